Background: an optimization exercise with open tools, aiming at small area, a short achievable clock period and few clock cycles. Do not read the settings as production practice.
Function was checked by simulation only, so behaviour that the tests miss may differ from the original.
Order is by start time. A run may have started before the one above it ended, and the first run may already hold edits.
Some runs may be left out. An edit can pass the tests and still lose a function that they never use.
Power and IR drop assume default switching activity.

`flow/run.sh`:
```
#!/bin/bash
# synth_recipe.tcl (not shown) runs the flow's synth.tcl, then flattens the netlist and writes it again
# the make line also repeats each setting of config.mk as NAME=value (left out here)
make -C /OpenROAD-flow-scripts/flow DESIGN_CONFIG=/design/flow/config.mk WORK_HOME=/design/flow/orfs CLKGATE_MAP_FILE= SYNTH_SCRIPT=/design/flow/synth_recipe.tcl finish
```
`flow/config.mk`:
```
export PLATFORM = sky130hd
export DESIGN_NAME = framing_core
export DESIGN_NICKNAME = framing_core
export VERILOG_FILES = /design/flow/design.v
export SDC_FILE = /design/flow/constraint.sdc
export NUM_CORES = 4
export LEC_CHECK = 0
export CAP_MARGIN = 20
export CORE_MARGIN = 2
export CORE_UTILIZATION = 40
export SLEW_MARGIN = 20
```
`flow/constraint.sdc`:
```
create_clock -name core_clock -period 8.0 [get_ports {clk}]
set_input_delay 1.6000 -clock core_clock [delete_from_list [all_inputs] [get_ports {clk}]]
set_output_delay 1.6000 -clock core_clock [all_outputs]
set_load 0.01 [all_outputs]
```
`flow/design.v`:
```
module fc_crc8_step (
    input  wire [7:0] acc_in,
    input  wire [7:0] data,
    output wire [7:0] acc_out
);
    wire [7:0] x = acc_in ^ data;
    assign acc_out[0] = x[2] ^ x[4] ^ x[5];
    assign acc_out[1] = x[0] ^ x[3] ^ x[5] ^ x[6];
    assign acc_out[2] = x[0] ^ x[1] ^ x[4] ^ x[6] ^ x[7];
    assign acc_out[3] = x[0] ^ x[1] ^ x[4] ^ x[7];
    assign acc_out[4] = x[0] ^ x[1] ^ x[4];
    assign acc_out[5] = x[1] ^ x[2] ^ x[5];
    assign acc_out[6] = x[0] ^ x[2] ^ x[3] ^ x[6];
    assign acc_out[7] = x[1] ^ x[3] ^ x[4] ^ x[7];
endmodule
module fc_dec #(
    parameter CAP = 32
) (
    input  wire       clk,
    input  wire       rst,
    input  wire       clr,         
    input  wire       wr,          
    input  wire [7:0] wr_byte,
    output reg        acc,         
    input  wire       rd_next,     
    output wire [7:0] rd_data,     
    output wire       rd_ok,       
    output wire [7:0] avail,       
    output reg        open,
    output reg  [1:0] err,
    output reg  [5:0] total,
    output wire       done_ok
);
    localparam [7:0] START = 8'h02;
    localparam [7:0] END_  = 8'h04;
    localparam NB = CAP - 4;
    reg [7:0] buf_q [0:NB-1];
    reg [5:0] explen;
    reg [7:0] crc;
    reg [4:0] ridx;
    wire [7:0] crc_in = (total == 6'd1) ? 8'h00 : crc;
    wire [7:0] crc_nx;
    fc_crc8_step u_step (.acc_in(crc_in), .data(wr_byte), .acc_out(crc_nx));
    assign done_ok = !open && (err == 2'd0) && (total != 6'd0);
    assign rd_data = buf_q[ridx];
    assign rd_ok   = done_ok && ({1'b0, ridx} + 6'd4 < total);
    assign avail   = {2'b00, total} - 8'd4 - {3'b000, ridx};
    wire in_body = ({1'b0, total} + 7'd1 < {1'b0, explen});
    reg       n_open;
    reg [1:0] n_err;
    reg [5:0] n_total;
    reg [5:0] n_explen;
    reg       n_crc_we;
    reg       buf_we;
    always @(*) begin
        acc      = 1'b0;
        n_open   = open;
        n_err    = err;
        n_total  = total;
        n_explen = explen;
        n_crc_we = 1'b0;
        buf_we   = 1'b0;
        if (wr && err == 2'd0) begin
            if (!open) begin
                if (total == 6'd0 && wr_byte == START) begin
                    n_open  = 1'b1;
                    n_total = 6'd1;
                    acc     = 1'b1;
                end
            end else if (total == 6'd1) begin
                n_explen = wr_byte[5:0];
                if (wr_byte > CAP) begin
                    n_open = 1'b0;
                    n_err  = 2'd1;
                end else begin
                    n_total  = 6'd2;
                    n_crc_we = 1'b1;
                    acc      = 1'b1;
                end
            end else if (in_body) begin
                buf_we   = 1'b1;
                n_total  = total + 6'd1;
                n_crc_we = 1'b1;
                acc      = 1'b1;
            end else begin
                n_open  = 1'b0;
                n_total = total + 6'd1;
                if (wr_byte != END_ || total == 6'd2)
                    n_err = 2'd1;
                else if (crc != 8'h00)
                    n_err = 2'd2;
                else
                    acc = 1'b1;
            end
        end
    end
    integer k;
    always @(posedge clk) begin
        for (k = 0; k < NB; k = k + 1)
            if (buf_we && total == k + 2)
                buf_q[k] <= wr_byte;
    end
    always @(posedge clk) begin
        if (rst || clr) begin
            open   <= 1'b0;
            err    <= 2'd0;
            total  <= 6'd0;
            explen <= 6'd0;
            crc    <= 8'h00;
            ridx   <= 5'd0;
        end else begin
            open   <= n_open;
            err    <= n_err;
            total  <= n_total;
            explen <= n_explen;
            if (n_crc_we)
                crc <= crc_nx;
            if (rd_next)
                ridx <= ridx + 5'd1;
        end
    end
endmodule
module framing_core #(
    parameter CAP = 32
) (
    input  wire        clk,
    input  wire        rst,           
    input  wire        cmd_valid,
    input  wire [15:0] cmd_data,
    output wire        cmd_ready,
    output reg         resp_valid,
    output reg  [9:0]  resp_data,     
    output reg         ev_valid,
    output reg  [2:0]  ev_kind,       
    output reg  [23:0] ev_arg,
    input  wire        wait_done,
    input  wire        rx_valid,
    input  wire [7:0]  rx_data,
    input  wire        rx_last,
    input  wire        rx_empty,
    output wire        rx_ready
);
    localparam [7:0] START = 8'h02;
    localparam [7:0] END_  = 8'h04;
    localparam NB = CAP - 4;           
    localparam [2:0] EV_TXBEGIN = 3'd1, EV_TXWRITE = 3'd2, EV_TXEND = 3'd3,
                     EV_WAIT = 3'd4, EV_POLL = 3'd5;
    reg        rdy;
    reg        cv;
    reg [15:0] cq;
    wire [7:0] opc  = cq[15:8];
    wire [7:0] imm8 = cq[7:0];
    assign cmd_ready = rdy;
    wire take = cmd_valid && rdy;
    localparam [1:0] R_IDLE = 2'd0, R_TRIG = 2'd1, R_WDONE = 2'd2, R_RX = 2'd3;
    reg [1:0] rs;
    reg       eval;         
    wire req_busy = (rs != R_IDLE) || eval;
    wire ex = cv && !req_busy;
    reg legal;
    always @(*) begin
        case (opc)
            8'h11, 8'h12, 8'h21, 8'h31, 8'h40, 8'h41, 8'h42, 8'h43, 8'h44:
                legal = 1'b1;
            8'h10, 8'h13, 8'h20, 8'h22, 8'h23, 8'h24, 8'h25,
            8'h30, 8'h32, 8'h33, 8'h34, 8'h35, 8'h36, 8'h37,
            8'h45, 8'h46, 8'h47, 8'h48:
                legal = (imm8 == 8'h00);
            default:
                legal = 1'b0;
        endcase
    end
    wire exl = ex && legal;
    reg  [7:0] crc_acc;
    wire [7:0] crc_nx;
    fc_crc8_step u_crc (.acc_in(opc[0] ? 8'h00 : crc_acc), .data(imm8), .acc_out(crc_nx));
    reg [7:0] enc_buf [2:NB+1];
    reg       eopen;
    reg [4:0] ew;
    reg [5:0] ecur;
    reg [7:0] ecrc;
    wire [7:0] ecrc_nx;
    fc_crc8_step u_ecrc (.acc_in(ecrc), .data(imm8), .acc_out(ecrc_nx));
    wire [5:0] en = {1'b0, ew} + 6'd2;         
    reg  [7:0] klen;                           
    always @(*) begin
        case (ew)
        5'd2:  klen = 8'h61; 5'd3:  klen = 8'hff; 5'd4:  klen = 8'hd1; 5'd5:  klen = 8'h86;
        5'd6:  klen = 8'h3e; 5'd7:  klen = 8'h96; 5'd8:  klen = 8'h8b; 5'd9:  klen = 8'hef;
        5'd10: klen = 8'hff; 5'd11: klen = 8'hfb; 5'd12: klen = 8'h32; 5'd13: klen = 8'h6a;
        5'd14: klen = 8'h8a; 5'd15: klen = 8'hde; 5'd16: klen = 8'hd1; 5'd17: klen = 8'h85;
        5'd18: klen = 8'h7e; 5'd19: klen = 8'h85; 5'd20: klen = 8'hc1; 5'd21: klen = 8'h5f;
        5'd22: klen = 8'h21; 5'd23: klen = 8'hea; 5'd24: klen = 8'h38; 5'd25: klen = 8'hd1;
        5'd26: klen = 8'hae; 5'd27: klen = 8'hd7; 5'd28: klen = 8'he7; 5'd29: klen = 8'h5e;
        5'd30: klen = 8'h8a;
        default: klen = 8'h00;
        endcase
    end
    wire       ew_ok   = (ew < CAP - 2);
    wire       erd_ok  = !eopen && (ecur < en);
    reg  [7:0] erd_byte;
    always @(*) begin
        if (ecur == 6'd0)                 erd_byte = START;
        else if (ecur == 6'd1)            erd_byte = {2'b00, en};
        else if (ecur < {1'b0, ew})       erd_byte = enc_buf[ecur[4:0]];
        else if (ecur == {1'b0, ew})      erd_byte = ecrc;
        else                              erd_byte = END_;
    end
    wire [5:0] eavail = en - ecur;
    wire       dec_clr = exl && (opc == 8'h30);
    wire       dec_wr  = exl && (opc == 8'h31);
    wire       dec_rd  = exl && (opc == 8'h33);
    wire       dec_acc, dec_rd_ok, dec_open, dec_done_ok;
    wire [7:0] dec_rd_data, dec_avail;
    wire [1:0] dec_err;
    wire [5:0] dec_total;
    fc_dec #(.CAP(CAP)) u_dec (
        .clk(clk), .rst(rst), .clr(dec_clr),
        .wr(dec_wr), .wr_byte(imm8), .acc(dec_acc),
        .rd_next(dec_rd && dec_rd_ok), .rd_data(dec_rd_data), .rd_ok(dec_rd_ok),
        .avail(dec_avail), .open(dec_open), .err(dec_err), .total(dec_total),
        .done_ok(dec_done_ok)
    );
    reg [7:0]  req_addr, req_resplen, req_maxatt, req_left;
    reg [15:0] req_delay;
    reg [2:0]  req_status;
    reg [2:0]  trig_i;
    reg [23:0] wacc;            
    reg [1:0]  aph;             
    reg        acy;
    reg        bv, bl, be;
    reg [7:0]  bd;
    assign rx_ready = 1'b1;
    reg        rdec_clr_ev;
    wire       rdec_clr = (exl && opc == 8'h45) || rdec_clr_ev;
    wire       rdec_wr  = (rs == R_RX) && bv && !be;
    wire       rdec_rd  = exl && (opc == 8'h48);
    wire       rdec_acc, rdec_rd_ok, rdec_open, rdec_done_ok;
    wire [7:0] rdec_rd_data, rdec_avail;
    wire [1:0] rdec_err;
    wire [5:0] rdec_total;
    wire       rx_ok = (req_status == 3'd1);     
    fc_dec #(.CAP(CAP)) u_rdec (
        .clk(clk), .rst(rst), .clr(rdec_clr),
        .wr(rdec_wr), .wr_byte(bd), .acc(rdec_acc),
        .rd_next(rdec_rd && rx_ok && rdec_rd_ok), .rd_data(rdec_rd_data), .rd_ok(rdec_rd_ok),
        .avail(rdec_avail), .open(rdec_open), .err(rdec_err), .total(rdec_total),
        .done_ok(rdec_done_ok)
    );
    reg       r_f;
    reg [7:0] r_d;
    always @(*) begin
        r_f = 1'b1;
        r_d = 8'h00;
        case (opc)
        8'h11, 8'h12: r_d = crc_nx;
        8'h13: r_d = crc_acc;
        8'h21: r_f = eopen && ew_ok;
        8'h22: begin r_f = eopen; r_d = eopen ? {2'b00, en} : 8'h00; end
        8'h23: r_d = eopen ? 8'h00 : {2'b00, eavail};
        8'h24: begin r_f = erd_ok; r_d = erd_ok ? erd_byte : 8'h00; end
        8'h25: r_d = {2'b00, en};
        8'h31: r_f = dec_acc;
        8'h32: r_d = dec_done_ok ? dec_avail : 8'h00;
        8'h33: begin r_f = dec_rd_ok; r_d = dec_rd_ok ? dec_rd_data : 8'h00; end
        8'h34: r_d = {7'd0, dec_open};
        8'h35: r_d = {7'd0, dec_err != 2'd0};
        8'h36: r_d = {6'd0, dec_err};
        8'h37: r_d = {2'b00, dec_total};
        8'h46: r_d = {5'd0, req_status};
        8'h47: r_d = rx_ok ? rdec_avail : 8'h00;
        8'h48: begin
            r_f = rx_ok && rdec_rd_ok;
            r_d = (rx_ok && rdec_rd_ok) ? rdec_rd_data : 8'h00;
        end
        default: ;
        endcase
    end
    wire start_req = exl && (opc == 8'h45);
    reg  busy_nx;
    always @(*) begin
        busy_nx = req_busy;
        if (start_req)
            busy_nx = (req_maxatt != 8'd0);
        if (eval) begin
            busy_nx = !rdec_done_ok && (req_left != 8'd1);
        end
        if (rs == R_RX && bv && be)
            busy_nx = 1'b0;
    end
    wire cv_nx = take || (cv && !ex);
    integer k;
    always @(posedge clk) begin
        for (k = 2; k < NB + 2; k = k + 1)
            if (exl && opc == 8'h21 && eopen && ew_ok && ew == k)
                enc_buf[k] <= imm8;
    end
    always @(posedge clk) begin
        resp_valid  <= 1'b0;
        ev_valid    <= 1'b0;
        rdec_clr_ev <= 1'b0;
        bv <= rx_valid && (rs == R_RX);
        bd <= rx_data;
        bl <= rx_last;
        be <= rx_empty;
        if (rst) begin
            rdy        <= 1'b1;
            cv         <= 1'b0;
            cq         <= 16'h0000;
            rs         <= R_IDLE;
            eval       <= 1'b0;
            crc_acc    <= 8'h00;
            eopen      <= 1'b1;
            ew         <= 5'd2;
            ecur       <= 6'd0;
            ecrc       <= 8'h00;
            req_addr   <= 8'd0;
            req_resplen <= 8'd0;
            req_delay  <= 16'd0;
            req_maxatt <= 8'd0;
            req_left   <= 8'd0;
            req_status <= 3'd0;
            trig_i     <= 3'd0;
            aph        <= 2'd0;
            acy        <= 1'b0;
            bv         <= 1'b0;
        end else begin
            rdy <= !(cv_nx && busy_nx);
            cv  <= cv_nx;
            if (take)
                cq <= cmd_data;
            case (aph)
            2'd1: begin {acy, wacc[7:0]} <= {1'b0, wacc[7:0]} + {1'b0, req_delay[7:0]}; aph <= 2'd2; end
            2'd2: begin {acy, wacc[15:8]} <= {1'b0, wacc[15:8]} + {1'b0, req_delay[15:8]} + {8'd0, acy}; aph <= 2'd3; end
            2'd3: begin wacc[23:16] <= wacc[23:16] + {7'd0, acy}; aph <= 2'd0; end
            default: ;
            endcase
            if (ex) begin
                resp_valid <= 1'b1;
                resp_data  <= legal ? {1'b0, r_f, r_d} : {1'b1, 1'b0, 8'h00};
            end
            if (exl) begin
                case (opc)
                8'h10: crc_acc <= 8'h00;
                8'h11, 8'h12: crc_acc <= crc_nx;
                8'h20: begin eopen <= 1'b1; ew <= 5'd2; ecrc <= 8'h00; end
                8'h21: if (eopen && ew_ok) begin ew <= ew + 5'd1; ecrc <= ecrc_nx; end
                8'h22: if (eopen) begin eopen <= 1'b0; ecur <= 6'd0; ecrc <= ecrc ^ klen; end
                8'h24: if (erd_ok) ecur <= ecur + 6'd1;
                8'h40: req_addr    <= imm8;
                8'h41: req_resplen <= imm8;
                8'h42: req_delay[7:0]  <= imm8;
                8'h43: req_delay[15:8] <= imm8;
                8'h44: req_maxatt  <= imm8;
                8'h45: begin
                    req_left   <= req_maxatt;
                    wacc       <= {8'd0, req_delay};
                    aph        <= 2'd0;
                    if (req_maxatt == 8'd0) begin
                        req_status <= 3'd4;
                        resp_data  <= {1'b0, 1'b0, 8'h04};
                    end else begin
                        req_status <= 3'd0;
                        resp_valid <= 1'b0;
                        ev_valid   <= 1'b1;
                        ev_kind    <= EV_TXBEGIN;
                        ev_arg     <= {16'd0, req_addr};
                        trig_i     <= 3'd1;
                        rs         <= R_TRIG;
                    end
                end
                default: ;
                endcase
            end
            case (rs)
            R_TRIG: begin
                ev_valid <= 1'b1;
                trig_i   <= trig_i + 3'd1;
                case (trig_i)
                3'd1: begin ev_kind <= EV_TXWRITE; ev_arg <= {16'd0, START}; end
                3'd2: begin ev_kind <= EV_TXWRITE; ev_arg <= 24'h000004; end
                3'd3: begin ev_kind <= EV_TXWRITE; ev_arg <= 24'h000061; end
                3'd4: begin ev_kind <= EV_TXWRITE; ev_arg <= {16'd0, END_}; end
                3'd5: begin ev_kind <= EV_TXEND;   ev_arg <= 24'd0; end
                default: begin
                    ev_kind <= EV_WAIT;
                    ev_arg  <= wacc;
                    aph     <= 2'd1;
                    rs      <= R_WDONE;
                end
                endcase
            end
            R_WDONE: begin
                ev_kind <= EV_POLL;
                ev_arg  <= {8'd0, req_addr, req_resplen};
                if (wait_done) begin
                    ev_valid <= 1'b1;
                    rs       <= R_RX;
                end
            end
            R_RX: begin
                if (bv) begin
                    if (be) begin
                        req_status <= 3'd2;
                        resp_valid <= 1'b1;
                        resp_data  <= {1'b0, 1'b0, 8'h02};
                        rs         <= R_IDLE;
                    end else if (bl) begin
                        eval <= 1'b1;
                        rs   <= R_IDLE;
                    end
                end
            end
            default: ;
            endcase
            if (eval) begin
                eval <= 1'b0;
                if (rdec_done_ok) begin
                    req_status <= 3'd1;
                    resp_valid <= 1'b1;
                    resp_data  <= {1'b0, 1'b1, 8'h01};
                end else begin
                    req_left <= req_left - 8'd1;
                    if (rdec_err != 2'd0)
                        rdec_clr_ev <= 1'b1;
                    if (req_left == 8'd1) begin
                        req_status <= (rdec_err != 2'd0) ? 3'd3 : 3'd4;
                        resp_valid <= 1'b1;
                        resp_data  <= {1'b0, 1'b0, (rdec_err != 2'd0) ? 8'h03 : 8'h04};
                    end else if (rdec_err != 2'd0) begin
                        ev_valid <= 1'b1;
                        ev_kind  <= EV_TXBEGIN;
                        ev_arg   <= {16'd0, req_addr};
                        trig_i   <= 3'd1;
                        rs       <= R_TRIG;
                    end else begin
                        ev_valid <= 1'b1;
                        ev_kind  <= EV_WAIT;
                        ev_arg   <= wacc;
                        aph      <= 2'd1;
                        rs       <= R_WDONE;
                    end
                end
            end
        end
    end
endmodule
```
==> summary.txt, run 1 <==
- Outcome: finished clean
- Power Dens Cells: between 200 and 250 mW/mm²
- Final Cycle Share: between 50 and 60%
- Diodes inserted: 0
- 1st-iter DRT viols: 4,563
- Synth top area cells: edfxtp_1 (52%), dfxtp_1 (8.6%), ha_1 (3.8%)
- Worst path required time: 8.32 ns
- Setup crit start kind: register
- Worst-path clk slew: 0.06 ns
- DRC Markers: 0
- Total Wirelength: 132.9 mm
- GP Congestion: 0.9614
- CTS tree: built
- First-pass GRT wire length: 196.9 mm
- Post-Layout Cell Count: 5,032
- Worst r2r src: cq[8]
- Post-synthesis register bit count: slightly above 900
- Initial Utilization: 40.43%
- Via/cell ratio: 6.125
- Worst Path Max Fanout: 27
- Synth Cell Area: 0.04268 mm²
- Top cells by count, synth: edfxtp_1 (733), nand2_1 (301), nor2_1 (258), dfxtp_1 (184), clkbuf_1 (151)
- Largest net degree at the start of global routing: 73
- Setup Fix Bufs, Post-CTS: 0
- Total global routing overflow: 0
- Area grow syn2layout: 12.86%
- Syn Nets: around 3,700
- Number of enable flip-flop cells after synthesis: 733
- CTS resizes: 0
- Achievable Freq: 220.0 MHz
- Critical Path Sink Type: register
- Fin crit period: 4.545 ns
- Setup violators final: 0
- Leakage: 0.01665 µW
- Reg2reg end: enc_buf[21][7]
- Total global-route track usage: 23.98%
- Sequential share of the synthesized area: 60.21%
- Leading area contributor after synthesis: edfxtp_1
- Arr. time, crit path: 4.87 ns
- Worst VDD drop: about 0.25 mV
- Later-pin clock latency in the skew report: 0.71 ns
- Synth warnings: 20
- Layout fillers: 9,537
- Post-synthesis async set-or-reset flop share: 0%
- Top-area cell type share of the netlist area: about half
- Post-synthesis cell count: 3,539
- Hold Fails Final Rpt: 0
- Avg Inst Size Synth: ~12 µm²
- Post-CTS Hold Buffers: 0
- Num CTS Buffers: 95
- Worst slew pin tran: 1.129 ns
- Max clock buf depth: 3
- Die Area: about 0.11 mm²
- Top-count cell post-synth: edfxtp_1
- Antenna Nets Post-Route: 0
- Port bufs: 70
- Die height: roughly 330 µm
- Reg2Reg Depth: 7
- Io pins: 72
- Hold path cells: 2
- Layout Nets: 3,723
- Htree depth: 3
- Core area: 0.1056 mm²
- Reg2reg setup slack: 3.46 ns
- Slew headroom: roughly 23%
- HP Start: bl
- RSZ-0062 raised after global routing: no
- Via count: 30,820
- Setup TNS Final: 0 ns
- Die W: between 300 and 400 µm
- Final hold slack: 0.4503 ns
- Clock sinks: 917
- Max Cap Violations: 0
- Placed Instances: 4,851
- # rows: 119
- Setup CP Type: reg2reg
- Worst Hold Class: reg2reg
- Worst hold endpoint: eval
- Count of different cell masters after synthesis: 100
- WL/cell: 26.41 µm
- Layout Skew: 0.06086 ns
- Placed wire-length estimate: 86.54 mm
- Root Buffer: clkbuf_16
- Initial antenna violation count: 2
- Final Max Slew Viols: 0
- Share of layout cells above drive strength 1: 9.036%
- Vias in the first global route: 29,300
- Drt first pass iters: 6
- Main flop type after synthesis: edfxtp_1
[cell type report]
cell class | instances | area [µm²] | area share [%]
clock buffer | 118 | 2575 | 5.346
clock inverter | 62 | 784.5 | 1.629
multi-input combinational | 2294 | 15720 | 32.64
timing repair buffer | 137 | 1199 | 2.489
tap | 1391 | 1740 | 3.614
inverter | 113 | 425.4 | 0.8833
sequential | 917 | 25720 | 53.40
[cell families after synthesis]
kind of cell | after synthesis | synth area share, %
AO/OA/AOI/OAI | 852 | 14.56
XOR/XNOR | 153 | 3.172
adder cells (fa/ha/maj) | 134 | 4.034
buffers and inverters | 328 | 3.055
flip-flops | 917 | 60.21
multiplexers | 127 | 3.075
other | 1 | 0.008787
AND/OR/NAND/NOR | 1027 | 11.89
[through the flow]
stage          power (µW)  cell area [µm²]  utilization, %  worst slack [ns]
6_report            10230            48160           45.62             3.455
5_1_grt             10490            48160           45.62             3.096
4_1_cts             10260            48150           45.61             3.584
3_3_place_gp         5636            44780           42.42             3.670
2_1_floorplan        5488            42680               -             3.495
3_5_place_dp         5636            44790           42.43             3.519
[power breakdown]
group	leakage (µW)	total (µW)	switching, µW	internal [µW]
logic	0.00685	313	203	110
registers	0.00818	5230	52.2	5170
clock network	0.00162	4690	2000	2680
[registers in the layout, indices dropped and copies added, names as in the netlist, 8 cells and up]
name and count:
bd 8, cq 16, crc_acc 8, ecrc 8, enc_buf 224, ev_arg 24, klen 8, req_addr 8
req_delay 16, req_left 8, req_maxatt 8, req_resplen 8, resp_data 10, u_dec.buf_q 224, u_dec.crc 8, u_rdec.buf_q 224
u_rdec.crc 8, wacc 24
[how the worst max path moves through the flow]
stage	start	endpoint	slack [ns]
global route	cq[8]	enc_buf[4][2]	3.10
floorplan	rst	klen[4]	3.49
CTS	cq[8]	enc_buf[10][2]	3.58
finish	cq[8]	enc_buf[21][7]	3.46
global placement	cq[8]	enc_buf[6][4]	3.67
detailed placement	cq[8]	enc_buf[6][0]	3.52
[cell usage in the layout, fill, tap and decap left out, types with 38 or more instances in the layout]
cell type	synthesis	final
o21ai_0	124	123
nand3_1	121	121
a22oi_1	109	109
nor2_1	258	257
nor2b_1	38	38
mux2i_1	96	96
xor2_1	55	55
ha_1	128	127
dfxtp_1	184	172
clkbuf_16	0	96
xnor2_1	97	97
a222oi_1	43	43
clkdlybuf4s50_1	0	69
and3_1	79	79
inv_1	107	107
nand2_1	301	301
buf_4	8	67
a32oi_1	55	55
edfxtp_1	733	733
a21oi_1	144	144
a22o_1	62	62
nor3_1	50	48
[layer usage]
| metal | wire length (µm) | track usage, % | part of all wire [%] | vias up |
|---|---|---|---|---|
| li1 | - | - | - | 13590 |
| met1 | 55820 | 34.08 | 42 | 15170 |
| met2 | 59320 | 36.77 | 45 | 1755 |
| met3 | 13090 | 4.336 | 9.9 | 302 |
| met4 | 4634 | 8.578 | 3.5 | 2 |
| met5 | 15 | 0 | 0.011 | - |
[worst max-delay path: stages (launching register included)]
cell      delay [ns]
dfxtp_1         0.92
nor4bb_2        0.63
a22oi_1         0.21
nand4_1         0.22
o21ai_2         0.14
nand2_1         0.52
nand4_1         0.74
nor2_1          0.81
Testbench counts, summed over its fixed seeds: cycles 21,164.
==> inputs of run 2 (changes only) <==
--- a/flow/config.mk
+++ b/flow/config.mk
@@ -8,4 +8,5 @@
 export CAP_MARGIN = 20
 export CORE_MARGIN = 2
 export CORE_UTILIZATION = 40
+export SETUP_SLACK_MARGIN = 4.5
 export SLEW_MARGIN = 20
==> run 2 against run 1 <==
Clock power down 3%. Global-route usage is 0.095 points higher. Critical path depth grew 5. Largest power group unchanged. Power shrank 1.2%. Utilization grew 1.0 points. First-iteration DRC count decreased by 15%. Still clean.
==> summary.txt, run 2 <==
- Most used cell, CP: buf_4
- Worst-path clk slew: approximately 0.060 ns
- CP top delay family: compound AO/OA/AOI/OAI gates
- Num CTS Buffers: 95
- Total global routing overflow: 0
- 1st-iter DRT viols: slightly below 4,000
- Compound-gate portion of the synthesized area: 14.56%
- Setup violators final: 0
- Post-DP Area: about 0.045 mm²
- Slowest Stage Delay on Critical Path: around 0.43 ns
- Total Wirelength: 134.0 mm
- Clock share of power: 45.1%
- Reg2Reg Depth: 12
- # rows: 119
- Top-count cell post-synth: edfxtp_1
- Achievable Freq: 274.5 MHz
- Outcome: finished clean
- Slowest cell on the critical path: a211oi_4
- XOR/XNOR Fraction of Synth Area: 3.172%
- Commonest non-fill, non-tap cell in the layout: edfxtp_1
- Share of layout cells above drive strength 1: 14.51%
- Max Cap Violations: 0
- Final Cycle Share: 45.53%
- Sw Ratio: 22.14%
- Post-synthesis async set-or-reset flop share: 0%
- First-pass GRT wire length: about 200 mm
- Simple-gate share of the synthesized area: a little under an eighth
- Worst slew pin tran: ~1.1 ns
- Avg Inst Size Synth: 12.06 µm²
- Post-synthesis adder-cell area fraction: 4.034%
- Leakage: 0.01690 µW
- Critical Path Sink Type: register
- Setup crit start kind: register
- Post-synthesis cell count: between 3,000 and 4,000
- Worst path required time: 8.43 ns
- Worst Hold Class: reg2reg
- WL/cell: 26.47 µm
- Via/cell ratio: around 6
- Post-synthesis register bit count: 917
- Critical path depth: 12
- Area grow syn2layout: 15.33%
- Top-area cell type share of the netlist area: 51.58%
- Clock sinks: roughly 920
- Synth warnings: 20
- Total global-route track usage: 24.08%
- Main combinational cell family by area after synthesis: compound AO/OA/AOI/OAI gates
- Post-CTS Hold Buffers: 0
- Core area: 0.1056 mm²
- Layout Skew: between 0.04 and 0.05 ns
- Main flop type after synthesis: edfxtp_1
- Worst path bufs/invs: 3
- Layout Nets: 3,763
- Total power: 10,100 µW
- Reg power frac: 51.7%
- Final Max Slew Viols: 0
- DRC Markers: 0
- Initial Utilization: 40.43%
- CTS tree: built
- Drt first pass iters: 8
- Commonest cells after routing, fill and taps aside: edfxtp_1 (733), nand2_1 (297), nor2_1 (233)
- Antenna Nets Post-Route: 0
- Internal Power: 7864 µW
- Net Switching: 2237 µW
- Diodes inserted: 0
- Number of enable flip-flop cells after synthesis: around 730
- Root Buffer: clkbuf_16
- Max clock buf depth: 3
- Worst Path Max Fanout: 26
- Io pins: 72
- Slew headroom: about 30%
- Post-synthesis mux area share: approximately 3.1%
- Sequential share of the synthesized area: 60.21%
- Leading area contributor after synthesis: edfxtp_1
- Die height: 330.6 µm
- Placed wire-length estimate: 86.05 mm
- Hold Fails Final Rpt: 0
- Vias in the first global route: 29,370
- Worst VDD drop: approximately 0.19 mV
- Via count: 30,890
- Die W: 330.6 µm
- Synth top area cells: edfxtp_1 (52%), dfxtp_1 (8.6%), ha_1 (3.8%)
- Largest registers: enc_buf: 224 flops, u_dec.buf_q: 224 flops, u_rdec.buf_q: 224 flops
- Port bufs: 70
- Htree depth: 3
- Die Area: 0.1093 mm²
- Later-pin clock latency in the skew report: a little over 0.7 ns
- Arr. time, crit path: 4.08 ns
- Combinational share of power: approximately 3.2%
- Count of different cell masters after synthesis: 100
- Reg2reg setup slack: ~4.4 ns
- GP Congestion: 0.9726
- RSZ-0062 raised after global routing: yes
- Layout fillers: 9,417
- Largest net degree at the start of global routing: 71
- Setup CP Type: reg2reg
- Hold path cells: 2
- Cell area after layout: 0.04922 mm²
- Power Dens Cells: 205.2 mW/mm²
- Fin crit period: 3.643 ns
- Syn Nets: 3,704
- Initial antenna violation count: 1
- Top cells by count, synth: edfxtp_1 (733), nand2_1 (301), nor2_1 (258), dfxtp_1 (184), clkbuf_1 (151)
- Crit path cell chain: inv_1 > ha_1 > buf_4 > nor2b_1 > buf_4 > a32o_1 > a221oi_1 > nand4_1 > a211oi_4 > o2111ai_1 > a211oi_2 > a211oi_1
- Synth Cell Area: 0.04268 mm²
- Setup TNS Final: 0 ns
[run 2: cell count changes in the layout (fill, tap and decap cells not counted), sizes merged]
cell / previous run / this run
clkinvlp: 10 / 4
buf: 68 / 108
clkinv: 43 / 51
clkbuf: 118 / 109
inv: 111 / 110
[run 2: logic make-up after synthesis]
kind of cell	after synthesis
simple gates	1027
flops	917
compound gates	852
buf+inv	328
xor+xnor	153
fa+ha+maj	134
mux	127
other cells	1
[run 2: cell type report]
cell class / instances / area (µm²) / share of cell area, %
tap: 1391 / 1740 / 3.536
sequential: 917 / 25750 / 52.33
clock buffer: 109 / 2450 / 4.977
clock inverter: 63 / 735.7 / 1.495
multi-input combinational: 2294 / 16530 / 33.58
timing repair buffer: 177 / 1543 / 3.134
inverter: 113 / 465.4 / 0.9457
[run 2: tightest hold or removal path, cell delays in order (launching register included)]
cell and delay (ns):
dfxtp_1 0.31, nand3_1 0.07, nor3_1 0.04
[run 2: stage by stage]
stage | hold WS [ns] | std cells | util, % | worst slack (ns)
after floorplan | 0.4403 | 3539 | - | 4.572
after global placement | 0.4607 | 4856 | 42.46 | 3.421
after detailed placement | 0.4558 | 4856 | 42.47 | 3.426
after CTS | 0.4648 | 5039 | 46.05 | 4.471
after global routing | 0.4782 | 5064 | 46.62 | 4.355
final | 0.4649 | 5064 | 46.62 | 4.357
[run 2: metal layers]
| metal | global-route usage, % | vias up | wire (µm) |
|---|---|---|---|
| met3 | 4.234 | 250 | 12640 |
| met2 | 37.50 | 1691 | 61100 |
| met5 | 0 | - | 0 |
| met1 | 34.42 | 15280 | 56470 |
| met4 | 7.033 | 0 | 3813 |
| li1 | - | 13670 | - |
[run 2: worst paths after layout]
| path | from | end |
|---|---|---|
| hold reg to reg | bl | eval |
| setup / recovery | u_dec.ridx[0] | resp_data[7] |
| hold / removal | bl | eval |
| setup reg to reg | u_dec.ridx[0] | resp_data[7] |
[run 2: power by group through the flow]
stage	sequential, µW	combinational (µW)	clock, µW
6_report	5220	327	4550
5_1_grt	5220	350	4780
4_1_cts	5220	318	4600
3_5_place_dp	5320	313	0
3_3_place_gp	5320	311	0
2_1_floorplan	5320	163	0
[run 2: timing repair]
item | CTS | global route
setup buffers | 11 | 25
endpoints found under the setup margin | 804 | 577
resized for setup | 168 | 105
pin swaps | 14 | 25
cloned | 0 | 0
==> inputs of run 3 (changes only) <==
==> flow/design.v (replaced) <==
module fc_crc8_step (
    input  wire [7:0] acc_in,
    input  wire [7:0] data,
    output wire [7:0] acc_out
);
    wire [7:0] x = acc_in ^ data;
    assign acc_out[0] = x[2] ^ x[4] ^ x[5];
    assign acc_out[1] = x[0] ^ x[3] ^ x[5] ^ x[6];
    assign acc_out[2] = x[0] ^ x[1] ^ x[4] ^ x[6] ^ x[7];
    assign acc_out[3] = x[0] ^ x[1] ^ x[4] ^ x[7];
    assign acc_out[4] = x[0] ^ x[1] ^ x[4];
    assign acc_out[5] = x[1] ^ x[2] ^ x[5];
    assign acc_out[6] = x[0] ^ x[2] ^ x[3] ^ x[6];
    assign acc_out[7] = x[1] ^ x[3] ^ x[4] ^ x[7];
endmodule
module fc_dec #(
    parameter CAP = 32
) (
    input  wire       clk,
    input  wire       rst,
    input  wire       clr,         
    input  wire       wr,          
    input  wire [7:0] wr_byte,
    output reg        acc,         
    input  wire       rd_next,     
    output reg  [7:0] rd_data,     
    output wire       rd_ok,       
    output reg  [4:0] rem,         
    output reg        open,
    output reg  [1:0] err,
    output reg  [5:0] total,
    output wire       done_ok
);
    localparam [7:0] START = 8'h02;
    localparam [7:0] END_  = 8'h04;
    localparam NB = CAP - 4;
    reg [7:0] buf_q [0:NB-1];
    reg [4:0] left;
    reg [7:0] crc;
    reg [4:0] rp;
    wire [7:0] crc_in = (total == 6'd1) ? 8'h00 : crc;
    wire [7:0] crc_nx;
    fc_crc8_step u_step (.acc_in(crc_in), .data(wr_byte), .acc_out(crc_nx));
    assign done_ok = !open && (err == 2'd0) && (total != 6'd0);
    assign rd_ok   = done_ok && (rem != 5'd0);
    wire in_body   = (left != 5'd0);
    reg       n_open;
    reg [1:0] n_err;
    reg [5:0] n_total;
    reg [4:0] n_left;
    reg       n_crc_we;
    reg       buf_we;
    reg       ok_end;
    always @(*) begin
        acc      = 1'b0;
        n_open   = open;
        n_err    = err;
        n_total  = total;
        n_left   = left;
        n_crc_we = 1'b0;
        buf_we   = 1'b0;
        ok_end   = 1'b0;
        if (wr && err == 2'd0) begin
            if (!open) begin
                if (total == 6'd0 && wr_byte == START) begin
                    n_open  = 1'b1;
                    n_total = 6'd1;
                    acc     = 1'b1;
                end
            end else if (total == 6'd1) begin
                n_left = (wr_byte > 8'd3) ? wr_byte[4:0] - 5'd3 : 5'd0;
                if (wr_byte > CAP) begin
                    n_open = 1'b0;
                    n_err  = 2'd1;
                end else begin
                    n_total  = 6'd2;
                    n_crc_we = 1'b1;
                    acc      = 1'b1;
                end
            end else if (in_body) begin
                buf_we   = 1'b1;
                n_total  = total + 6'd1;
                n_left   = left - 5'd1;
                n_crc_we = 1'b1;
                acc      = 1'b1;
            end else begin
                n_open  = 1'b0;
                n_total = total + 6'd1;
                if (wr_byte != END_ || total == 6'd2)
                    n_err = 2'd1;
                else if (crc != 8'h00)
                    n_err = 2'd2;
                else begin
                    acc    = 1'b1;
                    ok_end = 1'b1;
                end
            end
        end
    end
    integer k;
    always @(posedge clk) begin
        for (k = 0; k < NB; k = k + 1)
            if (buf_we && total == k + 2)
                buf_q[k] <= wr_byte;
    end
    always @(posedge clk) begin
        if (rst || clr) begin
            open  <= 1'b0;
            err   <= 2'd0;
            total <= 6'd0;
            left  <= 5'd0;
            crc   <= 8'h00;
            rem   <= 5'd0;
        end else begin
            open  <= n_open;
            err   <= n_err;
            total <= n_total;
            left  <= n_left;
            if (n_crc_we)
                crc <= crc_nx;
            if (ok_end)
                rem <= total[4:0] - 5'd3;
            else if (rd_next)
                rem <= rem - 5'd1;
        end
    end
    always @(posedge clk) begin
        if (ok_end) begin
            rd_data <= buf_q[0];
            rp      <= 5'd1;
        end else if (rd_next) begin
            rd_data <= buf_q[rp];
            rp      <= rp + 5'd1;
        end
    end
endmodule
module framing_core #(
    parameter CAP = 32
) (
    input  wire        clk,
    input  wire        rst,           
    input  wire        cmd_valid,
    input  wire [15:0] cmd_data,
    output wire        cmd_ready,
    output reg         resp_valid,
    output reg  [9:0]  resp_data,     
    output reg         ev_valid,
    output reg  [2:0]  ev_kind,       
    output reg  [23:0] ev_arg,
    input  wire        wait_done,
    input  wire        rx_valid,
    input  wire [7:0]  rx_data,
    input  wire        rx_last,
    input  wire        rx_empty,
    output wire        rx_ready
);
    localparam [7:0] START = 8'h02;
    localparam [7:0] END_  = 8'h04;
    localparam NB = CAP - 4;           
    localparam [2:0] EV_TXBEGIN = 3'd1, EV_TXWRITE = 3'd2, EV_TXEND = 3'd3,
                     EV_WAIT = 3'd4, EV_POLL = 3'd5;
    localparam O_CRC_RESET = 0,  O_CRC_CALC = 1,   O_CRC_UPDATE = 2, O_CRC_READ = 3,
               O_ENC_RESET = 4,  O_ENC_WRITE = 5,  O_ENC_END = 6,    O_ENC_AVAIL = 7,
               O_ENC_READ = 8,   O_ENC_PKTLEN = 9,
               O_DEC_RESET = 10, O_DEC_WRITE = 11, O_DEC_AVAIL = 12, O_DEC_READ = 13,
               O_DEC_ISOPEN = 14, O_DEC_HASERR = 15, O_DEC_LASTERR = 16, O_DEC_TOTLEN = 17,
               O_REQ_ADDR = 18,  O_REQ_RESPLEN = 19, O_REQ_DLO = 20, O_REQ_DHI = 21,
               O_REQ_ATT = 22,   O_REQ_START = 23, O_REQ_STATUS = 24, O_REQ_AVAIL = 25,
               O_REQ_READ = 26;
    localparam NOP = 27;
    wire [7:0] c_opc = cmd_data[15:8];
    wire       c_z   = (cmd_data[7:0] == 8'h00);
    reg [NOP-1:0] dop;
    always @(*) begin
        dop = {NOP{1'b0}};
        case (c_opc)
        8'h10: dop[O_CRC_RESET]   = c_z;
        8'h11: dop[O_CRC_CALC]    = 1'b1;
        8'h12: dop[O_CRC_UPDATE]  = 1'b1;
        8'h13: dop[O_CRC_READ]    = c_z;
        8'h20: dop[O_ENC_RESET]   = c_z;
        8'h21: dop[O_ENC_WRITE]   = 1'b1;
        8'h22: dop[O_ENC_END]     = c_z;
        8'h23: dop[O_ENC_AVAIL]   = c_z;
        8'h24: dop[O_ENC_READ]    = c_z;
        8'h25: dop[O_ENC_PKTLEN]  = c_z;
        8'h30: dop[O_DEC_RESET]   = c_z;
        8'h31: dop[O_DEC_WRITE]   = 1'b1;
        8'h32: dop[O_DEC_AVAIL]   = c_z;
        8'h33: dop[O_DEC_READ]    = c_z;
        8'h34: dop[O_DEC_ISOPEN]  = c_z;
        8'h35: dop[O_DEC_HASERR]  = c_z;
        8'h36: dop[O_DEC_LASTERR] = c_z;
        8'h37: dop[O_DEC_TOTLEN]  = c_z;
        8'h40: dop[O_REQ_ADDR]    = 1'b1;
        8'h41: dop[O_REQ_RESPLEN] = 1'b1;
        8'h42: dop[O_REQ_DLO]     = 1'b1;
        8'h43: dop[O_REQ_DHI]     = 1'b1;
        8'h44: dop[O_REQ_ATT]     = 1'b1;
        8'h45: dop[O_REQ_START]   = c_z;
        8'h46: dop[O_REQ_STATUS]  = c_z;
        8'h47: dop[O_REQ_AVAIL]   = c_z;
        8'h48: dop[O_REQ_READ]    = c_z;
        default: ;
        endcase
    end
    reg           rdy;        
    reg           cv;         
    reg [NOP-1:0] op;         
    reg [7:0]     imm8;
    assign cmd_ready = rdy;
    wire take = cmd_valid && rdy;
    reg  rbusy;               
    wire ex = cv && !rbusy;
    wire [NOP-1:0] x = ex ? op : {NOP{1'b0}};
    reg  [7:0] crc_acc;
    wire [7:0] crc_nx;
    fc_crc8_step u_crc (.acc_in(op[O_CRC_CALC] ? 8'h00 : crc_acc), .data(imm8), .acc_out(crc_nx));
    reg [7:0] enc_buf [2:NB+1];
    reg       eopen;
    reg [4:0] ew;
    reg [5:0] erem;
    reg [5:0] ep;
    reg [7:0] epf;
    reg [7:0] ecrc;
    wire [7:0] ecrc_nx;
    fc_crc8_step u_ecrc (.acc_in(ecrc), .data(imm8), .acc_out(ecrc_nx));
    wire [5:0] en = {1'b0, ew} + 6'd2;         
    reg  [7:0] klen;                           
    always @(*) begin
        case (ew)
        5'd2:  klen = 8'h61; 5'd3:  klen = 8'hff; 5'd4:  klen = 8'hd1; 5'd5:  klen = 8'h86;
        5'd6:  klen = 8'h3e; 5'd7:  klen = 8'h96; 5'd8:  klen = 8'h8b; 5'd9:  klen = 8'hef;
        5'd10: klen = 8'hff; 5'd11: klen = 8'hfb; 5'd12: klen = 8'h32; 5'd13: klen = 8'h6a;
        5'd14: klen = 8'h8a; 5'd15: klen = 8'hde; 5'd16: klen = 8'hd1; 5'd17: klen = 8'h85;
        5'd18: klen = 8'h7e; 5'd19: klen = 8'h85; 5'd20: klen = 8'hc1; 5'd21: klen = 8'h5f;
        5'd22: klen = 8'h21; 5'd23: klen = 8'hea; 5'd24: klen = 8'h38; 5'd25: klen = 8'hd1;
        5'd26: klen = 8'hae; 5'd27: klen = 8'hd7; 5'd28: klen = 8'he7; 5'd29: klen = 8'h5e;
        5'd30: klen = 8'h8a;
        default: klen = 8'h00;
        endcase
    end
    wire       ew_ok  = (ew < CAP - 2);
    wire       e_wr   = x[O_ENC_WRITE] && eopen && ew_ok;
    wire       erd_ok = !eopen && (erem != 6'd0);
    wire       e_rd   = x[O_ENC_READ] && erd_ok;
    reg  [7:0] enext;                          
    always @(*) begin
        if (ep == 6'd1)          enext = {2'b00, en};
        else if (erem == 6'd3)   enext = ecrc;
        else if (erem == 6'd2)   enext = END_;
        else                     enext = enc_buf[ep[4:0]];
    end
    wire       dec_acc, dec_rd_ok, dec_open, dec_done_ok;
    wire [7:0] dec_rd_data;
    wire [4:0] dec_rem;
    wire [1:0] dec_err;
    wire [5:0] dec_total;
    fc_dec #(.CAP(CAP)) u_dec (
        .clk(clk), .rst(rst), .clr(x[O_DEC_RESET]),
        .wr(x[O_DEC_WRITE]), .wr_byte(imm8), .acc(dec_acc),
        .rd_next(x[O_DEC_READ] && dec_rd_ok), .rd_data(dec_rd_data), .rd_ok(dec_rd_ok),
        .rem(dec_rem), .open(dec_open), .err(dec_err), .total(dec_total),
        .done_ok(dec_done_ok)
    );
    reg [7:0]  req_addr, req_resplen, req_maxatt, req_left;
    reg        maxatt_nz;
    reg [15:0] req_delay;
    reg [2:0]  req_status;
    reg [2:0]  trig_i;
    reg [23:0] wacc;            
    reg [2:0]  aph;             
    reg        acy;
    localparam [1:0] R_IDLE = 2'd0, R_TRIG = 2'd1, R_WDONE = 2'd2, R_RX = 2'd3;
    reg [1:0] rs;
    reg       eval;             
    reg        bv, bl, be;
    reg [7:0]  bd;
    assign rx_ready = 1'b1;
    reg        rdec_clr_ev;
    wire       rx_ok = (req_status == 3'd1);     
    wire       rdec_acc, rdec_rd_ok, rdec_open, rdec_done_ok;
    wire [7:0] rdec_rd_data;
    wire [4:0] rdec_rem;
    wire [1:0] rdec_err;
    wire [5:0] rdec_total;
    wire       rq_rd_ok = rx_ok && rdec_rd_ok;
    fc_dec #(.CAP(CAP)) u_rdec (
        .clk(clk), .rst(rst), .clr(x[O_REQ_START] || rdec_clr_ev),
        .wr((rs == R_RX) && bv && !be), .wr_byte(bd), .acc(rdec_acc),
        .rd_next(x[O_REQ_READ] && rq_rd_ok), .rd_data(rdec_rd_data), .rd_ok(rdec_rd_ok),
        .rem(rdec_rem), .open(rdec_open), .err(rdec_err), .total(rdec_total),
        .done_ok(rdec_done_ok)
    );
    wire r_f =
        x[O_CRC_RESET] | x[O_CRC_CALC] | x[O_CRC_UPDATE] | x[O_CRC_READ] |
        x[O_ENC_RESET] | e_wr | (x[O_ENC_END] & eopen) | x[O_ENC_AVAIL] |
        e_rd | x[O_ENC_PKTLEN] |
        x[O_DEC_RESET] | (x[O_DEC_WRITE] & dec_acc) | x[O_DEC_AVAIL] |
        (x[O_DEC_READ] & dec_rd_ok) | x[O_DEC_ISOPEN] | x[O_DEC_HASERR] |
        x[O_DEC_LASTERR] | x[O_DEC_TOTLEN] |
        x[O_REQ_ADDR] | x[O_REQ_RESPLEN] | x[O_REQ_DLO] | x[O_REQ_DHI] | x[O_REQ_ATT] |
        x[O_REQ_STATUS] | x[O_REQ_AVAIL] | (x[O_REQ_READ] & rq_rd_ok);
    wire [7:0] r_d =
        ({8{x[O_CRC_CALC] | x[O_CRC_UPDATE]}} & crc_nx) |
        ({8{x[O_CRC_READ]}} & crc_acc) |
        ({8{(x[O_ENC_END] & eopen) | x[O_ENC_PKTLEN]}} & {2'b00, en}) |
        ({8{x[O_ENC_AVAIL] & !eopen}} & {2'b00, erem}) |
        ({8{e_rd}} & epf) |
        ({8{x[O_DEC_AVAIL] & dec_done_ok}} & {3'b000, dec_rem}) |
        ({8{x[O_DEC_READ] & dec_rd_ok}} & dec_rd_data) |
        ({8{x[O_DEC_ISOPEN]}} & {7'd0, dec_open}) |
        ({8{x[O_DEC_HASERR]}} & {7'd0, dec_err != 2'd0}) |
        ({8{x[O_DEC_LASTERR]}} & {6'd0, dec_err}) |
        ({8{x[O_DEC_TOTLEN]}} & {2'b00, dec_total}) |
        ({8{x[O_REQ_STATUS]}} & {5'd0, req_status}) |
        ({8{x[O_REQ_AVAIL] & rx_ok}} & {3'b000, rdec_rem}) |
        ({8{x[O_REQ_READ] & rq_rd_ok}} & rdec_rd_data) |
        ({8{x[O_REQ_START]}} & 8'h04);    
    wire r_ill = ~|op;
    wire start_req = x[O_REQ_START] && maxatt_nz;
    wire eval_fin  = rdec_done_ok || (req_left == 8'd1);
    reg  busy_nx;
    always @(*) begin
        busy_nx = rbusy;
        if (start_req)
            busy_nx = 1'b1;
        if (eval && eval_fin)
            busy_nx = 1'b0;
        if (rs == R_RX && bv && be)
            busy_nx = 1'b0;
    end
    wire cv_nx = take || (cv && !ex);
    integer k;
    always @(posedge clk) begin
        for (k = 2; k < NB + 2; k = k + 1)
            if (e_wr && ew == k)
                enc_buf[k] <= imm8;
    end
    always @(posedge clk) begin
        resp_valid  <= 1'b0;
        ev_valid    <= 1'b0;
        rdec_clr_ev <= 1'b0;
        bv <= rx_valid && (rs == R_RX);
        bd <= rx_data;
        bl <= rx_last;
        be <= rx_empty;
        if (rdy) begin
            op   <= cmd_valid ? dop : {NOP{1'b0}};
            imm8 <= cmd_data[7:0];
        end
        if (rst) begin
            rdy        <= 1'b1;
            cv         <= 1'b0;
            rbusy      <= 1'b0;
            rs         <= R_IDLE;
            eval       <= 1'b0;
            crc_acc    <= 8'h00;
            eopen      <= 1'b1;
            ew         <= 5'd2;
            ecrc       <= 8'h00;
            req_addr   <= 8'd0;
            req_resplen <= 8'd0;
            req_delay  <= 16'd0;
            req_maxatt <= 8'd0;
            maxatt_nz  <= 1'b0;
            req_status <= 3'd0;
            aph        <= 3'd0;
            bv         <= 1'b0;
        end else begin
            rdy   <= !(cv_nx && busy_nx);
            cv    <= cv_nx;
            rbusy <= busy_nx;
            case (aph)
            3'd1: begin {acy, wacc[5:0]}   <= {1'b0, wacc[5:0]}   + {1'b0, req_delay[5:0]};  aph <= 3'd2; end
            3'd2: begin {acy, wacc[11:6]}  <= {1'b0, wacc[11:6]}  + {1'b0, req_delay[11:6]} + {6'd0, acy}; aph <= 3'd3; end
            3'd3: begin {acy, wacc[17:12]} <= {1'b0, wacc[17:12]} + {3'b000, req_delay[15:12]} + {6'd0, acy}; aph <= 3'd4; end
            3'd4: begin wacc[23:18] <= wacc[23:18] + {5'd0, acy}; aph <= 3'd0; end
            default: ;
            endcase
            if (ex) begin
                resp_valid <= !start_req;
                resp_data  <= {r_ill, r_f, r_d};
            end
            if (x[O_CRC_RESET])
                crc_acc <= 8'h00;
            if (x[O_CRC_CALC] || x[O_CRC_UPDATE])
                crc_acc <= crc_nx;
            if (x[O_ENC_RESET]) begin
                eopen <= 1'b1;
                ew    <= 5'd2;
                ecrc  <= 8'h00;
            end
            if (e_wr) begin
                ew   <= ew + 5'd1;
                ecrc <= ecrc_nx;
            end
            if (x[O_ENC_END] && eopen) begin
                eopen <= 1'b0;
                erem  <= en;
                ep    <= 6'd1;
                epf   <= START;
                ecrc  <= ecrc ^ klen;
            end
            if (e_rd) begin
                erem <= erem - 6'd1;
                ep   <= ep + 6'd1;
                epf  <= enext;
            end
            if (x[O_REQ_ADDR])    req_addr    <= imm8;
            if (x[O_REQ_RESPLEN]) req_resplen <= imm8;
            if (x[O_REQ_DLO])     req_delay[7:0]  <= imm8;
            if (x[O_REQ_DHI])     req_delay[15:8] <= imm8;
            if (x[O_REQ_ATT]) begin
                req_maxatt <= imm8;
                maxatt_nz  <= (imm8 != 8'd0);
            end
            if (x[O_REQ_START]) begin
                req_left   <= req_maxatt;
                wacc       <= {8'd0, req_delay};
                aph        <= 3'd0;
                req_status <= maxatt_nz ? 3'd0 : 3'd4;
            end
            if (start_req) begin
                ev_valid <= 1'b1;
                ev_kind  <= EV_TXBEGIN;
                ev_arg   <= {16'd0, req_addr};
                trig_i   <= 3'd1;
                rs       <= R_TRIG;
            end
            case (rs)
            R_TRIG: begin
                ev_valid <= 1'b1;
                trig_i   <= trig_i + 3'd1;
                case (trig_i)
                3'd1: begin ev_kind <= EV_TXWRITE; ev_arg <= {16'd0, START}; end
                3'd2: begin ev_kind <= EV_TXWRITE; ev_arg <= 24'h000004; end
                3'd3: begin ev_kind <= EV_TXWRITE; ev_arg <= 24'h000061; end
                3'd4: begin ev_kind <= EV_TXWRITE; ev_arg <= {16'd0, END_}; end
                3'd5: begin ev_kind <= EV_TXEND;   ev_arg <= 24'd0; end
                default: begin
                    ev_kind <= EV_WAIT;
                    ev_arg  <= wacc;
                    aph     <= 3'd1;
                    rs      <= R_WDONE;
                end
                endcase
            end
            R_WDONE: begin
                ev_kind <= EV_POLL;
                ev_arg  <= {8'd0, req_addr, req_resplen};
                if (wait_done) begin
                    ev_valid <= 1'b1;
                    rs       <= R_RX;
                end
            end
            R_RX: begin
                if (bv) begin
                    if (be) begin
                        req_status <= 3'd2;
                        resp_valid <= 1'b1;
                        resp_data  <= {1'b0, 1'b0, 8'h02};
                        rs         <= R_IDLE;
                    end else if (bl) begin
                        eval <= 1'b1;
                        rs   <= R_IDLE;
                    end
                end
            end
            default: ;
            endcase
            if (eval) begin
                eval <= 1'b0;
                if (rdec_done_ok) begin
                    req_status <= 3'd1;
                    resp_valid <= 1'b1;
                    resp_data  <= {1'b0, 1'b1, 8'h01};
                end else begin
                    req_left <= req_left - 8'd1;
                    if (rdec_err != 2'd0)
                        rdec_clr_ev <= 1'b1;
                    if (req_left == 8'd1) begin
                        req_status <= (rdec_err != 2'd0) ? 3'd3 : 3'd4;
                        resp_valid <= 1'b1;
                        resp_data  <= {1'b0, 1'b0, (rdec_err != 2'd0) ? 8'h03 : 8'h04};
                    end else if (rdec_err != 2'd0) begin
                        ev_valid <= 1'b1;
                        ev_kind  <= EV_TXBEGIN;
                        ev_arg   <= {16'd0, req_addr};
                        trig_i   <= 3'd1;
                        rs       <= R_TRIG;
                    end else begin
                        ev_valid <= 1'b1;
                        ev_kind  <= EV_WAIT;
                        ev_arg   <= wacc;
                        aph      <= 3'd1;
                        rs       <= R_WDONE;
                    end
                end
            end
        end
    end
endmodule
==> run 3 against run 2 <==
Sequential power grew 6.1%. Combinational power shrank 7.3%. Worst setup slack gained 0.15 ns. Power grew 7.7%. Final cell count grew 4.2%. Hold slack lost 0.0015 ns. Critical path type is now reg2out.
==> summary.txt, run 3 <==
- Setup violators final: 0
- GP Congestion: 0.9512
- Max clock buf depth: 3
- Commonest non-fill, non-tap cell in the layout: edfxtp_1
- Final Max Slew Viols: 0
- Hold Fails Final Rpt: 0
- Layout Skew: 0.04323 ns
- Clock sinks: 977
- Post-Layout Cell Count: roughly 5,300
- Post-DP Area: 0.04663 mm²
- Placed wire-length estimate: slightly below 90 mm
- WL/cell: ~26 µm
- Top cells by count, synth: edfxtp_1 (816), nand2_1 (321), nor2_1 (297), a21oi_1 (228), dfxtp_1 (161)
- Max Cap Violations: 0
- Core area: 0.1102 mm²
- Drt first pass iters: 7
- Reg2Reg Depth: 7
- RSZ-0062 raised after global routing: yes
- Port bufs: 70
- Syn Nets: 3,782
- Main flop type after synthesis: edfxtp_1
- Top-area cell type share of the netlist area: about 55%
- Final Cycle Share: 43.63%
- Die height: about 340 µm
- Leakage: around 0.016 µW
- Setup TNS Final: 0 ns
- Commonest cells after routing, fill and taps aside: edfxtp_1 (816), nand2_1 (318), nor2_1 (284)
- Worst slew pin tran: 1.178 ns
- Crit path cell chain: clkdlybuf4s50_1
- Post-synthesis register bit count: 977
- Worst Path Max Fanout: 21
- Initial antenna violation count: 0
- Fin crit period: 3.490 ns
- Total power: 10,870 µW
- Setup CP Type: reg2out
- Slowest cell on the critical path: clkdlybuf4s50_1
- Worst path bufs/invs: 1
- Worst path required time: 6.40 ns
- Share of layout cells above drive strength 1: 10.71%
- Htree depth: 3
- 1st-iter DRT viols: 3,929
- Layout Nets: between 3,000 and 4,000
- Placed Instances: 5,080
- Power Dens Cells: 215.8 mW/mm²
- Worst Hold Class: reg2reg
- Outcome: finished clean
- Sequential share of the synthesized area: 62.66%
- Area grow syn2layout: 13.89%
- Initial Utilization: between 40% and 50%
- Total global routing overflow: 0
- Arr. time, crit path: 1.89 ns
- # rows: 122
- Synth warnings: 20
- Cell area after layout: 0.05040 mm²
- Diodes inserted: 0
- Setup crit start kind: register
- Largest net degree at the start of global routing: 67
- Synth Cell Area: about 0.044 mm²
- Final hold slack: 0.4634 ns
- First-pass GRT wire length: between 150 and 200 mm
- CP top delay family: buffers and inverters
- Achievable Freq: 286.5 MHz
- DRC Markers: 0
- Largest registers: enc_buf: 224 flops, u_dec.buf_q: 224 flops, u_rdec.buf_q: 224 flops
- Via/cell ratio: 5.959
- Total Wirelength: 136.3 mm
- Count of different cell masters after synthesis: 98
- Later-pin clock latency in the skew report: between 0.7 and 0.8 ns
- Avg Inst Size Synth: between 10 and 15 µm²
- Top-count cell post-synth: edfxtp_1
- Total global-route track usage: 23.51%
- Post-synthesis async set-or-reset flop share: 0%
- Hold path cells: 2
- Worst-path clk slew: ~0.060 ns
- Antenna Nets Post-Route: 0
- Slowest Stage Delay on Critical Path: 0.63 ns
- Synth top area cells: edfxtp_1 (55%), dfxtp_1 (7.3%), nand2_1 (2.7%)
- Slew headroom: 21.20%
- Number of enable flip-flop cells after synthesis: roughly 820
- Worst VDD drop: 0.1735 mV
- Leading area contributor after synthesis: edfxtp_1
- Vias in the first global route: 29,620
- Via count: 31,450
- Root Buffer: clkbuf_16
- Critical Path Sink Type: primary output
- Critical path depth: 1
- Num CTS Buffers: 103
- Post-CTS Hold Buffers: 0
- Io pins: 72
- CTS tree: built
- Die W: 336.6 µm
- Die Area: 0.1133 mm²
- Post-synthesis cell count: 3,665
run 3: what timing repair did:
action                     in CTS  in global routing
setup buffers                   3                  1
pin swaps                       1                  0
setup endpoints to repair     199                157
gates resized for setup        17                 19
hold endpoints to repair        0                  0
run 3: stage by stage:
step	util, %	worst slack (ns)
detailed placement	42.31	3.755
floorplan	-	4.466
global placement	42.28	3.843
global route	45.73	4.362
CTS	45.61	4.212
finish	45.73	4.510
run 3: power breakdown:
part           switching (µW)  total, µW  internal (µW)
combinational             202        303            101
clock                    2090       5030           2940
sequential               19.2       5540           5520
run 3: worst min-delay path: stages, from the launching register on:
cell and delay (ns):
dfxtp_1 0.31, nand2_1 0.05, a21oi_1 0.05
run 3: metal layers:
metal	global-route usage (%)	routed length, µm
met3	4.222	12460
met4	8.492	5417
met5	0	0
met1	32.98	56610
met2	36.53	61840
run 3: layout make-up:
class | count | area, µm²
tap | 1488 | 1862
multi-input combinational | 2376 | 15530
inverter | 86 | 326.6
fill | 10030 | 59810
timing repair buffer | 158 | 1395
clock inverter | 66 | 838.3
sequential | 977 | 27740
clock buffer | 127 | 2708
run 3: final timing paths:
path                         end  slack (ns)           from
max                    cmd_ready        4.51            rdy
min                req_maxatt[5]        0.46  req_maxatt[5]
max reg2reg  u_rdec.buf_q[22][0]        4.56          rs[1]
min reg2reg        req_maxatt[5]        0.46  req_maxatt[5]
run 3: cells by family after synthesis:
kind of cell / after synthesis / share of synthesized area (%)
AND/OR/NAND/NOR: 1157 / 12.79
flip-flops: 977 / 62.66
AO/OA/AOI/OAI: 842 / 12.80
buffers and inverters: 312 / 2.793
XOR/XNOR: 159 / 3.178
multiplexers: 131 / 3.252
adder cells (fa/ha/maj): 86 / 2.516
other: 1 / 0.008474
Testbench counts for the RTL of run 3, summed over its fixed seeds: cycles 21,164.
==> inputs of run 4 (changes only) <==
--- a/flow/design.v
+++ b/flow/design.v
@@ -21,111 +21,101 @@
     input  wire       clr,         
     input  wire       wr,          
     input  wire [7:0] wr_byte,
-    output reg        acc,         
+    output wire       acc,         
     input  wire       rd_next,     
     output reg  [7:0] rd_data,     
-    output wire       rd_ok,       
+    output reg        rd_ok,       
     output reg  [4:0] rem,         
-    output reg        open,
+    output wire       open,
     output reg  [1:0] err,
     output reg  [5:0] total,
-    output wire       done_ok
+    output reg        done_ok
 );
     localparam [7:0] START = 8'h02;
     localparam [7:0] END_  = 8'h04;
     localparam NB = CAP - 4;
     reg [7:0] buf_q [0:NB-1];
+    reg       p_idle, p_len, p_body, p_term;
     reg [4:0] left;
     reg [7:0] crc;
     reg [4:0] rp;
-    wire [7:0] crc_in = (total == 6'd1) ? 8'h00 : crc;
+    assign open = p_len | p_body | p_term;
     wire [7:0] crc_nx;
-    fc_crc8_step u_step (.acc_in(crc_in), .data(wr_byte), .acc_out(crc_nx));
-    assign done_ok = !open && (err == 2'd0) && (total != 6'd0);
-    assign rd_ok   = done_ok && (rem != 5'd0);
-    wire in_body   = (left != 5'd0);
-    reg       n_open;
-    reg [1:0] n_err;
-    reg [5:0] n_total;
-    reg [4:0] n_left;
-    reg       n_crc_we;
-    reg       buf_we;
-    reg       ok_end;
-    always @(*) begin
-        acc      = 1'b0;
-        n_open   = open;
-        n_err    = err;
-        n_total  = total;
-        n_left   = left;
-        n_crc_we = 1'b0;
-        buf_we   = 1'b0;
-        ok_end   = 1'b0;
-        if (wr && err == 2'd0) begin
-            if (!open) begin
-                if (total == 6'd0 && wr_byte == START) begin
-                    n_open  = 1'b1;
-                    n_total = 6'd1;
-                    acc     = 1'b1;
-                end
-            end else if (total == 6'd1) begin
-                n_left = (wr_byte > 8'd3) ? wr_byte[4:0] - 5'd3 : 5'd0;
-                if (wr_byte > CAP) begin
-                    n_open = 1'b0;
-                    n_err  = 2'd1;
-                end else begin
-                    n_total  = 6'd2;
-                    n_crc_we = 1'b1;
-                    acc      = 1'b1;
-                end
-            end else if (in_body) begin
-                buf_we   = 1'b1;
-                n_total  = total + 6'd1;
-                n_left   = left - 5'd1;
-                n_crc_we = 1'b1;
-                acc      = 1'b1;
-            end else begin
-                n_open  = 1'b0;
-                n_total = total + 6'd1;
-                if (wr_byte != END_ || total == 6'd2)
-                    n_err = 2'd1;
-                else if (crc != 8'h00)
-                    n_err = 2'd2;
-                else begin
-                    acc    = 1'b1;
-                    ok_end = 1'b1;
-                end
-            end
-        end
-    end
+    fc_crc8_step u_step (.acc_in(p_len ? 8'h00 : crc), .data(wr_byte), .acc_out(crc_nx));
+    wire b_start = (wr_byte == START);
+    wire b_end   = (wr_byte == END_);
+    wire b_big   = (wr_byte > CAP);
+    wire b_small = (wr_byte < 8'd4);
+    wire t_short = (total == 6'd2);
+    wire t_ok    = b_end && !t_short && (crc == 8'h00);
+    assign acc = wr && ((p_idle && b_start) || (p_len && !b_big) || p_body || (p_term && t_ok));
     integer k;
     always @(posedge clk) begin
         for (k = 0; k < NB; k = k + 1)
-            if (buf_we && total == k + 2)
+            if (wr && p_body && total == k + 2)
                 buf_q[k] <= wr_byte;
     end
     always @(posedge clk) begin
         if (rst || clr) begin
-            open  <= 1'b0;
-            err   <= 2'd0;
-            total <= 6'd0;
-            left  <= 5'd0;
-            crc   <= 8'h00;
-            rem   <= 5'd0;
+            p_idle  <= 1'b1;
+            p_len   <= 1'b0;
+            p_body  <= 1'b0;
+            p_term  <= 1'b0;
+            err     <= 2'd0;
+            total   <= 6'd0;
+            left    <= 5'd0;
+            crc     <= 8'h00;
+            done_ok <= 1'b0;
+            rd_ok   <= 1'b0;
+            rem     <= 5'd0;
         end else begin
-            open  <= n_open;
-            err   <= n_err;
-            total <= n_total;
-            left  <= n_left;
-            if (n_crc_we)
-                crc <= crc_nx;
-            if (ok_end)
-                rem <= total[4:0] - 5'd3;
-            else if (rd_next)
-                rem <= rem - 5'd1;
+            if (wr && p_idle && b_start) begin
+                p_idle <= 1'b0;
+                p_len  <= 1'b1;
+                total  <= 6'd1;
+            end
+            if (wr && p_len) begin
+                p_len <= 1'b0;
+                if (b_big) begin
+                    err <= 2'd1;
+                end else begin
+                    total  <= 6'd2;
+                    crc    <= crc_nx;
+                    left   <= wr_byte[4:0] - 5'd3;
+                    p_body <= !b_small;
+                    p_term <= b_small;
+                end
+            end
+            if (wr && p_body) begin
+                total <= total + 6'd1;
+                crc   <= crc_nx;
+                left  <= left - 5'd1;
+                if (left == 5'd1) begin
+                    p_body <= 1'b0;
+                    p_term <= 1'b1;
+                end
+            end
+            if (wr && p_term) begin
+                p_term <= 1'b0;
+                total  <= total + 6'd1;
+                if (!b_end || t_short)
+                    err <= 2'd1;
+                else if (crc != 8'h00)
+                    err <= 2'd2;
+                else begin
+                    done_ok <= 1'b1;
+                    rd_ok   <= (total != 6'd3);
+                    rem     <= total[4:0] - 5'd3;
+                end
+            end
+            if (rd_next) begin
+                rem   <= rem - 5'd1;
+                rd_ok <= (rem != 5'd1);
+            end
         end
     end
     always @(posedge clk) begin
-        if (ok_end) begin
+        if (wr && p_term) begin
             rd_data <= buf_q[0];
             rp      <= 5'd1;
         end else if (rd_next) begin
@@ -205,45 +195,46 @@
         endcase
     end
     reg           rdy;        
+    reg           rdy_o;      
     reg           cv;         
     reg [NOP-1:0] op;         
     reg [7:0]     imm8;
-    assign cmd_ready = rdy;
+    assign cmd_ready = rdy_o;
     wire take = cmd_valid && rdy;
     reg  rbusy;               
     wire ex = cv && !rbusy;
-    wire [NOP-1:0] x = ex ? op : {NOP{1'b0}};
+    wire [NOP-1:0] x = rbusy ? {NOP{1'b0}} : op;
     reg  [7:0] crc_acc;
     wire [7:0] crc_nx;
     fc_crc8_step u_crc (.acc_in(op[O_CRC_CALC] ? 8'h00 : crc_acc), .data(imm8), .acc_out(crc_nx));
     reg [7:0] enc_buf [2:NB+1];
     reg       eopen;
-    reg [4:0] ew;
+    reg       eok;                             
+    reg [5:0] en;
     reg [5:0] erem;
+    reg       erdok;                           
     reg [5:0] ep;
     reg [7:0] epf;
     reg [7:0] ecrc;
     wire [7:0] ecrc_nx;
     fc_crc8_step u_ecrc (.acc_in(ecrc), .data(imm8), .acc_out(ecrc_nx));
-    wire [5:0] en = {1'b0, ew} + 6'd2;         
     reg  [7:0] klen;                           
     always @(*) begin
-        case (ew)
-        5'd2:  klen = 8'h61; 5'd3:  klen = 8'hff; 5'd4:  klen = 8'hd1; 5'd5:  klen = 8'h86;
-        5'd6:  klen = 8'h3e; 5'd7:  klen = 8'h96; 5'd8:  klen = 8'h8b; 5'd9:  klen = 8'hef;
-        5'd10: klen = 8'hff; 5'd11: klen = 8'hfb; 5'd12: klen = 8'h32; 5'd13: klen = 8'h6a;
-        5'd14: klen = 8'h8a; 5'd15: klen = 8'hde; 5'd16: klen = 8'hd1; 5'd17: klen = 8'h85;
-        5'd18: klen = 8'h7e; 5'd19: klen = 8'h85; 5'd20: klen = 8'hc1; 5'd21: klen = 8'h5f;
-        5'd22: klen = 8'h21; 5'd23: klen = 8'hea; 5'd24: klen = 8'h38; 5'd25: klen = 8'hd1;
-        5'd26: klen = 8'hae; 5'd27: klen = 8'hd7; 5'd28: klen = 8'he7; 5'd29: klen = 8'h5e;
-        5'd30: klen = 8'h8a;
+        case (en)
+        6'd4:  klen = 8'h61; 6'd5:  klen = 8'hff; 6'd6:  klen = 8'hd1; 6'd7:  klen = 8'h86;
+        6'd8:  klen = 8'h3e; 6'd9:  klen = 8'h96; 6'd10: klen = 8'h8b; 6'd11: klen = 8'hef;
+        6'd12: klen = 8'hff; 6'd13: klen = 8'hfb; 6'd14: klen = 8'h32; 6'd15: klen = 8'h6a;
+        6'd16: klen = 8'h8a; 6'd17: klen = 8'hde; 6'd18: klen = 8'hd1; 6'd19: klen = 8'h85;
+        6'd20: klen = 8'h7e; 6'd21: klen = 8'h85; 6'd22: klen = 8'hc1; 6'd23: klen = 8'h5f;
+        6'd24: klen = 8'h21; 6'd25: klen = 8'hea; 6'd26: klen = 8'h38; 6'd27: klen = 8'hd1;
+        6'd28: klen = 8'hae; 6'd29: klen = 8'hd7; 6'd30: klen = 8'he7; 6'd31: klen = 8'h5e;
+        6'd32: klen = 8'h8a;
         default: klen = 8'h00;
         endcase
     end
-    wire       ew_ok  = (ew < CAP - 2);
-    wire       e_wr   = x[O_ENC_WRITE] && eopen && ew_ok;
-    wire       erd_ok = !eopen && (erem != 6'd0);
-    wire       e_rd   = x[O_ENC_READ] && erd_ok;
+    wire       e_wr   = x[O_ENC_WRITE] && eok;
+    wire       e_end  = x[O_ENC_END] && eopen;
+    wire       e_rd   = x[O_ENC_READ] && erdok;
     reg  [7:0] enext;                          
     always @(*) begin
         if (ep == 6'd1)          enext = {2'b00, en};
@@ -271,10 +262,11 @@
     reg [23:0] wacc;            
     reg [2:0]  aph;             
     reg        acy;
-    localparam [1:0] R_IDLE = 2'd0, R_TRIG = 2'd1, R_WDONE = 2'd2, R_RX = 2'd3;
-    reg [1:0] rs;
+    reg       s_trig;           
+    reg       s_wdone;          
+    reg       s_rx;             
     reg       eval;             
-    reg        bv, bl, be;
+    reg        bw, bl, be;      
     reg [7:0]  bd;
     assign rx_ready = 1'b1;
     reg        rdec_clr_ev;
@@ -287,14 +279,14 @@
     wire       rq_rd_ok = rx_ok && rdec_rd_ok;
     fc_dec #(.CAP(CAP)) u_rdec (
         .clk(clk), .rst(rst), .clr(x[O_REQ_START] || rdec_clr_ev),
-        .wr((rs == R_RX) && bv && !be), .wr_byte(bd), .acc(rdec_acc),
+        .wr(bw), .wr_byte(bd), .acc(rdec_acc),
         .rd_next(x[O_REQ_READ] && rq_rd_ok), .rd_data(rdec_rd_data), .rd_ok(rdec_rd_ok),
         .rem(rdec_rem), .open(rdec_open), .err(rdec_err), .total(rdec_total),
         .done_ok(rdec_done_ok)
     );
     wire r_f =
         x[O_CRC_RESET] | x[O_CRC_CALC] | x[O_CRC_UPDATE] | x[O_CRC_READ] |
-        x[O_ENC_RESET] | e_wr | (x[O_ENC_END] & eopen) | x[O_ENC_AVAIL] |
+        x[O_ENC_RESET] | e_wr | e_end | x[O_ENC_AVAIL] |
         e_rd | x[O_ENC_PKTLEN] |
         x[O_DEC_RESET] | (x[O_DEC_WRITE] & dec_acc) | x[O_DEC_AVAIL] |
         (x[O_DEC_READ] & dec_rd_ok) | x[O_DEC_ISOPEN] | x[O_DEC_HASERR] |
@@ -304,7 +296,7 @@
     wire [7:0] r_d =
         ({8{x[O_CRC_CALC] | x[O_CRC_UPDATE]}} & crc_nx) |
         ({8{x[O_CRC_READ]}} & crc_acc) |
-        ({8{(x[O_ENC_END] & eopen) | x[O_ENC_PKTLEN]}} & {2'b00, en}) |
+        ({8{e_end | x[O_ENC_PKTLEN]}} & {2'b00, en}) |
         ({8{x[O_ENC_AVAIL] & !eopen}} & {2'b00, erem}) |
         ({8{e_rd}} & epf) |
         ({8{x[O_DEC_AVAIL] & dec_done_ok}} & {3'b000, dec_rem}) |
@@ -327,37 +319,42 @@
             busy_nx = 1'b1;
         if (eval && eval_fin)
             busy_nx = 1'b0;
-        if (rs == R_RX && bv && be)
+        if (be)
             busy_nx = 1'b0;
     end
     wire cv_nx = take || (cv && !ex);
     integer k;
     always @(posedge clk) begin
         for (k = 2; k < NB + 2; k = k + 1)
-            if (e_wr && ew == k)
+            if (e_wr && en == k + 2)
                 enc_buf[k] <= imm8;
     end
     always @(posedge clk) begin
         resp_valid  <= 1'b0;
         ev_valid    <= 1'b0;
         rdec_clr_ev <= 1'b0;
-        bv <= rx_valid && (rs == R_RX);
+        bw <= rx_valid && s_rx && !rx_empty;
+        bl <= rx_valid && s_rx && rx_last && !rx_empty;
+        be <= rx_valid && s_rx && rx_empty;
         bd <= rx_data;
-        bl <= rx_last;
-        be <= rx_empty;
         if (rdy) begin
             op   <= cmd_valid ? dop : {NOP{1'b0}};
             imm8 <= cmd_data[7:0];
         end
         if (rst) begin
             rdy        <= 1'b1;
+            rdy_o      <= 1'b1;
             cv         <= 1'b0;
             rbusy      <= 1'b0;
-            rs         <= R_IDLE;
+            s_trig     <= 1'b0;
+            s_wdone    <= 1'b0;
+            s_rx       <= 1'b0;
             eval       <= 1'b0;
             crc_acc    <= 8'h00;
             eopen      <= 1'b1;
-            ew         <= 5'd2;
+            eok        <= 1'b1;
+            en         <= 6'd4;
+            erdok      <= 1'b0;
             ecrc       <= 8'h00;
             req_addr   <= 8'd0;
             req_resplen <= 8'd0;
@@ -366,9 +363,12 @@
             maxatt_nz  <= 1'b0;
             req_status <= 3'd0;
             aph        <= 3'd0;
-            bv         <= 1'b0;
+            bw         <= 1'b0;
+            bl         <= 1'b0;
+            be         <= 1'b0;
         end else begin
             rdy   <= !(cv_nx && busy_nx);
+            rdy_o <= !(cv_nx && busy_nx);
             cv    <= cv_nx;
             rbusy <= busy_nx;
             case (aph)
@@ -388,24 +388,30 @@
                 crc_acc <= crc_nx;
             if (x[O_ENC_RESET]) begin
                 eopen <= 1'b1;
-                ew    <= 5'd2;
+                eok   <= 1'b1;
+                en    <= 6'd4;
+                erdok <= 1'b0;
                 ecrc  <= 8'h00;
             end
             if (e_wr) begin
-                ew   <= ew + 5'd1;
+                en   <= en + 6'd1;
+                eok  <= (en != CAP - 1);
                 ecrc <= ecrc_nx;
             end
-            if (x[O_ENC_END] && eopen) begin
+            if (e_end) begin
                 eopen <= 1'b0;
+                eok   <= 1'b0;
                 erem  <= en;
+                erdok <= 1'b1;
                 ep    <= 6'd1;
                 epf   <= START;
                 ecrc  <= ecrc ^ klen;
             end
             if (e_rd) begin
-                erem <= erem - 6'd1;
-                ep   <= ep + 6'd1;
-                epf  <= enext;
+                erem  <= erem - 6'd1;
+                erdok <= (erem != 6'd1);
+                ep    <= ep + 6'd1;
+                epf   <= enext;
             end
             if (x[O_REQ_ADDR])    req_addr    <= imm8;
             if (x[O_REQ_RESPLEN]) req_resplen <= imm8;
@@ -426,10 +432,9 @@
                 ev_kind  <= EV_TXBEGIN;
                 ev_arg   <= {16'd0, req_addr};
                 trig_i   <= 3'd1;
-                rs       <= R_TRIG;
+                s_trig   <= 1'b1;
             end
-            case (rs)
-            R_TRIG: begin
+            if (s_trig) begin
                 ev_valid <= 1'b1;
                 trig_i   <= trig_i + 3'd1;
                 case (trig_i)
@@ -442,33 +447,30 @@
                     ev_kind <= EV_WAIT;
                     ev_arg  <= wacc;
                     aph     <= 3'd1;
-                    rs      <= R_WDONE;
+                    s_trig  <= 1'b0;
+                    s_wdone <= 1'b1;
                 end
                 endcase
             end
-            R_WDONE: begin
+            if (s_wdone) begin
                 ev_kind <= EV_POLL;
                 ev_arg  <= {8'd0, req_addr, req_resplen};
                 if (wait_done) begin
                     ev_valid <= 1'b1;
-                    rs       <= R_RX;
+                    s_wdone  <= 1'b0;
+                    s_rx     <= 1'b1;
                 end
             end
-            R_RX: begin
-                if (bv) begin
-                    if (be) begin
-                        req_status <= 3'd2;
-                        resp_valid <= 1'b1;
-                        resp_data  <= {1'b0, 1'b0, 8'h02};
-                        rs         <= R_IDLE;
-                    end else if (bl) begin
-                        eval <= 1'b1;
-                        rs   <= R_IDLE;
-                    end
-                end
+            if (be) begin
+                req_status <= 3'd2;
+                resp_valid <= 1'b1;
+                resp_data  <= {1'b0, 1'b0, 8'h02};
+                s_rx       <= 1'b0;
+            end
+            if (bl) begin
+                eval <= 1'b1;
+                s_rx <= 1'b0;
             end
-            default: ;
-            endcase
             if (eval) begin
                 eval <= 1'b0;
                 if (rdec_done_ok) begin
@@ -488,13 +490,13 @@
                         ev_kind  <= EV_TXBEGIN;
                         ev_arg   <= {16'd0, req_addr};
                         trig_i   <= 3'd1;
-                        rs       <= R_TRIG;
+                        s_trig   <= 1'b1;
                     end else begin
                         ev_valid <= 1'b1;
                         ev_kind  <= EV_WAIT;
                         ev_arg   <= wacc;
                         aph      <= 3'd1;
-                        rs       <= R_WDONE;
+                        s_wdone  <= 1'b1;
                     end
                 end
             end
--- a/flow/config.mk
+++ b/flow/config.mk
@@ -8,5 +8,5 @@
 export CAP_MARGIN = 20
 export CORE_MARGIN = 2
 export CORE_UTILIZATION = 40
-export SETUP_SLACK_MARGIN = 4.5
+export SETUP_SLACK_MARGIN = 5.0
 export SLEW_MARGIN = 20
==> run 4 against run 3 <==
Critical path depth up 3. Non-clock buffer count up 28. Synthesized cell count is 2.5% lower. Wire length shrank 2.4%. Final area up 0.81%. Clock skew fell by 0.0067 ns. Sequential share of layout area rose by 0.12 points. Fmax rose by 12%. Via count decreased by 0.90%. Utilization increased by 0.31 points. Highest routed layer is now met5.
==> summary.txt, run 4 <==
- PnR worst setup slack: 4.880 ns
- First-pass GRT wire length: 196.6 mm
- # rows: 122
- Multi-input logic area: 0.01554 mm²
- Worst-path clk slew: about 0.060 ns
- Post-Layout Cell Count: 5,228
- Max Cap Violations: 0
- RSZ-0062 raised after global routing: yes
- WL/cell: between 20 and 30 µm
- Commonest non-fill, non-tap cell in the layout: edfxtp_1
- Port bufs: 70
- Fin crit period: approximately 3.1 ns
- Setup violators final: 0
- Worst Path Max Fanout: 11
- Crit path cell chain: nand2_1 > nor3b_1 > nand2_1 > nor2_1
- Initial Utilization: 40.25%
- Reg power frac: roughly half
- Setup WS pre-CTS: about 4.3 ns
- Io pins: between 70 and 80
- Total global-route track usage: 23.02%
- Layout Skew: 0.03649 ns
- Via count: 31,170
- Hold Fails Final Rpt: 0
- Antenna Nets Post-Route: 0
- Cell area after layout: 0.05081 mm²
- Via/cell ratio: ~6.0
- Setup CP Type: reg2reg
- Later-pin clock latency in the skew report: 0.69 ns
- Area grow syn2layout: 14.37%
- Top-count cell post-synth: edfxtp_1
- Placed wire-length estimate: 86.07 mm
- CTS tree: built
- Synth top area cells: edfxtp_1 (55%), dfxtp_1 (7.9%), nor2_1 (2.7%)
- Root Buffer: clkbuf_16
- Largest net degree at the start of global routing: 67
- 1st-iter DRT viols: 4,111
- Outcome: finished clean
- Commonest cells after routing, fill and taps aside: edfxtp_1 (816), nor2_1 (266), nand2_1 (258)
- Max clock buf depth: 3
- Htree depth: 3
- Final Max Slew Viols: 0
- Sequential share of the synthesized area: a little over three fifths
- Num CTS Buffers: 103
- Syn Nets: between 3,000 and 4,000
- Post-synthesis register bit count: 991
- Worst Hold Class: reg2reg
- Net Switching: ~2300 µW
- Die height: roughly 340 µm
- Clock sinks: 991
- Combinational share of power: 3.6%
- Vias in the first global route: about 30,000
- Synth Cell Area: 0.04442 mm²
- Clock share of power: 44.7%
- Post-synthesis async set-or-reset flop share: 0%
- Post-synthesis cell count: 3,575
- Top cells by count, synth: edfxtp_1 (816), nor2_1 (314), nand2_1 (260), dfxtp_1 (175), a21oi_1 (153)
- Worst path required time: 8.31 ns
- Most used cell, CP: nand2_1
- Slew headroom: 21.68%
- Post-DP Area: 0.04662 mm²
- GP Congestion: approximately 0.92
- Leakage: 0.01704 µW
- Avg Inst Size Synth: 12.43 µm²
- Final Cycle Share: 39.00%
- Top-area cell type share of the netlist area: 55.16%
- Initial antenna violation count: 4
- Drt first pass iters: 6
- Main flop type after synthesis: edfxtp_1
- Internal Power: 8541 µW
- Achievable Freq: between 300 and 400 MHz
- Setup crit start kind: register
- Sw Ratio: 21.51%
- Total global routing overflow: 0
- Leading area contributor after synthesis: edfxtp_1
- Largest registers: enc_buf: 224 flops, u_dec.buf_q: 224 flops, u_rdec.buf_q: 224 flops
- Core area: 0.1104 mm²
- Die Area: 0.1137 mm²
- Die W: 337.3 µm
- Number of enable flip-flop cells after synthesis: roughly 820
- Setup TNS Final: 0 ns
- Power Dens Cells: 214.2 mW/mm²
- Layout fillers: 9,881
- Synth warnings: 20
- Arr. time, crit path: between 3 and 4 ns
- Critical Path Sink Type: register
- Share of layout cells above drive strength 1: 13.27%
- Count of different cell masters after synthesis: between 90 and 100
- Layout Nets: between 3,000 and 4,000
- Slowest Stage Delay on Critical Path: 0.72 ns
- Worst VDD drop: 0.1972 mV
- Total Wirelength: about 130 mm
- Placed Instances: 4,979
- Slowest cell on the critical path: nor2_1
- Worst slew pin tran: 1.145 ns
- Register Area: 0.02803 mm²
- Post-CTS Hold Buffers: 0
- DRC Markers: 0
-- run 4: cell types whose count changed after synthesis, moves of 14 or more --
cell      change
xor2_1       -25
dfxtp_1      +14
nand2_1      -61
a21oi_1      -75
nand3_1      -17
o21ai_0      -14
nor2_1       +17
mux2_2       +16
a221oi_1     +19
clkbuf_1     -18
nor2b_1      +26
-- run 4: cells by family (layout without fill, tap and decap cells) --
| kind of cell | Yosys count | in the layout | share of synthesized area, % |
|---|---|---|---|
| adders and majority gates | 80 | 80 | 2.338 |
| DFF | 991 | 991 | 63.05 |
| AOI/OAI and AO/OA | 802 | 802 | 12.71 |
| muxes | 162 | 162 | 4.171 |
| other | 1 | 4 | 0.008442 |
| buffers and inverters | 305 | 467 | 2.828 |
| and+or+nand+nor | 1095 | 1095 | 12.06 |
| xor gates and xnor gates | 139 | 139 | 2.833 |
-- run 4: power by group through the flow --
stage	combinational (µW)	sequential, µW	clock (µW)
2_1_floorplan	186	5750	0
3_3_place_gp	368	5740	0
3_5_place_dp	372	5740	0
4_1_cts	381	5620	4910
5_1_grt	416	5620	5100
6_report	390	5620	4870
-- run 4: critical path: cells and delay by family, from the launching register on --
kind	cells	cell delay, ns
and+or+nand+nor	4	2.01
DFF	1	0.71
-- run 4: stage by stage --
stage | total power [µW] | hold WS [ns] | utilization [%]
global placement | 6105 | 0.4321 | 42.24
finish | 10880 | 0.4463 | 46.04
global route | 11140 | 0.4705 | 46.03
CTS | 10910 | 0.4464 | 45.71
detailed placement | 6109 | 0.4353 | 42.24
floorplan | 5937 | 0.3912 | -
-- run 4: final timing paths --
kind                                    from                  end  slack, ns  depth (start not counted)
worst max-delay path                      bw  u_rdec.buf_q[25][7]       4.88                          4
worst min-delay path            u_dec.p_idle         u_dec.p_idle       0.45                          2
worst max register to register            bw  u_rdec.buf_q[25][7]       4.88                          4
worst min register to register  u_dec.p_idle         u_dec.p_idle       0.45                          2
-- run 4: area by class of cell --
cell class | instances | area share [%]
diodes | 3 | 0.01478
repair buffers | 186 | 3.179
flip-flops and latches | 991 | 55.16
repair inverters | 1 | 0.009851
multi-input cells | 2279 | 30.58
clock inverters | 57 | 1.086
clock buffers | 137 | 5.630
well taps | 1488 | 3.664
inverters | 86 | 0.6772
-- run 4: layer usage --
layer	vias up	global-route usage, %	share of wire [%]
met4	2	7.808	3.2
met3	263	3.791	9.2
met5	-	0	0.0060
met1	15520	33.58	43
li1	13810	-	-
met2	1567	34.75	44
-- run 4: timing repair --
item / CTS / global route
endpoints found under the setup margin: 361 / 462
cloned: 0 / 1
resized for setup: 172 / 66
pin swaps: 5 / 2
setup buffers: 32 / 18
Testbench counts for the RTL of run 4, summed over its fixed seeds: cycles 21,164.
==> inputs of run 5 (changes only) <==
--- a/flow/config.mk
+++ b/flow/config.mk
@@ -5,6 +5,7 @@
 export SDC_FILE = /design/flow/constraint.sdc
 export NUM_CORES = 4
 export LEC_CHECK = 0
+export ABC_AREA = 1
 export CAP_MARGIN = 20
 export CORE_MARGIN = 2
 export CORE_UTILIZATION = 40
==> run 5 against run 4 <==
Fmax grew 2.5%. Final cell count increased by 12%. Final area is 1.6% lower. Wire length down 5.1%. Area after synthesis fell by 1.8%. Register-to-register slack better by 0.27 ns. Global-route usage shrank 0.67 points. Worst setup slack improved by 0.077 ns. Sequential share of layout area is 0.86 points higher. Flip-flop and latch count unchanged. Combinational power decreased by 22%. Die area shrank 1.8%. Critical path type is now reg2out. Highest routed layer is now met4.
==> summary.txt, run 5 <==
- Outcome: finished clean
- Final Max Slew Viols: 0
- # rows: 121
- Synth Cell Area: 0.04364 mm²
- Worst path required time: 6.40 ns
- Worst slew pin tran: 1.107 ns
- Die Area: 0.1117 mm²
- Crit path cell chain: buf_2
- WL/cell: between 20 and 25 µm
- Total global routing overflow: 0
- Total Wirelength: 126.3 mm
- Worst-path clk slew: 0.06 ns
- Final Cycle Share: 38.04%
- Num CTS Buffers: between 100 and 150
- Clock sinks: 991
- Worst r2r src: u_rdec.rp[1]
- Max Cap Violations: 0
- Slowest cell on the critical path: edfxtp_1
- Via/cell ratio: between 5 and 6
- Synth warnings: 20
- Initial Utilization: between 40% and 50%
- Layout fillers: 10,040
- Initial antenna violation count: 1
- Port bufs: 70
- Post-synthesis cell count: 4,176
- Leading area contributor after synthesis: edfxtp_1
- Total global-route track usage: 22.35%
- Setup crit start kind: register
- Critical Path Sink Type: primary output
- Setup TNS Final: 0 ns
- Top cells by count, synth: nand2_1 (968), edfxtp_1 (816), nor2_1 (401), inv_1 (393), o21ai_0 (239)
- Main flop type after synthesis: edfxtp_1
- Layout Skew: 0.02747 ns
- Share of layout cells above drive strength 1: 8.829%
- Top routing layer used: met4
- Worst hold endpoint: req_maxatt[6]
- Worst Path Max Fanout: 2
- Worst VDD drop: 0.1988 mV
- Leakage: 0.01839 µW
- Sequential share of the synthesized area: 64.18%
- Reg2reg end: u_rdec.rd_data[2]
- Layout Nets: 4,459
- Root Buffer: clkbuf_16
- CTS tree: built
- Io pins: 72
- Post-synthesis async set-or-reset flop share: 0%
- CP top delay family: flip-flops
- Setup WS pre-CTS: slightly below 4 ns
- Reg2Reg Depth: 12
- Die height: 334.3 µm
- Slowest Stage Delay on Critical Path: 0.55 ns
- HP Start: req_maxatt[6]
- Area grow syn2layout: 14.58%
- Hold Fails Final Rpt: 0
- Largest registers: enc_buf: 224 flops, u_dec.buf_q: 224 flops, u_rdec.buf_q: 224 flops
- Synth top area cells: edfxtp_1 (56%), nand2_1 (8.3%), dfxtp_1 (8.0%)
- Largest net degree at the start of global routing: between 90 and 100
- Routed wire length on met2: 58.58 mm
- Vias in the first global route: 30,540
- Top-area cell type share of the netlist area: around 56%
- Commonest cells after routing, fill and taps aside: nand2_1 (964), edfxtp_1 (816), inv_1 (390)
- Met3 wire length: 8.767 mm
- Post-CTS Hold Buffers: 0
- Worst path bufs/invs: 1
- Number of enable flip-flop cells after synthesis: between 800 and 900
- Core area: 0.1086 mm²
- Die W: 334.3 µm
- Commonest non-fill, non-tap cell in the layout: nand2_1
- Htree depth: 3
- DRC Markers: 0
- Top-count cell post-synth: nand2_1
- Via count: 31,710
- Slew headroom: about a quarter
- Syn Nets: 4,287
- Post-synthesis register bit count: about 990
- First-pass GRT wire length: 190.4 mm
- Setup CP Type: reg2out
- RSZ-0062 raised after global routing: yes
- Max clock buf depth: 3
- 1st-iter DRT viols: 3,764
- Drt first pass iters: 7
- Diodes inserted: 0
- Achievable Freq: about 330 MHz
- GP Congestion: 0.9401
- Fin crit period: 3.043 ns
- Placed wire-length estimate: 85.31 mm
- Final hold slack: about 0.46 ns
- Post-Layout Cell Count: 5,854
- Later-pin clock latency in the skew report: 0.70 ns
- Arr. time, crit path: 1.44 ns
- Avg Inst Size Synth: 10.45 µm²
- Reg2reg setup slack: 5.15 ns
- Metal1 wirelength: ~55 mm
- Setup violators final: 0
- Total power: 10,870 µW
- Placed Instances: 5,618
- Hold path cells: 2
- Count of different cell masters after synthesis: 69
- Worst Hold Class: reg2reg
- Power Dens Cells: between 200 and 250 mW/mm²
- Antenna Nets Post-Route: 0
- PnR worst setup slack: 4.957 ns
-- run 5: how the worst max path moves through the flow --
stage	startpoint	to	slack (ns)	cells after the start
2_1_floorplan	rst	ep[0]	5.02	3
3_3_place_gp	rst	klen[3]	3.93	12
3_5_place_dp	rst	klen[3]	3.96	12
4_1_cts	rdy_o	cmd_ready	4.82	2
5_1_grt	resp_data[6]	resp_data[6]	4.93	1
6_report	resp_data[7]	resp_data[7]	4.96	1
-- run 5: tightest hold or removal path, delay by kind of cell, from the launching register on --
family | cells | cell delay (ns)
compound gates | 1 | 0.06
buf+inv | 1 | 0.06
flops | 1 | 0.29
-- run 5: layout make-up --
type                            count  area [µm²]  share of cell area, %
Clock inverter                     73       748.2                  1.496
Timing Repair inverter              1       5.005                0.01001
Multi-Input combinational cell   2678       13840                  27.69
Inverter                          423        1614                  3.228
Sequential cell                   991       28010                  56.02
Tap cell                         1414        1769                  3.538
Clock buffer                      126        2748                  5.495
Timing Repair Buffer              148        1261                  2.522
-- run 5: per-layer routing --
metal	up-vias	GRT usage, %
li1	14870	-
met1	15420	31.63
met2	1230	35.82
met3	192	2.783
met4	0	6.987
met5	-	0
-- run 5: kinds of logic after synthesis --
kind of cell | share of synthesized area [%]
buffers and inverters | 4.565
AOI/OAI and AO/OA | 8.757
xor gates and xnor gates | 2.087
other | 0.008594
and+or+nand+nor | 18.02
adders and majority gates | 2.380
DFF | 64.18
-- run 5: what timing repair did --
item,4_1_cts,5_1_grt
endpoints found under the hold margin,0,0
pin swaps,0,2
gates cloned,2,0
setup endpoints to repair,183,406
setup buffers,19,15
resized for setup,137,41
-- run 5: power by group --
group | internal, µW | leakage, µW | switching [µW] | total [µW]
Sequential | 5600 | 0.00890 | 24.8 | 5620
Combinational | 95.8 | 0.00781 | 210 | 305
Clock | 2830 | 0.00168 | 2120 | 4940
-- run 5: metrics by stage --
stage | utilization [%] | area, µm²
after floorplan | - | 43660
after global routing | 46.06 | 50000
after detailed placement | 42.43 | 46060
after CTS | 45.85 | 49770
final | 46.06 | 50000
after global placement | 42.42 | 46050
==> inputs of run 6 (changes only) <==
--- a/flow/design.v
+++ b/flow/design.v
@@ -218,20 +218,37 @@
     reg [7:0] ecrc;
     wire [7:0] ecrc_nx;
     fc_crc8_step u_ecrc (.acc_in(ecrc), .data(imm8), .acc_out(ecrc_nx));
-    reg  [7:0] klen;                           
-    always @(*) begin
-        case (en)
-        6'd4:  klen = 8'h61; 6'd5:  klen = 8'hff; 6'd6:  klen = 8'hd1; 6'd7:  klen = 8'h86;
-        6'd8:  klen = 8'h3e; 6'd9:  klen = 8'h96; 6'd10: klen = 8'h8b; 6'd11: klen = 8'hef;
-        6'd12: klen = 8'hff; 6'd13: klen = 8'hfb; 6'd14: klen = 8'h32; 6'd15: klen = 8'h6a;
-        6'd16: klen = 8'h8a; 6'd17: klen = 8'hde; 6'd18: klen = 8'hd1; 6'd19: klen = 8'h85;
-        6'd20: klen = 8'h7e; 6'd21: klen = 8'h85; 6'd22: klen = 8'hc1; 6'd23: klen = 8'h5f;
-        6'd24: klen = 8'h21; 6'd25: klen = 8'hea; 6'd26: klen = 8'h38; 6'd27: klen = 8'hd1;
-        6'd28: klen = 8'hae; 6'd29: klen = 8'hd7; 6'd30: klen = 8'he7; 6'd31: klen = 8'h5e;
-        6'd32: klen = 8'h8a;
-        default: klen = 8'h00;
-        endcase
-    end
+    wire [7:0] klen =
+        (en == 6'd4) ? 8'h61 :
+        (en == 6'd5) ? 8'hff :
+        (en == 6'd6) ? 8'hd1 :
+        (en == 6'd7) ? 8'h86 :
+        (en == 6'd8) ? 8'h3e :
+        (en == 6'd9) ? 8'h96 :
+        (en == 6'd10) ? 8'h8b :
+        (en == 6'd11) ? 8'hef :
+        (en == 6'd12) ? 8'hff :
+        (en == 6'd13) ? 8'hfb :
+        (en == 6'd14) ? 8'h32 :
+        (en == 6'd15) ? 8'h6a :
+        (en == 6'd16) ? 8'h8a :
+        (en == 6'd17) ? 8'hde :
+        (en == 6'd18) ? 8'hd1 :
+        (en == 6'd19) ? 8'h85 :
+        (en == 6'd20) ? 8'h7e :
+        (en == 6'd21) ? 8'h85 :
+        (en == 6'd22) ? 8'hc1 :
+        (en == 6'd23) ? 8'h5f :
+        (en == 6'd24) ? 8'h21 :
+        (en == 6'd25) ? 8'hea :
+        (en == 6'd26) ? 8'h38 :
+        (en == 6'd27) ? 8'hd1 :
+        (en == 6'd28) ? 8'hae :
+        (en == 6'd29) ? 8'hd7 :
+        (en == 6'd30) ? 8'he7 :
+        (en == 6'd31) ? 8'h5e :
+        (en == 6'd32) ? 8'h8a :
+                         8'h00;
     wire       e_wr   = x[O_ENC_WRITE] && eok;
     wire       e_end  = x[O_ENC_END] && eopen;
     wire       e_rd   = x[O_ENC_READ] && erdok;
@@ -333,6 +350,9 @@
         resp_valid  <= 1'b0;
         ev_valid    <= 1'b0;
         rdec_clr_ev <= 1'b0;
+        resp_data   <= {r_ill, r_f, r_d};
+        ev_kind     <= EV_POLL;
+        ev_arg      <= {8'd0, req_addr, req_resplen};
         bw <= rx_valid && s_rx && !rx_empty;
         bl <= rx_valid && s_rx && rx_last && !rx_empty;
         be <= rx_valid && s_rx && rx_empty;
@@ -378,10 +398,8 @@
             3'd4: begin wacc[23:18] <= wacc[23:18] + {5'd0, acy}; aph <= 3'd0; end
             default: ;
             endcase
-            if (ex) begin
+            if (ex)
                 resp_valid <= !start_req;
-                resp_data  <= {r_ill, r_f, r_d};
-            end
             if (x[O_CRC_RESET])
                 crc_acc <= 8'h00;
             if (x[O_CRC_CALC] || x[O_CRC_UPDATE])
@@ -453,8 +471,6 @@
                 endcase
             end
             if (s_wdone) begin
-                ev_kind <= EV_POLL;
-                ev_arg  <= {8'd0, req_addr, req_resplen};
                 if (wait_done) begin
                     ev_valid <= 1'b1;
                     s_wdone  <= 1'b0;
==> run 6 against run 5 <==
Sequential share of layout area increased by 0.28 points. Utilization increased by 0.32 points. Count of clock-buffer cells in the layout increased by 2. Critical endpoint is now resp_data[6]. Largest power group unchanged.
==> summary.txt, run 6 <==
- Post-Route Utilization: 46.38%
- CTS tree: built
- Worst slew pin tran: 1.182 ns
- Power Dens Cells: approximately 210 mW/mm²
- Synth warnings: 20
- Critical Path Sink Type: primary output
- Avg Inst Size Synth: 10.93 µm²
- Post-synthesis async set-or-reset flop share: 0%
- Layout Skew: between 0.04 and 0.05 ns
- Slew headroom: 20.88%
- Worst Path Max Fanout: 1
- Number of enable flip-flop cells after synthesis: about 800
- Outcome: finished clean
- Synth top area cells: edfxtp_1 (55%), dfxtp_1 (9.6%), nand2_1 (6.2%)
- Syn Nets: 3,984
- Setup violators final: 0
- Setup CP Type: reg2out
- Worst VDD drop: about 0.21 mV
- Top-area cell type share of the netlist area: between 50% and 60%
- Num CTS Buffers: 99
- Clock sinks: about 980
- Slowest cell on the critical path: dfxtp_1
- Sequential share of the synthesized area: 64.80%
- 1st-iter DRT viols: around 3,000
- Area grow syn2layout: 15.16%
- Core area: 0.1053 mm²
- Total global-route track usage: 21.09%
- Port bufs: 70
- Drt first pass iters: 6
- Die height: between 300 and 400 µm
- Count of different cell masters after synthesis: 74
- # rows: 119
- Final Cycle Share: 37.10%
- WL/cell: approximately 21 µm
- Initial Utilization: 40.28%
- Top cells by count, synth: edfxtp_1 (779), nand2_1 (699), nor2_1 (395), inv_1 (389), o21ai_0 (213)
- First-pass GRT wire length: 175.3 mm
- Worst path required time: 6.40 ns
- Worst-path clk slew: 0.06 ns
- Largest net degree at the start of global routing: 65
- Achievable Freq: 337.0 MHz
- DRC Markers: 0
- Max Cap Violations: 0
- Top-count cell post-synth: edfxtp_1
- Setup crit start kind: register
- Antenna Nets Post-Route: 0
- Largest registers: enc_buf: 224 flops, u_dec.buf_q: 224 flops, u_rdec.buf_q: 224 flops
- Post-CTS Hold Buffers: 0
- Commonest non-fill, non-tap cell in the layout: edfxtp_1
- Total global routing overflow: 0
- Fin crit period: approximately 3 ns
- Initial antenna violation count: 3
- GP Congestion: 0.9188
- Total Wirelength: 116.3 mm
- CP top delay family: flip-flops
- Main flop type after synthesis: edfxtp_1
- Later-pin clock latency in the skew report: 0.68 ns
- Via/cell ratio: 5.432
- Synth Cell Area: 0.04240 mm²
- Crit path cell chain: dlygate4sd2_1
- Arr. time, crit path: 1.37 ns
- Worst path bufs/invs: 1
- Die W: 329.6 µm
- Max clock buf depth: 3
- Worst Hold Class: reg2reg
- CP Launch Point: resp_data[6]
- Leakage: 0.01765 µW
- Vias in the first global route: 28,410
- Layout fillers: 9,618
- Slowest Stage Delay on Critical Path: 0.41 ns
- HP Start: u_dec.p_idle
- Placed wire-length estimate: 77.89 mm
- Hold Fails Final Rpt: 0
- Share of layout cells above drive strength 1: 9.973%
- Leading area contributor after synthesis: edfxtp_1
- Post-synthesis cell count: approximately 3,900
- Post-Layout Cell Count: 5,523
- Commonest cells after routing, fill and taps aside: edfxtp_1 (779), nand2_1 (694), inv_1 (378)
- Reg2reg setup slack: a little over 5 ns
- Via count: 30,000
- Setup TNS Final: 0 ns
- Root Buffer: clkbuf_16
- Total power: 10,430 µW
- Die Area: 0.1086 mm²
- RSZ-0062 raised after global routing: yes
- Io pins: 72
- Post-synthesis register bit count: 983
- Htree depth: 3
- Worst r2r src: u_rdec.rp[0]
- Placed Instances: 5,312
- Layout Nets: 4,158
- Final Max Slew Viols: 0
## run 6: cell types whose count changed after synthesis, moves of 10 or more
cell	previous run	this run
edfxtp_1	816	779
buf_2	26	14
nor3_1	80	63
a221oi_1	17	82
inv_2	20	34
a22o_1	15	51
o21ai_0	239	213
nor4_1	25	41
nand3_1	192	164
nand2_1	968	699
a21oi_1	220	189
dfxtp_1	175	204
nand4_1	84	69
xnor2_1	36	46
## run 6: where the power goes
| part | internal, µW | total (µW) | switching [µW] | leakage [µW] |
|---|---|---|---|---|
| clock | 2620 | 4600 | 1970 | 0.00156 |
| combinational | 90.8 | 299 | 208 | 0.00732 |
| sequential | 5520 | 5540 | 18.7 | 0.00877 |
| total | 8230 | 10400 | 2200 | 0.0177 |
## run 6: timing repair
action                                  in CTS  in global routing
gates cloned                                 4                  1
endpoints found under the setup margin     217                204
pin swaps                                    3                 11
setup buffers                                7                 19
gates resized for setup                     93                 80
## run 6: worst min-delay path, cell delays in order, from the launching register on
cell,delay [ns]
dfxtp_1,0.31
nand2_1,0.06
nand2_1,0.05
## run 6: layout make-up
cell class                      count  area, µm²  share of cell area [%]
Timing Repair Buffer              142       1271                   2.603
Clock buffer                      128       2715                   5.561
Inverter                          438       1684                   3.449
Multi-Input combinational cell   2387      13430                   27.50
Antenna cell                        1      2.502                0.005125
Clock inverter                     50      479.2                  0.9814
Tap cell                         1391       1740                   3.564
Timing Repair inverter              3      17.52                 0.03587
Sequential cell                   983      27490                   56.30
## run 6: stage by stage
stage	cell area [µm²]	hold slack (ns)	setup WS, ns
after detailed placement	44860	0.4396	3.838
after global placement	44850	0.4395	3.848
after global routing	48830	0.4776	4.844
final	48830	0.4589	5.032
after CTS	48350	0.4556	4.848
after floorplan	42410	0.4008	5.034
## run 6: kinds of logic after synthesis
group	after synthesis	synth area share, %
AO/OA/AOI/OAI	710	10.78
XOR/XNOR	112	2.313
adder cells (fa/ha/maj)	73	2.243
buffers and inverters	511	4.674
flip-flops	983	64.80
multiplexers	7	0.1829
other	1	0.008844
AND/OR/NAND/NOR	1483	15.00
## run 6: final timing paths
| check | end | depth (start not counted) |
|---|---|---|
| setup / recovery | resp_data[6] | 1 |
| hold / removal | u_dec.p_idle | 2 |
| setup reg to reg | u_rdec.rd_data[2] | 10 |
| hold reg to reg | u_dec.p_idle | 2 |
## run 6: metal layers
layer  GRT usage (%)  routed length (µm)  vias up
met2           33.54               54120     1075
met3           2.836                7666      176
met5               0                   0        -
li1                -                   -    14100
met1           30.35               51930    14650
met4           5.731                2583        0
Testbench counts for the RTL of run 6, summed over its fixed seeds: cycles 21,164.
==> inputs of run 7 (changes only) <==
==> flow/flow/run.sh (new file) <==
#!/bin/bash
set -euo pipefail
bash standard.sh SETUP_SLACK_MARGIN=5.4 finish > standard.log 2>&1
==> flow/standard.sh (new file) <==
#!/bin/bash
# synth_recipe.tcl (not shown) runs the flow's synth.tcl, then flattens the netlist and writes it again
# the make line also repeats each setting of config.mk as NAME=value (left out here)
make -C /OpenROAD-flow-scripts/flow DESIGN_CONFIG=/design/flow/config.mk WORK_HOME=/design/flow/orfs CLKGATE_MAP_FILE= SYNTH_SCRIPT=/design/flow/synth_recipe.tcl "${@:-finish}"
--- a/flow/config.mk
+++ b/flow/config.mk
@@ -9,5 +9,4 @@
 export CAP_MARGIN = 20
 export CORE_MARGIN = 2
 export CORE_UTILIZATION = 40
-export SETUP_SLACK_MARGIN = 5.0
 export SLEW_MARGIN = 20
removed: flow/run.sh
==> run 7 against run 6 <==
First-iteration DRC count decreased by 1.8%. Flip-flop and latch count unchanged. Non-clock buffer count increased by 79. Synthesized cell count unchanged. Fmax increased by 2.8%. Largest power group unchanged. Critical path depth increased by 1. Area after synthesis unchanged. Count of clock-buffer cells in the layout increased by 11. Still clean on timing, DRC and antenna. Largest cell class unchanged. Wire length increased by 3.3%.
==> summary.txt, run 7 <==
- Worst VDD drop: 0.2367 mV
- WL/cell: about 21 µm
- Total Wirelength: 120.2 mm
- Syn Nets: about 4,000
- Number of enable flip-flop cells after synthesis: 779
- Outcome: finished clean
- Top-count cell post-synth: edfxtp_1
- Placed Instances: 5,307
- Synth top area cells: edfxtp_1 (55%), dfxtp_1 (9.6%), nand2_1 (6.2%)
- Num CTS Buffers: 100
- Total global routing overflow: 0
- Leading area contributor after synthesis: edfxtp_1
- Crit path cell chain: buf_12 > buf_6
- Die Area: 0.1086 mm²
- Final Cycle Share: 36.07%
- Multi-input logic area: 0.01453 mm²
- 1st-iter DRT viols: between 3,000 and 4,000
- Via count: 30,610
- Sequential share of the synthesized area: 64.80%
- Met2 global-route usage: 34.53%
- Critical path depth: 2
- Arr. time, crit path: 1.29 ns
- Drt first pass iters: 7
- Port bufs: 70
- Die height: roughly 330 µm
- GP Congestion: 0.9290
- Final hold slack: between 0.4 and 0.5 ns
- RSZ-0062 raised after global routing: yes
- Worst Hold Class: reg2reg
- Layout Skew: 0.06053 ns
- Setup CP Type: reg2out
- Share of layout cells above drive strength 1: 18.29%
- Commonest non-fill, non-tap cell in the layout: edfxtp_1
- Io pins: 72
- Die W: roughly 330 µm
- Leakage: 0.01840 µW
- Worst path required time: 6.40 ns
- CTS tree: built
- Core area: 0.1053 mm²
- Post-synthesis register bit count: 983
- Setup TNS Final: 0 ns
- Layout fillers: approximately 9,000
- Max Cap Violations: 0
- Vias in the first global route: 29,180
- GR met3 Demand/Resource: 3.113%
- Count of different cell masters after synthesis: between 70 and 80
- Reg power frac: 52.5%
- Setup crit start kind: register
- Worst Path Max Fanout: 2
- Slowest Stage Delay on Critical Path: 0.35 ns
- Hold Fails Final Rpt: 0
- DRC Markers: 0
- Placed wire-length estimate: 77.83 mm
- Worst path bufs/invs: 2
- Largest net degree at the start of global routing: ~70
- Clock sinks: 983
- Later-pin clock latency in the skew report: 0.72 ns
- Max clock buf depth: 3
- Worst-path clk slew: 0.06 ns
- Combinational share of power: 3.2%
- Met1 usage: a little under a third
- Via/cell ratio: 5.454
- Initial antenna violation count: 0
- Sw Ratio: 21.54%
- Commonest cells after routing, fill and taps aside: edfxtp_1 (779), nand2_1 (669), inv_1 (346)
- Area grow syn2layout: 20.43%
- Synth Cell Area: 0.04240 mm²
- Avg Inst Size Synth: 10.93 µm²
- # rows: 119
- Main flop type after synthesis: edfxtp_1
- First-pass GRT wire length: 179.4 mm
- Internal Power: ~8300 µW
- Htree depth: 3
- Post-synthesis cell count: between 3,000 and 4,000
- Layout Nets: 4,239
- Worst slew pin tran: 1.116 ns
- GR peak layer: met2
- Critical Path Sink Type: primary output
- Post-Layout Cell Count: 5,612
- Top cells by count, synth: edfxtp_1 (779), nand2_1 (699), nor2_1 (395), inv_1 (389), o21ai_0 (213)
- Initial Utilization: 40.28%
- Power Dens Cells: slightly above 200 mW/mm²
- Largest registers: enc_buf: 224 flops, u_dec.buf_q: 224 flops, u_rdec.buf_q: 224 flops
- Diodes inserted: 0
- Setup violators final: 0
- Total global-route track usage: between 20% and 30%
- Achievable Freq: between 300 and 400 MHz
- Clock share of power: 44.3%
- Synth warnings: 20
- Post-synthesis async set-or-reset flop share: 0%
- Slowest cell on the critical path: dfxtp_4
- Reg2Reg Depth: 13
- Hold path cells: 2
- Final Max Slew Viols: 0
- Antenna Nets Post-Route: 0
- Slew headroom: between 20% and 30%
- Top-area cell type share of the netlist area: 55.17%
- CP top delay family: flip-flops
- Root Buffer: clkbuf_16
- Net Switching: 2268 µW
- Fin crit period: 2.886 ns
- Register Area: 0.02758 mm²
[run 7: metal layers]
metal | part of all wire, % | wire length [µm]
met5 | 0 | 0
met4 | 2.6 | 3093
met3 | 7.1 | 8481
met2 | 47 | 55950
met1 | 44 | 52640
[run 7: area by class of cell]
cell class                 count  share of cell area [%]
multi-input combinational   2389                   28.45
tap                         1391                   3.408
inverter                     438                   3.435
sequential                   983                   54.01
timing repair inverter         2                 0.01960
clock inverter                49                  0.9630
clock buffer                 139                   5.513
timing repair buffer         221                   4.200
[run 7: repair_timing]
action | 4_1_cts | 5_1_grt
setup endpoints to repair | 590 | 287
pin swaps | 43 | 85
cloned | 5 | 4
setup buffers | 45 | 63
hold endpoints to repair | 0 | 0
gates resized for setup | 441 | 242
hold buffers | 0 | 0
[run 7: power by group through the flow]
| stage | sequential [µW] | clock, µW | combinational (µW) |
|---|---|---|---|
| 2_1_floorplan | 5660 | 0 | 156 |
| 3_3_place_gp | 5640 | 0 | 293 |
| 3_5_place_dp | 5640 | 0 | 294 |
| 4_1_cts | 5530 | 4720 | 315 |
| 5_1_grt | 5520 | 4920 | 363 |
| 6_report | 5530 | 4670 | 336 |
[run 7: cell families after synthesis]
logic type               Yosys count  synth area share, %
buffers and inverters            511                4.674
AND/OR/NAND/NOR                 1483                15.00
other                              1             0.008844
XOR/XNOR                         112                2.313
adder cells (fa/ha/maj)           73                2.243
multiplexers                       7               0.1829
AO/OA/AOI/OAI                    710                10.78
flip-flops                       983                64.80
[run 7: worst paths after layout]
check | start | to | slack, ns
worst max-delay path | rdy_o | cmd_ready | 5.11
worst min-delay path | u_dec.p_idle | u_dec.p_idle | 0.45
worst max register to register | u_rdec.rp[0] | u_rdec.rd_data[5] | 5.29
worst min register to register | u_dec.p_idle | u_dec.p_idle | 0.45
[run 7: worst register-to-register path, cell delays in order (launching register included)]
cell and delay [ns]:
dfxtp_4 0.38, inv_4 0.06, ha_4 0.17, nand2_4 0.08
inv_2 0.04, nand2_2 0.08, clkinvlp_4 0.14, buf_4 0.17
buf_6 0.11, a221oi_4 0.21, nand4_1 0.22, nor4_4 0.36
nand4_1 0.16, mux2_4 0.30
[run 7: stage by stage]
step                total power [µW]  setup slack, ns  util [%]  cell area [µm²]
finish                         10530            5.114     48.51            51060
floorplan                       5819            5.278         -            42560
detailed placement              5936            4.422     42.64            44890
CTS                            10570            5.085     47.07            49550
global placement                5935            4.408     42.64            44890
global route                   10810            5.089     48.51            51060
==> inputs of run 8 (changes only) <==
--- a/flow/config.mk
+++ b/flow/config.mk
@@ -9,4 +9,6 @@
 export CAP_MARGIN = 20
 export CORE_MARGIN = 2
 export CORE_UTILIZATION = 40
+export CTS_CLUSTER_DIAMETER = 100
+export CTS_CLUSTER_SIZE = 30
 export SLEW_MARGIN = 20
==> run 8 against run 7 <==
Still clean. Power fell by 20%. Hold slack got worse by 0.0038 ns. Non-clock buffer count rose by 19. Combinational power rose by 1%. Global-route usage fell by 0.38 points. Count of clock-buffer cells in the layout fell by 78. Die area did not move. Via count fell by 0.43%. Wire length fell by 1.2%. First-iteration DRC count rose by 5.0%. Critical path type unchanged. Critical endpoint unchanged.
==> summary.txt, run 8 <==
- First-pass GRT wire length: 177.0 mm
- Top cells by count, synth: edfxtp_1 (779), nand2_1 (699), nor2_1 (395), inv_1 (389), o21ai_0 (213)
- Sequential share of the synthesized area: 64.80%
- 1st-iter DRT viols: 3,172
- Post-synthesis adder-cell area fraction: 2.243%
- Synth warnings: 20
- Final Max Slew Viols: 0
- CTS tree: built
- Initial Utilization: 40.28%
- Htree depth: 2
- Worst hold endpoint: eval
- Worst VDD drop: 0.1667 mV
- Post-synthesis cell count: around 3,900
- Leading area contributor after synthesis: edfxtp_1
- Top-count cell post-synth: edfxtp_1
- Max Cap Violations: 0
- Main combinational cell family by area after synthesis: simple AND/OR/NAND/NOR gates
- Compound-gate portion of the synthesized area: around 11%
- # rows: 119
- Port bufs: 70
- Via/cell ratio: 5.529
- Setup violators final: 0
- Slew headroom: 26.51%
- Drt first pass iters: 5
- Placed wire-length estimate: 77.83 mm
- Total Wirelength: 118.7 mm
- Critical Path Sink Type: primary output
- Layout Skew: 0.04219 ns
- Root Buffer: clkbuf_16
- Achievable Freq: 352.9 MHz
- Post-synthesis async set-or-reset flop share: 0%
- Hold Fails Final Rpt: 0
- Worst-path clk slew: 0.12 ns
- RSZ-0062 raised after global routing: yes
- WL/cell: 21.54 µm
- HP Start: bl
- Vias in the first global route: roughly 29,000
- Setup crit start kind: register
- XOR/XNOR Fraction of Synth Area: 2.313%
- Top-area cell type share of the netlist area: 55.17%
- Avg Inst Size Synth: 10.93 µm²
- Largest net degree at the start of global routing: 69
- Power Dens Cells: roughly 170 mW/mm²
- Diodes inserted: 0
- Core area: 0.1053 mm²
- Setup CP Type: reg2out
- Reg2reg setup slack: 5.35 ns
- Hold path cells: 2
- Layout Nets: 4,197
- Placed Instances: roughly 5,300
- Largest registers: enc_buf: 224 flops, u_dec.buf_q: 224 flops, u_rdec.buf_q: 224 flops
- Leakage: 0.01749 µW
- Arr. time, crit path: 1.23 ns
- Die Area: 0.1086 mm²
- Max clock buf depth: 3
- Post-synthesis register bit count: 983
- Die height: 329.6 µm
- Later-pin clock latency in the skew report: 0.64 ns
- Post-Route Utilization: a little under half
- Worst Path Max Fanout: 2
- Outcome: finished clean
- Commonest cells after routing, fill and taps aside: edfxtp_1 (779), nand2_1 (660), inv_1 (343)
- Worst path required time: 6.40 ns
- Fin crit period: 2.834 ns
- Via count: 30,480
- Clock sinks: 983
- Total global-route track usage: 21.15%
- Setup TNS Final: 0 ns
- Worst Hold Class: reg2reg
- Synth Cell Area: 0.04240 mm²
- Initial antenna violation count: 2
- Antenna Nets Post-Route: 0
- Simple-gate share of the synthesized area: 15.00%
- Reg2reg end: epf[1]
- GP Congestion: 0.9290
- Area grow syn2layout: 16.01%
- Syn Nets: ~4,000
- Worst r2r src: ep[0]
- Num CTS Buffers: 39
- Final Cycle Share: 35.42%
- Worst slew pin tran: 1.098 ns
- Number of enable flip-flop cells after synthesis: 779
- Commonest non-fill, non-tap cell in the layout: edfxtp_1
- Total global routing overflow: 0
- Post-synthesis mux area share: 0.1830%
- Synth top area cells: edfxtp_1 (55%), dfxtp_1 (9.6%), nand2_1 (6.2%)
- Die W: between 300 and 400 µm
- Post-Layout Cell Count: 5,512
- Total power: about 8400 µW
- DRC Markers: 0
- Share of layout cells above drive strength 1: 17.23%
- Count of different cell masters after synthesis: 74
- Final hold slack: 0.4498 ns
- Reg2Reg Depth: 14
- Main flop type after synthesis: edfxtp_1
- Io pins: 72
[run 8: per-stage QoR]
| stage | setup WS (ns) | area, µm² |
|---|---|---|
| 3_5_place_dp | 4.422 | 44890 |
| 5_1_grt | 5.122 | 49190 |
| 3_3_place_gp | 4.408 | 44890 |
| 6_report | 5.166 | 49190 |
| 4_1_cts | 5.130 | 47510 |
| 2_1_floorplan | 5.278 | 42560 |
[run 8: how the worst max path moves through the flow]
stage | from | slack [ns] | to
6_report | rdy_o | 5.17 | cmd_ready
3_3_place_gp | rbusy | 4.41 | resp_data[8]
2_1_floorplan | rst | 5.28 | ep[0]
5_1_grt | rdy_o | 5.12 | cmd_ready
4_1_cts | rdy_o | 5.13 | cmd_ready
3_5_place_dp | rbusy | 4.42 | ev_arg[0]
[run 8: critical path: stages, from the launching register on]
cell and delay (ns):
dfxtp_2 0.35, buf_12 0.13, buf_6 0.11
[run 8: kinds of logic (layout without fill, tap and decap cells)]
group	after synthesis	after routing
flip-flops	983	983
XOR/XNOR	112	112
multiplexers	7	7
AO/OA/AOI/OAI	710	710
adder cells (fa/ha/maj)	73	73
buffers and inverters	511	749
AND/OR/NAND/NOR	1483	1486
other	1	1
[run 8: timing repair]
item	in CTS	in global routing
pin swaps	46	103
cloned	5	3
resized for setup	458	259
setup buffers	53	75
setup endpoints to repair	606	327
hold buffers	0	0
[run 8: area by class of cell]
cell class,instances,area (µm²)
Fill cell,9479,56080
Sequential cell,983,27580
Multi-Input combinational cell,2389,14660
Timing Repair Buffer,240,2286
Inverter,438,1765
Tap cell,1391,1740
Clock buffer,61,1080
Clock inverter,8,75.07
Timing Repair inverter,2,10.01
[run 8: layer usage]
layer	part of all wire [%]	vias to the layer above	global-route usage [%]	wire length, µm
li1	-	14140	-	-
met1	45	15110	30.75	53070
met2	47	1087	34.56	55750
met3	6.2	136	2.059	7358
met4	2.2	0	4.269	2555
met5	0	-	0	0
[run 8: power by group]
group / switching (µW) / internal (µW)
registers: 13.4 / 5510
logic: 229 / 112
clock network: 1570 / 967
==> inputs of run 9 (changes only) <==
--- a/flow/design.v
+++ b/flow/design.v
@@ -21,7 +21,13 @@
     input  wire       clr,         
     input  wire       wr,          
     input  wire [7:0] wr_byte,
+    input  wire       b_start,     
+    input  wire       b_end,       
+    input  wire       b_big,       
+    input  wire       b_small,     
     output wire       acc,         
+    output wire       done_nx,     
+    output wire       err_nx,      
     input  wire       rd_next,     
     output reg  [7:0] rd_data,     
     output reg        rd_ok,       
@@ -42,13 +48,11 @@
     assign open = p_len | p_body | p_term;
     wire [7:0] crc_nx;
     fc_crc8_step u_step (.acc_in(p_len ? 8'h00 : crc), .data(wr_byte), .acc_out(crc_nx));
-    wire b_start = (wr_byte == START);
-    wire b_end   = (wr_byte == END_);
-    wire b_big   = (wr_byte > CAP);
-    wire b_small = (wr_byte < 8'd4);
     wire t_short = (total == 6'd2);
     wire t_ok    = b_end && !t_short && (crc == 8'h00);
     assign acc = wr && ((p_idle && b_start) || (p_len && !b_big) || p_body || (p_term && t_ok));
+    assign done_nx = done_ok || (wr && p_term && t_ok);
+    assign err_nx  = (err != 2'd0) || (wr && p_len && b_big) || (wr && p_term && !t_ok);
     integer k;
     always @(posedge clk) begin
         for (k = 0; k < NB; k = k + 1)
@@ -199,6 +203,7 @@
     reg           cv;         
     reg [NOP-1:0] op;         
     reg [7:0]     imm8;
+    reg           i_start, i_end, i_big, i_small;    
     assign cmd_ready = rdy_o;
     wire take = cmd_valid && rdy;
     reg  rbusy;               
@@ -266,7 +271,9 @@
     wire [5:0] dec_total;
     fc_dec #(.CAP(CAP)) u_dec (
         .clk(clk), .rst(rst), .clr(x[O_DEC_RESET]),
-        .wr(x[O_DEC_WRITE]), .wr_byte(imm8), .acc(dec_acc),
+        .wr(x[O_DEC_WRITE]), .wr_byte(imm8),
+        .b_start(i_start), .b_end(i_end), .b_big(i_big), .b_small(i_small),
+        .acc(dec_acc), .done_nx(), .err_nx(),
         .rd_next(x[O_DEC_READ] && dec_rd_ok), .rd_data(dec_rd_data), .rd_ok(dec_rd_ok),
         .rem(dec_rem), .open(dec_open), .err(dec_err), .total(dec_total),
         .done_ok(dec_done_ok)
@@ -282,13 +289,15 @@
     reg       s_trig;           
     reg       s_wdone;          
     reg       s_rx;             
-    reg       eval;             
+    reg       last_att;         
+    reg       early_q;          
     reg        bw, bl, be;      
     reg [7:0]  bd;
+    reg        b_start, b_end, b_big, b_small;    
     assign rx_ready = 1'b1;
     reg        rdec_clr_ev;
     wire       rx_ok = (req_status == 3'd1);     
-    wire       rdec_acc, rdec_rd_ok, rdec_open, rdec_done_ok;
+    wire       rdec_acc, rdec_rd_ok, rdec_open, rdec_done_ok, rdec_done_nx, rdec_err_nx;
     wire [7:0] rdec_rd_data;
     wire [4:0] rdec_rem;
     wire [1:0] rdec_err;
@@ -296,7 +305,9 @@
     wire       rq_rd_ok = rx_ok && rdec_rd_ok;
     fc_dec #(.CAP(CAP)) u_rdec (
         .clk(clk), .rst(rst), .clr(x[O_REQ_START] || rdec_clr_ev),
-        .wr(bw), .wr_byte(bd), .acc(rdec_acc),
+        .wr(bw), .wr_byte(bd),
+        .b_start(b_start), .b_end(b_end), .b_big(b_big), .b_small(b_small),
+        .acc(rdec_acc), .done_nx(rdec_done_nx), .err_nx(rdec_err_nx),
         .rd_next(x[O_REQ_READ] && rq_rd_ok), .rd_data(rdec_rd_data), .rd_ok(rdec_rd_ok),
         .rem(rdec_rem), .open(rdec_open), .err(rdec_err), .total(rdec_total),
         .done_ok(rdec_done_ok)
@@ -328,13 +339,16 @@
         ({8{x[O_REQ_START]}} & 8'h04);    
     wire r_ill = ~|op;
     wire start_req = x[O_REQ_START] && maxatt_nz;
-    wire eval_fin  = rdec_done_ok || (req_left == 8'd1);
+    wire eval_fin  = rdec_done_nx || last_att;
+    wire maxatt_eff = x[O_REQ_ATT] ? (imm8 != 8'd0) : maxatt_nz;
+    wire [7:0] addr_eff = x[O_REQ_ADDR] ? imm8 : req_addr;
+    wire early = take && dop[O_REQ_START] && !rbusy && !start_req && maxatt_eff;
     reg  busy_nx;
     always @(*) begin
         busy_nx = rbusy;
         if (start_req)
             busy_nx = 1'b1;
-        if (eval && eval_fin)
+        if (bl && eval_fin)
             busy_nx = 1'b0;
         if (be)
             busy_nx = 1'b0;
@@ -357,9 +371,17 @@
         bl <= rx_valid && s_rx && rx_last && !rx_empty;
         be <= rx_valid && s_rx && rx_empty;
         bd <= rx_data;
+        b_start <= (rx_data == START);
+        b_end   <= (rx_data == END_);
+        b_big   <= (rx_data > CAP);
+        b_small <= (rx_data < 8'd4);
         if (rdy) begin
-            op   <= cmd_valid ? dop : {NOP{1'b0}};
-            imm8 <= cmd_data[7:0];
+            op      <= cmd_valid ? dop : {NOP{1'b0}};
+            imm8    <= cmd_data[7:0];
+            i_start <= (cmd_data[7:0] == START);
+            i_end   <= (cmd_data[7:0] == END_);
+            i_big   <= (cmd_data[7:0] > CAP);
+            i_small <= (cmd_data[7:0] < 8'd4);
         end
         if (rst) begin
             rdy        <= 1'b1;
@@ -369,7 +391,7 @@
             s_trig     <= 1'b0;
             s_wdone    <= 1'b0;
             s_rx       <= 1'b0;
-            eval       <= 1'b0;
+            early_q    <= 1'b0;
             crc_acc    <= 8'h00;
             eopen      <= 1'b1;
             eok        <= 1'b1;
@@ -439,17 +461,30 @@
                 req_maxatt <= imm8;
                 maxatt_nz  <= (imm8 != 8'd0);
             end
+            early_q <= early;
+            if (early) begin
+                ev_valid <= 1'b1;
+                ev_kind  <= EV_TXBEGIN;
+                ev_arg   <= {16'd0, addr_eff};
+            end
             if (x[O_REQ_START]) begin
                 req_left   <= req_maxatt;
+                last_att   <= (req_maxatt == 8'd1);
                 wacc       <= {8'd0, req_delay};
                 aph        <= 3'd0;
                 req_status <= maxatt_nz ? 3'd0 : 3'd4;
             end
             if (start_req) begin
                 ev_valid <= 1'b1;
-                ev_kind  <= EV_TXBEGIN;
-                ev_arg   <= {16'd0, req_addr};
-                trig_i   <= 3'd1;
+                if (early_q) begin
+                    ev_kind <= EV_TXWRITE;
+                    ev_arg  <= {16'd0, START};
+                    trig_i  <= 3'd2;
+                end else begin
+                    ev_kind <= EV_TXBEGIN;
+                    ev_arg  <= {16'd0, req_addr};
+                    trig_i  <= 3'd1;
+                end
                 s_trig   <= 1'b1;
             end
             if (s_trig) begin
@@ -484,24 +519,21 @@
                 s_rx       <= 1'b0;
             end
             if (bl) begin
-                eval <= 1'b1;
                 s_rx <= 1'b0;
-            end
-            if (eval) begin
-                eval <= 1'b0;
-                if (rdec_done_ok) begin
+                if (rdec_done_nx) begin
                     req_status <= 3'd1;
                     resp_valid <= 1'b1;
                     resp_data  <= {1'b0, 1'b1, 8'h01};
                 end else begin
                     req_left <= req_left - 8'd1;
-                    if (rdec_err != 2'd0)
+                    last_att <= (req_left == 8'd2);
+                    if (rdec_err_nx)
                         rdec_clr_ev <= 1'b1;
-                    if (req_left == 8'd1) begin
-                        req_status <= (rdec_err != 2'd0) ? 3'd3 : 3'd4;
+                    if (last_att) begin
+                        req_status <= rdec_err_nx ? 3'd3 : 3'd4;
                         resp_valid <= 1'b1;
-                        resp_data  <= {1'b0, 1'b0, (rdec_err != 2'd0) ? 8'h03 : 8'h04};
-                    end else if (rdec_err != 2'd0) begin
+                        resp_data  <= {1'b0, 1'b0, rdec_err_nx ? 8'h03 : 8'h04};
+                    end else if (rdec_err_nx) begin
                         ev_valid <= 1'b1;
                         ev_kind  <= EV_TXBEGIN;
                         ev_arg   <= {16'd0, req_addr};
==> flow/flow/run.sh (replaced) <==
#!/bin/bash
set -euo pipefail
bash standard.sh SETUP_SLACK_MARGIN=5.3 finish > standard.log 2>&1
--- a/flow/config.mk
+++ b/flow/config.mk
@@ -9,6 +9,6 @@
 export CAP_MARGIN = 20
 export CORE_MARGIN = 2
 export CORE_UTILIZATION = 40
-export CTS_CLUSTER_DIAMETER = 100
-export CTS_CLUSTER_SIZE = 30
+export CTS_CLUSTER_DIAMETER = 90
+export CTS_CLUSTER_SIZE = 26
 export SLEW_MARGIN = 20
==> run 9 against run 8 <==
Final cell count grew 0.80%. Via count down 0.11%. Still clean on timing, DRC and antenna. Largest cell class unchanged. Critical path type is now in2reg. Fmax is 3.0% lower. Die area rose by 1.0%. Utilization fell by 0.40 points. Register-to-register slack got worse by 0.10 ns.
==> summary.txt, run 9 <==
- Io pins: just over 70
- Leading area contributor after synthesis: edfxtp_1
- Layout Skew: roughly 0.042 ns
- Critical Path Sink Type: register
- Post-synthesis cell count: roughly 3,900
- Hold path cells: 2
- Reg2reg setup slack: 5.25 ns
- Root Buffer: clkbuf_16
- Most used cell, CP: nand2_2
- Post-synthesis async set-or-reset flop share: 0%
- Worst path required time: 8.56 ns
- Worst VDD drop: 0.1743 mV
- Worst-path clk slew: 0.11 ns
- Drt first pass iters: 6
- Arr. time, crit path: 3.48 ns
- Commonest non-fill, non-tap cell in the layout: edfxtp_1
- Worst Path Max Fanout: 8
- Total Wirelength: around 120 mm
- Top-area cell type share of the netlist area: a little over half
- Post-Route Utilization: 46.33%
- Setup violators final: 0
- CP Launch Point: cmd_data[4]
- Crit path cell chain: clkdlybuf4s15_1 > nor2_2 > nand2_4 > nor3_4 > nand2_2 > buf_6 > nor4_4 > nand2_1 > nand2_2 > inv_2 > a21oi_4 > o22ai_1
- Worst Hold Class: reg2reg
- Slowest cell on the critical path: nor3_4
- Slowest Stage Delay on Critical Path: 0.32 ns
- WL/cell: 21.74 µm
- Setup TNS Final: 0 ns
- Sequential share of the synthesized area: 64.69%
- Share of layout cells above drive strength 1: 16.08%
- Avg Inst Size Synth: 10.92 µm²
- Synth warnings: 20
- Syn Nets: between 4,000 and 5,000
- Leakage: 0.01774 µW
- Die Area: 0.1097 mm²
- Achievable Freq: 342.3 MHz
- Main flop type after synthesis: edfxtp_1
- Placed wire-length estimate: 81.55 mm
- Worst path bufs/invs: 3
- Largest net degree at the start of global routing: 61
- Via count: around 30,000
- Area grow syn2layout: 15.31%
- Worst r2r src: ep[4]
- Core area: 0.1066 mm²
- Synth top area cells: edfxtp_1 (55%), dfxtp_1 (9.7%), nand2_1 (6.2%)
- Worst slew pin tran: 1.141 ns
- Critical path depth: 12
- Num CTS Buffers: 47
- Initial Utilization: 40.18%
- Initial antenna violation count: 1
- Max Cap Violations: 0
- # rows: 120
- Commonest cells after routing, fill and taps aside: edfxtp_1 (784), nand2_1 (662), inv_1 (344)
- First-pass GRT wire length: 180.3 mm
- Fin crit period: approximately 2.9 ns
- Slew headroom: 23.64%
- Power Dens Cells: 178.3 mW/mm²
- CP top delay family: simple AND/OR/NAND/NOR gates
- DRC Markers: 0
- Largest registers: enc_buf: 224 flops, u_dec.buf_q: 224 flops, u_rdec.buf_q: 224 flops
- Total global routing overflow: 0
- Antenna Nets Post-Route: 0
- HP Start: u_dec.p_idle
- Top-count cell post-synth: edfxtp_1
- Clock sinks: around 990
- Setup CP Type: in2reg
- RSZ-0062 raised after global routing: yes
- Port bufs: 70
- CTS tree: built
- Top cells by count, synth: edfxtp_1 (784), nand2_1 (704), inv_1 (393), nor2_1 (370), o21ai_0 (217)
- Count of different cell masters after synthesis: 70
- Layout Nets: 4,219
- Total global-route track usage: a little over a fifth
- Setup crit start kind: input port
- Final Max Slew Viols: 0
- Max clock buf depth: 3
- Number of enable flip-flop cells after synthesis: 784
- Htree depth: 2
- Die height: 331.2 µm
- Post-CTS Hold Buffers: 0
- Synth Cell Area: 0.04283 mm²
- Die W: 331.2 µm
- 1st-iter DRT viols: 3,177
- Via/cell ratio: ~5.5
- Vias in the first global route: 29,050
- Outcome: finished clean
- Reg2Reg Depth: 10
- Final Cycle Share: ~37%
- GP Congestion: between 0.9 and 1
- Hold Fails Final Rpt: 0
- Diodes inserted: 0
- Post-synthesis register bit count: just under 1,000
- Later-pin clock latency in the skew report: between 0.6 and 0.7 ns
run 9: cell types whose count changed after synthesis, sizes merged, moves of 9 or more:
cell	change
nand3	-9
o21bai	+10
inv	+10
clkbuf	+20
a32o	+20
nor2	-32
o21ai	+15
o211ai	+12
nor3	+13
nand4	+11
a21oi	-19
run 9: report_power, final:
group | total [µW] | switching (µW) | internal [µW]
combinational | 313 | 215 | 97.5
sequential | 5580 | 20.6 | 5550
clock | 2920 | 1690 | 1230
total | 8800 | 1920 | 6880
run 9: repair_timing:
item                                    CTS  global route
endpoints found under the setup margin  395           403
gates cloned                              1             2
pin swaps                                38            65
setup buffers                            40            75
gates resized for setup                 444           223
run 9: stage by stage:
step | power [µW] | setup slack (ns) | instances | cell area (µm²) | hold WS (ns)
detailed placement | 5983 | 4.040 | 5352 | 45330 | 0.4350
global placement | 5981 | 4.039 | 5351 | 45310 | 0.4319
finish | 8804 | 5.078 | 5556 | 49390 | 0.4547
floorplan | 5861 | 4.818 | 3922 | 42910 | 0.4194
global route | 9046 | 5.044 | 5556 | 49390 | 0.4742
CTS | 8843 | 5.108 | 5477 | 47930 | 0.4561
run 9: per-layer routing:
layer | part of all wire, % | GRT usage, % | vias to the layer above
met5 | 0.0091 | 0 | -
met4 | 2.1 | 4.916 | 2
met3 | 6.4 | 2.964 | 147
met2 | 47 | 34.52 | 1061
met1 | 44 | 30.20 | 14930
li1 | - | - | 14300
run 9: layout make-up:
type                    instances  area, µm²
repair inverters                1      7.507
clock buffers                  73       1336
clock inverters                11      163.9
inverters                     441       1787
repair buffers                231       2083
well taps                    1403       1755
flip-flops and latches        992      27800
multi-input cells            2404      14460
fillers                      9822      57210
run 9: tightest hold or removal path: cells and delay by family (launching register included):
kind,cells,cell delay (ns)
flip-flops,1,0.33
AND/OR/NAND/NOR,2,0.10
run 9: worst paths after layout:
path / to
setup reg to reg: epf[7]
hold reg to reg: u_dec.p_idle
hold / removal: u_dec.p_idle
setup / recovery: ev_arg[10]
run 9: kinds of logic (layout without fill, tap and decap cells):
kind of cell	after synthesis	in the layout	share of synthesized area, %
flip-flops	992	992	64.69
adder cells (fa/ha/maj)	70	70	2.133
multiplexers	10	10	0.2600
buffers and inverters	527	757	4.718
other	1	1	0.008755
AO/OA/AOI/OAI	745	745	11.36
XOR/XNOR	109	109	2.229
AND/OR/NAND/NOR	1468	1469	14.61
Testbench counts for the RTL of run 9, summed over its fixed seeds: cycles 20,902.
==> inputs of run 10 (changes only) <==
--- a/flow/design.v
+++ b/flow/design.v
@@ -67,11 +67,8 @@
             p_term  <= 1'b0;
             err     <= 2'd0;
             total   <= 6'd0;
-            left    <= 5'd0;
-            crc     <= 8'h00;
             done_ok <= 1'b0;
             rd_ok   <= 1'b0;
-            rem     <= 5'd0;
         end else begin
             if (wr && p_idle && b_start) begin
                 p_idle <= 1'b0;
@@ -199,19 +196,19 @@
         endcase
     end
     reg           rdy;        
-    reg           rdy_o;      
     reg           cv;         
     reg [NOP-1:0] op;         
     reg [7:0]     imm8;
     reg           i_start, i_end, i_big, i_small;    
-    assign cmd_ready = rdy_o;
+    assign cmd_ready = rdy;
     wire take = cmd_valid && rdy;
     reg  rbusy;               
     wire ex = cv && !rbusy;
     wire [NOP-1:0] x = rbusy ? {NOP{1'b0}} : op;
     reg  [7:0] crc_acc;
     wire [7:0] crc_nx;
-    fc_crc8_step u_crc (.acc_in(op[O_CRC_CALC] ? 8'h00 : crc_acc), .data(imm8), .acc_out(crc_nx));
+    wire [7:0] crc_src = op[O_ENC_WRITE] ? ecrc : op[O_CRC_CALC] ? 8'h00 : crc_acc;
+    fc_crc8_step u_crc (.acc_in(crc_src), .data(imm8), .acc_out(crc_nx));
     reg [7:0] enc_buf [2:NB+1];
     reg       eopen;
     reg       eok;                             
@@ -221,8 +218,6 @@
     reg [5:0] ep;
     reg [7:0] epf;
     reg [7:0] ecrc;
-    wire [7:0] ecrc_nx;
-    fc_crc8_step u_ecrc (.acc_in(ecrc), .data(imm8), .acc_out(ecrc_nx));
     wire [7:0] klen =
         (en == 6'd4) ? 8'h61 :
         (en == 6'd5) ? 8'hff :
@@ -290,10 +285,14 @@
     reg       s_wdone;          
     reg       s_rx;             
     reg       last_att;         
-    reg       early_q;          
-    reg        bw, bl, be;      
-    reg [7:0]  bd;
-    reg        b_start, b_end, b_big, b_small;    
+    wire       bw = rx_valid && s_rx && !rx_empty;    
+    wire       bl = bw && rx_last;                     
+    wire       be = rx_valid && s_rx && rx_empty;     
+    wire [7:0] bd = rx_data;
+    wire       b_start = (rx_data == START);
+    wire       b_end   = (rx_data == END_);
+    wire       b_big   = (rx_data > CAP);
+    wire       b_small = (rx_data < 8'd4);
     assign rx_ready = 1'b1;
     reg        rdec_clr_ev;
     wire       rx_ok = (req_status == 3'd1);     
@@ -340,9 +339,6 @@
     wire r_ill = ~|op;
     wire start_req = x[O_REQ_START] && maxatt_nz;
     wire eval_fin  = rdec_done_nx || last_att;
-    wire maxatt_eff = x[O_REQ_ATT] ? (imm8 != 8'd0) : maxatt_nz;
-    wire [7:0] addr_eff = x[O_REQ_ADDR] ? imm8 : req_addr;
-    wire early = take && dop[O_REQ_START] && !rbusy && !start_req && maxatt_eff;
     reg  busy_nx;
     always @(*) begin
         busy_nx = rbusy;
@@ -367,14 +363,6 @@
         resp_data   <= {r_ill, r_f, r_d};
         ev_kind     <= EV_POLL;
         ev_arg      <= {8'd0, req_addr, req_resplen};
-        bw <= rx_valid && s_rx && !rx_empty;
-        bl <= rx_valid && s_rx && rx_last && !rx_empty;
-        be <= rx_valid && s_rx && rx_empty;
-        bd <= rx_data;
-        b_start <= (rx_data == START);
-        b_end   <= (rx_data == END_);
-        b_big   <= (rx_data > CAP);
-        b_small <= (rx_data < 8'd4);
         if (rdy) begin
             op      <= cmd_valid ? dop : {NOP{1'b0}};
             imm8    <= cmd_data[7:0];
@@ -385,13 +373,11 @@
         end
         if (rst) begin
             rdy        <= 1'b1;
-            rdy_o      <= 1'b1;
             cv         <= 1'b0;
             rbusy      <= 1'b0;
             s_trig     <= 1'b0;
             s_wdone    <= 1'b0;
             s_rx       <= 1'b0;
-            early_q    <= 1'b0;
             crc_acc    <= 8'h00;
             eopen      <= 1'b1;
             eok        <= 1'b1;
@@ -405,12 +391,8 @@
             maxatt_nz  <= 1'b0;
             req_status <= 3'd0;
             aph        <= 3'd0;
-            bw         <= 1'b0;
-            bl         <= 1'b0;
-            be         <= 1'b0;
         end else begin
             rdy   <= !(cv_nx && busy_nx);
-            rdy_o <= !(cv_nx && busy_nx);
             cv    <= cv_nx;
             rbusy <= busy_nx;
             case (aph)
@@ -436,7 +418,7 @@
             if (e_wr) begin
                 en   <= en + 6'd1;
                 eok  <= (en != CAP - 1);
-                ecrc <= ecrc_nx;
+                ecrc <= crc_nx;
             end
             if (e_end) begin
                 eopen <= 1'b0;
@@ -461,12 +443,6 @@
                 req_maxatt <= imm8;
                 maxatt_nz  <= (imm8 != 8'd0);
             end
-            early_q <= early;
-            if (early) begin
-                ev_valid <= 1'b1;
-                ev_kind  <= EV_TXBEGIN;
-                ev_arg   <= {16'd0, addr_eff};
-            end
             if (x[O_REQ_START]) begin
                 req_left   <= req_maxatt;
                 last_att   <= (req_maxatt == 8'd1);
@@ -476,15 +452,9 @@
             end
             if (start_req) begin
                 ev_valid <= 1'b1;
-                if (early_q) begin
-                    ev_kind <= EV_TXWRITE;
-                    ev_arg  <= {16'd0, START};
-                    trig_i  <= 3'd2;
-                end else begin
-                    ev_kind <= EV_TXBEGIN;
-                    ev_arg  <= {16'd0, req_addr};
-                    trig_i  <= 3'd1;
-                end
+                ev_kind  <= EV_TXBEGIN;
+                ev_arg   <= {16'd0, req_addr};
+                trig_i   <= 3'd1;
                 s_trig   <= 1'b1;
             end
             if (s_trig) begin
==> run 10 against run 9 <==
Clock power shrank 4%. Sequential power fell by 1%. Hold slack better by 0.0037 ns. Final area grew 0.64%. Via count shrank 3.1%. Utilization is 1.6 points higher. Synthesized cell count shrank 5.1%. Combinational power increased by 11%.
==> summary.txt, run 10 <==
- Post-synthesis register bit count: 976
- Leading area contributor after synthesis: edfxtp_1
- Hold Fails Final Rpt: 0
- Die height: 327.6 µm
- Layout Skew: 0.04690 ns
- DRC Markers: 0
- Fin crit period: about 3.0 ns
- Count of different cell masters after synthesis: 60
- Slowest cell on the critical path: nor3_4
- Area grow syn2layout: 18.65%
- CP top delay family: simple AND/OR/NAND/NOR gates
- Port bufs: 70
- Post-Route Utilization: 47.96%
- Final Cycle Share: 38.01%
- Total Wirelength: 117.6 mm
- Clock sinks: 976
- Setup TNS Final: 0 ns
- Arr. time, crit path: 3.56 ns
- Worst path bufs/invs: 7
- Outcome: finished clean
- Clock share of power: 32.4%
- Leakage: 0.01752 µW
- Die W: 327.6 µm
- Total global routing overflow: 0
- Worst VDD drop: around 0.21 mV
- Avg Inst Size Synth: 11.26 µm²
- Drt first pass iters: 6
- Sw Ratio: 21.80%
- Combinational share of power: 4.0%
- Worst path required time: around 8.5 ns
- Layout Nets: around 4,100
- Commonest cells after routing, fill and taps aside: edfxtp_1 (820), nand2_1 (668), inv_1 (291)
- WL/cell: 21.86 µm
- Io pins: 72
- Root Buffer: clkbuf_16
- Slew headroom: about a quarter
- Most used cell, CP: nor2_4
- Reg power frac: a little under two thirds
- Vias in the first global route: 27,920
- Max clock buf depth: 3
- Setup CP Type: in2reg
- PnR worst setup slack: just under 5 ns
- CTS tree: built
- Die Area: around 0.11 mm²
- Net Switching: 1891 µW
- Num CTS Buffers: 46
- Power Dens Cells: 174.6 mW/mm²
- Via count: 29,490
- Post-CTS Hold Buffers: 0
- Largest net degree at the start of global routing: 67
- Final Max Slew Viols: 0
- Internal Power: 6786 µW
- Worst slew pin tran: 1.141 ns
- Setup violators final: 0
- Initial Utilization: 40.42%
- Synth top area cells: edfxtp_1 (59%), dfxtp_1 (7.5%), nand2_1 (6.4%)
- Share of layout cells above drive strength 1: 19.06%
- Achievable Freq: 328.9 MHz
- Antenna Nets Post-Route: 0
- 1st-iter DRT viols: 2,630
- Number of enable flip-flop cells after synthesis: 820
- Critical Path Sink Type: register
- Top-area cell type share of the netlist area: 58.78%
- Worst Hold Class: reg2reg
- Total global-route track usage: 21.25%
- Post-synthesis async set-or-reset flop share: 0%
- First-pass GRT wire length: ~170 mm
- Top cells by count, synth: edfxtp_1 (820), nand2_1 (714), inv_1 (337), nor2_1 (332), o21ai_0 (186)
- Placed wire-length estimate: 77.16 mm
- Slowest Stage Delay on Critical Path: ~0.23 ns
- Synth Cell Area: approximately 0.042 mm²
- Setup crit start kind: input port
- Top-count cell post-synth: edfxtp_1
- Setup WS pre-CTS: 3.646 ns
- Via/cell ratio: 5.483
- Initial antenna violation count: 0
- Max Cap Violations: 0
- Core area: just over 0.1 mm²
- Htree depth: 2
- Crit path cell chain: buf_8 > buf_12 > inv_12 > ha_4 > nand4_1 > nor3_4 > buf_6 > nand2_4 > nor2_4 > nor2_4 > inv_2 > nor2_4 > buf_12 > nand2_4 > o21ai_4 > buf_4 > nand2_1 > o2111ai_2
- Diodes inserted: 0
- Worst-path clk slew: 0.10 ns
- Largest registers: enc_buf: 224 flops, u_dec.buf_q: 224 flops, u_rdec.buf_q: 224 flops
- Syn Nets: 3,825
- Sequential share of the synthesized area: 66.23%
- Post-synthesis cell count: 3,722
- # rows: 118
- Main flop type after synthesis: edfxtp_1
- RSZ-0062 raised after global routing: yes
- Worst Path Max Fanout: 5
- GP Congestion: roughly 0.89
- Synth warnings: 20
- Later-pin clock latency in the skew report: 0.68 ns
- Commonest non-fill, non-tap cell in the layout: edfxtp_1
==> run 10: cell type report <==
type	count	area (µm²)
clock buffer	68	1286
timing repair buffer	258	2601
tap	1380	1727
sequential	976	27850
clock inverter	11	132.6
fill	9241	53940
inverter	388	1617
timing repair inverter	5	28.78
multi-input combinational	2292	14470
==> run 10: logic make-up (layout without fill, tap and decap cells) <==
kind of cell	Yosys count	in the layout	share of synthesized area [%]
AND/OR/NAND/NOR	1460	1462	15.03
other	1	1	0.008951
AO/OA/AOI/OAI	657	658	10.21
buffers and inverters	457	730	4.175
XOR/XNOR	99	99	2.106
adder cells (fa/ha/maj)	72	72	2.240
flip-flops	976	976	66.23
==> run 10: per-stage QoR <==
step           instances  area (µm²)  hold WS (ns)  power (µW)
4_1_cts             5307       48140        0.4601        8704
3_3_place_gp        5146       44810        0.4328        5920
5_1_grt             5378       49710        0.4854        8903
3_5_place_dp        5146       44820        0.4395        5922
2_1_floorplan       3722       42440        0.4192        5791
6_report            5378       49710        0.4584        8677
==> run 10: final timing paths <==
path	start	end	slack [ns]	cells past startpoint
hold / removal	u_dec.p_idle	u_dec.p_idle	0.46	2
setup reg to reg	u_rdec.total[0]	ev_arg[3]	5.25	17
setup / recovery	rx_data[1]	ev_arg[3]	4.96	18
hold reg to reg	u_dec.p_idle	u_dec.p_idle	0.46	2
==> run 10: what timing repair did <==
action,CTS,global route
endpoints found under the setup margin,691,624
gates resized for setup,502,258
pin swaps,54,91
gates cloned,14,2
setup buffers,68,69
==> run 10: tightest hold or removal path: stages, from the launching register on <==
cell     delay (ns)
dfxtp_1        0.32
nand2_1        0.06
nand2_1        0.04
==> run 10: power by group through the flow <==
stage                     registers (µW)  clock network [µW]  logic, µW
after floorplan                     5650                   0        140
after global placement              5640                   0        281
after detailed placement            5640                   0        283
after CTS                           5520                2860        329
after global routing                5520                3010        374
final                               5520                2810        348
==> run 10: layer usage <==
metal	vias up	routed length (µm)	global-route usage [%]
li1	13800	-	-
met1	14650	52140	30.30
met2	911	56500	35.51
met3	120	6681	2.114
met4	0	2246	4.099
met5	-	0	0
Testbench counts for the RTL of run 10, summed over its fixed seeds: cycles 20,831.
==> inputs of run 11 (changes only) <==
--- a/flow/design.v
+++ b/flow/design.v
@@ -285,14 +285,9 @@
     reg       s_wdone;          
     reg       s_rx;             
     reg       last_att;         
-    wire       bw = rx_valid && s_rx && !rx_empty;    
-    wire       bl = bw && rx_last;                     
-    wire       be = rx_valid && s_rx && rx_empty;     
-    wire [7:0] bd = rx_data;
-    wire       b_start = (rx_data == START);
-    wire       b_end   = (rx_data == END_);
-    wire       b_big   = (rx_data > CAP);
-    wire       b_small = (rx_data < 8'd4);
+    reg        bw, bl, be;      
+    reg [7:0]  bd;
+    reg        b_start, b_end, b_big, b_small;    
     assign rx_ready = 1'b1;
     reg        rdec_clr_ev;
     wire       rx_ok = (req_status == 3'd1);     
@@ -360,6 +355,14 @@
         resp_valid  <= 1'b0;
         ev_valid    <= 1'b0;
         rdec_clr_ev <= 1'b0;
+        bw <= rx_valid && s_rx && !rx_empty && !rst;
+        bl <= rx_valid && s_rx && rx_last && !rx_empty && !rst;
+        be <= rx_valid && s_rx && rx_empty && !rst;
+        bd <= rx_data;
+        b_start <= (rx_data == START);
+        b_end   <= (rx_data == END_);
+        b_big   <= (rx_data > CAP);
+        b_small <= (rx_data < 8'd4);
         resp_data   <= {r_ill, r_f, r_d};
         ev_kind     <= EV_POLL;
         ev_arg      <= {8'd0, req_addr, req_resplen};
==> run 11 against run 10 <==
Power shrank 1.4%. Critical endpoint is now resp_data[6]. First-iteration DRC count is 12% higher. Area after synthesis up 0.88%. Combinational power is 36% lower. Still clean.
==> summary.txt, run 11 <==
- Root Buffer: clkbuf_16
- Commonest cells after routing, fill and taps aside: edfxtp_1 (820), nand2_1 (679), inv_1 (313)
- Setup violators final: 0
- Via count: 29,380
- Slowest cell on the critical path: dfxtp_4
- Total Wirelength: between 100 and 150 mm
- Layout fillers: 9,534
- Synth top area cells: edfxtp_1 (58%), dfxtp_1 (8.1%), nand2_1 (6.2%)
- Hold Fails Final Rpt: 0
- Antenna Nets Post-Route: 0
- Max clock buf depth: 3
- Post-Route Utilization: 46.14%
- Drt first pass iters: 6
- Placed wire-length estimate: 77.69 mm
- GP Congestion: around 0.93
- Post-synthesis cell count: 3,733
- Total global-route track usage: between 20 and 25%
- Top cells by count, synth: edfxtp_1 (820), nand2_1 (702), inv_1 (353), nor2_1 (334), o21ai_0 (196)
- Synth Cell Area: between 0.04 and 0.05 mm²
- Achievable Freq: 356.0 MHz
- Die height: roughly 330 µm
- Worst slew pin tran: 1.110 ns
- Worst path bufs/invs: 1
- Via/cell ratio: 5.504
- 1st-iter DRT viols: about 3,000
- Slowest Stage Delay on Critical Path: 0.42 ns
- Total power: ~8600 µW
- Top-area cell type share of the netlist area: 58.26%
- Sequential share of the synthesized area: 66.36%
- Main flop type after synthesis: edfxtp_1
- WL/cell: 21.68 µm
- Count of different cell masters after synthesis: 69
- Top-count cell post-synth: edfxtp_1
- Avg Inst Size Synth: approximately 11 µm²
- Leakage: 0.01701 µW
- Post-synthesis async set-or-reset flop share: 0%
- Port bufs: 70
- Area grow syn2layout: 14.60%
- Final Max Slew Viols: 0
- Vias in the first global route: 27,880
- Setup TNS Final: 0 ns
- Post-synthesis register bit count: between 900 and 1,000
- Final Cycle Share: a little over a third
- CP top delay family: flip-flops
- Setup WS pre-CTS: between 4 and 5 ns
- Worst path required time: between 6 and 7 ns
- Initial Utilization: 40.26%
- Max Cap Violations: 0
- Htree depth: 2
- Die Area: 0.1083 mm²
- Final hold slack: 0.4599 ns
- Critical Path Sink Type: primary output
- Number of enable flip-flop cells after synthesis: 820
- Power Dens Cells: 176.7 mW/mm²
- PnR worst setup slack: 5.191 ns
- Commonest non-fill, non-tap cell in the layout: edfxtp_1
- Worst VDD drop: 0.1478 mV
- Synth warnings: 20
- Share of layout cells above drive strength 1: around 15%
- Post-CTS Hold Buffers: 0
- Syn Nets: ~3,800
- Leading area contributor after synthesis: edfxtp_1
- DRC Markers: 0
- Setup crit start kind: register
- Setup CP Type: reg2out
- Clock sinks: around 990
- Initial antenna violation count: 3
- Slew headroom: 25.74%
- Fin crit period: 2.809 ns
- Core area: around 0.10 mm²
- Worst Hold Class: reg2reg
- Largest net degree at the start of global routing: 64
- CTS tree: built
- Worst-path clk slew: between 0.1 and 0.15 ns
- Arr. time, crit path: about 1.2 ns
- Io pins: 72
- Largest registers: enc_buf: 224 flops, u_dec.buf_q: 224 flops, u_rdec.buf_q: 224 flops
- Later-pin clock latency in the skew report: 0.66 ns
- Total global routing overflow: 0
- Layout Nets: roughly 4,000
- RSZ-0062 raised after global routing: yes
- # rows: between 100 and 150
- First-pass GRT wire length: 171.4 mm
- Layout Skew: approximately 0.044 ns
- Die W: around 330 µm
- Diodes inserted: 0
- Worst Path Max Fanout: 1
- Crit path cell chain: buf_6
- Num CTS Buffers: 45
- Outcome: finished clean
==> run 11: cell types whose count changed in the layout (fill, tap and decap cells not counted), sizes merged, moves of 8 or more <==
cell,before,now
nand3,170,156
dfxtp,156,171
nand2,720,710
a22oi,31,21
buf,228,164
nor3,88,61
clkdlybuf4s50,19,27
a22o,77,65
o21ai,199,219
a21oi,155,172
nor2,357,367
a31oi,27,19
a32o,5,24
==> run 11: through the flow <==
step           area, µm²  cells
2_1_floorplan      42380   3733
3_3_place_gp       44770   5163
3_5_place_dp       44770   5163
4_1_cts            47160   5279
5_1_grt            48430   5338
6_report           48430   5338
==> run 11: cells by family (layout without fill, tap and decap cells) <==
group                    Yosys count  after routing  share of synthesized area, %
AND/OR/NAND/NOR                 1425           1428                         14.60
flip-flops                       991            991                         66.36
AO/OA/AOI/OAI                    682            682                         10.45
buffers and inverters            460            671                         4.174
XOR/XNOR                          99             99                         2.105
adder cells (fa/ha/maj)           70             70                         2.161
multiplexers                       5              5                        0.1303
other                              1              1                      0.008873
==> run 11: cell type report <==
type                            count  area, µm²  share of cell area, %
Multi-Input combinational cell   2285      13800                  28.48
Clock buffer                       72       1259                  2.599
Inverter                          393       1565                  3.232
Timing Repair inverter              2      12.51                0.02583
Sequential cell                   991      28140                  58.10
Tap cell                         1391       1740                  3.593
Timing Repair Buffer              197       1827                  3.772
Clock inverter                      7      92.59                 0.1912
==> run 11: routing by layer <==
metal | vias to the layer above | track usage (%) | part of all wire (%)
met5 | - | 0 | 0
met4 | 0 | 5.003 | 2.5
met3 | 179 | 3.703 | 6.7
met2 | 1005 | 33.15 | 46
met1 | 14500 | 29.29 | 45
li1 | 13690 | - | -
==> run 11: path summary, 6_finish.rpt <==
path | from | endpoint | slack (ns) | cells past startpoint
setup / recovery | resp_data[6] | resp_data[6] | 5.19 | 1
setup reg to reg | ep[0] | epf[5] | 5.32 | 12
hold reg to reg | u_dec.p_idle | u_dec.p_idle | 0.46 | 2
hold / removal | u_dec.p_idle | u_dec.p_idle | 0.46 | 2
==> run 11: timing repair <==
action                     CTS  global route
cloned                       2             4
pin swaps                   28            56
setup endpoints to repair  455           382
setup buffers               35            54
gates resized for setup    410           194
==> run 11: report_power, final <==
part	switching, µW	internal, µW	total, µW
logic	157	64.6	221
registers	8.21	5570	5580
clock network	1640	1120	2760
total	1800	6750	8560
Testbench counts for the RTL of run 11, summed over its fixed seeds: cycles 21,000.
==> inputs of run 12 (changes only) <==
--- a/flow/config.mk
+++ b/flow/config.mk
@@ -8,7 +8,7 @@
 export ABC_AREA = 1
 export CAP_MARGIN = 20
 export CORE_MARGIN = 2
-export CORE_UTILIZATION = 40
+export CORE_UTILIZATION = 55
 export CTS_CLUSTER_DIAMETER = 90
 export CTS_CLUSTER_SIZE = 26
 export SLEW_MARGIN = 20
==> run 12 against run 11 <==
Clock skew decreased by 0.017 ns. Via count is 0.39% higher. Still clean. Largest power group unchanged. First-iteration DRC count decreased by 1.4%. Power shrank 0.18%. Worst setup slack worse by 0.016 ns. Hold slack got worse by 0.0054 ns. Final area is 0.65% lower. Register-to-register slack got worse by 0.06 ns. Critical path depth is 1 higher. Flip-flop and latch count unchanged. Utilization is 17 points higher.
==> summary.txt, run 12 <==
- Setup crit start kind: register
- Worst path bufs/invs: 2
- Post-Route Utilization: 63.35%
- Max Cap Violations: 0
- Hold Fails Final Rpt: 0
- First-pass GRT wire length: 171.4 mm
- Num CTS Buffers: 45
- CP top delay family: flip-flops
- Arr. time, crit path: 1.23 ns
- Die W: 281.2 µm
- Post-CTS Hold Buffers: 0
- Setup violators final: 0
- Worst Path Max Fanout: 2
- Worst VDD drop: around 0.21 mV
- Via/cell ratio: 5.919
- CP Launch Point: rdy
- Synth warnings: 20
- Port bufs: 70
- Initial antenna violation count: 0
- Slowest cell on the critical path: dfxtp_4
- Drt first pass iters: 8
- Slowest Stage Delay on Critical Path: 0.37 ns
- Total Wirelength: roughly 110 mm
- Leakage: approximately 0.017 µW
- Top-area cell type share of the netlist area: 58.26%
- Die Area: 0.07907 mm²
- Metal1 wirelength: 50.36 mm
- Final hold slack: 0.4545 ns
- Main flop type after synthesis: edfxtp_1
- Area grow syn2layout: 13.85%
- Post-synthesis cell count: about 3,700
- Total global routing overflow: 0
- Syn Nets: 3,834
- Cell area after layout: 0.04812 mm²
- Worst-path clk slew: 0.11 ns
- Count of different cell masters after synthesis: 69
- Later-pin clock latency in the skew report: 0.64 ns
- Worst slew pin tran: 1.082 ns
- Synth Cell Area: roughly 0.042 mm²
- CTS tree: built
- Core area: 0.07595 mm²
- Placed wire-length estimate: 77.33 mm
- Outcome: finished clean
- Routed wire length on met2: between 50 and 60 mm
- Top-count cell post-synth: edfxtp_1
- Post-synthesis async set-or-reset flop share: 0%
- Met3 wire length: about 6.5 mm
- Initial Utilization: 55.64%
- Root Buffer: clkbuf_16
- Clock share of power: between 30% and 40%
- Top routing layer used: met4
- # rows: a little over 100
- Worst path required time: 6.40 ns
- Fin crit period: 2.825 ns
- RSZ-0062 raised after global routing: yes
- WL/cell: about 23 µm
- Power Dens Cells: 177.5 mW/mm²
- Worst Hold Class: reg2reg
- Critical Path Sink Type: primary output
- Largest registers: enc_buf: 224 flops, u_dec.buf_q: 224 flops, u_rdec.buf_q: 224 flops
- Layout Skew: 0.02705 ns
- Die height: between 200 and 300 µm
- Avg Inst Size Synth: 11.32 µm²
- HP Start: u_dec.p_idle
- Number of enable flip-flop cells after synthesis: 820
- Antenna Nets Post-Route: 0
- DRC Markers: 0
- Net Switching: 1757 µW
- Io pins: 72
- Commonest cells after routing, fill and taps aside: edfxtp_1 (820), nand2_1 (679), inv_1 (313)
- Crit path cell chain: buf_12 > buf_6
- Leading area contributor after synthesis: edfxtp_1
- Sw Ratio: 20.57%
- Slew headroom: 27.57%
- 1st-iter DRT viols: 2,911
- Achievable Freq: between 300 and 400 MHz
- Clock sinks: ~990
- GP Congestion: 0.9326
- Share of layout cells above drive strength 1: 15.28%
- Internal Power: ~6800 µW
- Total global-route track usage: 28.60%
- Top cells by count, synth: edfxtp_1 (820), nand2_1 (702), inv_1 (353), nor2_1 (334), o21ai_0 (196)
- Final Cycle Share: 35.32%
- Layout Nets: 4,027
- Sequential share of the synthesized area: between 60% and 70%
- Vias in the first global route: between 20,000 and 30,000
- Reg power frac: 65.3%
- Setup TNS Final: 0 ns
- Final Max Slew Viols: 0
- Post-synthesis register bit count: 991
- Combinational share of power: around 2.6%
- Commonest non-fill, non-tap cell in the layout: edfxtp_1
- Synth top area cells: edfxtp_1 (58%), dfxtp_1 (8.1%), nand2_1 (6.2%)
- Via count: slightly below 30,000
- Htree depth: 2
- Setup CP Type: reg2out
- Post-DP Area: 0.04427 mm²
- Max clock buf depth: 3
- Total power: 8542 µW
- Worst r2r src: ep[1]
- Largest net degree at the start of global routing: 63
- Diodes inserted: 0
run 12: cell counts after synthesis:
Identical to the previous run, type by type.
run 12: repair_timing:
action                     4_1_cts  5_1_grt
cloned                           5        3
pin swaps                       41       62
setup buffers                   41       64
setup endpoints to repair      473      351
resized for setup              416      186
run 12: stage by stage:
step	std cells	worst slack [ns]
finish	4983	5.175
global route	4983	5.128
CTS	4916	5.145
detailed placement	4796	4.089
global placement	4796	4.169
floorplan	3733	5.173
run 12: kinds of logic after synthesis:
family | after synthesis | share of synthesized area, %
buf+inv | 460 | 4.174
xor+xnor | 99 | 2.105
other cells | 1 | 0.008873
simple gates | 1425 | 14.60
compound gates | 682 | 10.45
fa+ha+maj | 70 | 2.161
mux | 5 | 0.1303
flops | 991 | 66.36
run 12: final cells by class:
| type | instances | area [µm²] |
|---|---|---|
| multi-input cells | 2285 | 13800 |
| repair inverters | 3 | 17.52 |
| fillers | 5948 | 27830 |
| inverters | 393 | 1599 |
| flip-flops and latches | 991 | 28130 |
| clock inverters | 8 | 121.4 |
| well taps | 1030 | 1289 |
| clock buffers | 66 | 1236 |
| repair buffers | 207 | 1923 |
run 12: worst reg2reg max path: stages, from the launching register on:
cell and delay (ns):
edfxtp_1 0.45, buf_6 0.15, ha_4 0.17, inv_4 0.08, nor2_4 0.04, ha_4 0.18, a22o_1 0.24, a221oi_2 0.17
nand4_1 0.31, nor4_4 0.40, nand3_1 0.13, o21ai_1 0.11, a21oi_1 0.08
run 12: power by group through the flow:
stage	combinational [µW]	sequential, µW	clock [µW]
2_1_floorplan	90.6	5730	0
3_3_place_gp	203	5700	0
3_5_place_dp	210	5700	0
4_1_cts	213	5580	2770
5_1_grt	238	5580	2940
6_report	220	5580	2740
run 12: final timing paths:
kind,cells after the start,end,slack [ns]
worst max-delay path,2,cmd_ready,5.17
worst min-delay path,2,u_dec.p_idle,0.45
worst max register to register,12,epf[2],5.26
worst min register to register,2,u_dec.p_idle,0.45
run 12: per-layer routing:
| layer | track usage, % | vias to the layer above |
|---|---|---|
| met5 | 0 | - |
| met4 | 7.185 | 0 |
| li1 | - | 13690 |
| met3 | 2.344 | 146 |
| met1 | 41.31 | 14650 |
| met2 | 47.15 | 1006 |
==> inputs of run 13 (changes only) <==
==> flow/flow/run.sh (replaced) <==
#!/bin/bash
set -euo pipefail
bash standard.sh SETUP_SLACK_MARGIN=5.45 finish > standard.log 2>&1
==> run 13 against run 12 <==
Highest routed layer unchanged. Final area grew 2.8%. Via count up 1.9%. Count of clock-buffer cells in the layout increased by 2. Worst setup slack gained 0.0027 ns. Critical path type unchanged. First-iteration DRC count grew 3.5%.
==> summary.txt, run 13 <==
- HP Start: u_dec.p_idle
- Simple-gate share of the synthesized area: 14.60%
- Share of layout cells above drive strength 1: 19.60%
- Number of enable flip-flop cells after synthesis: 820
- Post-CTS Hold Buffers: 0
- Power Dens Cells: about 170 mW/mm²
- CTS tree: built
- Commonest cells after routing, fill and taps aside: edfxtp_1 (820), nand2_1 (650), inv_1 (293)
- Layout Skew: around 0.026 ns
- GP Congestion: 0.9775
- Initial antenna violation count: 0
- Largest registers: enc_buf: 224 flops, u_dec.buf_q: 224 flops, u_rdec.buf_q: 224 flops
- CP Launch Point: rdy
- Clock sinks: between 900 and 1,000
- Commonest non-fill, non-tap cell in the layout: edfxtp_1
- Num CTS Buffers: 44
- Hold path cells: 2
- Avg Inst Size Synth: 11.32 µm²
- Via count: between 30,000 and 40,000
- Top cells by count, synth: edfxtp_1 (820), nand2_1 (702), inv_1 (353), nor2_1 (334), o21ai_0 (196)
- Main flop type after synthesis: edfxtp_1
- Layout Nets: just over 4,000
- Antenna Nets Post-Route: 0
- Synth Cell Area: 0.04226 mm²
- Post-synthesis cell count: 3,733
- DRC Markers: 0
- Die W: about 280 µm
- Later-pin clock latency in the skew report: 0.64 ns
- Top-count cell post-synth: edfxtp_1
- Core area: ~0.076 mm²
- Synth top area cells: edfxtp_1 (58%), dfxtp_1 (8.1%), nand2_1 (6.2%)
- # rows: 101
- Post-synthesis async set-or-reset flop share: 0%
- Total global-route track usage: 29.27%
- RSZ-0062 raised after global routing: yes
- Port bufs: 70
- Leading area contributor after synthesis: edfxtp_1
- Final Cycle Share: about a third
- Worst VDD drop: 0.1750 mV
- Total Wirelength: 117.9 mm
- Syn Nets: about 3,800
- Placed wire-length estimate: 77.31 mm
- Compound-gate portion of the synthesized area: 10.45%
- Via/cell ratio: 5.969
- Post-synthesis register bit count: slightly below 1,000
- Hold Fails Final Rpt: 0
- Setup violators final: 0
- Top-area cell type share of the netlist area: 58.26%
- First-pass GRT wire length: roughly 170 mm
- Max Cap Violations: 0
- Leakage: around 0.018 µW
- Reg2Reg Depth: 12
- Setup TNS Final: 0 ns
- Main combinational cell family by area after synthesis: simple AND/OR/NAND/NOR gates
- Initial Utilization: between 50% and 60%
- Total global routing overflow: 0
- Max clock buf depth: 3
- Outcome: finished clean
- Root Buffer: clkbuf_16
- Largest net degree at the start of global routing: 63
- Post-Layout Cell Count: ~5,000
- WL/cell: 23.41 µm
- Area grow syn2layout: 17.07%
- Count of different cell masters after synthesis: a little under 70
- Worst Hold Class: reg2reg
- Final hold slack: 0.4641 ns
- Achievable Freq: 354.3 MHz
- Die Area: 0.07907 mm²
- Worst r2r src: ep[0]
- Slew headroom: 25.33%
- Worst-path clk slew: 0.10 ns
- Final Max Slew Viols: 0
- Arr. time, crit path: 1.22 ns
- Placed Instances: 4,797
- 1st-iter DRT viols: 3,013
- Worst slew pin tran: 1.116 ns
- Io pins: between 70 and 80
- Critical Path Sink Type: primary output
- Post-synthesis mux area share: less than 1%
- Vias in the first global route: 28,580
- Worst path required time: 6.40 ns
- XOR/XNOR Fraction of Synth Area: roughly 2.1%
- Drt first pass iters: 6
- Fin crit period: 2.823 ns
- Die height: roughly 280 µm
- Synth warnings: 20
- Post-Route Utilization: 65.14%
- Setup CP Type: reg2out
- Worst Path Max Fanout: 2
- Htree depth: 2
- Post-synthesis adder-cell area fraction: 2.161%
- Sequential share of the synthesized area: around two thirds
- Diodes inserted: 0
- Setup crit start kind: register
==> run 13: worst max-delay path: stages, from the launching register on <==
cell     delay, ns
dfxtp_4       0.36
buf_12        0.13
buf_6         0.11
==> run 13: path summary, 6_finish.rpt <==
kind                                     end  slack, ns
worst max-delay path               cmd_ready       5.18
worst min-delay path            u_dec.p_idle       0.46
worst max register to register        epf[1]       5.22
worst min register to register  u_dec.p_idle       0.46
==> run 13: logic make-up after synthesis <==
logic type / Yosys count
buffers and inverters: 460
DFF: 991
AOI/OAI and AO/OA: 682
adders and majority gates: 70
other: 1
and+or+nand+nor: 1425
xor gates and xnor gates: 99
muxes: 5
==> run 13: layout make-up <==
class | instances | area, µm²
Sequential cell | 991 | 28150
Fill cell | 5857 | 26470
Multi-Input combinational cell | 2284 | 14530
Timing Repair Buffer | 264 | 2546
Inverter | 393 | 1639
Tap cell | 1030 | 1289
Clock buffer | 68 | 1254
Clock inverter | 4 | 63.81
Timing Repair inverter | 2 | 10.01
==> run 13: where the power goes <==
part           internal [µW]  leakage, µW  total, µW  switching [µW]
combinational           69.3      0.00814        229             160
clock                   1130     0.000636       2700            1570
sequential              5570      0.00890       5580            10.3
==> run 13: repair_timing <==
item,in CTS,in global routing
resized for setup,579,237
cloned,5,2
setup endpoints to repair,584,316
pin swaps,83,118
setup buffers,79,81
==> run 13: layer usage <==
layer | vias to the layer above | share of wire (%) | GRT usage, %
met2 | 1105 | 48 | 48.83
met1 | 14950 | 43 | 41.51
li1 | 13830 | - | -
met5 | - | 0 | 0
met4 | 0 | 2.7 | 7.322
met3 | 177 | 5.6 | 2.785
==> run 13: metrics by stage <==
stage | power [µW] | cell area, µm² | setup slack (ns)
after floorplan | 5820 | 42490 | 5.173
after global placement | 5909 | 44370 | 4.225
after detailed placement | 5916 | 44370 | 4.156
after CTS | 8531 | 47900 | 5.147
after global routing | 8730 | 49480 | 5.145
final | 8509 | 49480 | 5.177
==> inputs of run 14 (changes only) <==
==> flow/flow/run.sh (replaced) <==
#!/bin/bash
set -euo pipefail
bash standard.sh SETUP_SLACK_MARGIN=5.15 finish > standard.log 2>&1
--- a/flow/config.mk
+++ b/flow/config.mk
@@ -8,7 +8,7 @@
 export ABC_AREA = 1
 export CAP_MARGIN = 20
 export CORE_MARGIN = 2
-export CORE_UTILIZATION = 55
+export CORE_UTILIZATION = 40
 export CTS_CLUSTER_DIAMETER = 90
 export CTS_CLUSTER_SIZE = 26
 export SLEW_MARGIN = 20
==> run 14 against run 13 <==
Still clean. Sequential power barely moved. Non-clock buffer count fell by 106. Worst setup slack improved by 0.019 ns. Via count fell by 3.4%. Flip-flop and latch count did not move. Largest cell class unchanged.
==> summary.txt, run 14 <==
- Outcome: finished clean
- Port bufs: 70
- Worst VDD drop: 0.2573 mV
- Placed wire-length estimate: 76.58 mm
- Worst Hold Class: reg2reg
- Placed Instances: ~5,200
- Slowest cell on the critical path: dfxtp_2
- Setup CP Type: reg2reg
- Top-area cell type share of the netlist area: 58.26%
- Power Dens Cells: roughly 180 mW/mm²
- Commonest cells after routing, fill and taps aside: edfxtp_1 (820), nand2_1 (696), inv_1 (333)
- Reg2Reg Depth: 7
- Die Area: between 0.1 and 0.15 mm²
- Leading area contributor after synthesis: edfxtp_1
- XOR/XNOR Fraction of Synth Area: 2.105%
- Final Max Slew Viols: 0
- Worst-path clk slew: 0.11 ns
- Total global routing overflow: 0
- Post-synthesis adder-cell area fraction: 2.161%
- Commonest non-fill, non-tap cell in the layout: edfxtp_1
- 1st-iter DRT viols: 2,728
- GP Congestion: 0.9075
- Sequential share of the synthesized area: 66.36%
- Simple-gate share of the synthesized area: 14.60%
- Diodes inserted: 0
- Die height: 329.0 µm
- Leakage: 0.01662 µW
- Largest registers: enc_buf: 224 flops, u_dec.buf_q: 224 flops, u_rdec.buf_q: 224 flops
- Total global-route track usage: roughly 20%
- Via/cell ratio: 5.482
- Clock sinks: 991
- Post-synthesis register bit count: 991
- Setup crit start kind: register
- Initial antenna violation count: 4
- Compound-gate portion of the synthesized area: 10.45%
- Count of different cell masters after synthesis: 69
- Core area: 0.1050 mm²
- Vias in the first global route: roughly 27,000
- Via count: 29,030
- Post-synthesis cell count: 3,733
- Drt first pass iters: 6
- First-pass GRT wire length: 167.4 mm
- Main combinational cell family by area after synthesis: simple AND/OR/NAND/NOR gates
- Slowest Stage Delay on Critical Path: 0.58 ns
- Initial Utilization: 40.26%
- Die W: 329.0 µm
- CTS tree: built
- Main flop type after synthesis: edfxtp_1
- Htree depth: 2
- Root Buffer: clkbuf_16
- Crit path cell chain: inv_1 > ha_2 > or4_4 > nor4_4 > nor2_4 > o21ai_1 > nand2_1
- Avg Inst Size Synth: 11.32 µm²
- Largest net degree at the start of global routing: 64
- Area grow syn2layout: 12.11%
- Worst Path Max Fanout: 14
- DRC Markers: 0
- Top cells by count, synth: edfxtp_1 (820), nand2_1 (702), inv_1 (353), nor2_1 (334), o21ai_0 (196)
- Setup violators final: 0
- WL/cell: 21.22 µm
- Max clock buf depth: 3
- Worst path bufs/invs: 1
- Total Wirelength: 112.4 mm
- Io pins: 72
- Post-synthesis mux area share: 0.1303%
- RSZ-0062 raised after global routing: yes
- Synth top area cells: edfxtp_1 (58%), dfxtp_1 (8.1%), nand2_1 (6.2%)
- Fin crit period: 2.803 ns
- Post-synthesis async set-or-reset flop share: 0%
- Num CTS Buffers: 45
- Synth Cell Area: 0.04226 mm²
- Number of enable flip-flop cells after synthesis: 820
- Top-count cell post-synth: edfxtp_1
- Later-pin clock latency in the skew report: 0.66 ns
- Achievable Freq: 356.7 MHz
- Hold path cells: 2
- Layout Skew: approximately 0.050 ns
- Setup TNS Final: 0 ns
- Syn Nets: roughly 3,800
- Synth warnings: 20
- Critical Path Sink Type: register
- Post-Layout Cell Count: 5,296
- Hold Fails Final Rpt: 0
- Antenna Nets Post-Route: 0
- CP top delay family: simple AND/OR/NAND/NOR gates
- Max Cap Violations: 0
- Final Cycle Share: 35.04%
- Slew headroom: between 20% and 30%
- Worst slew pin tran: 1.074 ns
- Arr. time, crit path: 3.20 ns
- # rows: 119
- Share of layout cells above drive strength 1: 11.98%
- Worst path required time: about 8.4 ns
- Critical path depth: 7
- Layout Nets: 3,976
==> run 14: report_power, final <==
part / switching (µW) / total (µW) / internal, µW
registers: 7.78 / 5580 / 5570
clock network: 1620 / 2760 / 1130
logic: 151 / 212 / 61.3
total: 1780 / 8550 / 6770
==> run 14: metal layers <==
layer	wire, µm	vias to the layer above	GRT usage, %
met5	39	-	0
met4	2323	6	4.378
met3	7507	151	3.017
met2	52560	950	32.95
met1	49950	14300	28.60
li1	-	13620	-
==> run 14: timing repair <==
| action | 4_1_cts | 5_1_grt |
|---|---|---|
| hold buffers | 0 | 0 |
| gates resized for setup | 282 | 117 |
| hold endpoints to repair | 0 | 0 |
| setup buffers | 19 | 32 |
| endpoints found under the setup margin | 396 | 168 |
| pin swaps | 13 | 33 |
| gates cloned | 2 | 2 |
==> run 14: worst paths after layout <==
path	start	to	slack [ns]
worst max-delay path	u_dec.rp[4]	u_dec.rd_data[0]	5.20
worst min-delay path	u_dec.p_idle	u_dec.p_idle	0.46
worst max register to register	u_dec.rp[4]	u_dec.rd_data[0]	5.20
worst min register to register	u_dec.p_idle	u_dec.p_idle	0.46
==> run 14: per-stage QoR <==
step                area [µm²]  hold WS (ns)  utilization, %  worst slack (ns)  power, µW
CTS                      46650        0.4562           44.44             5.127       8594
global route             47380        0.4777           45.14             5.072       8775
finish                   47380        0.4561           45.14             5.197       8550
global placement         44760        0.4296           42.64             3.836       5907
detailed placement       44760        0.4348           42.64             3.715       5909
floorplan                42340        0.4196               -             5.137       5817
==> run 14: layout make-up <==
class / instances / area (µm²)
multi-input cells: 2285 / 13350
fillers: 9649 / 57590
clock inverters: 6 / 83.83
clock buffers: 71 / 1276
well taps: 1391 / 1740
repair buffers: 158 / 1286
inverters: 393 / 1534
flip-flops and latches: 991 / 28110
repair inverters: 1 / 5.005
==> run 14: cell families after synthesis <==
family                   count (synthesis)
AND/OR/NAND/NOR                       1425
flip-flops                             991
AO/OA/AOI/OAI                          682
buffers and inverters                  460
XOR/XNOR                                99
adder cells (fa/ha/maj)                 70
multiplexers                             5
other                                    1
==> run 14: worst register-to-register path: cells and delay by family, from the launching register on <==
kind                       cells  cell delay (ns)
and+or+nand+nor                4             1.20
adders and majority gates      1             0.34
DFF                            1             0.58
AOI/OAI and AO/OA              1             0.22
buffers and inverters          1             0.21
==> inputs of run 15 (changes only) <==
==> flow/flow/run.sh (replaced) <==
#!/bin/bash
set -euo pipefail
bash standard.sh SETUP_SLACK_MARGIN=5.3 finish > standard.log 2>&1
--- a/flow/config.mk
+++ b/flow/config.mk
@@ -12,3 +12,4 @@
 export CTS_CLUSTER_DIAMETER = 90
 export CTS_CLUSTER_SIZE = 26
 export SLEW_MARGIN = 20
+export TNS_END_PERCENT = 30
==> run 15 against run 14 <==
Synthesized cell count unchanged. Global-route usage up 0.20 points. First-iteration DRC count fell by 0.59%. Clock power is essentially flat. Register-to-register slack improved by 0.07 ns. Combinational power rose by 4%. Largest cell class unchanged. Hold slack gained 0.0016 ns. Count of clock-buffer cells in the layout rose by 1. Final area rose by 2.3%. Largest power group unchanged. Utilization grew 1.0 points. Critical endpoint is now ev_arg[21]. Flip-flop and latch count did not move. Final cell count up 0.77%.
==> summary.txt, run 15 <==
- Later-pin clock latency in the skew report: 0.66 ns
- Share of layout cells above drive strength 1: 15.41%
- Worst Hold Class: reg2reg
- Largest registers: enc_buf: 224 flops, u_dec.buf_q: 224 flops, u_rdec.buf_q: 224 flops
- Main flop type after synthesis: edfxtp_1
- Reg2reg setup slack: 5.27 ns
- Number of enable flip-flop cells after synthesis: just over 800
- Worst Path Max Fanout: 1
- Placed wire-length estimate: 77.46 mm
- CTS tree: built
- Avg Inst Size Synth: 11.32 µm²
- Synth Cell Area: 0.04226 mm²
- Post-synthesis cell count: 3,733
- Slowest cell on the critical path: dfxtp_1
- Worst path bufs/invs: 1
- First-pass GRT wire length: 169.8 mm
- Post-synthesis async set-or-reset flop share: 0%
- Clock sinks: 991
- Top-count cell post-synth: edfxtp_1
- Commonest non-fill, non-tap cell in the layout: edfxtp_1
- Outcome: finished clean
- Root Buffer: clkbuf_16
- Htree depth: 2
- Slowest Stage Delay on Critical Path: 0.31 ns
- Die W: 329.0 µm
- Largest net degree at the start of global routing: 64
- Achievable Freq: 354.7 MHz
- Top-area cell type share of the netlist area: 58.26%
- Antenna Nets Post-Route: 0
- DRC Markers: 0
- Via/cell ratio: 5.503
- Sequential share of the synthesized area: 66.36%
- Setup CP Type: reg2out
- Port bufs: 70
- 1st-iter DRT viols: 2,712
- Count of different cell masters after synthesis: 69
- CP top delay family: flip-flops
- Slew headroom: 27.22%
- Core area: 0.1050 mm²
- Via count: between 20,000 and 30,000
- Top cells by count, synth: edfxtp_1 (820), nand2_1 (702), inv_1 (353), nor2_1 (334), o21ai_0 (196)
- Post-synthesis register bit count: 991
- Power Dens Cells: 176.9 mW/mm²
- Worst slew pin tran: 1.088 ns
- Leakage: 0.01699 µW
- Post-CTS Hold Buffers: 0
- Worst path required time: 6.40 ns
- WL/cell: approximately 21 µm
- Worst VDD drop: 0.1629 mV
- GP Congestion: between 0.9 and 1
- Initial antenna violation count: 0
- Layout Nets: 4,015
- Crit path cell chain: dlygate4sd2_1
- Die Area: 0.1083 mm²
- Initial Utilization: 40.26%
- Die height: between 300 and 400 µm
- Area grow syn2layout: 14.65%
- Total global-route track usage: 20.40%
- Max clock buf depth: 3
- Fin crit period: 2.819 ns
- Setup WS pre-CTS: 3.761 ns
- Drt first pass iters: 6
- Setup crit start kind: register
- Arr. time, crit path: 1.22 ns
- Total power: 8570 µW
- Io pins: 72
- Final Max Slew Viols: 0
- Max Cap Violations: 0
- RSZ-0062 raised after global routing: yes
- Critical Path Sink Type: primary output
- Layout Skew: approximately 0.057 ns
- Leading area contributor after synthesis: edfxtp_1
- Final hold slack: 0.4578 ns
- Final Cycle Share: 35.24%
- Commonest cells after routing, fill and taps aside: edfxtp_1 (820), nand2_1 (679), inv_1 (309)
- Setup violators final: 0
- Total Wirelength: 114.5 mm
- Synth top area cells: edfxtp_1 (58%), dfxtp_1 (8.1%), nand2_1 (6.2%)
- PnR worst setup slack: 5.181 ns
- Syn Nets: 3,834
- Total global routing overflow: 0
- # rows: 119
- Diodes inserted: 0
- Hold Fails Final Rpt: 0
- Worst-path clk slew: between 0.1 and 0.15 ns
- Vias in the first global route: 27,530
- Num CTS Buffers: 45
- Setup TNS Final: 0 ns
- Synth warnings: 20
## run 15: cell type report
type | count | area, µm²
clock buffer | 72 | 1291
clock inverter | 7 | 83.83
fill | 9559 | 56520
inverter | 393 | 1599
multi-input combinational | 2283 | 13780
sequential | 991 | 28140
tap | 1391 | 1740
timing repair buffer | 199 | 1804
timing repair inverter | 1 | 5.005
## run 15: metal layers
layer	GRT usage, %	part of all wire [%]
met1	29.24	44
met2	33.34	47
met3	2.505	6.4
met4	4.278	2.0
met5	0	0
## run 15: worst reg2reg max path: cells and delay by family (launching register included)
family / cells / cell delay, ns
AO/OA/AOI/OAI: 3 / 0.47
buffers and inverters: 5 / 0.54
adder cells (fa/ha/maj): 1 / 0.15
flip-flops: 1 / 0.49
AND/OR/NAND/NOR: 6 / 0.85
## run 15: stage by stage
stage | std cells | utilization, % | area [µm²]
floorplan | 3733 | - | 42370
global placement | 5163 | 42.64 | 44760
detailed placement | 5163 | 42.64 | 44760
CTS | 5259 | 44.43 | 46640
global route | 5337 | 46.16 | 48450
finish | 5337 | 46.16 | 48450
## run 15: worst paths after layout
check | endpoint | startpoint | depth (start not counted)
max | ev_arg[21] | ev_arg[21] | 1
min | u_dec.p_idle | u_dec.p_idle | 2
max reg2reg | epf[3] | ep[1] | 15
min reg2reg | u_dec.p_idle | u_dec.p_idle | 2
## run 15: kinds of logic after synthesis
family | after synthesis | synth area share, %
mux | 5 | 0.1303
other cells | 1 | 0.008873
xor+xnor | 99 | 2.105
compound gates | 682 | 10.45
buf+inv | 460 | 4.174
simple gates | 1425 | 14.60
flops | 991 | 66.36
fa+ha+maj | 70 | 2.161
## run 15: power breakdown
group	internal (µW)	total [µW]	switching, µW
clock network	1140	2770	1630
registers	5570	5580	9.07
logic	65.4	220	155
total	6780	8570	1790
## run 15: repair_timing
item / 4_1_cts / 5_1_grt
setup buffers: 15 / 76
cloned: 2 / 1
setup endpoints to repair: 462 / 454
gates resized for setup: 156 / 471
pin swaps: 9 / 73
==> inputs of run 16 (changes only) <==
--- a/flow/design.v
+++ b/flow/design.v
@@ -25,6 +25,8 @@
     input  wire       b_end,       
     input  wire       b_big,       
     input  wire       b_small,     
+    output wire [7:0] crc_in,      
+    input  wire [7:0] crc_nx,      
     output wire       acc,         
     output wire       done_nx,     
     output wire       err_nx,      
@@ -46,8 +48,7 @@
     reg [7:0] crc;
     reg [4:0] rp;
     assign open = p_len | p_body | p_term;
-    wire [7:0] crc_nx;
-    fc_crc8_step u_step (.acc_in(p_len ? 8'h00 : crc), .data(wr_byte), .acc_out(crc_nx));
+    assign crc_in = p_len ? 8'h00 : crc;
     wire t_short = (total == 6'd2);
     wire t_ok    = b_end && !t_short && (crc == 8'h00);
     assign acc = wr && ((p_idle && b_start) || (p_len && !b_big) || p_body || (p_term && t_ok));
@@ -206,9 +207,7 @@
     wire ex = cv && !rbusy;
     wire [NOP-1:0] x = rbusy ? {NOP{1'b0}} : op;
     reg  [7:0] crc_acc;
-    wire [7:0] crc_nx;
-    wire [7:0] crc_src = op[O_ENC_WRITE] ? ecrc : op[O_CRC_CALC] ? 8'h00 : crc_acc;
-    fc_crc8_step u_crc (.acc_in(crc_src), .data(imm8), .acc_out(crc_nx));
+    wire [7:0] crc_nx;          
     reg [7:0] enc_buf [2:NB+1];
     reg       eopen;
     reg       eok;                             
@@ -264,11 +263,12 @@
     wire [4:0] dec_rem;
     wire [1:0] dec_err;
     wire [5:0] dec_total;
+    wire [7:0] dec_crc_in, rdec_crc_in;
     fc_dec #(.CAP(CAP)) u_dec (
         .clk(clk), .rst(rst), .clr(x[O_DEC_RESET]),
         .wr(x[O_DEC_WRITE]), .wr_byte(imm8),
         .b_start(i_start), .b_end(i_end), .b_big(i_big), .b_small(i_small),
-        .acc(dec_acc), .done_nx(), .err_nx(),
+        .crc_in(dec_crc_in), .crc_nx(crc_nx), .acc(dec_acc), .done_nx(), .err_nx(),
         .rd_next(x[O_DEC_READ] && dec_rd_ok), .rd_data(dec_rd_data), .rd_ok(dec_rd_ok),
         .rem(dec_rem), .open(dec_open), .err(dec_err), .total(dec_total),
         .done_ok(dec_done_ok)
@@ -301,11 +301,17 @@
         .clk(clk), .rst(rst), .clr(x[O_REQ_START] || rdec_clr_ev),
         .wr(bw), .wr_byte(bd),
         .b_start(b_start), .b_end(b_end), .b_big(b_big), .b_small(b_small),
-        .acc(rdec_acc), .done_nx(rdec_done_nx), .err_nx(rdec_err_nx),
+        .crc_in(rdec_crc_in), .crc_nx(crc_nx), .acc(rdec_acc), .done_nx(rdec_done_nx), .err_nx(rdec_err_nx),
         .rd_next(x[O_REQ_READ] && rq_rd_ok), .rd_data(rdec_rd_data), .rd_ok(rdec_rd_ok),
         .rem(rdec_rem), .open(rdec_open), .err(rdec_err), .total(rdec_total),
         .done_ok(rdec_done_ok)
     );
+    wire [7:0] step_acc = rbusy             ? rdec_crc_in :
+                          op[O_DEC_WRITE]   ? dec_crc_in  :
+                          op[O_ENC_WRITE]   ? ecrc        :
+                          op[O_CRC_CALC]    ? 8'h00       : crc_acc;
+    wire [7:0] step_dat = rbusy ? bd : imm8;
+    fc_crc8_step u_crc (.acc_in(step_acc), .data(step_dat), .acc_out(crc_nx));
     wire r_f =
         x[O_CRC_RESET] | x[O_CRC_CALC] | x[O_CRC_UPDATE] | x[O_CRC_READ] |
         x[O_ENC_RESET] | e_wr | e_end | x[O_ENC_AVAIL] |
==> flow/flow/run.sh (replaced) <==
#!/bin/bash
set -euo pipefail
bash standard.sh SETUP_SLACK_MARGIN=5.15 finish > standard.log 2>&1
--- a/flow/config.mk
+++ b/flow/config.mk
@@ -12,4 +12,3 @@
 export CTS_CLUSTER_DIAMETER = 90
 export CTS_CLUSTER_SIZE = 26
 export SLEW_MARGIN = 20
-export TNS_END_PERCENT = 30
==> run 16 against run 15 <==
Area after synthesis shrank 0.16%. Highest routed layer unchanged. Clock power about the same. Still clean. Critical path type unchanged. Sequential power hardly changed. Flip-flop and latch count unchanged.
==> summary.txt, run 16 <==
- Leakage: 0.01673 µW
- Layout Skew: 0.03348 ns
- PnR worst setup slack: 5.155 ns
- 1st-iter DRT viols: 3,429
- Setup TNS Final: 0 ns
- Slowest Stage Delay on Critical Path: 0.37 ns
- Combinational share of power: about 3.2%
- Hold Fails Final Rpt: 0
- Hold path cells: 2
- Worst Hold Class: reg2reg
- Io pins: 72
- Synth warnings: 20
- Synth Cell Area: between 0.04 and 0.05 mm²
- Post-synthesis adder-cell area fraction: 2.165%
- Total global-route track usage: 20.96%
- Total power: 8628 µW
- Worst-path clk slew: 0.11 ns
- Total global routing overflow: 0
- RSZ-0062 raised after global routing: yes
- Synth top area cells: edfxtp_1 (58%), dfxtp_1 (8.1%), nand2_1 (5.3%)
- CP top delay family: flip-flops
- Worst r2r src: ep[0]
- Reg2Reg Depth: 12
- Simple-gate share of the synthesized area: 13.95%
- Top-area cell type share of the netlist area: 58.36%
- Worst slew pin tran: 1.223 ns
- Clock sinks: 991
- Top-count cell post-synth: edfxtp_1
- Leading area contributor after synthesis: edfxtp_1
- Die W: 328.8 µm
- Sw Ratio: 21.23%
- Antenna Nets Post-Route: 0
- Compound-gate portion of the synthesized area: 11.51%
- Reg2reg setup slack: 5.19 ns
- Layout Nets: 3,933
- Drt first pass iters: 6
- Core area: 0.1050 mm²
- CP Launch Point: rdy
- Worst path bufs/invs: 2
- Crit path cell chain: buf_12 > buf_6
- Avg Inst Size Synth: 11.40 µm²
- Placed wire-length estimate: 79.61 mm
- Outcome: finished clean
- Max clock buf depth: 3
- Area grow syn2layout: 12.01%
- Max Cap Violations: 0
- Sequential share of the synthesized area: 66.47%
- Main flop type after synthesis: edfxtp_1
- Post-synthesis cell count: roughly 3,700
- XOR/XNOR Fraction of Synth Area: 0.9845%
- Share of layout cells above drive strength 1: 11.55%
- Net Switching: 1832 µW
- Internal Power: 6797 µW
- DRC Markers: 0
- Fin crit period: 2.846 ns
- Worst VDD drop: 0.1567 mV
- Die Area: 0.1081 mm²
- Via/cell ratio: 5.559
- Worst Path Max Fanout: 2
- Later-pin clock latency in the skew report: between 0.6 and 0.7 ns
- Via count: 29,200
- GP Congestion: ~0.93
- Count of different cell masters after synthesis: 75
- Setup CP Type: reg2out
- Power Dens Cells: 182.6 mW/mm²
- Syn Nets: 3,801
- Total Wirelength: 115.9 mm
- First-pass GRT wire length: 172.9 mm
- CTS tree: built
- Commonest cells after routing, fill and taps aside: edfxtp_1 (820), nand2_1 (582), inv_1 (395)
- Final Max Slew Viols: 0
- Port bufs: 70
- Htree depth: 2
- Final Cycle Share: 35.57%
- Clock share of power: 31.9%
- Layout fillers: 9,638
- HP Start: u_dec.p_idle
- Largest net degree at the start of global routing: 65
- # rows: 119
- Post-CTS Hold Buffers: 0
- Post-Layout Cell Count: ~5,300
- Root Buffer: clkbuf_16
- Commonest non-fill, non-tap cell in the layout: edfxtp_1
- Worst path required time: 6.40 ns
- Num CTS Buffers: 45
- Vias in the first global route: 27,150
- Post-synthesis register bit count: 991
- Worst hold endpoint: u_dec.p_idle
- Die height: 328.8 µm
- Reg2reg end: epf[5]
- Main combinational cell family by area after synthesis: simple AND/OR/NAND/NOR gates
- Achievable Freq: 351.4 MHz
- Arr. time, crit path: 1.25 ns
- Post-synthesis mux area share: less than 1%
- Initial Utilization: 40.20%
- Setup crit start kind: register
- Initial antenna violation count: 2
- Largest registers: enc_buf: 224 flops, u_dec.buf_q: 224 flops, u_rdec.buf_q: 224 flops
- Critical Path Sink Type: primary output
- Top cells by count, synth: edfxtp_1 (820), nand2_1 (593), inv_1 (403), nor2_1 (340), o21ai_0 (202)
- Number of enable flip-flop cells after synthesis: 820
- Slew headroom: 18.14%
- Placed Instances: between 5,000 and 6,000
- Slowest cell on the critical path: dfxtp_4
- Setup violators final: 0
- Reg power frac: roughly two thirds
- WL/cell: 22.07 µm
- Post-synthesis async set-or-reset flop share: 0%
- Setup WS pre-CTS: between 4 and 5 ns
[run 16: cell count changes after synthesis, sizes merged, moves of 11 or more]
| cell | change |
|---|---|
| o22ai | +21 |
| a22o | +14 |
| xnor2 | -21 |
| nand2 | -100 |
| inv | +65 |
| clkbuf | -13 |
| a22oi | -11 |
| xor2 | -34 |
| a221oi | +22 |
[run 16: how the worst max path moves through the flow]
stage | end | slack, ns | cells past startpoint
2_1_floorplan | wacc[12] | 5.05 | 4
3_3_place_gp | u_dec.crc[5] | 4.42 | 5
3_5_place_dp | u_rdec.crc[0] | 4.33 | 9
4_1_cts | cmd_ready | 5.13 | 2
5_1_grt | epf[6] | 5.04 | 13
6_report | cmd_ready | 5.15 | 2
[run 16: power groups by stage]
stage	Clock, µW	Sequential [µW]	Combinational (µW)
global placement	0	5720	255
detailed placement	0	5720	258
floorplan	0	5740	118
finish	2760	5600	276
global route	2960	5600	301
CTS	2800	5600	263
[run 16: timing repair]
action / CTS / global route
pin swaps: 6 / 38
gates cloned: 3 / 1
gates resized for setup: 234 / 138
setup buffers: 8 / 32
endpoints found under the setup margin: 386 / 339
[run 16: cells by family after synthesis]
| group | count (synthesis) |
|---|---|
| and+or+nand+nor | 1337 |
| DFF | 991 |
| AOI/OAI and AO/OA | 738 |
| buffers and inverters | 510 |
| adders and majority gates | 70 |
| xor gates and xnor gates | 44 |
| muxes | 9 |
| other | 1 |
[run 16: routing by layer]
layer	wire [µm]	global-route usage (%)
met1	52790	31.39
met2	52980	32.57
met3	7849	2.641
met4	2295	4.546
met5	0	0
[run 16: worst min-delay path: cells and delay by family (launching register included)]
kind          cells  cell delay (ns)
flops             1             0.33
simple gates      2             0.10
[run 16: area by class of cell]
type | count | area, µm² | area share [%]
sequential | 991 | 28140 | 59.54
clock inverter | 10 | 127.6 | 0.2700
timing repair buffer | 143 | 1356 | 2.870
inverter | 450 | 1738 | 3.677
clock buffer | 66 | 1205 | 2.549
antenna | 1 | 2.502 | 0.005295
tap | 1391 | 1740 | 3.683
multi-input combinational | 2201 | 12950 | 27.41
[run 16: per-stage QoR]
stage / cell area [µm²] / utilization [%] / hold slack, ns
global route: 47260 / 45.02 / 0.4805
CTS: 46430 / 44.23 / 0.4604
floorplan: 42230 / - / 0.4196
global placement: 44630 / 42.52 / 0.4485
detailed placement: 44650 / 42.53 / 0.4423
finish: 47260 / 45.02 / 0.4638
Testbench counts for the RTL of run 16, summed over its fixed seeds: cycles 21,000.
==> inputs of run 17 (changes only) <==
==> flow/flow/run.sh (replaced) <==
#!/bin/bash
set -euo pipefail
bash standard.sh SETUP_SLACK_MARGIN=5.05 finish > standard.log 2>&1
==> run 17 against run 16 <==
Utilization decreased by 0.41 points. Register-to-register slack lost 0.06 ns. Die area did not move. Now fails the layout checks on max-capacitance violations, max-slew violations. Power decreased by 0.40%. Critical path type unchanged. Sequential power barely moved. Area after synthesis unchanged. Combinational power is 2% lower. Largest cell class unchanged. Count of clock-buffer cells in the layout up 1.
==> summary.txt, run 17 <==
- Largest net degree at the start of global routing: 65
- Main flop type after synthesis: edfxtp_1
- Worst slew pin tran: 1.493 ns
- Synth top area cells: edfxtp_1 (58%), dfxtp_1 (8.1%), nand2_1 (5.3%)
- Clock share of power: 31.7%
- Post-synthesis register bit count: roughly 990
- Port bufs: 70
- Final hold slack: 0.4569 ns
- Sw Ratio: 21.05%
- Worst-path clk slew: 0.10 ns
- Commonest cells after routing, fill and taps aside: edfxtp_1 (820), nand2_1 (587), inv_1 (395)
- Later-pin clock latency in the skew report: between 0.6 and 0.7 ns
- Arr. time, crit path: 1.31 ns
- Reg2Reg Depth: 13
- Post-synthesis async set-or-reset flop share: 0%
- Worst VDD drop: 0.1860 mV
- Sequential share of the synthesized area: 66.47%
- Layout check faults: max-capacitance violations, max-slew violations
- Power Dens Cells: between 150 and 200 mW/mm²
- Total global routing overflow: 0
- Synth Cell Area: 0.04219 mm²
- Num CTS Buffers: 45
- Largest registers: enc_buf: 224 flops, u_dec.buf_q: 224 flops, u_rdec.buf_q: 224 flops
- Worst path bufs/invs: 1
- Setup WS pre-CTS: 4.175 ns
- Final Cycle Share: 36.37%
- Setup crit start kind: register
- Hold path cells: 2
- Via count: 29,070
- Placed wire-length estimate: 79.43 mm
- Top-count cell post-synth: edfxtp_1
- Fin crit period: just under 3 ns
- GP Congestion: 0.8956
- Die W: 328.8 µm
- Core area: 0.1050 mm²
- Io pins: 72
- PnR worst setup slack: 5.090 ns
- Area grow syn2layout: 10.99%
- Root Buffer: clkbuf_16
- Vias in the first global route: 27,160
- Worst path required time: 6.40 ns
- Syn Nets: 3,801
- First-pass GRT wire length: 169.9 mm
- Hold Fails Final Rpt: 0
- Setup violators final: 0
- Post-Layout Cell Count: 5,242
- Antenna Nets Post-Route: 0
- Combinational share of power: 3.2%
- DRC Markers: 0
- Final Max Slew Viols: 1
- Leakage: 0.01664 µW
- Via/cell ratio: ~5.5
- Total Wirelength: approximately 110 mm
- Critical Path Sink Type: primary output
- Slew headroom: -0.4223%
- CP top delay family: flip-flops
- Top cells by count, synth: edfxtp_1 (820), nand2_1 (593), inv_1 (403), nor2_1 (340), o21ai_0 (202)
- CTS tree: built
- Achievable Freq: approximately 340 MHz
- Htree depth: 2
- 1st-iter DRT viols: 3,546
- Synth warnings: 20
- Total global-route track usage: 20.65%
- Worst Path Max Fanout: 1
- Clock sinks: 991
- Worst Hold Class: reg2reg
- Setup TNS Final: 0 ns
- Layout fillers: 9,743
- # rows: 119
- Diodes inserted: 0
- Drt first pass iters: 6
- Top-area cell type share of the netlist area: 58.36%
- Layout Nets: 3,921
- Max clock buf depth: 3
- Outcome: complete, but fails checks
- Layout Skew: about 0.044 ns
- Share of layout cells above drive strength 1: roughly 9.2%
- Avg Inst Size Synth: between 10 and 15 µm²
- Placed Instances: 5,132
- Number of enable flip-flop cells after synthesis: 820
- Leading area contributor after synthesis: edfxtp_1
- Post-Route Utilization: 44.61%
- Slowest Stage Delay on Critical Path: 0.39 ns
- Post-synthesis cell count: roughly 3,700
- Slowest cell on the critical path: dfxtp_2
- Net Switching: about 1800 µW
- Die Area: 0.1081 mm²
- Initial Utilization: 40.20%
- Die height: 328.8 µm
- RSZ-0062 raised after global routing: yes
- Setup CP Type: reg2out
- Reg power frac: 65.1%
- Max Cap Violations: 1
- WL/cell: roughly 22 µm
- Worst r2r src: ep[0]
- Count of different cell masters after synthesis: 75
- Critical path depth: 1
- Register Area: roughly 0.028 mm²
- Commonest non-fill, non-tap cell in the layout: edfxtp_1
- HP Start: u_rdec.p_idle
- Internal Power: 6785 µW
- Initial antenna violation count: 6
- Multi-input logic area: 0.01266 mm²
- Crit path cell chain: clkdlybuf4s15_1
- CP Launch Point: resp_data[2]
==> run 17: cell types whose count changed in the layout (fill, tap and decap cells not counted), sizes merged, moves of 2 or more <==
cell           delta
inv               -7
clkdlybuf4s15     -9
buf              -26
clkinv           +11
clkbuf            -3
bufinv            -2
dlygate4sd2      +28
==> run 17: cell type report <==
class                      count  share of cell area [%]
tap                         1391                   3.716
inverter                     450                   3.671
sequential                   991                   59.99
clock inverter                11                  0.1523
timing repair buffer         132                   2.709
clock buffer                  67                   2.717
multi-input combinational   2200                   27.04
==> run 17: power by group through the flow <==
| stage | registers, µW | logic, µW | clock network (µW) |
|---|---|---|---|
| after floorplan | 5740 | 117 | 0 |
| after global placement | 5720 | 255 | 0 |
| final | 5600 | 271 | 2720 |
| after global routing | 5600 | 294 | 2930 |
| after detailed placement | 5720 | 257 | 0 |
| after CTS | 5600 | 261 | 2780 |
==> run 17: repair_timing <==
item,CTS,global route
hold buffers,0,0
cloned,2,1
hold endpoints to repair,0,0
setup endpoints to repair,346,274
setup buffers,3,26
gates resized for setup,118,89
pin swaps,3,16
==> run 17: through the flow <==
| stage | cell area, µm² | total power [µW] |
|---|---|---|
| floorplan | 42220 | 5855 |
| global placement | 44620 | 5973 |
| detailed placement | 44640 | 5976 |
| CTS | 46250 | 8636 |
| global route | 46830 | 8825 |
| finish | 46830 | 8593 |
==> run 17: metal layers <==
| layer | routed length, µm | part of all wire [%] | global-route usage (%) | vias to the layer above |
|---|---|---|---|---|
| met5 | 0 | 0 | 0 | - |
| met4 | 2347 | 2.0 | 4.407 | 0 |
| met3 | 8461 | 7.4 | 2.901 | 123 |
| met2 | 52700 | 46 | 32.62 | 1031 |
| met1 | 51350 | 45 | 30.27 | 14410 |
| li1 | - | - | - | 13510 |
==> run 17: logic make-up (layout without fill, tap and decap cells) <==
| group | after synthesis | after routing | synth area share (%) |
|---|---|---|---|
| adder cells (fa/ha/maj) | 70 | 70 | 2.165 |
| multiplexers | 9 | 9 | 0.2372 |
| XOR/XNOR | 44 | 44 | 0.9845 |
| buffers and inverters | 510 | 660 | 4.679 |
| flip-flops | 991 | 991 | 66.47 |
| AND/OR/NAND/NOR | 1337 | 1337 | 13.95 |
| AO/OA/AOI/OAI | 738 | 739 | 11.51 |
| other | 1 | 1 | 0.008887 |
==> run 17: worst paths after layout <==
kind / slack [ns] / endpoint
hold / removal: 0.46 / u_rdec.p_idle
setup / recovery: 5.09 / resp_data[2]
hold reg to reg: 0.46 / u_rdec.p_idle
setup reg to reg: 5.13 / epf[1]
==> run 17: worst register-to-register path: stages, from the launching register on <==
cell	delay, ns
edfxtp_1	0.47
ha_1	0.28
inv_2	0.12
nor2_1	0.13
nand2_1	0.17
clkinvlp_4	0.19
nand2_1	0.11
nand4_1	0.14
nor3_2	0.36
nand4_1	0.17
o21bai_1	0.20
o21ai_0	0.11
nand2_1	0.07
o211ai_1	0.08
==> inputs of run 18 (changes only) <==
--- a/flow/design.v
+++ b/flow/design.v
@@ -33,7 +33,7 @@
     input  wire       rd_next,     
     output reg  [7:0] rd_data,     
     output reg        rd_ok,       
-    output reg  [4:0] rem,         
+    output wire [4:0] rem,         
     output wire       open,
     output reg  [1:0] err,
     output reg  [5:0] total,
@@ -47,6 +47,7 @@
     reg [4:0] left;
     reg [7:0] crc;
     reg [4:0] rp;
+    assign rem = total[4:0] - 5'd3 - rp;
     assign open = p_len | p_body | p_term;
     assign crc_in = p_len ? 8'h00 : crc;
     wire t_short = (total == 6'd2);
@@ -107,12 +108,10 @@
                 else begin
                     done_ok <= 1'b1;
                     rd_ok   <= (total != 6'd3);
-                    rem     <= total[4:0] - 5'd3;
                 end
             end
             if (rd_next) begin
-                rem   <= rem - 5'd1;
-                rd_ok <= (rem != 5'd1);
+                rd_ok <= ({1'b0, rp} + 6'd4 != total);
             end
         end
     end
@@ -399,7 +398,6 @@
             req_maxatt <= 8'd0;
             maxatt_nz  <= 1'b0;
             req_status <= 3'd0;
-            aph        <= 3'd0;
         end else begin
             rdy   <= !(cv_nx && busy_nx);
             cv    <= cv_nx;
==> flow/flow/run.sh (replaced) <==
#!/bin/bash
set -euo pipefail
bash standard.sh SETUP_SLACK_MARGIN=5.15 finish > standard.log 2>&1
==> run 18 against run 17 <==
The run now finishes clean. Sequential share of layout area fell by 1.5 points. Clock power rose by 2%. Count of clock-buffer cells in the layout rose by 2. Hold slack improved by 0.0019 ns. Die area rose by 0.14%. Flip-flop and latch count fell by 10. Worst setup slack improved by 0.094 ns. Clock skew barely moved.
==> summary.txt, run 18 <==
- Root Buffer: clkbuf_16
- Max clock buf depth: 3
- Largest registers: enc_buf: 224 flops, u_dec.buf_q: 224 flops, u_rdec.buf_q: 224 flops
- Layout Nets: 4,037
- Via/cell ratio: 5.539
- Synth top area cells: edfxtp_1 (58%), dfxtp_1 (8.0%), nand2_1 (5.8%)
- Leading area contributor after synthesis: edfxtp_1
- Diodes inserted: 0
- Slew headroom: 25.51%
- Commonest cells after routing, fill and taps aside: edfxtp_1 (813), nand2_1 (649), inv_1 (441)
- Setup CP Type: reg2reg
- Top cells by count, synth: edfxtp_1 (813), nand2_1 (654), inv_1 (466), nor2_1 (322), o21ai_0 (206)
- Arr. time, crit path: 3.21 ns
- Achievable Freq: around 360 MHz
- Total power: 8552 µW
- Total global routing overflow: 0
- CTS tree: built
- Syn Nets: 3,885
- Final Cycle Share: approximately a third
- Vias in the first global route: 27,780
- Fin crit period: roughly 2.8 ns
- Commonest non-fill, non-tap cell in the layout: edfxtp_1
- Multi-input logic area: about 0.013 mm²
- PnR worst setup slack: 5.184 ns
- Setup WS pre-CTS: 4.154 ns
- Via count: 29,580
- Die height: 329.0 µm
- Max Cap Violations: 0
- Port bufs: 70
- # rows: 119
- Worst r2r src: u_rdec.rp[3]
- Count of different cell masters after synthesis: 78
- Setup violators final: 0
- Top-count cell post-synth: edfxtp_1
- Synth Cell Area: between 0.04 and 0.05 mm²
- Share of layout cells above drive strength 1: 11.70%
- Number of enable flip-flop cells after synthesis: slightly above 800
- Io pins: 72
- Htree depth: 2
- Hold Fails Final Rpt: 0
- Initial Utilization: between 40% and 50%
- Worst VDD drop: 0.1826 mV
- Leakage: 0.01702 µW
- Die W: 329.0 µm
- GP Congestion: 0.9350
- Top-area cell type share of the netlist area: between 50% and 60%
- Post-DP Area: 0.04481 mm²
- Area grow syn2layout: 12.77%
- Largest net degree at the start of global routing: 63
- Total global-route track usage: 21.46%
- Drt first pass iters: 6
- Reg2reg setup slack: 5.18 ns
- Hold path cells: 2
- Reg2reg end: u_rdec.rd_data[4]
- WL/cell: 22.34 µm
- Worst path required time: 8.39 ns
- Core area: 0.1050 mm²
- First-pass GRT wire length: 176.5 mm
- Worst slew pin tran: 1.113 ns
- Reg2Reg Depth: 9
- Sequential share of the synthesized area: 65.73%
- Die Area: about 0.11 mm²
- Final Max Slew Viols: 0
- HP Start: u_rdec.p_idle
- Post-synthesis register bit count: 981
- Worst Hold Class: reg2reg
- Synth warnings: 20
- Power Dens Cells: roughly 180 mW/mm²
- Avg Inst Size Synth: 11.23 µm²
- Clock sinks: 981
- Setup TNS Final: 0 ns
- Antenna Nets Post-Route: 0
- Total Wirelength: 119.3 mm
- DRC Markers: 0
- Main flop type after synthesis: edfxtp_1
- Setup crit start kind: register
- Initial antenna violation count: 2
- Later-pin clock latency in the skew report: 0.64 ns
- Layout Skew: about 0.043 ns
- Worst Path Max Fanout: 9
- Post-synthesis async set-or-reset flop share: 0%
- Register Area: 0.02786 mm²
- Worst hold endpoint: u_rdec.p_idle
- 1st-iter DRT viols: 3,441
- Outcome: finished clean
- Num CTS Buffers: 46
- Cell area after layout: 0.04765 mm²
- Layout fillers: 9,631
- RSZ-0062 raised after global routing: yes
- Worst-path clk slew: 0.12 ns
- Critical Path Sink Type: register
- Post-synthesis cell count: 3,764
- Placed wire-length estimate: 80.81 mm
-- run 18: cell count changes in the layout (fill, tap and decap cells not counted), sizes merged, moves of 15 or more --
cell	before	now
a221oi	99	80
a22o	79	47
a22oi	10	37
buf	60	105
clkdlybuf4s15	9	24
dlygate4sd2	28	2
ha	65	83
inv	443	480
nand2	610	663
nor2	373	340
o2111ai	3	19
o22ai	29	45
-- run 18: kinds of logic (layout without fill, tap and decap cells) --
kind of cell               count (synthesis)  after routing  share of synthesized area [%]
AOI/OAI and AO/OA                        731            731                          11.18
xor gates and xnor gates                  57             57                          1.253
adders and majority gates                 90             90                          2.789
buffers and inverters                    554            739                          5.102
DFF                                      981            981                          65.73
muxes                                      9              9                         0.2339
other                                      1              1                       0.008875
and+or+nand+nor                         1341           1342                          13.70
-- run 18: critical path, cell delays in order (launching register included) --
cell and delay [ns]:
dfxtp_2 0.40, inv_1 0.10, ha_2 0.25, nand3_1 0.12, clkinv_2 0.17, a22o_1 0.26
a221oi_1 0.43, nand4_1 0.37, nor4_1 0.38, nor2_1 0.08
-- run 18: final cells by class --
class / count / share of cell area, %
Timing Repair Buffer: 164 / 3.245
Inverter: 492 / 4.020
Tap cell: 1391 / 3.652
Clock buffer: 69 / 2.641
Multi-Input combinational cell: 2230 / 27.67
Sequential cell: 981 / 58.47
Clock inverter: 13 / 0.2914
Timing Repair inverter: 1 / 0.01575
-- run 18: what timing repair did --
action	CTS	global route
resized for setup	281	124
pin swaps	13	26
setup endpoints to repair	417	219
cloned	3	2
setup buffers	17	26
hold buffers	0	0
-- run 18: metrics by stage --
step	utilization, %	instances	hold WS, ns
after floorplan	-	3764	0.4196
after global placement	42.69	5210	0.4453
after detailed placement	42.69	5210	0.4487
after CTS	44.67	5312	0.4644
after global routing	45.40	5341	0.4940
final	45.40	5341	0.4588
-- run 18: how the worst max path moves through the flow --
stage / cells past startpoint / slack, ns / to / startpoint
2_1_floorplan: 4 / 5.07 / wacc[0] / rst
3_3_place_gp: 8 / 4.16 / resp_data[4] / rst
3_5_place_dp: 8 / 4.15 / resp_data[7] / rst
4_1_cts: 11 / 5.11 / u_dec.rd_data[7] / u_dec.rp[0]
5_1_grt: 11 / 5.11 / resp_data[8] / rbusy
6_report: 9 / 5.18 / u_rdec.rd_data[4] / u_rdec.rp[3]
-- run 18: layer usage --
layer	vias to the layer above	track usage, %	share of wire (%)
met5	-	0	0.0092
met4	2	3.941	2.0
met3	139	2.638	7.5
met2	1210	34.68	46
met1	14530	31.33	44
li1	13700	-	-
-- run 18: power by group --
| part | switching, µW | internal [µW] | total, µW |
|---|---|---|---|
| combinational | 166 | 61.3 | 228 |
| sequential | 18.7 | 5530 | 5550 |
| clock | 1640 | 1140 | 2780 |
Testbench counts for the RTL of run 18, summed over its fixed seeds: cycles 21,000.
==> inputs of run 19 (changes only) <==
==> flow/flow/run.sh (replaced) <==
#!/bin/bash
set -euo pipefail
bash standard.sh SETUP_SLACK_MARGIN=5.25 finish > standard.log 2>&1
--- a/flow/config.mk
+++ b/flow/config.mk
@@ -9,6 +9,6 @@
 export CAP_MARGIN = 20
 export CORE_MARGIN = 2
 export CORE_UTILIZATION = 40
-export CTS_CLUSTER_DIAMETER = 90
-export CTS_CLUSTER_SIZE = 26
+export CTS_CLUSTER_DIAMETER = 80
+export CTS_CLUSTER_SIZE = 22
 export SLEW_MARGIN = 20
==> run 19 against run 18 <==
Utilization grew 1.3 points. Final cell count rose by 1.3%. Critical path depth is 7 lower. Hold slack is essentially flat. Count of clock-buffer cells in the layout increased by 10. Area after synthesis unchanged. Worst setup slack worse by 0.037 ns. Combinational power increased by 8.8%. Register-to-register slack better by 0.02 ns. First-iteration DRC count down 14%. Sequential power barely moved. Flip-flop and latch count did not move. Highest routed layer unchanged. Still clean.
==> summary.txt, run 19 <==
- Total Wirelength: about 120 mm
- Number of enable flip-flop cells after synthesis: 813
- WL/cell: ~23 µm
- Die height: 329.0 µm
- Reg2reg setup slack: 5.20 ns
- Commonest non-fill, non-tap cell in the layout: edfxtp_1
- Initial antenna violation count: 1
- Antenna Nets Post-Route: 0
- Leakage: 0.01763 µW
- Worst path required time: 6.40 ns
- Setup crit start kind: register
- Setup TNS Final: 0 ns
- Synth top area cells: edfxtp_1 (58%), dfxtp_1 (8.0%), nand2_1 (5.8%)
- Combinational share of power: 2.8%
- Cell area after layout: 0.04902 mm²
- CTS tree: built
- Post-synthesis mux area share: 0.2339%
- Synth Cell Area: 0.04226 mm²
- Simple-gate share of the synthesized area: 13.70%
- Worst-path clk slew: 0.09 ns
- Layout Skew: approximately 0.029 ns
- Register Area: approximately 0.028 mm²
- DRC Markers: 0
- Sw Ratio: 21.43%
- Max clock buf depth: 3
- Max Cap Violations: 0
- Post-synthesis cell count: 3,764
- Die Area: roughly 0.11 mm²
- Reg2reg end: epf[2]
- Top-count cell post-synth: edfxtp_1
- Worst slew pin tran: 1.146 ns
- Top cells by count, synth: edfxtp_1 (813), nand2_1 (654), inv_1 (466), nor2_1 (322), o21ai_0 (206)
- Final Cycle Share: 35.67%
- Largest net degree at the start of global routing: 65
- Post-synthesis adder-cell area fraction: roughly 2.8%
- Largest registers: enc_buf: 224 flops, u_dec.buf_q: 224 flops, u_rdec.buf_q: 224 flops
- Outcome: finished clean
- Sequential share of the synthesized area: 65.73%
- Compound-gate portion of the synthesized area: 11.18%
- Layout fillers: 9,577
- Post-CTS Hold Buffers: 0
- Area grow syn2layout: 16.02%
- Arr. time, crit path: between 1 and 1.5 ns
- Worst hold endpoint: u_rdec.p_idle
- Placed Instances: 5,205
- Later-pin clock latency in the skew report: ~0.66 ns
- Num CTS Buffers: 53
- Worst VDD drop: about 0.18 mV
- Worst Path Max Fanout: 2
- Clock sinks: between 900 and 1,000
- Htree depth: 2
- Layout Nets: around 4,100
- Via count: 30,120
- GP Congestion: 0.9271
- Leading area contributor after synthesis: edfxtp_1
- Multi-input logic area: 0.01373 mm²
- XOR/XNOR Fraction of Synth Area: under 10%
- Diodes inserted: 0
- Internal Power: 6885 µW
- Total global-route track usage: 21.82%
- Die W: ~330 µm
- Avg Inst Size Synth: 11.23 µm²
- Port bufs: 70
- Main flop type after synthesis: edfxtp_1
- Hold Fails Final Rpt: 0
- Io pins: 72
- Post-synthesis register bit count: 981
- Commonest cells after routing, fill and taps aside: edfxtp_1 (813), nand2_1 (637), inv_1 (428)
- Net Switching: 1878 µW
- Power Dens Cells: 178.7 mW/mm²
- Slew headroom: 23.32%
- Syn Nets: 3,885
- Achievable Freq: between 300 and 400 MHz
- Core area: roughly 0.10 mm²
- # rows: 119
- Initial Utilization: 40.26%
- Post-synthesis async set-or-reset flop share: 0%
- Count of different cell masters after synthesis: 78
- Clock share of power: around a third
- Via/cell ratio: 5.568
- Total global routing overflow: 0
- Hold path cells: 2
- Synth warnings: 20
- Share of layout cells above drive strength 1: 15.85%
- Setup violators final: 0
- Fin crit period: 2.853 ns
- Worst Hold Class: reg2reg
- Setup WS pre-CTS: 4.005 ns
- Post-Layout Cell Count: around 5,400
- RSZ-0062 raised after global routing: yes
- Worst r2r src: ep[0]
- HP Start: u_rdec.p_idle
- Critical Path Sink Type: primary output
- 1st-iter DRT viols: 2,975
- Vias in the first global route: 28,270
- Setup CP Type: reg2out
- Drt first pass iters: 6
- Final Max Slew Viols: 0
- Reg2Reg Depth: 13
- PnR worst setup slack: 5.147 ns
- Placed wire-length estimate: 80.79 mm
- Post-DP Area: about 0.045 mm²
- Top-area cell type share of the netlist area: 57.78%
- Main combinational cell family by area after synthesis: simple AND/OR/NAND/NOR gates
- Root Buffer: clkbuf_16
- Reg power frac: 63.2%
- First-pass GRT wire length: 179.9 mm
run 19: cell counts after synthesis:
No cell type changed its count.
run 19: power by group through the flow:
stage | combinational, µW | clock (µW) | sequential [µW]
5_1_grt | 268 | 3180 | 5540
3_5_place_dp | 224 | 0 | 5660
2_1_floorplan | 91.6 | 0 | 5690
6_report | 248 | 2970 | 5540
3_3_place_gp | 220 | 0 | 5660
4_1_cts | 233 | 3010 | 5540
run 19: worst max path at each step:
stage | to | start | slack, ns
floorplan | u_rdec.crc[0] | rst | 5.20
global placement | resp_data[4] | rst | 4.13
detailed placement | resp_data[8] | rbusy | 4.01
CTS | resp_data[5] | resp_data[5] | 5.03
global route | cmd_ready | rdy | 5.11
finish | cmd_ready | rdy | 5.15
run 19: area by class of cell:
type / count / share of cell area (%)
clock buffers: 79 / 2.968
clock inverters: 13 / 0.2731
inverters: 492 / 4.030
multi-input cells: 2229 / 28.01
flip-flops and latches: 981 / 56.88
well taps: 1391 / 3.550
repair buffers: 223 / 4.255
repair inverters: 2 / 0.03318
run 19: timing repair:
item | in CTS | in global routing
setup endpoints to repair | 680 | 313
pin swaps | 30 | 58
cloned | 4 | 2
setup buffers | 50 | 57
gates resized for setup | 430 | 213
run 19: per-stage QoR:
| stage | hold WS [ns] | util [%] | power (µW) |
|---|---|---|---|
| final | 0.4586 | 46.70 | 8763 |
| after global routing | 0.4749 | 46.70 | 8988 |
| after CTS | 0.4623 | 45.45 | 8783 |
| after detailed placement | 0.4483 | 42.67 | 5889 |
| after global placement | 0.4511 | 42.67 | 5884 |
| after floorplan | 0.4196 | - | 5778 |
run 19: cells by family (layout without fill, tap and decap cells):
kind of cell	Yosys count	in the layout
XOR/XNOR	57	57
buffers and inverters	554	809
AND/OR/NAND/NOR	1341	1341
AO/OA/AOI/OAI	731	731
flip-flops	981	981
adder cells (fa/ha/maj)	90	90
multiplexers	9	9
other	1	1
run 19: worst max-delay path: stages (launching register included):
cell and delay, ns:
dfxtp_4 0.36, buf_12 0.13, buf_6 0.11
run 19: routing by layer:
metal | global-route usage (%) | part of all wire [%] | up-vias
met5 | 0 | 0.011 | -
met4 | 5.479 | 2.6 | 2
met3 | 2.517 | 7.0 | 195
met2 | 34.63 | 46 | 1236
met1 | 31.93 | 44 | 14840
li1 | - | - | 13850
==> inputs of run 20 (changes only) <==
--- a/flow/design.v
+++ b/flow/design.v
@@ -197,7 +197,21 @@
     end
     reg           rdy;        
     reg           cv;         
-    reg [NOP-1:0] op;         
+    reg           ov;         
+    reg [4:0]     oi;         
+    reg  [NOP-1:0] op;        
+    integer m;
+    always @(*) begin
+        for (m = 0; m < NOP; m = m + 1)
+            op[m] = ov && (oi == m);
+    end
+    reg [4:0] doi;
+    integer j;
+    always @(*) begin
+        doi = 5'd0;
+        for (j = 0; j < NOP; j = j + 1)
+            if (dop[j]) doi = doi | j[4:0];
+    end
     reg [7:0]     imm8;
     reg           i_start, i_end, i_big, i_small;    
     assign cmd_ready = rdy;
@@ -336,7 +350,7 @@
         ({8{x[O_REQ_AVAIL] & rx_ok}} & {3'b000, rdec_rem}) |
         ({8{x[O_REQ_READ] & rq_rd_ok}} & rdec_rd_data) |
         ({8{x[O_REQ_START]}} & 8'h04);    
-    wire r_ill = ~|op;
+    wire r_ill = !ov;
     wire start_req = x[O_REQ_START] && maxatt_nz;
     wire eval_fin  = rdec_done_nx || last_att;
     reg  busy_nx;
@@ -372,7 +386,8 @@
         ev_kind     <= EV_POLL;
         ev_arg      <= {8'd0, req_addr, req_resplen};
         if (rdy) begin
-            op      <= cmd_valid ? dop : {NOP{1'b0}};
+            ov      <= cmd_valid && (|dop);
+            oi      <= doi;
             imm8    <= cmd_data[7:0];
             i_start <= (cmd_data[7:0] == START);
             i_end   <= (cmd_data[7:0] == END_);
==> flow/flow/run.sh (replaced) <==
#!/bin/bash
set -euo pipefail
bash standard.sh SETUP_SLACK_MARGIN=5.15 finish > standard.log 2>&1
--- a/flow/config.mk
+++ b/flow/config.mk
@@ -9,6 +9,6 @@
 export CAP_MARGIN = 20
 export CORE_MARGIN = 2
 export CORE_UTILIZATION = 40
-export CTS_CLUSTER_DIAMETER = 80
-export CTS_CLUSTER_SIZE = 22
+export CTS_CLUSTER_DIAMETER = 90
+export CTS_CLUSTER_SIZE = 26
 export SLEW_MARGIN = 20
==> run 20 against run 19 <==
Still clean. Final cell count up 2.6%. Via count rose by 0.89%. Hold slack worse by 0.0065 ns. Combinational power is essentially flat. Count of clock-buffer cells in the layout is 4 lower. Wire length shrank 2.7%. Area after synthesis about the same. Largest cell class unchanged.
==> summary.txt, run 20 <==
- Count of different cell masters after synthesis: 70
- Commonest cells after routing, fill and taps aside: edfxtp_1 (792), nand2_1 (754), inv_1 (456)
- Avg Inst Size Synth: 10.71 µm²
- GP Congestion: 0.9388
- Die W: 328.9 µm
- Via count: between 30,000 and 40,000
- Later-pin clock latency in the skew report: 0.64 ns
- Top-area cell type share of the netlist area: a little under three fifths
- Worst-path clk slew: 0.10 ns
- Post-synthesis async set-or-reset flop share: 0%
- Placed wire-length estimate: 81.21 mm
- Synth Cell Area: ~0.042 mm²
- Slew headroom: between 20% and 30%
- Max clock buf depth: 3
- Antenna Nets Post-Route: 0
- Die Area: 0.1082 mm²
- First-pass GRT wire length: 177.7 mm
- Post-synthesis register bit count: 960
- Setup TNS Final: 0 ns
- Worst Hold Class: reg2reg
- CTS tree: built
- Largest net degree at the start of global routing: 63
- Area grow syn2layout: 14.46%
- Top cells by count, synth: edfxtp_1 (792), nand2_1 (779), inv_1 (483), nor2_1 (348), o21ai_0 (207)
- Post-DP Area: 0.04471 mm²
- Main flop type after synthesis: edfxtp_1
- Via/cell ratio: 5.474
- Port bufs: 70
- Setup crit start kind: register
- Setup violators final: 0
- Drt first pass iters: 6
- Num CTS Buffers: 45
- Total global-route track usage: 21.38%
- Achievable Freq: about 340 MHz
- Arr. time, crit path: around 3.3 ns
- Commonest non-fill, non-tap cell in the layout: edfxtp_1
- Total global routing overflow: 0
- Io pins: 72
- Max Cap Violations: 0
- Hold Fails Final Rpt: 0
- Outcome: finished clean
- 1st-iter DRT viols: ~3,200
- Final Cycle Share: approximately 36%
- WL/cell: around 21 µm
- Root Buffer: clkbuf_16
- Synth top area cells: edfxtp_1 (56%), dfxtp_1 (8.0%), nand2_1 (6.9%)
- # rows: 119
- Die height: 328.9 µm
- Clock sinks: 960
- Post-CTS Hold Buffers: 0
- Core area: 0.1050 mm²
- Worst path required time: 8.39 ns
- Largest registers: enc_buf: 224 flops, u_dec.buf_q: 224 flops, u_rdec.buf_q: 224 flops
- RSZ-0062 raised after global routing: yes
- Htree depth: 2
- Top-count cell post-synth: edfxtp_1
- Diodes inserted: 0
- Final Max Slew Viols: 0
- Power Dens Cells: about 170 mW/mm²
- Fin crit period: 2.913 ns
- Worst VDD drop: ~0.22 mV
- Share of layout cells above drive strength 1: 14.23%
- Vias in the first global route: 28,230
- Worst Path Max Fanout: 8
- Worst slew pin tran: 1.090 ns
- Synth warnings: 20
- Layout Skew: 0.02697 ns
- Syn Nets: just over 4,000
- Sequential share of the synthesized area: 64.27%
- Post-synthesis cell count: about 3,900
- Leading area contributor after synthesis: edfxtp_1
- Setup CP Type: reg2reg
- Layout Nets: between 4,000 and 5,000
- Initial antenna violation count: 3
- Number of enable flip-flop cells after synthesis: approximately 790
- Critical Path Sink Type: register
- Total Wirelength: 118.9 mm
- Leakage: 0.01779 µW
- Initial Utilization: 40.23%
- DRC Markers: 0
- Cell area after layout: 0.04834 mm²
==> run 20: changes by cell type after synthesis, sizes merged, moves of 18 or more <==
| cell | before | now |
|---|---|---|
| nand2 | 662 | 794 |
| a21oi | 187 | 158 |
| inv | 478 | 508 |
| edfxtp | 813 | 792 |
| nor2 | 340 | 358 |
| nand3 | 157 | 200 |
==> run 20: worst max-delay path, cell delays in order (launching register included) <==
cell      delay (ns)
edfxtp_1        0.49
buf_4           0.19
ha_4            0.17
inv_4           0.06
nor2_1          0.06
ha_4            0.21
nand2_1         0.07
nand3_1         0.10
a221oi_2        0.18
nand4_1         0.26
a211oi_2        0.36
nand4_1         0.25
nand2_1         0.20
a21oi_1         0.08
==> run 20: kinds of logic after synthesis <==
group / Yosys count / synth area share, %
adders and majority gates: 90 / 2.791
other: 1 / 0.008879
AOI/OAI and AO/OA: 679 / 10.35
and+or+nand+nor: 1551 / 15.75
xor gates and xnor gates: 49 / 1.052
muxes: 16 / 0.4118
DFF: 960 / 64.27
buffers and inverters: 597 / 5.362
==> run 20: metrics by stage <==
step / instances / utilization, % / setup WS (ns) / total power, µW / hold WS (ns)
floorplan: 3943 / - / 5.069 / 5656 / 0.4196
global placement: 5364 / 42.59 / 4.059 / 5760 / 0.4310
detailed placement: 5364 / 42.59 / 4.010 / 5764 / 0.4349
CTS: 5483 / 44.82 / 5.139 / 8449 / 0.4544
global route: 5552 / 46.05 / 5.016 / 8641 / 0.4869
finish: 5552 / 46.05 / 5.087 / 8422 / 0.4521
==> run 20: per-layer routing <==
metal / track usage, % / part of all wire (%) / vias to the layer above
met2: 34.04 / 46 / 1092
met5: 0 / 0.011 / -
met1: 31.09 / 45 / 14890
li1: - / - / 14220
met4: 5.847 / 2.9 / 2
met3: 2.349 / 6.3 / 185
==> run 20: worst paths after layout <==
check               startpoint           end  slack [ns]  depth (start not counted)
setup / recovery         ep[0]        epf[6]        5.09                         13
hold / removal    u_dec.p_idle  u_dec.p_idle        0.45                          2
setup reg to reg         ep[0]        epf[6]        5.09                         13
hold reg to reg   u_dec.p_idle  u_dec.p_idle        0.45                          2
==> run 20: cell type report <==
| class | instances | area (µm²) |
|---|---|---|
| Tap cell | 1391 | 1740 |
| Fill cell | 9803 | 56630 |
| Clock inverter | 8 | 108.9 |
| Sequential cell | 960 | 27210 |
| Inverter | 522 | 2037 |
| Timing Repair Buffer | 206 | 1777 |
| Timing Repair inverter | 3 | 15.01 |
| Multi-Input combinational cell | 2387 | 14180 |
| Clock buffer | 75 | 1270 |
==> run 20: report_power, final <==
part | switching, µW | internal (µW)
Combinational | 179 | 67.0
Sequential | 16.2 | 5410
Clock | 1620 | 1130
Total | 1820 | 6600
==> run 20: what timing repair did <==
action	CTS	global route
setup buffers	33	67
pin swaps	21	36
cloned	3	2
resized for setup	320	224
endpoints found under the setup margin	636	461
Testbench counts for the RTL of run 20, summed over its fixed seeds: cycles 21,000.
==> inputs of run 21 (changes only) <==
==> flow/flow/run.sh (replaced) <==
#!/bin/bash
set -euo pipefail
bash standard.sh SETUP_SLACK_MARGIN=5.3 finish > standard.log 2>&1
==> run 21 against run 20 <==
First-iteration DRC count is 8.1% higher. Worst setup slack gained 0.029 ns. Hold slack improved by 0.0030 ns. Register-to-register slack improved by 0.03 ns. Critical path depth rose by 1. Critical endpoint is now epf[3]. Via count grew 1.4%. Utilization is 1.7 points higher. Area after synthesis unchanged. Sequential power barely moved. Final cell count is 1.2% higher.
==> summary.txt, run 21 <==
- Worst r2r src: ep[0]
- Post-Layout Cell Count: 5,619
- Total Wirelength: 120.9 mm
- Slew headroom: 27.57%
- Setup violators final: 0
- Drt first pass iters: 6
- RSZ-0062 raised after global routing: yes
- Most used cell, CP: buf_4
- Num CTS Buffers: 46
- Initial antenna violation count: 2
- Reg2reg setup slack: 5.12 ns
- Cell area after layout: 0.05014 mm²
- Worst-path clk slew: 0.10 ns
- Commonest non-fill, non-tap cell in the layout: edfxtp_1
- Antenna Nets Post-Route: 0
- Fin crit period: 2.885 ns
- Hold path cells: 2
- Synth warnings: 20
- Avg Inst Size Synth: around 11 µm²
- Max clock buf depth: 3
- Io pins: 72
- Worst slew pin tran: approximately 1.1 ns
- Synth top area cells: edfxtp_1 (56%), dfxtp_1 (8.0%), nand2_1 (6.9%)
- Crit path cell chain: buf_6 > inv_4 > ha_4 > nand2_4 > buf_4 > buf_4 > nor2_4 > nor4_1 > nand2_1 > nor3_2 > nand2_2 > buf_12 > o211ai_1 > a21oi_2
- Via/cell ratio: approximately 5.5
- Commonest cells after routing, fill and taps aside: edfxtp_1 (792), nand2_1 (724), inv_1 (432)
- Achievable Freq: 346.7 MHz
- Number of enable flip-flop cells after synthesis: between 700 and 800
- Worst VDD drop: about 0.18 mV
- Reg2reg end: epf[3]
- Root Buffer: clkbuf_16
- Core area: ~0.10 mm²
- Syn Nets: between 4,000 and 5,000
- Power Dens Cells: 169.4 mW/mm²
- Final hold slack: 0.4551 ns
- GP Congestion: 0.9439
- # rows: ~120
- Initial Utilization: 40.23%
- Area grow syn2layout: 18.72%
- Max Cap Violations: 0
- Die W: 328.9 µm
- Share of layout cells above drive strength 1: 20.36%
- Die Area: 0.1082 mm²
- Arr. time, crit path: 3.27 ns
- Outcome: finished clean
- Worst Path Max Fanout: 6
- Final Cycle Share: 36.06%
- Final Max Slew Viols: 0
- Placed wire-length estimate: between 80 and 90 mm
- First-pass GRT wire length: approximately 180 mm
- Largest registers: enc_buf: 224 flops, u_dec.buf_q: 224 flops, u_rdec.buf_q: 224 flops
- Synth Cell Area: 0.04223 mm²
- Setup crit start kind: register
- WL/cell: 21.52 µm
- Slowest Stage Delay on Critical Path: about 0.46 ns
- Top-count cell post-synth: edfxtp_1
- Top cells by count, synth: edfxtp_1 (792), nand2_1 (779), inv_1 (483), nor2_1 (348), o21ai_0 (207)
- Leakage: 0.01848 µW
- HP Start: u_dec.p_idle
- CTS tree: built
- DRC Markers: 0
- Clock sinks: 960
- Worst hold endpoint: u_dec.p_idle
- Post-DP Area: 0.04478 mm²
- Main flop type after synthesis: edfxtp_1
- Setup CP Type: reg2reg
- Post-synthesis register bit count: 960
- Htree depth: 2
- Sequential share of the synthesized area: 64.27%
- Critical Path Sink Type: register
- Total global-route track usage: 21.54%
- Leading area contributor after synthesis: edfxtp_1
- Layout Skew: 0.04605 ns
- Die height: ~330 µm
- Slowest cell on the critical path: edfxtp_1
- Post-Route Utilization: ~48%
- Top-area cell type share of the netlist area: 56.31%
- 1st-iter DRT viols: 3,414
- Setup TNS Final: 0 ns
- Vias in the first global route: approximately 29,000
- Hold Fails Final Rpt: 0
- Later-pin clock latency in the skew report: approximately 0.66 ns
- Placed Instances: 5,363
- Worst path required time: 8.39 ns
- Largest net degree at the start of global routing: 64
- Diodes inserted: 0
- Post-synthesis cell count: 3,943
- Count of different cell masters after synthesis: 70
- Port bufs: 70
- Reg2Reg Depth: 14
- Via count: 30,820
- Layout Nets: roughly 4,300
- Post-synthesis async set-or-reset flop share: 0%
- Worst Hold Class: reg2reg
- Total global routing overflow: 0
-- run 21: cell counts after synthesis --
Identical to the previous run, type by type.
-- run 21: critical path, delay by kind of cell (launching register included) --
kind / cells / cell delay [ns]
flip-flops: 1 / 0.46
adder cells (fa/ha/maj): 1 / 0.16
AND/OR/NAND/NOR: 6 / 1.01
AO/OA/AOI/OAI: 2 / 0.41
buffers and inverters: 5 / 0.58
-- run 21: what timing repair did --
action                                  in CTS  in global routing
hold buffers                                 0                  0
gates resized for setup                    561                319
endpoints found under the hold margin        0                  0
gates cloned                                 3                  4
endpoints found under the setup margin     735                638
setup buffers                               78                 93
pin swaps                                   61                123
-- run 21: metrics by stage --
step	setup slack (ns)	total power [µW]
2_1_floorplan	5.146	5659
3_3_place_gp	4.007	5762
3_5_place_dp	3.953	5766
4_1_cts	5.125	8512
5_1_grt	5.033	8722
6_report	5.115	8492
-- run 21: cell families after synthesis --
logic type      after synthesis  synth area share (%)
simple gates               1551                 15.75
flops                       960                 64.27
compound gates              679                 10.35
buf+inv                     597                 5.362
fa+ha+maj                    90                 2.791
xor+xnor                     49                 1.052
mux                          16                0.4118
other cells                   1              0.008879
-- run 21: layout make-up --
cell class	instances	area (µm²)
sequential	960	27260
clock inverter	15	186.4
fill	9547	54830
tap	1391	1740
clock buffer	63	1256
inverter	522	2073
multi-input combinational	2388	15030
timing repair buffer	280	2600
-- run 21: how the worst max path moves through the flow --
stage	slack (ns)	cells past startpoint	endpoint	from
after floorplan	5.15	11	ov	cmd_data[7]
after detailed placement	3.95	10	resp_data[1]	rst
after CTS	5.13	2	cmd_ready	rdy
after global routing	5.03	14	epf[3]	ep[0]
final	5.12	14	epf[3]	ep[0]
after global placement	4.01	9	ev_arg[13]	rst
-- run 21: power breakdown --
| part | total, µW | switching (µW) | internal, µW |
|---|---|---|---|
| clock | 2810 | 1630 | 1180 |
| sequential | 5430 | 21.1 | 5400 |
| combinational | 260 | 182 | 77.6 |
| total | 8490 | 1830 | 6660 |
-- run 21: layer usage --
metal  share of wire (%)  global-route usage [%]  vias to the layer above
li1                    -                       -                    14380
met1                  43                   30.57                    15050
met2                  47                   35.32                     1177
met3                 6.8                   2.903                      211
met4                 2.6                   4.665                        2
met5              0.0058                       0                        -
==> inputs of run 22 (changes only) <==
==> flow/design.v: back to that of run 16 <==
==> flow/flow/run.sh (replaced) <==
#!/bin/bash
set -euo pipefail
bash standard.sh SETUP_SLACK_MARGIN=5.15 finish > standard.log 2>&1
--- a/flow/config.mk
+++ b/flow/config.mk
@@ -11,4 +11,5 @@
 export CORE_UTILIZATION = 40
 export CTS_CLUSTER_DIAMETER = 90
 export CTS_CLUSTER_SIZE = 26
+export PLACE_DENSITY = 0.75
 export SLEW_MARGIN = 20
==> run 22 against run 21 <==
Register-to-register slack improved by 0.09 ns. Sequential share of layout area increased by 5.6 points. Area after synthesis about the same. Critical endpoint is now ev_arg[2]. Highest routed layer is now met4.
==> summary.txt, run 22 <==
- CP top delay family: flip-flops
- Commonest cells after routing, fill and taps aside: edfxtp_1 (820), nand2_1 (587), inv_1 (389)
- Top-area cell type share of the netlist area: 58.36%
- Io pins: 72
- Cell area after layout: 0.04687 mm²
- Slowest Stage Delay on Critical Path: 0.37 ns
- Setup violators final: 0
- Outcome: finished clean
- Root Buffer: clkbuf_16
- Worst-path clk slew: between 0.1 and 0.15 ns
- Setup TNS Final: 0 ns
- Worst VDD drop: 0.1757 mV
- Synth warnings: 20
- WL/cell: 21.68 µm
- Die height: between 300 and 400 µm
- Hold Fails Final Rpt: 0
- Port bufs: 70
- Slowest cell on the critical path: dfxtp_2
- Die W: 328.8 µm
- Sequential share of the synthesized area: 66.47%
- First-pass GRT wire length: 170.2 mm
- Final hold slack: 0.4579 ns
- Slew headroom: 27.67%
- Combinational share of power: 3.2%
- Clock sinks: 991
- Post-synthesis register bit count: 991
- Num CTS Buffers: 44
- Critical Path Sink Type: primary output
- Fin crit period: 2.834 ns
- Clock share of power: ~31%
- Sw Ratio: 21.02%
- Initial Utilization: 40.20%
- Drt first pass iters: 7
- Critical path depth: 1
- Net Switching: 1797 µW
- Top cells by count, synth: edfxtp_1 (820), nand2_1 (593), inv_1 (403), nor2_1 (340), o21ai_0 (202)
- Largest registers: enc_buf: 224 flops, u_dec.buf_q: 224 flops, u_rdec.buf_q: 224 flops
- Post-synthesis cell count: 3,700
- Worst slew pin tran: between 1 and 1.5 ns
- Worst path required time: around 6.4 ns
- Initial antenna violation count: 2
- Final Max Slew Viols: 0
- Max Cap Violations: 0
- Commonest non-fill, non-tap cell in the layout: edfxtp_1
- Main flop type after synthesis: edfxtp_1
- Core area: roughly 0.10 mm²
- Top-count cell post-synth: edfxtp_1
- DRC Markers: 0
- Post-DP Area: about 0.045 mm²
- Layout Nets: approximately 3,900
- Internal Power: 6755 µW
- Setup CP Type: reg2out
- Vias in the first global route: 27,930
- Layout Skew: 0.02896 ns
- 1st-iter DRT viols: 4,291
- Syn Nets: 3,801
- Total global routing overflow: 0
- GP Congestion: 0.9600
- Reg power frac: between 60 and 70%
- Later-pin clock latency in the skew report: 0.65 ns
- Achievable Freq: 352.8 MHz
- Synth Cell Area: 0.04219 mm²
- Max clock buf depth: 3
- Power Dens Cells: 182.5 mW/mm²
- Setup crit start kind: register
- Crit path cell chain: clkdlybuf4s15_2
- Placed wire-length estimate: 78.89 mm
- Count of different cell masters after synthesis: 75
- # rows: about 120
- Avg Inst Size Synth: 11.40 µm²
- Arr. time, crit path: 1.23 ns
- Synth top area cells: edfxtp_1 (58%), dfxtp_1 (8.1%), nand2_1 (5.3%)
- Via count: 30,080
- Leading area contributor after synthesis: edfxtp_1
- Total Wirelength: approximately 110 mm
- Htree depth: 2
- Worst Hold Class: reg2reg
- CTS tree: built
- RSZ-0062 raised after global routing: yes
- Reg2Reg Depth: 14
- Share of layout cells above drive strength 1: 10.49%
- Largest net degree at the start of global routing: 66
- Area grow syn2layout: 11.08%
- Die Area: ~0.11 mm²
- Post-synthesis async set-or-reset flop share: 0%
- Total global-route track usage: about a fifth
- Number of enable flip-flop cells after synthesis: between 800 and 900
- Diodes inserted: 0
- Final Cycle Share: 35.43%
- Leakage: 0.01649 µW
- Via/cell ratio: 5.727
- Antenna Nets Post-Route: 0
- Hold path cells: 2
- Worst path bufs/invs: 1
- Worst Path Max Fanout: 1
==> run 22: changes by cell type after synthesis, sizes merged, moves of 13 or more <==
| cell | before | now |
|---|---|---|
| o2111ai | 16 | 3 |
| a22o | 31 | 79 |
| nand3 | 200 | 160 |
| a32o | 2 | 15 |
| o22ai | 49 | 29 |
| nor2 | 358 | 373 |
| nand2 | 794 | 610 |
| edfxtp | 792 | 820 |
| a21oi | 158 | 177 |
| clkbuf | 51 | 38 |
| inv | 508 | 444 |
| ha | 83 | 65 |
==> run 22: power groups by stage <==
| stage | Clock, µW | Sequential, µW | Combinational [µW] |
|---|---|---|---|
| after floorplan | 0 | 5740 | 118 |
| after global placement | 0 | 5720 | 246 |
| after detailed placement | 0 | 5720 | 254 |
| after CTS | 2680 | 5600 | 260 |
| after global routing | 2850 | 5600 | 295 |
| final | 2680 | 5600 | 276 |
==> run 22: layout make-up <==
cell class	instances	area, µm²
fillers	9334	58100
flip-flops and latches	991	28110
multi-input cells	2202	12760
well taps	1391	1740
inverters	450	1737
clock buffers	78	1260
repair buffers	134	1216
clock inverters	4	41.29
repair inverters	1	5.005
==> run 22: final timing paths <==
path	from	to	slack, ns
setup / recovery	ev_arg[2]	ev_arg[2]	5.17
hold / removal	u_dec.p_idle	u_dec.p_idle	0.46
setup reg to reg	ep[0]	epf[2]	5.21
hold reg to reg	u_dec.p_idle	u_dec.p_idle	0.46
==> run 22: worst reg2reg max path: stages, from the launching register on <==
cell        delay (ns)
edfxtp_1          0.45
buf_4             0.18
ha_4              0.16
inv_4             0.07
nor2_2            0.06
nand2_2           0.10
clkinvlp_4        0.16
nand2_1           0.09
o21ai_0           0.07
a221oi_1          0.25
nand3_1           0.29
nor3_4            0.31
nand3_1           0.13
o21ai_0           0.13
a21oi_1           0.11
==> run 22: metal layers <==
metal | GRT usage, % | vias up | share of wire [%]
li1 | - | 13520 | -
met1 | 29.68 | 14710 | 42
met2 | 32.10 | 1626 | 46
met3 | 2.683 | 220 | 9.1
met4 | 4.834 | 0 | 2.8
met5 | 0 | - | 0
==> run 22: cells by family (layout without fill, tap and decap cells) <==
| group | count (synthesis) | in the layout | share of synthesized area (%) |
|---|---|---|---|
| and+or+nand+nor | 1337 | 1337 | 13.95 |
| adders and majority gates | 70 | 70 | 2.165 |
| buffers and inverters | 510 | 667 | 4.679 |
| AOI/OAI and AO/OA | 738 | 741 | 11.51 |
| DFF | 991 | 991 | 66.47 |
| muxes | 9 | 9 | 0.2372 |
| other | 1 | 1 | 0.008887 |
| xor gates and xnor gates | 44 | 44 | 0.9845 |
==> run 22: per-stage QoR <==
stage / util (%) / power [µW] / setup WS, ns / std cells
2_1_floorplan: - / 5856 / 5.054 / 3700
5_1_grt: 44.65 / 8750 / 5.038 / 5251
3_5_place_dp: 42.52 / 5973 / 4.096 / 5131
4_1_cts: 44.04 / 8539 / 5.035 / 5220
3_3_place_gp: 42.51 / 5965 / 4.196 / 5131
6_report: 44.65 / 8552 / 5.166 / 5251
==> run 22: repair_timing <==
item / CTS / global route
setup buffers: 6 / 28
endpoints found under the setup margin: 348 / 289
gates resized for setup: 200 / 108
pin swaps: 4 / 17
cloned: 1 / 3
hold buffers: 0 / 0
Testbench counts for the RTL of run 22, summed over its fixed seeds: cycles 21,000.
==> inputs of run 23 (changes only) <==
--- a/flow/config.mk
+++ b/flow/config.mk
@@ -11,5 +11,5 @@
 export CORE_UTILIZATION = 40
 export CTS_CLUSTER_DIAMETER = 90
 export CTS_CLUSTER_SIZE = 26
-export PLACE_DENSITY = 0.75
+export PLACE_DENSITY = 0.68
 export SLEW_MARGIN = 20
==> run 23 against run 22 <==
Power barely moved. Clock power barely moved. Final area rose by 1.4%. Largest power group unchanged. Highest routed layer is now met5. Global-route usage is 0.35 points higher. Register-to-register slack got worse by 0.097 ns. Clock skew up 0.012 ns.
==> summary.txt, run 23 <==
- CP Launch Point: ep[0]
- Routed wire length on met2: approximately 53 mm
- Outcome: finished clean
- Post-Layout Cell Count: 5,299
- Placed Instances: 5,134
- Total global routing overflow: 0
- Max Cap Violations: 0
- Io pins: 72
- Area grow syn2layout: 12.65%
- Worst-path clk slew: about 0.1 ns
- Synth Cell Area: 0.04219 mm²
- # rows: 119
- Sw Ratio: 20.99%
- Drt first pass iters: 6
- Main flop type after synthesis: edfxtp_1
- Die W: 328.8 µm
- Later-pin clock latency in the skew report: 0.65 ns
- RSZ-0062 raised after global routing: yes
- Count of different cell masters after synthesis: 75
- WL/cell: roughly 22 µm
- First-pass GRT wire length: between 150 and 200 mm
- Combinational share of power: 3.4%
- Commonest non-fill, non-tap cell in the layout: edfxtp_1
- Critical Path Sink Type: register
- Vias in the first global route: 27,800
- Worst Path Max Fanout: 7
- Net Switching: between 1500 and 2000 µW
- Setup TNS Final: 0 ns
- Internal Power: 6751 µW
- Via count: 29,990
- Largest net degree at the start of global routing: 65
- Initial antenna violation count: 6
- Avg Inst Size Synth: 11.40 µm²
- Post-Route Utilization: 45.28%
- Max clock buf depth: 3
- Metal1 wirelength: 49.60 mm
- Synth warnings: 20
- Antenna Nets Post-Route: 0
- Fin crit period: 2.887 ns
- Top-count cell post-synth: edfxtp_1
- Final Max Slew Viols: 0
- GP Congestion: 0.9419
- XOR/XNOR Fraction of Synth Area: 0.9845%
- Reg power frac: 65.5%
- Port bufs: 70
- DRC Markers: 0
- Post-synthesis mux area share: 0.2372%
- Leading area contributor after synthesis: edfxtp_1
- Slew headroom: 21.92%
- Htree depth: 2
- Post-synthesis adder-cell area fraction: 2.165%
- Arr. time, crit path: 3.26 ns
- Main combinational cell family by area after synthesis: simple AND/OR/NAND/NOR gates
- Sequential share of the synthesized area: 66.47%
- CTS tree: built
- Achievable Freq: 346.4 MHz
- 1st-iter DRT viols: between 3,000 and 4,000
- Commonest cells after routing, fill and taps aside: edfxtp_1 (820), nand2_1 (577), inv_1 (384)
- Worst r2r src: ep[0]
- Via/cell ratio: 5.660
- Diodes inserted: 0
- Met3 wire length: about 11 mm
- Synth top area cells: edfxtp_1 (58%), dfxtp_1 (8.1%), nand2_1 (5.3%)
- Total Wirelength: 116.1 mm
- HP Start: u_rdec.err[1]
- Total global-route track usage: 20.66%
- Simple-gate share of the synthesized area: 13.95%
- Post-synthesis cell count: ~3,700
- Worst path required time: 8.37 ns
- Layout Skew: 0.04088 ns
- Largest registers: enc_buf: 224 flops, u_dec.buf_q: 224 flops, u_rdec.buf_q: 224 flops
- Placed wire-length estimate: 79.06 mm
- Top routing layer used: met5
- Worst VDD drop: 0.1940 mV
- Hold Fails Final Rpt: 0
- Root Buffer: clkbuf_16
- Setup violators final: 0
- Power Dens Cells: 179.8 mW/mm²
- Leakage: 0.01686 µW
- Initial Utilization: 40.20%
- Number of enable flip-flop cells after synthesis: 820
- Worst Hold Class: reg2reg
- Layout Nets: a little under 4,000
- Share of layout cells above drive strength 1: 12.51%
- Setup CP Type: reg2reg
- Die Area: 0.1081 mm²
- Die height: 328.8 µm
- Worst slew pin tran: ~1.2 ns
- Core area: 0.1050 mm²
- Compound-gate portion of the synthesized area: 11.51%
- Top-area cell type share of the netlist area: between 50% and 60%
- Post-CTS Hold Buffers: 0
- Clock sinks: 991
- Clock share of power: a little under a third
- Post-synthesis async set-or-reset flop share: 0%
- Top cells by count, synth: edfxtp_1 (820), nand2_1 (593), inv_1 (403), nor2_1 (340), o21ai_0 (202)
- Syn Nets: 3,801
- Post-synthesis register bit count: 991
- Setup crit start kind: register
- Final Cycle Share: 36.09%
- Num CTS Buffers: 44
## run 23: cell counts after synthesis
Identical to the previous run, type by type.
## run 23: final cells by class
cell class | instances | area (µm²)
Timing Repair inverter | 1 | 5.005
Clock buffer | 77 | 1250
Tap cell | 1391 | 1740
Inverter | 450 | 1750
Sequential cell | 991 | 28110
Multi-Input combinational cell | 2203 | 13020
Fill cell | 9463 | 57440
Clock inverter | 5 | 41.29
Timing Repair Buffer | 181 | 1615
## run 23: per-layer routing
metal	track usage, %	up-vias
met3	4.191	205
li1	-	13610
met1	29.53	14700
met4	5.539	4
met5	0	-
met2	32.02	1472
## run 23: through the flow
| step | hold slack [ns] | worst slack [ns] | total power, µW | cell area, µm² |
|---|---|---|---|---|
| 6_report | 0.4694 | 5.113 | 8545 | 47530 |
| 5_1_grt | 0.4926 | 5.067 | 8763 | 47530 |
| 4_1_cts | 0.4630 | 4.905 | 8545 | 46420 |
| 3_5_place_dp | 0.4434 | 4.361 | 5977 | 44650 |
| 3_3_place_gp | 0.4466 | 4.414 | 5971 | 44650 |
| 2_1_floorplan | 0.4196 | 5.054 | 5856 | 42230 |
## run 23: final timing paths
kind | endpoint | slack [ns] | cells past startpoint
max | epf[7] | 5.11 | 12
min | u_rdec.err[1] | 0.47 | 2
max reg2reg | epf[7] | 5.11 | 12
min reg2reg | u_rdec.err[1] | 0.47 | 2
## run 23: what timing repair did
action | in CTS | in global routing
setup buffers | 16 | 59
resized for setup | 205 | 153
pin swaps | 11 | 33
cloned | 2 | 6
setup endpoints to repair | 399 | 309
## run 23: cell families (layout without fill, tap and decap cells)
family | after synthesis | count (layout)
multiplexers | 9 | 9
AND/OR/NAND/NOR | 1337 | 1338
adder cells (fa/ha/maj) | 70 | 70
buffers and inverters | 510 | 714
flip-flops | 991 | 991
AO/OA/AOI/OAI | 738 | 741
other | 1 | 1
XOR/XNOR | 44 | 44
## run 23: critical path, cell delays in order (launching register included)
cell and delay, ns:
edfxtp_1 0.46, buf_4 0.16, ha_2 0.20, nand2_1 0.08, inv_1 0.08, nand2_1 0.19
clkinvlp_4 0.26, a22o_1 0.28, a221oi_2 0.22, nand2_1 0.19, o31a_1 0.33, o21ai_0 0.10
a21oi_1 0.10
## run 23: power by group through the flow
stage | clock [µW] | combinational [µW] | sequential, µW
6_report | 2660 | 287 | 5600
4_1_cts | 2680 | 266 | 5590
3_3_place_gp | 0 | 256 | 5720
5_1_grt | 2860 | 308 | 5600
3_5_place_dp | 0 | 261 | 5720
2_1_floorplan | 0 | 118 | 5740
==> inputs of run 24 (changes only) <==
--- a/flow/config.mk
+++ b/flow/config.mk
@@ -11,5 +11,5 @@
 export CORE_UTILIZATION = 40
 export CTS_CLUSTER_DIAMETER = 90
 export CTS_CLUSTER_SIZE = 26
-export PLACE_DENSITY = 0.68
+export PLACE_DENSITY = 0.85
 export SLEW_MARGIN = 20
==> run 24 against run 23 <==
Via count is 2.4% higher. Utilization fell by 0.54 points. Sequential power is essentially flat. Clock skew is 0.0058 ns lower. Clock power is essentially flat. Wire length down 1.6%. Critical path type is now in2reg. Largest cell class unchanged. Largest power group unchanged.
==> summary.txt, run 24 <==
- Clock share of power: 31.0%
- Hold path cells: 2
- Layout Skew: 0.03506 ns
- Max Cap Violations: 0
- Worst r2r src: ep[2]
- Drt first pass iters: 8
- Layout fillers: a little over 9,000
- Outcome: finished clean
- Root Buffer: clkbuf_16
- Number of enable flip-flop cells after synthesis: 820
- Post-Route Utilization: between 40 and 50%
- Top cells by count, synth: edfxtp_1 (820), nand2_1 (593), inv_1 (403), nor2_1 (340), o21ai_0 (202)
- Layout Nets: 3,938
- Total global-route track usage: between 20% and 30%
- PnR worst setup slack: ~5.1 ns
- Via/cell ratio: a little under 6
- GP Congestion: 0.9522
- Later-pin clock latency in the skew report: 0.64 ns
- Setup WS pre-CTS: 4.327 ns
- Final Max Slew Viols: 0
- Arr. time, crit path: between 3 and 4 ns
- HP Start: u_rdec.p_idle
- Combinational share of power: under 10%
- Achievable Freq: 344.8 MHz
- Main flop type after synthesis: edfxtp_1
- Worst VDD drop: a little over 0.2 mV
- Top-count cell post-synth: edfxtp_1
- Worst slew pin tran: 1.105 ns
- Worst Hold Class: reg2reg
- # rows: 119
- Worst hold endpoint: u_rdec.p_idle
- Multi-input logic area: 0.01277 mm²
- Setup TNS Final: 0 ns
- Die height: between 300 and 400 µm
- Max clock buf depth: 3
- Post-synthesis register bit count: around 990
- Clock sinks: 991
- Htree depth: 2
- Final hold slack: between 0.4 and 0.5 ns
- Total global routing overflow: 0
- Sequential share of the synthesized area: between 60% and 70%
- Slowest cell on the critical path: a21oi_1
- Top-area cell type share of the netlist area: between 50% and 60%
- Fin crit period: 2.900 ns
- Setup crit start kind: input port
- Die Area: 0.1081 mm²
- Final Cycle Share: 36.25%
- Setup violators final: 0
- Worst Path Max Fanout: 46
- Commonest cells after routing, fill and taps aside: edfxtp_1 (820), nand2_1 (587), inv_1 (386)
- Vias in the first global route: 28,360
- Io pins: 72
- Total Wirelength: about 110 mm
- Synth Cell Area: ~0.042 mm²
- Post-CTS Hold Buffers: 0
- Reg2Reg Depth: 11
- Num CTS Buffers: 44
- Hold Fails Final Rpt: 0
- Via count: 30,710
- Post-synthesis async set-or-reset flop share: 0%
- Largest registers: enc_buf: 224 flops, u_dec.buf_q: 224 flops, u_rdec.buf_q: 224 flops
- 1st-iter DRT viols: 4,901
- Placed wire-length estimate: 77.36 mm
- DRC Markers: 0
- Worst path required time: just over 8 ns
- Post-synthesis cell count: 3,700
- Slowest Stage Delay on Critical Path: 0.43 ns
- Avg Inst Size Synth: 11.40 µm²
- Port bufs: 70
- Die W: 328.8 µm
- WL/cell: 21.70 µm
- Slew headroom: between 20% and 30%
- Reg2reg setup slack: 5.15 ns
- Register Area: 0.02810 mm²
- Initial Utilization: roughly two fifths
- Worst path bufs/invs: 3
- Crit path cell chain: buf_2 > buf_8 > a21oi_1 > inv_1 > nor2_1
- Initial antenna violation count: 0
- Reg power frac: 65.6%
- First-pass GRT wire length: about 170 mm
- Core area: 0.1050 mm²
- Internal Power: 6737 µW
- Setup CP Type: in2reg
- Synth top area cells: edfxtp_1 (58%), dfxtp_1 (8.1%), nand2_1 (5.3%)
- Reg2reg end: epf[7]
- Total power: ~8500 µW
- Commonest non-fill, non-tap cell in the layout: edfxtp_1
- Sw Ratio: 21.04%
- Count of different cell masters after synthesis: 75
- Critical Path Sink Type: register
- Syn Nets: about 3,800
- RSZ-0062 raised after global routing: yes
- CTS tree: built
- Area grow syn2layout: 11.30%
- Share of layout cells above drive strength 1: around 11%
- Leading area contributor after synthesis: edfxtp_1
- Largest net degree at the start of global routing: 66
- Leakage: between 0.015 and 0.02 µW
- Net Switching: 1795 µW
- Power Dens Cells: 181.7 mW/mm²
- Synth warnings: 20
- CP top delay family: buffers and inverters
- Antenna Nets Post-Route: 0
- Worst-path clk slew: between 0.1 and 0.15 ns
run 24: changes by cell type in the layout (fill, tap and decap cells not counted), moves of 4 or more:
cell,delta
inv_4,-5
buf_4,-32
nor2_4,-6
clkbuf_2,+4
nor2_2,+5
nand2_2,-10
dlygate4sd2_1,-4
a221oi_2,-8
a221oi_1,+11
nand2_1,+10
inv_2,+4
clkdlybuf4s15_1,+4
run 24: stage by stage:
stage / area (µm²) / cells
after floorplan: 42230 / 3700
after global placement: 44610 / 5127
after detailed placement: 44610 / 5127
after CTS: 46280 / 5221
after global routing: 46960 / 5263
final: 46960 / 5264
run 24: metal layers:
layer	track usage [%]	routed length, µm
met2	32.57	53350
met1	27.18	43460
met4	5.668	3594
met3	3.998	13810
met5	0	0
run 24: power by group through the flow:
stage	Sequential, µW	Combinational [µW]	Clock [µW]
2_1_floorplan	5740	118	0
3_3_place_gp	5720	243	0
3_5_place_dp	5720	253	0
4_1_cts	5600	263	2630
5_1_grt	5600	301	2790
6_report	5600	285	2650
run 24: worst max path at each step:
stage	startpoint	end	slack (ns)	depth (start not counted)
after detailed placement	rst	u_dec.crc[2]	4.33	5
after floorplan	rst	wacc[12]	5.05	4
after CTS	rdy	cmd_ready	5.06	1
after global placement	rst	u_rdec.crc[0]	4.44	7
final	rst	u_dec.rem[2]	5.10	5
after global routing	rbusy	resp_data[8]	4.98	11
run 24: cell families (layout without fill, tap and decap cells):
family / Yosys count / in the layout / synth area share, %
AO/OA/AOI/OAI: 738 / 740 / 11.51
XOR/XNOR: 44 / 44 / 0.9845
adder cells (fa/ha/maj): 70 / 70 / 2.165
buffers and inverters: 510 / 680 / 4.679
flip-flops: 991 / 991 / 66.47
multiplexers: 9 / 9 / 0.2372
other: 1 / 2 / 0.008887
AND/OR/NAND/NOR: 1337 / 1337 / 13.95
run 24: area by class of cell:
| class | count | area share (%) |
|---|---|---|
| antenna | 1 | 0.005329 |
| clock buffer | 75 | 2.614 |
| clock inverter | 6 | 0.1172 |
| inverter | 450 | 3.706 |
| multi-input combinational | 2201 | 27.20 |
| sequential | 991 | 59.83 |
| tap | 1391 | 3.706 |
| timing repair buffer | 148 | 2.808 |
| timing repair inverter | 1 | 0.01066 |
run 24: worst reg2reg max path, stage by stage (launching register included):
cell and delay, ns:
edfxtp_1 0.44, buf_4 0.18, nand2_1 0.24, nor2_2 0.15, nand2_1 0.13, clkinvlp_4 0.22, a22o_1 0.28, a211oi_2 0.23
nand3_1 0.23, o31a_1 0.33, o21ai_0 0.09, a21oi_1 0.09
run 24: what timing repair did:
action / 4_1_cts / 5_1_grt
setup endpoints to repair: 401 / 311
gates cloned: 3 / 0
resized for setup: 188 / 117
pin swaps: 7 / 21
setup buffers: 10 / 41
==> inputs of run 25 (changes only) <==
--- a/flow/config.mk
+++ b/flow/config.mk
@@ -8,8 +8,8 @@
 export ABC_AREA = 1
 export CAP_MARGIN = 20
 export CORE_MARGIN = 2
-export CORE_UTILIZATION = 40
+export CORE_UTILIZATION = 50
 export CTS_CLUSTER_DIAMETER = 90
 export CTS_CLUSTER_SIZE = 26
-export PLACE_DENSITY = 0.85
+export PLACE_DENSITY = 0.8
 export SLEW_MARGIN = 20
==> run 25 against run 24 <==
Worst setup slack better by 0.039 ns. Area after synthesis did not move. Via count shrank 1.4%. Clock power about the same.
==> summary.txt, run 25 <==
- Leakage: 0.01664 µW
- Num CTS Buffers: 44
- Fin crit period: 2.861 ns
- Worst Hold Class: reg2reg
- Critical Path Sink Type: primary output
- CP top delay family: flip-flops
- Drt first pass iters: 7
- Port bufs: 70
- # rows: 106
- Hold Fails Final Rpt: 0
- WL/cell: 22.62 µm
- Die W: roughly 290 µm
- Outcome: finished clean
- Share of layout cells above drive strength 1: 10.16%
- Count of different cell masters after synthesis: 75
- Setup violators final: 0
- Die height: 294.5 µm
- Setup CP Type: reg2out
- CTS tree: built
- Achievable Freq: 349.6 MHz
- RSZ-0062 raised after global routing: yes
- Largest net degree at the start of global routing: 65
- Total Wirelength: 111.7 mm
- Commonest non-fill, non-tap cell in the layout: edfxtp_1
- DRC Markers: 0
- Slowest cell on the critical path: dfxtp_4
- Leading area contributor after synthesis: edfxtp_1
- Initial antenna violation count: 2
- Final hold slack: ~0.47 ns
- Slew headroom: between 10% and 20%
- Number of enable flip-flop cells after synthesis: 820
- Worst slew pin tran: approximately 1.3 ns
- Die Area: 0.08673 mm²
- GP Congestion: roughly 1.0
- Avg Inst Size Synth: 11.40 µm²
- Sequential share of the synthesized area: 66.47%
- Antenna Nets Post-Route: 0
- Clock sinks: 991
- Top cells by count, synth: edfxtp_1 (820), nand2_1 (593), inv_1 (403), nor2_1 (340), o21ai_0 (202)
- First-pass GRT wire length: 166.8 mm
- Final Cycle Share: 35.76%
- Via/cell ratio: 6.132
- Setup crit start kind: register
- Layout Nets: 3,927
- Slowest Stage Delay on Critical Path: 0.37 ns
- Top-count cell post-synth: edfxtp_1
- Post-synthesis cell count: ~3,700
- Crit path cell chain: buf_12 > buf_6
- Htree depth: 2
- Max clock buf depth: 3
- Placed wire-length estimate: 76.59 mm
- Final Max Slew Viols: 0
- PnR worst setup slack: 5.139 ns
- Post-synthesis register bit count: between 900 and 1,000
- Worst Path Max Fanout: 8
- Max Cap Violations: 0
- Top-area cell type share of the netlist area: 58.36%
- Core area: 0.08356 mm²
- Later-pin clock latency in the skew report: ~0.63 ns
- Cell area after layout: 0.04669 mm²
- Io pins: 72
- Setup WS pre-CTS: ~4.4 ns
- Synth top area cells: edfxtp_1 (58%), dfxtp_1 (8.1%), nand2_1 (5.3%)
- Worst VDD drop: 0.2601 mV
- Worst-path clk slew: 0.11 ns
- Synth Cell Area: 0.04219 mm²
- Worst path bufs/invs: 2
- Synth warnings: 20
- Root Buffer: clkbuf_16
- Total global-route track usage: roughly a quarter
- Syn Nets: ~3,800
- Commonest cells after routing, fill and taps aside: edfxtp_1 (820), nand2_1 (585), inv_1 (391)
- 1st-iter DRT viols: 4,619
- Post-synthesis async set-or-reset flop share: 0%
- Layout Skew: 0.03018 ns
- Main flop type after synthesis: edfxtp_1
- Largest registers: enc_buf: 224 flops, u_dec.buf_q: 224 flops, u_rdec.buf_q: 224 flops
- Initial Utilization: between 50% and 60%
- Diodes inserted: 0
- Post-DP Area: between 0.04 and 0.05 mm²
- Power Dens Cells: around 180 mW/mm²
- Arr. time, crit path: 1.26 ns
- Vias in the first global route: approximately 28,000
- Setup TNS Final: 0 ns
- Total global routing overflow: 0
- Worst path required time: 6.40 ns
- Area grow syn2layout: 10.65%
- Via count: 30,290
==> run 25: cell counts after synthesis <==
No cell type changed its count.
==> run 25: routing by layer <==
metal	part of all wire, %	global-route usage [%]
met1	39	35.77
met2	47	39.74
met3	11	3.929
met4	2.8	7.242
met5	0.023	0
==> run 25: final timing paths <==
path	startpoint	slack (ns)	end	cells after the start
worst max register to register	u_dec.rp[1]	5.17	u_dec.rd_data[3]	12
worst min-delay path	u_rdec.err[1]	0.47	u_rdec.err[1]	2
worst max-delay path	rdy	5.14	cmd_ready	2
worst min register to register	u_rdec.err[1]	0.47	u_rdec.err[1]	2
==> run 25: what timing repair did <==
item                                    in CTS  in global routing
endpoints found under the setup margin     351                323
pin swaps                                    4                 14
resized for setup                          177                115
gates cloned                                 1                  3
setup buffers                                9                 30
hold buffers                                 0                  0
==> run 25: tightest hold or removal path: cells and delay by family (launching register included) <==
family	cells	cell delay, ns
AOI/OAI and AO/OA	1	0.05
and+or+nand+nor	1	0.06
DFF	1	0.32
==> run 25: metrics by stage <==
stage | power (µW) | std cells | util (%)
3_5_place_dp | 5970 | 4817 | 52.93
4_1_cts | 8530 | 4907 | 54.98
3_3_place_gp | 5964 | 4817 | 52.92
6_report | 8554 | 4940 | 55.88
2_1_floorplan | 5856 | 3700 | -
5_1_grt | 8737 | 4940 | 55.88
==> run 25: kinds of logic after synthesis <==
group,synth area share [%]
and+or+nand+nor,13.95
DFF,66.47
AOI/OAI and AO/OA,11.51
buffers and inverters,4.679
adders and majority gates,2.165
xor gates and xnor gates,0.9845
muxes,0.2372
other,0.008887
==> run 25: area by class of cell <==
type                       instances  area, µm²
clock inverter                     2      50.05
multi-input combinational       2200      12850
clock buffer                      78       1260
timing repair inverter             1      5.005
sequential                       991      28100
fill                            6639      36870
timing repair buffer             138       1338
tap                             1080       1351
inverter                         450       1739
==> run 25: report_power, final <==
part           total [µW]  switching (µW)  internal (µW)
logic                 279             197           81.3
clock network        2680            1560           1120
registers            5600            16.0           5580

[separate check: timing with driven ports]
The flow's constraints put no driver on any port. The routed layouts listed below were extracted and timed again, unchanged, in two steps.
Step 1 (the two cells are an assumption about what drives the block):
set clk [get_ports {clk}]
set_driving_cell -lib_cell sky130_fd_sc_hd__clkbuf_16 $clk
set_driving_cell -lib_cell sky130_fd_sc_hd__buf_2 [delete_from_list [all_inputs] $clk]
Step 2 moves the port delays by t, midway between the first and last clock arrival at a register: inputs arrive t later, outputs are due t later. That takes back most of the time a late clock gives input paths.
Slacks: ideal / step 1 / step 2; pairs: ideal / step 1.
| run | t (ns) | setup WS [ns] | worst hold slack (ns) |
|---|---|---|---|
| run 1 | 0.744 | 3.455 / 3.455 / 3.455 | 0.450 / 0.450 / 0.450 |
| run 2 | 0.764 | 4.357 / 4.357 / 3.995 | 0.465 / 0.465 / 0.465 |
| run 3 | 0.760 | 4.510 / 4.438 / 3.969 | 0.463 / 0.463 / 0.463 |
| run 4 | 0.744 | 4.880 / 4.880 / 4.314 | 0.446 / 0.446 / 0.446 |
| run 5 | 0.759 | 4.957 / 4.880 / 4.444 | 0.461 / 0.461 / 0.461 |
| run 6 | 0.728 | 5.032 / 4.961 / 4.432 | 0.459 / 0.459 / 0.459 |
| run 7 | 0.752 | 5.114 / 5.049 / 4.738 | 0.454 / 0.454 / 0.454 |
| run 8 | 0.697 | 5.166 / 5.093 / 4.819 | 0.450 / 0.450 / 0.450 |
| run 9 | 0.727 | 5.078 / 5.121 / 4.394 | 0.455 / 0.455 / 0.455 |
| run 10 | 0.725 | 4.959 / 4.993 / 4.268 | 0.458 / 0.458 / 0.458 |
| run 11 | 0.703 | 5.191 / 5.130 / 4.669 | 0.460 / 0.460 / 0.460 |
| run 12 | 0.693 | 5.175 / 5.106 / 4.747 | 0.454 / 0.454 / 0.454 |
| run 13 | 0.697 | 5.177 / 5.110 / 4.867 | 0.464 / 0.464 / 0.464 |
| run 14 | 0.701 | 5.197 / 5.134 / 4.578 | 0.456 / 0.456 / 0.456 |
| run 15 | 0.701 | 5.181 / 5.115 / 4.588 | 0.458 / 0.458 / 0.458 |
| run 16 | 0.696 | 5.155 / 5.084 / 4.616 | 0.464 / 0.464 / 0.464 |
| run 17 | 0.698 | 5.090 / 5.025 / 4.525 | 0.457 / 0.457 / 0.457 |
| run 18 | 0.694 | 5.184 / 5.117 / 4.607 | 0.459 / 0.459 / 0.459 |
| run 19 | 0.716 | 5.147 / 5.073 / 4.593 | 0.459 / 0.459 / 0.459 |
| run 20 | 0.697 | 5.087 / 5.087 / 4.480 | 0.452 / 0.452 / 0.452 |
| run 21 | 0.705 | 5.115 / 5.080 / 4.636 | 0.455 / 0.455 / 0.455 |
| run 22 | 0.699 | 5.166 / 5.097 / 4.627 | 0.458 / 0.458 / 0.458 |
| run 23 | 0.700 | 5.113 / 5.054 / 4.596 | 0.469 / 0.469 / 0.469 |
| run 24 | 0.688 | 5.100 / 5.102 / 4.449 | 0.466 / 0.466 / 0.466 |
| run 25 | 0.683 | 5.139 / 5.069 / 4.643 | 0.466 / 0.466 / 0.466 |
The setup slack of run 10, which loses most, moves by +0.034 ns with the drivers and by -0.691 ns with both steps.
